From an optimization exercise on the open Yosys and OpenROAD flow, aimed at small area, a short achievable clock period and few clock cycles per item; shortcuts taken in it are not production practice.
RTL that was checked went through simulation tests only; none was proved equivalent to the original.
The runs stand in the order in which they began. Some may have run side by side, so a run need not build on the results above it, and the first need not be the original design.
Some runs may be left out. An edit can pass the tests and still lose a function that they never use.
For runs 2 to 5, only the layout was checked, not whether the RTL still works.
Power figures rest on the tool's default switching activity, not on a simulated workload.

## flow/run.sh

```bash
#!/bin/bash
# synth_recipe.tcl (not shown) runs the flow's synth.tcl, then flattens the netlist and writes it again
# the make line also repeats each setting of config.mk as NAME=value (left out here)
make -C /OpenROAD-flow-scripts/flow DESIGN_CONFIG=/design/flow/config.mk WORK_HOME=/design/flow/orfs CLKGATE_MAP_FILE= SYNTH_SCRIPT=/design/flow/synth_recipe.tcl finish
```

## flow/config.mk

```make
export PLATFORM = sky130hd
export DESIGN_NAME = md5_core
export DESIGN_NICKNAME = md5_core
export VERILOG_FILES = /design/flow/design.v
export SDC_FILE = /design/flow/constraint.sdc
export NUM_CORES = 4
export LEC_CHECK = 0
export CAP_MARGIN = 20
export CORE_MARGIN = 2
export CORE_UTILIZATION = 40
export SLEW_MARGIN = 20
```

## flow/constraint.sdc

```tcl
create_clock -name core_clock -period 12.0 [get_ports {clk}]
set_input_delay 2.4000 -clock core_clock [delete_from_list [all_inputs] [get_ports {clk}]]
set_output_delay 2.4000 -clock core_clock [all_outputs]
set_load 0.01 [all_outputs]
```

## flow/design.v

```verilog
module md5_core (
    input  wire         clk,
    input  wire         rst,       
    input  wire         init,
    input  wire         start,
    input  wire [511:0] block,
    output wire         ready,
    output reg          done,
    output wire [127:0] digest
);
    localparam [31:0] IV_A = 32'h67452301,
                      IV_B = 32'hefcdab89,
                      IV_C = 32'h98badcfe,
                      IV_D = 32'h10325476;
    reg         busy;
    reg [5:0]   i;
    reg [511:0] m;
    reg [31:0]  a, b, c, d;
    reg [31:0]  h0, h1, h2, h3;
    wire [31:0] x [0:15];
    genvar gj;
    generate
        for (gj = 0; gj < 16; gj = gj + 1) begin : g_x
            assign x[gj] = {m[511-8*(4*gj+3) -: 8], m[511-8*(4*gj+2) -: 8],
                            m[511-8*(4*gj+1) -: 8], m[511-8*(4*gj)   -: 8]};
        end
    endgenerate
    reg [31:0] t_i;
    always @(*) begin
        case (i)
            6'd0: t_i = 32'hd76aa478;
            6'd1: t_i = 32'he8c7b756;
            6'd2: t_i = 32'h242070db;
            6'd3: t_i = 32'hc1bdceee;
            6'd4: t_i = 32'hf57c0faf;
            6'd5: t_i = 32'h4787c62a;
            6'd6: t_i = 32'ha8304613;
            6'd7: t_i = 32'hfd469501;
            6'd8: t_i = 32'h698098d8;
            6'd9: t_i = 32'h8b44f7af;
            6'd10: t_i = 32'hffff5bb1;
            6'd11: t_i = 32'h895cd7be;
            6'd12: t_i = 32'h6b901122;
            6'd13: t_i = 32'hfd987193;
            6'd14: t_i = 32'ha679438e;
            6'd15: t_i = 32'h49b40821;
            6'd16: t_i = 32'hf61e2562;
            6'd17: t_i = 32'hc040b340;
            6'd18: t_i = 32'h265e5a51;
            6'd19: t_i = 32'he9b6c7aa;
            6'd20: t_i = 32'hd62f105d;
            6'd21: t_i = 32'h02441453;
            6'd22: t_i = 32'hd8a1e681;
            6'd23: t_i = 32'he7d3fbc8;
            6'd24: t_i = 32'h21e1cde6;
            6'd25: t_i = 32'hc33707d6;
            6'd26: t_i = 32'hf4d50d87;
            6'd27: t_i = 32'h455a14ed;
            6'd28: t_i = 32'ha9e3e905;
            6'd29: t_i = 32'hfcefa3f8;
            6'd30: t_i = 32'h676f02d9;
            6'd31: t_i = 32'h8d2a4c8a;
            6'd32: t_i = 32'hfffa3942;
            6'd33: t_i = 32'h8771f681;
            6'd34: t_i = 32'h6d9d6122;
            6'd35: t_i = 32'hfde5380c;
            6'd36: t_i = 32'ha4beea44;
            6'd37: t_i = 32'h4bdecfa9;
            6'd38: t_i = 32'hf6bb4b60;
            6'd39: t_i = 32'hbebfbc70;
            6'd40: t_i = 32'h289b7ec6;
            6'd41: t_i = 32'heaa127fa;
            6'd42: t_i = 32'hd4ef3085;
            6'd43: t_i = 32'h04881d05;
            6'd44: t_i = 32'hd9d4d039;
            6'd45: t_i = 32'he6db99e5;
            6'd46: t_i = 32'h1fa27cf8;
            6'd47: t_i = 32'hc4ac5665;
            6'd48: t_i = 32'hf4292244;
            6'd49: t_i = 32'h432aff97;
            6'd50: t_i = 32'hab9423a7;
            6'd51: t_i = 32'hfc93a039;
            6'd52: t_i = 32'h655b59c3;
            6'd53: t_i = 32'h8f0ccc92;
            6'd54: t_i = 32'hffeff47d;
            6'd55: t_i = 32'h85845dd1;
            6'd56: t_i = 32'h6fa87e4f;
            6'd57: t_i = 32'hfe2ce6e0;
            6'd58: t_i = 32'ha3014314;
            6'd59: t_i = 32'h4e0811a1;
            6'd60: t_i = 32'hf7537e82;
            6'd61: t_i = 32'hbd3af235;
            6'd62: t_i = 32'h2ad7d2bb;
            6'd63: t_i = 32'heb86d391;
            default: t_i = 32'h00000000;
        endcase
    end
    reg [4:0] s_i;
    always @(*) begin
        case ({i[5:4], i[1:0]})
            4'b0000: s_i = 5'd7;   4'b0001: s_i = 5'd12;
            4'b0010: s_i = 5'd17;  4'b0011: s_i = 5'd22;
            4'b0100: s_i = 5'd5;   4'b0101: s_i = 5'd9;
            4'b0110: s_i = 5'd14;  4'b0111: s_i = 5'd20;
            4'b1000: s_i = 5'd4;   4'b1001: s_i = 5'd11;
            4'b1010: s_i = 5'd16;  4'b1011: s_i = 5'd23;
            4'b1100: s_i = 5'd6;   4'b1101: s_i = 5'd10;
            4'b1110: s_i = 5'd15;  default: s_i = 5'd21;
        endcase
    end
    reg [31:0] f;
    reg [3:0]  g;
    always @(*) begin
        case (i[5:4])
            2'd0: begin f = (b & c) | (~b & d); g = i[3:0];              end
            2'd1: begin f = (b & d) | (c & ~d); g = 4'd5 * i[3:0] + 4'd1; end
            2'd2: begin f = b ^ c ^ d;          g = 4'd3 * i[3:0] + 4'd5; end
            default: begin f = c ^ (b | ~d);    g = 4'd7 * i[3:0];        end
        endcase
    end
    wire [31:0] sum   = a + f + t_i + x[g];
    wire [31:0] rot   = (sum << s_i) | (sum >> (6'd32 - {1'b0, s_i}));
    wire [31:0] b_new = b + rot;
    assign ready = !busy;
    assign digest = {h0[7:0], h0[15:8], h0[23:16], h0[31:24],
                     h1[7:0], h1[15:8], h1[23:16], h1[31:24],
                     h2[7:0], h2[15:8], h2[23:16], h2[31:24],
                     h3[7:0], h3[15:8], h3[23:16], h3[31:24]};
    always @(posedge clk) begin
        if (rst) begin
            busy <= 1'b0;
            done <= 1'b0;
            h0   <= IV_A;
            h1   <= IV_B;
            h2   <= IV_C;
            h3   <= IV_D;
        end else begin
            done <= 1'b0;
            if (!busy) begin
                if (init) begin
                    h0 <= IV_A;
                    h1 <= IV_B;
                    h2 <= IV_C;
                    h3 <= IV_D;
                end else if (start) begin
                    m    <= block;
                    a    <= h0;
                    b    <= h1;
                    c    <= h2;
                    d    <= h3;
                    i    <= 6'd0;
                    busy <= 1'b1;
                end
            end else begin
                a <= d;
                b <= b_new;
                c <= b;
                d <= c;
                i <= i + 6'd1;
                if (i == 6'd63) begin
                    h0   <= h0 + d;
                    h1   <= h1 + b_new;
                    h2   <= h2 + b;
                    h3   <= h3 + c;
                    busy <= 1'b0;
                    done <= 1'b1;
                end
            end
        end
    end
endmodule
```

==> results.py, run 1 <==
metrics = {
    "run_status": {
        "status": "no timing/DRC/antenna violations",
    },
    "pwr": {
        "p_switching_mw": 9.40,
        "clkPwrFrac": 0.135,
        "swShare": 0.435,
        "leakage_nw": 23.3,
        "p_per_area_mw_per_mm2": 341,
        "vdd_drop_max_mv": 0.374,
        "p_comb_frac": 0.708,
        "power_frac_seq": 0.157,
        "p_int_mw": 12.2,
    },
    "timing": {
        "slew_headroom": 0.285,
        "holdWs_ns": 0.499,
        "setup_violations": 0,
        "clock_skew_ns": 0.0268,
        "fin_crit_ns": 11.59,
        "clock.fmax_mhz": 86.3,
        "worst_pin_slew_ns": 1.06,
        "min_period_over_period": 0.966,
        "final_hold_viol_count": 0,
        "drv_slew": 0,
    },
    "clock_tree": {
        "cts_max_level": 3,
        "cts_tree": "done",
        "cts_root_buffer": "clkbuf_16",
        "clk_latency_ns": 0.70,
        "clk_pin_slew_ns": 0.07,
        "cts_sinks": 813,
        "cts-buffers-inserted": 93,
        "cts_hold_buf": 0,
        "cts.path.max_buffers": 3,
    },
    "placed_design": {
        "hpwlAfterDp_um": 153000,
        "placed_area_mm2": 0.0593,
        "globalplace.congestion": 0.968,
        "io_buffer_count": 645,
    },
    "routing": {
        "drt_iter0_drc": 5480,
        "drcViolationCount": 0,
        "wl_per_cell_um": 27.6,
        "vias": 43100,
        "viasPerCell": 5.91,
        "route.antenna.remaining_nets": 0,
        "wl_um": 201000,
        "first_pass_iters": 9,
    },
    "floorplanning": {
        "dieWidth_um": 350,
        "fp.coreArea_mm2": 0.118,
        "start_util": 0.405,
        "placement_rows": 126,
        "die_y_um": 350,
        "die_area_mm2": 0.123,
        "io_pins": 646,
    },
    "synthesis": {
        "synth_flop_cell": "edfxtp_1",
        "synthesis.nets": 5436,
        "synth_top_cell_area_share": 0.405,
        "ys_async_sr_fraction": 0,
        "synthAdderAreaFrac": 0.0864,
        "synth_compound_area_frac": 0.205,
        "synth_area_per_cell_um2": 10.3,
        "yosysTopAreaCell": "edfxtp_1",
        "ys_ff_latch": 813,
        "synth_comb_area_leader": "compound AO/OA/AOI/OAI gates",
        "synth.area.top_cells": "edfxtp_1 (40%), dfxtp_1 (7.0%), ha_1 (5.6%), a21oi_1 (4.6%), nand2_1 (3.7%)",
        "ys_types": 96,
        "synth-simple-area-share": 0.117,
        "synthCells": 4638,
        "synth_xor_area_frac": 0.0390,
        "synth_area_mm2": 0.0479,
        "yosysWarningCount": 1,
        "synth_mux_area_frac": 0.0488,
        "synth-edff-count": 646,
        "yosysSeqAreaShare": 0.475,
    },
    "cells_and_area": {
        "final_common_cell": "edfxtp_1",
        "layout_common_cells": "edfxtp_1 (646), clkdlybuf4s50_1 (644), nand2_1 (463), buf_4 (452), a21oi_1 (422)",
        "nets": 6388,
        "syn2layout_area_growth_pct": 32.0,
        "drive_above_1_share": 0.168,
        "n_fill_cell": 10500,
        "fin_area_mm2": 0.0632,
        "multi_input_area_mm2": 0.0246,
        "seq_area_mm2": 0.0227,
    },
    "flow_run": {
        "maxCapViolations": 0,
    },
    "critical_path": {
        "crit_path_start_kind": "flip-flop",
        "end_kind": "flip-flop",
        "worst_ep_arrival_time_ns": 12.18,
        "slowest_stage": "fa_1",
        "regToRegSetupSlack_ns": 0.41,
        "max_stage_delay_ns": 0.52,
        "critPathMostFrequentCell": "buf_4",
        "cp.required_ns": 12.58,
        "worst-path-max-fanout": 8,
        "worstSetupPathType": "reg2reg",
    },
    "grt": {
        "grt_pass1_wl_um": 284000,
        "grt_pass1_vias": 40500,
        "grt_max_degree": 132,
        "grt_overflow": 0,
        "track_usage": 0.318,
        "antenna_found_initial": 37,
    },
    "hold_path": {
        "hold_class": "reg2reg",
    },
}
-- per-layer routing --
| metal | vias to the layer above | part of all wire | global-route usage |
|---|---|---|---|
| met2 | 2158 | 0.45 | 0.494 |
| met4 | 18 | 0.034 | 0.105 |
| met5 | - | 0.00047 | 0 |
| met3 | 326 | 0.10 | 0.0802 |
| met1 | 21100 | 0.41 | 0.434 |
| li1 | 19600 | - | - |
-- stage by stage --
| stage | setup TNS [ns] | setup WS [ns] | cells | total power [mW] | utilization |
|---|---|---|---|---|---|
| 2_1_floorplan | 0 | 0.148 | 4638 | 11.5 | - |
| 3_5_place_dp | -0.910 | -0.234 | 7084 | 17.7 | 0.500 |
| 5_1_grt | -0.118 | -0.114 | 7293 | 23.0 | 0.534 |
| 6_report | 0 | 0.409 | 7296 | 21.6 | 0.534 |
| 3_3_place_gp | 0 | 0.0346 | 7084 | 17.7 | 0.500 |
| 4_1_cts | 0 | 0.00639 | 7260 | 20.8 | 0.527 |
-- Yosys cell counts (all sizes together), types with 15 or more instances --
master,number
edfxtp,646
a22oi,103
mux2i,59
o21bai,16
a22o,38
nor3,109
a211oi,50
and2,18
and3,25
o21a,32
a221oi,59
mux2,135
o211ai,52
inv,85
o22a,21
o22ai,37
nand2b,36
a21o,66
nand3,96
or3,15
nor2b,31
dfxtp,167
o21ai,295
clkbuf,222
nor3b,27
xor2,105
nand2,469
buf,46
fa,69
xnor2,99
o221ai,24
a31oi,81
nor2,378
ha,213
a21oi,438
or2,16
nand4,18
-- area by class of cell --
type                    count  area share
multi-input cells        3465       0.389
flip-flops and latches    813       0.360
repair buffers           1125       0.164
clock buffers             121      0.0401
well taps                1600      0.0317
clock inverters            54     0.00879
inverters                  92     0.00558
diodes                     26     0.00103
-- power groups by stage --
| stage | Clock [mW] | Sequential (mW) | Combinational [mW] |
|---|---|---|---|
| global placement | 0 | 3.44 | 14.3 |
| detailed placement | 0 | 3.44 | 14.3 |
| floorplan | 0 | 3.35 | 8.18 |
| finish | 2.92 | 3.38 | 15.3 |
| CTS | 2.96 | 3.38 | 14.4 |
| global route | 3.05 | 3.39 | 16.6 |
-- state kept, by name, summed over array words and instances, names as in the netlist, 32 cells and up --
name and flops:
a 32, t_i 32, h3 32, m 512, c 32, b 32
d 32, h2 32, h0 32, h1 32
-- logic make-up after synthesis --
family,count (synthesis)
AO/OA/AOI/OAI,1501
XOR/XNOR,206
adder cells (fa/ha/maj),291
buffers and inverters,360
flip-flops,813
multiplexers,204
AND/OR/NAND/NOR,1263
-- worst paths after layout --
check,start,to,cells after the start
worst min-delay path,h2[31],h2[31],1
worst max register to register,i[1],h1[31],59
worst max-delay path,i[1],h1[31],59
worst min register to register,h2[31],h2[31],1
-- critical path: cells and delay by family, from the launching register on --
kind | cells | cell delay (ns)
simple gates | 15 | 2.60
buf+inv | 11 | 1.50
compound gates | 21 | 3.87
mux | 2 | 0.36
xor+xnor | 4 | 0.54
flops | 1 | 0.40
fa+ha+maj | 6 | 2.21
-- repair_timing --
| item | 4_1_cts | 5_1_grt |
|---|---|---|
| cloned | 0 | 0 |
| pin swaps | 1 | 73 |
| endpoints found under the setup margin | 7 | 18 |
| gates resized for setup | 13 | 137 |
| setup buffers | 1 | 10 |
Testbench counts, summed over its fixed seeds: cycles 66,624, items 1,024.
==> run 2, diff against run 1 <==
==> flow/design.v (replaced) <==
module md5_core (
    input  wire         clk,
    input  wire         rst,       
    input  wire         init,
    input  wire         start,
    input  wire [511:0] block,
    output wire         ready,
    output reg          done,
    output wire [127:0] digest
);
    localparam [31:0] IV_A = 32'h67452301,
                      IV_B = 32'hefcdab89,
                      IV_C = 32'h98badcfe,
                      IV_D = 32'h10325476;
    localparam [31:0] K0   = 32'hd76aa478;
    reg         busy;      
    reg         setup;     
    reg         fin;       
    reg         pend;      
    reg  [6:0]  t;         
    reg  [511:0] m;
    reg  [31:0] b, c, d;
    reg  [31:0] pre, kx;
    reg  [31:0] h0, h1, h2, h3;
    reg  [3:0]  rnd;       
    reg  [4:0]  s;         
    wire last = busy && (t == 7'd64);
    wire s61  = busy && (t == 7'd62);
    wire s62  = busy && (t == 7'd63);
    assign ready = !busy || last;
    wire take_start = ready && start;
    wire take_init  = ready && init;
    wire [31:0] x [0:15];
    genvar gj;
    generate
        for (gj = 0; gj < 16; gj = gj + 1) begin : g_x
            assign x[gj] = {m[511-8*(4*gj+3) -: 8], m[511-8*(4*gj+2) -: 8],
                            m[511-8*(4*gj+1) -: 8], m[511-8*(4*gj)   -: 8]};
        end
    endgenerate
    reg [31:0] kx_k;
    reg [3:0]  kx_g;
    always @(*) begin
        case (t[5:0])
            6'd0: begin kx_k = 32'he8c7b756; kx_g = 4'd1; end
            6'd1: begin kx_k = 32'h242070db; kx_g = 4'd2; end
            6'd2: begin kx_k = 32'hc1bdceee; kx_g = 4'd3; end
            6'd3: begin kx_k = 32'hf57c0faf; kx_g = 4'd4; end
            6'd4: begin kx_k = 32'h4787c62a; kx_g = 4'd5; end
            6'd5: begin kx_k = 32'ha8304613; kx_g = 4'd6; end
            6'd6: begin kx_k = 32'hfd469501; kx_g = 4'd7; end
            6'd7: begin kx_k = 32'h698098d8; kx_g = 4'd8; end
            6'd8: begin kx_k = 32'h8b44f7af; kx_g = 4'd9; end
            6'd9: begin kx_k = 32'hffff5bb1; kx_g = 4'd10; end
            6'd10: begin kx_k = 32'h895cd7be; kx_g = 4'd11; end
            6'd11: begin kx_k = 32'h6b901122; kx_g = 4'd12; end
            6'd12: begin kx_k = 32'hfd987193; kx_g = 4'd13; end
            6'd13: begin kx_k = 32'ha679438e; kx_g = 4'd14; end
            6'd14: begin kx_k = 32'h49b40821; kx_g = 4'd15; end
            6'd15: begin kx_k = 32'hf61e2562; kx_g = 4'd1; end
            6'd16: begin kx_k = 32'hc040b340; kx_g = 4'd6; end
            6'd17: begin kx_k = 32'h265e5a51; kx_g = 4'd11; end
            6'd18: begin kx_k = 32'he9b6c7aa; kx_g = 4'd0; end
            6'd19: begin kx_k = 32'hd62f105d; kx_g = 4'd5; end
            6'd20: begin kx_k = 32'h02441453; kx_g = 4'd10; end
            6'd21: begin kx_k = 32'hd8a1e681; kx_g = 4'd15; end
            6'd22: begin kx_k = 32'he7d3fbc8; kx_g = 4'd4; end
            6'd23: begin kx_k = 32'h21e1cde6; kx_g = 4'd9; end
            6'd24: begin kx_k = 32'hc33707d6; kx_g = 4'd14; end
            6'd25: begin kx_k = 32'hf4d50d87; kx_g = 4'd3; end
            6'd26: begin kx_k = 32'h455a14ed; kx_g = 4'd8; end
            6'd27: begin kx_k = 32'ha9e3e905; kx_g = 4'd13; end
            6'd28: begin kx_k = 32'hfcefa3f8; kx_g = 4'd2; end
            6'd29: begin kx_k = 32'h676f02d9; kx_g = 4'd7; end
            6'd30: begin kx_k = 32'h8d2a4c8a; kx_g = 4'd12; end
            6'd31: begin kx_k = 32'hfffa3942; kx_g = 4'd5; end
            6'd32: begin kx_k = 32'h8771f681; kx_g = 4'd8; end
            6'd33: begin kx_k = 32'h6d9d6122; kx_g = 4'd11; end
            6'd34: begin kx_k = 32'hfde5380c; kx_g = 4'd14; end
            6'd35: begin kx_k = 32'ha4beea44; kx_g = 4'd1; end
            6'd36: begin kx_k = 32'h4bdecfa9; kx_g = 4'd4; end
            6'd37: begin kx_k = 32'hf6bb4b60; kx_g = 4'd7; end
            6'd38: begin kx_k = 32'hbebfbc70; kx_g = 4'd10; end
            6'd39: begin kx_k = 32'h289b7ec6; kx_g = 4'd13; end
            6'd40: begin kx_k = 32'heaa127fa; kx_g = 4'd0; end
            6'd41: begin kx_k = 32'hd4ef3085; kx_g = 4'd3; end
            6'd42: begin kx_k = 32'h04881d05; kx_g = 4'd6; end
            6'd43: begin kx_k = 32'hd9d4d039; kx_g = 4'd9; end
            6'd44: begin kx_k = 32'he6db99e5; kx_g = 4'd12; end
            6'd45: begin kx_k = 32'h1fa27cf8; kx_g = 4'd15; end
            6'd46: begin kx_k = 32'hc4ac5665; kx_g = 4'd2; end
            6'd47: begin kx_k = 32'hf4292244; kx_g = 4'd0; end
            6'd48: begin kx_k = 32'h432aff97; kx_g = 4'd7; end
            6'd49: begin kx_k = 32'hab9423a7; kx_g = 4'd14; end
            6'd50: begin kx_k = 32'hfc93a039; kx_g = 4'd5; end
            6'd51: begin kx_k = 32'h655b59c3; kx_g = 4'd12; end
            6'd52: begin kx_k = 32'h8f0ccc92; kx_g = 4'd3; end
            6'd53: begin kx_k = 32'hffeff47d; kx_g = 4'd10; end
            6'd54: begin kx_k = 32'h85845dd1; kx_g = 4'd1; end
            6'd55: begin kx_k = 32'h6fa87e4f; kx_g = 4'd8; end
            6'd56: begin kx_k = 32'hfe2ce6e0; kx_g = 4'd15; end
            6'd57: begin kx_k = 32'ha3014314; kx_g = 4'd6; end
            6'd58: begin kx_k = 32'h4e0811a1; kx_g = 4'd13; end
            6'd59: begin kx_k = 32'hf7537e82; kx_g = 4'd4; end
            6'd60: begin kx_k = 32'hbd3af235; kx_g = 4'd11; end
            6'd61: begin kx_k = 32'h2ad7d2bb; kx_g = 4'd2; end
            6'd62: begin kx_k = 32'heb86d391; kx_g = 4'd9; end
            default: begin kx_k = 32'h0; kx_g = 4'd0; end
        endcase
    end
    reg [3:0] ct_r;
    reg [4:0] ct_s;
    always @(*) begin
        case (t[5:0])
            6'd0: begin ct_r = 4'b0001; ct_s = 5'd7; end
            6'd1: begin ct_r = 4'b0001; ct_s = 5'd12; end
            6'd2: begin ct_r = 4'b0001; ct_s = 5'd17; end
            6'd3: begin ct_r = 4'b0001; ct_s = 5'd22; end
            6'd4: begin ct_r = 4'b0001; ct_s = 5'd7; end
            6'd5: begin ct_r = 4'b0001; ct_s = 5'd12; end
            6'd6: begin ct_r = 4'b0001; ct_s = 5'd17; end
            6'd7: begin ct_r = 4'b0001; ct_s = 5'd22; end
            6'd8: begin ct_r = 4'b0001; ct_s = 5'd7; end
            6'd9: begin ct_r = 4'b0001; ct_s = 5'd12; end
            6'd10: begin ct_r = 4'b0001; ct_s = 5'd17; end
            6'd11: begin ct_r = 4'b0001; ct_s = 5'd22; end
            6'd12: begin ct_r = 4'b0001; ct_s = 5'd7; end
            6'd13: begin ct_r = 4'b0001; ct_s = 5'd12; end
            6'd14: begin ct_r = 4'b0001; ct_s = 5'd17; end
            6'd15: begin ct_r = 4'b0001; ct_s = 5'd22; end
            6'd16: begin ct_r = 4'b0010; ct_s = 5'd5; end
            6'd17: begin ct_r = 4'b0010; ct_s = 5'd9; end
            6'd18: begin ct_r = 4'b0010; ct_s = 5'd14; end
            6'd19: begin ct_r = 4'b0010; ct_s = 5'd20; end
            6'd20: begin ct_r = 4'b0010; ct_s = 5'd5; end
            6'd21: begin ct_r = 4'b0010; ct_s = 5'd9; end
            6'd22: begin ct_r = 4'b0010; ct_s = 5'd14; end
            6'd23: begin ct_r = 4'b0010; ct_s = 5'd20; end
            6'd24: begin ct_r = 4'b0010; ct_s = 5'd5; end
            6'd25: begin ct_r = 4'b0010; ct_s = 5'd9; end
            6'd26: begin ct_r = 4'b0010; ct_s = 5'd14; end
            6'd27: begin ct_r = 4'b0010; ct_s = 5'd20; end
            6'd28: begin ct_r = 4'b0010; ct_s = 5'd5; end
            6'd29: begin ct_r = 4'b0010; ct_s = 5'd9; end
            6'd30: begin ct_r = 4'b0010; ct_s = 5'd14; end
            6'd31: begin ct_r = 4'b0010; ct_s = 5'd20; end
            6'd32: begin ct_r = 4'b0100; ct_s = 5'd4; end
            6'd33: begin ct_r = 4'b0100; ct_s = 5'd11; end
            6'd34: begin ct_r = 4'b0100; ct_s = 5'd16; end
            6'd35: begin ct_r = 4'b0100; ct_s = 5'd23; end
            6'd36: begin ct_r = 4'b0100; ct_s = 5'd4; end
            6'd37: begin ct_r = 4'b0100; ct_s = 5'd11; end
            6'd38: begin ct_r = 4'b0100; ct_s = 5'd16; end
            6'd39: begin ct_r = 4'b0100; ct_s = 5'd23; end
            6'd40: begin ct_r = 4'b0100; ct_s = 5'd4; end
            6'd41: begin ct_r = 4'b0100; ct_s = 5'd11; end
            6'd42: begin ct_r = 4'b0100; ct_s = 5'd16; end
            6'd43: begin ct_r = 4'b0100; ct_s = 5'd23; end
            6'd44: begin ct_r = 4'b0100; ct_s = 5'd4; end
            6'd45: begin ct_r = 4'b0100; ct_s = 5'd11; end
            6'd46: begin ct_r = 4'b0100; ct_s = 5'd16; end
            6'd47: begin ct_r = 4'b0100; ct_s = 5'd23; end
            6'd48: begin ct_r = 4'b1000; ct_s = 5'd6; end
            6'd49: begin ct_r = 4'b1000; ct_s = 5'd10; end
            6'd50: begin ct_r = 4'b1000; ct_s = 5'd15; end
            6'd51: begin ct_r = 4'b1000; ct_s = 5'd21; end
            6'd52: begin ct_r = 4'b1000; ct_s = 5'd6; end
            6'd53: begin ct_r = 4'b1000; ct_s = 5'd10; end
            6'd54: begin ct_r = 4'b1000; ct_s = 5'd15; end
            6'd55: begin ct_r = 4'b1000; ct_s = 5'd21; end
            6'd56: begin ct_r = 4'b1000; ct_s = 5'd6; end
            6'd57: begin ct_r = 4'b1000; ct_s = 5'd10; end
            6'd58: begin ct_r = 4'b1000; ct_s = 5'd15; end
            6'd59: begin ct_r = 4'b1000; ct_s = 5'd21; end
            6'd60: begin ct_r = 4'b1000; ct_s = 5'd6; end
            6'd61: begin ct_r = 4'b1000; ct_s = 5'd10; end
            6'd62: begin ct_r = 4'b1000; ct_s = 5'd15; end
            6'd63: begin ct_r = 4'b1000; ct_s = 5'd21; end
            default: begin ct_r = 4'b0001; ct_s = 5'd7; end
        endcase
    end
    wire [31:0] f = ({32{rnd[0]}} & ((b & c) | (~b & d)))
                  | ({32{rnd[1]}} & ((b & d) | (c & ~d)))
                  | ({32{rnd[2]}} & (b ^ c ^ d))
                  | ({32{rnd[3]}} & (c ^ (b | ~d)));
    wire [31:0] sum   = pre + f;
    wire [31:0] rot   = (sum << s) | (sum >> (6'd32 - {1'b0, s}));
    wire [31:0] b_new = b + rot;
    wire [31:0] hsel  = s61 ? h0 : s62 ? h3 : last ? h2 : h1;
    wire [31:0] hsum  = hsel + b;
    wire [31:0] a0 = pend ? IV_A : h0;
    wire [31:0] b0 = pend ? IV_B : (fin ? hsum : h1);
    wire [31:0] c0 = pend ? IV_C : h2;
    wire [31:0] d0 = pend ? IV_D : h3;
    wire [31:0] p1 = setup ? a0 : d;
    wire [31:0] p2 = setup ? K0 : kx;
    wire [31:0] p3 = setup ? x[0] : 32'd0;
    wire [31:0] cs_s = p1 ^ p2 ^ p3;
    wire [31:0] cs_c = (p1 & p2) | (p1 & p3) | (p2 & p3);
    wire [31:0] pre_next = cs_s + {cs_c[30:0], 1'b0};
    assign digest = {h0[7:0], h0[15:8], h0[23:16], h0[31:24],
                     h1[7:0], h1[15:8], h1[23:16], h1[31:24],
                     h2[7:0], h2[15:8], h2[23:16], h2[31:24],
                     h3[7:0], h3[15:8], h3[23:16], h3[31:24]};
    always @(posedge clk) begin
        if (take_start)
            m <= block;
        kx  <= kx_k + x[kx_g];
        pre <= pre_next;
        rnd <= ct_r;
        s   <= ct_s;
        if (setup) begin
            b <= b0;
            c <= c0;
            d <= d0;
        end else begin
            b <= b_new;
            c <= b;
            d <= c;
        end
    end
    always @(posedge clk) begin
        if (rst) begin
            busy  <= 1'b0;
            setup <= 1'b0;
            fin   <= 1'b0;
            pend  <= 1'b0;
            done  <= 1'b0;
            t     <= 7'd0;
            h0    <= IV_A;
            h1    <= IV_B;
            h2    <= IV_C;
            h3    <= IV_D;
        end else begin
            fin  <= last;
            done <= fin;
            if (take_start) begin
                busy  <= 1'b1;
                setup <= 1'b1;
                t     <= 7'd0;
            end else begin
                setup <= 1'b0;
                if (last)
                    busy <= 1'b0;
                if (busy)
                    t <= t + 7'd1;
            end
            if (s61)  h0 <= hsum;
            if (s62)  h3 <= hsum;
            if (last) h2 <= hsum;
            if (fin)  h1 <= hsum;
            if (take_init) begin
                if (last || fin) begin
                    pend <= 1'b1;
                end else begin
                    h0 <= IV_A;
                    h1 <= IV_B;
                    h2 <= IV_C;
                    h3 <= IV_D;
                end
            end
            if (done && pend) begin
                pend <= 1'b0;
                h0   <= IV_A;
                h1   <= IV_B;
                h2   <= IV_C;
                h3   <= IV_D;
            end
        end
    end
endmodule
==> run 2 against run 1 <==
Clock skew increased by 0.050 ns; sequential cell count increased by 44; worst setup slack improved by 2.3 ns; total power decreased by 19%; sequential share of layout area increased by 1.8 points; cell count decreased by 2.4%; critical path type unchanged; critical endpoint is now b[30].
==> results.py, run 2 <==
metrics = {
    "run_status": {
        "status": "no timing/DRC/antenna violations",
    },
    "pwr": {
        "p_int_mw": 9.43,
        "p_per_area_mw_per_mm2": 297,
        "p_comb_frac": 0.601,
        "p_switching_mw": 8.08,
        "clkPwrFrac": 0.170,
        "leakage_nw": 21.7,
        "swShare": 0.461,
        "vdd_drop_max_mv": 0.231,
        "power_frac_seq": 0.229,
    },
    "floorplanning": {
        "io_pins": 646,
        "dieWidth_um": 349,
        "die_y_um": 349,
        "start_util": 0.404,
        "placement_rows": 126,
        "die_area_mm2": 0.122,
        "fp.coreArea_mm2": 0.118,
    },
    "grt": {
        "antenna_found_initial": 46,
        "grt_pass1_wl_um": 294000,
        "track_usage": 0.331,
        "grt_max_degree": 182,
        "grt_overflow": 0,
        "grt_pass1_vias": 40500,
    },
    "clock_tree": {
        "cts-resized-gates": 0,
        "postCtsSetupBuffers": 0,
        "cts_hold_buf": 0,
        "cts_root_buffer": "clkbuf_16",
        "cts_max_level": 3,
        "cts.path.max_buffers": 3,
        "cts_sinks": 857,
        "clk_latency_ns": 0.75,
        "cts-buffers-inserted": 95,
        "clk_pin_slew_ns": 0.06,
        "cts_tree": "done",
    },
    "timing": {
        "clock_skew_ns": 0.0766,
        "setup_tns_ns": 0,
        "worst_pin_slew_ns": 1.10,
        "setup_violations": 0,
        "clock.fmax_mhz": 108,
        "fin_crit_ns": 9.25,
        "final_hold_viol_count": 0,
        "rsz0062_at_grt": "false",
        "min_period_over_period": 0.770,
        "drv_slew": 0,
        "slew_headroom": 0.263,
    },
    "synthesis": {
        "ys_top_cells_by_count": "nand2_1 (588), edfxtp_1 (512), a21oi_1 (438)",
        "ys_ff_latch": 857,
        "synthesis.nets": 5719,
        "synth_area_per_cell_um2": 9.58,
        "yosysWarningCount": 1,
        "yosysSeqAreaShare": 0.467,
        "ys_types": 106,
        "synth.area.top_cells": "edfxtp_1 (32%), dfxtp_1 (14%), ha_1 (5.3%), nand2_1 (4.6%), a21oi_1 (4.6%)",
        "ys_async_sr_fraction": 0,
        "yosysTopAreaCell": "edfxtp_1",
        "synth_top_cell_area_share": 0.322,
        "synthCells": 4981,
        "synth-edff-count": 512,
        "synth_area_mm2": 0.0477,
        "yosysMostFrequentCell": "nand2_1",
        "synth_flop_cell": "edfxtp_1",
    },
    "placed_design": {
        "placed_cells": 6917,
        "globalplace.congestion": 0.958,
        "hpwlAfterDp_um": 160000,
        "io_buffer_count": 645,
    },
    "routing": {
        "first_pass_iters": 8,
        "route.met3.wl_um": 16100,
        "drcViolationCount": 0,
        "viasPerCell": 6.05,
        "dr_wl_met2_um": 101000,
        "wl_um": 209000,
        "wl_per_cell_um": 29.3,
        "drt_iter0_drc": 5131,
        "vias": 43100,
        "route.antenna.remaining_nets": 0,
        "wl_met1_um": 84100,
        "routed.top_layer": "met5",
    },
    "cells_and_area": {
        "final_common_cell": "clkdlybuf4s50_1",
        "layout_common_cells": "clkdlybuf4s50_1 (645), nand2_1 (586), edfxtp_1 (512), a21oi_1 (438), o21ai_0 (340)",
        "largest_reg_flops": 512,
        "post_layout_nonfiller_instances": 7124,
        "drive_above_1_share": 0.0666,
        "nets": 6217,
        "largest-register": "m",
        "syn2layout_area_growth_pct": 23.7,
        "n_fill_cell": 10900,
    },
    "critical_path": {
        "cp.required_ns": 12.60,
        "end_kind": "flip-flop",
        "slowest_stage": "dfxtp_2",
        "worst-path-max-fanout": 32,
        "crit_path_start_kind": "flip-flop",
        "critPathMostFrequentCell": "o21ai_0",
        "worst_ep_arrival_time_ns": 9.84,
        "max_stage_delay_ns": 0.72,
        "worstSetupPathType": "reg2reg",
    },
    "flow_run": {
        "maxCapViolations": 0,
    },
    "hold_path": {
        "hold_class": "reg2reg",
    },
}
[run 2: changes by cell type in the layout (fill, tap and decap cells not counted), sizes merged, moves of 39 or more]
cell    previous run  this run
buf              481        96
dfxtp            167       345
edfxtp           646       512
nand2            469       588
mux2             135        24
a22oi            103       206
xnor2             99       172
o21ai            295       353
fa                69        20
xor2             105        57
o22a              21        67
nor2             378       335
mux2i             59        99
nand4             18        57
[run 2: logic make-up after synthesis]
group / count (synthesis) / synth area share
buffers and inverters: 457 / 0.0364
multiplexers: 129 / 0.0298
XOR/XNOR: 230 / 0.0425
flip-flops: 857 / 0.467
AO/OA/AOI/OAI: 1670 / 0.229
AND/OR/NAND/NOR: 1416 / 0.134
adder cells (fa/ha/maj): 222 / 0.0614
[run 2: final cells by class]
class / instances / area (µm²) / area share
Timing Repair Buffer: 741 / 7210 / 0.122
Sequential cell: 857 / 22300 / 0.378
Inverter: 117 / 443 / 0.00751
Clock buffer: 132 / 2630 / 0.0445
Multi-Input combinational cell: 3667 / 23900 / 0.405
Antenna cell: 35 / 87.6 / 0.00148
Clock inverter: 39 / 533 / 0.00903
Tap cell: 1536 / 1920 / 0.0326
[run 2: power by group through the flow]
| stage | Combinational [mW] | Sequential (mW) | Clock [mW] |
|---|---|---|---|
| finish | 10.5 | 4.01 | 2.98 |
| global route | 11.4 | 4.05 | 3.12 |
| CTS | 10.3 | 4.01 | 3.00 |
| detailed placement | 10.3 | 4.07 | 0 |
| global placement | 10.2 | 4.06 | 0 |
| floorplan | 7.49 | 3.86 | 0 |
[run 2: final timing paths]
kind,slack [ns],start,cells after the start,endpoint
max,2.75,rnd[1],32,b[30]
min reg2reg,0.49,kx_k[0],1,kx[0]
max reg2reg,2.75,rnd[1],32,b[30]
min,0.49,kx_k[0],1,kx[0]
[run 2: worst max-delay path: cells and delay by family (launching register included)]
family / cells / cell delay (ns)
buffers and inverters: 2 / 0.69
muxes: 4 / 0.93
AOI/OAI and AO/OA: 16 / 4.10
and+or+nand+nor: 7 / 1.56
DFF: 1 / 0.72
adders and majority gates: 3 / 1.09
[run 2: routing by layer]
| metal | up-vias | global-route usage |
|---|---|---|
| met3 | 342 | 0.0575 |
| met5 | - | 0 |
| met2 | 2066 | 0.553 |
| met4 | 16 | 0.123 |
| li1 | 19600 | - |
| met1 | 21100 | 0.428 |
[run 2: stage by stage]
step | total power, mW | util | hold WS (ns) | setup slack [ns] | area (µm²)
after floorplan | 11.3 | - | 0.432 | 0.0168 | 47700
after global placement | 14.3 | 0.471 | 0.492 | 2.73 | 55700
after detailed placement | 14.3 | 0.471 | 0.475 | 2.49 | 55700
after CTS | 17.4 | 0.498 | 0.493 | 2.43 | 58900
after global routing | 18.6 | 0.499 | 0.493 | 2.26 | 59000
final | 17.5 | 0.499 | 0.486 | 2.75 | 59000
==> run 3, diff against run 2 <==
==> flow/design.v (replaced) <==
module md5_core (
    input  wire         clk,
    input  wire         rst,       
    input  wire         init,
    input  wire         start,
    input  wire [511:0] block,
    output wire         ready,
    output reg          done,
    output wire [127:0] digest
);
    localparam [31:0] IV_A = 32'h67452301,
                      IV_B = 32'hefcdab89,
                      IV_C = 32'h98badcfe,
                      IV_D = 32'h10325476;
    reg          rdy;       
    reg          busy;      
    reg          setup;     
    reg          fin;       
    reg          pend;      
    reg  [5:0]   t;         
    reg  [511:0] m;
    reg  [31:0]  b, c, d;
    reg  [31:0]  u, v;
    reg  [31:0]  pre;
    reg  [31:0]  h0, h1, h2, h3;
    reg  [15:0]  oh;        
    reg          s61, s62;  
    reg          last;      
    assign ready = rdy;
    wire take_start = rdy && start;
    wire take_init  = rdy && init;
    wire [31:0] x [0:15];
    genvar gj;
    generate
        for (gj = 0; gj < 16; gj = gj + 1) begin : g_x
            assign x[gj] = {m[511-8*(4*gj+3) -: 8], m[511-8*(4*gj+2) -: 8],
                            m[511-8*(4*gj+1) -: 8], m[511-8*(4*gj)   -: 8]};
        end
    endgenerate
    reg [31:0] kt;
    reg [3:0]  gt;
    always @(*) begin
        case (t)
            6'd0: begin kt = 32'hd76aa478; gt = 4'd0; end
            6'd1: begin kt = 32'he8c7b756; gt = 4'd1; end
            6'd2: begin kt = 32'h242070db; gt = 4'd2; end
            6'd3: begin kt = 32'hc1bdceee; gt = 4'd3; end
            6'd4: begin kt = 32'hf57c0faf; gt = 4'd4; end
            6'd5: begin kt = 32'h4787c62a; gt = 4'd5; end
            6'd6: begin kt = 32'ha8304613; gt = 4'd6; end
            6'd7: begin kt = 32'hfd469501; gt = 4'd7; end
            6'd8: begin kt = 32'h698098d8; gt = 4'd8; end
            6'd9: begin kt = 32'h8b44f7af; gt = 4'd9; end
            6'd10: begin kt = 32'hffff5bb1; gt = 4'd10; end
            6'd11: begin kt = 32'h895cd7be; gt = 4'd11; end
            6'd12: begin kt = 32'h6b901122; gt = 4'd12; end
            6'd13: begin kt = 32'hfd987193; gt = 4'd13; end
            6'd14: begin kt = 32'ha679438e; gt = 4'd14; end
            6'd15: begin kt = 32'h49b40821; gt = 4'd15; end
            6'd16: begin kt = 32'hf61e2562; gt = 4'd1; end
            6'd17: begin kt = 32'hc040b340; gt = 4'd6; end
            6'd18: begin kt = 32'h265e5a51; gt = 4'd11; end
            6'd19: begin kt = 32'he9b6c7aa; gt = 4'd0; end
            6'd20: begin kt = 32'hd62f105d; gt = 4'd5; end
            6'd21: begin kt = 32'h02441453; gt = 4'd10; end
            6'd22: begin kt = 32'hd8a1e681; gt = 4'd15; end
            6'd23: begin kt = 32'he7d3fbc8; gt = 4'd4; end
            6'd24: begin kt = 32'h21e1cde6; gt = 4'd9; end
            6'd25: begin kt = 32'hc33707d6; gt = 4'd14; end
            6'd26: begin kt = 32'hf4d50d87; gt = 4'd3; end
            6'd27: begin kt = 32'h455a14ed; gt = 4'd8; end
            6'd28: begin kt = 32'ha9e3e905; gt = 4'd13; end
            6'd29: begin kt = 32'hfcefa3f8; gt = 4'd2; end
            6'd30: begin kt = 32'h676f02d9; gt = 4'd7; end
            6'd31: begin kt = 32'h8d2a4c8a; gt = 4'd12; end
            6'd32: begin kt = 32'hfffa3942; gt = 4'd5; end
            6'd33: begin kt = 32'h8771f681; gt = 4'd8; end
            6'd34: begin kt = 32'h6d9d6122; gt = 4'd11; end
            6'd35: begin kt = 32'hfde5380c; gt = 4'd14; end
            6'd36: begin kt = 32'ha4beea44; gt = 4'd1; end
            6'd37: begin kt = 32'h4bdecfa9; gt = 4'd4; end
            6'd38: begin kt = 32'hf6bb4b60; gt = 4'd7; end
            6'd39: begin kt = 32'hbebfbc70; gt = 4'd10; end
            6'd40: begin kt = 32'h289b7ec6; gt = 4'd13; end
            6'd41: begin kt = 32'heaa127fa; gt = 4'd0; end
            6'd42: begin kt = 32'hd4ef3085; gt = 4'd3; end
            6'd43: begin kt = 32'h04881d05; gt = 4'd6; end
            6'd44: begin kt = 32'hd9d4d039; gt = 4'd9; end
            6'd45: begin kt = 32'he6db99e5; gt = 4'd12; end
            6'd46: begin kt = 32'h1fa27cf8; gt = 4'd15; end
            6'd47: begin kt = 32'hc4ac5665; gt = 4'd2; end
            6'd48: begin kt = 32'hf4292244; gt = 4'd0; end
            6'd49: begin kt = 32'h432aff97; gt = 4'd7; end
            6'd50: begin kt = 32'hab9423a7; gt = 4'd14; end
            6'd51: begin kt = 32'hfc93a039; gt = 4'd5; end
            6'd52: begin kt = 32'h655b59c3; gt = 4'd12; end
            6'd53: begin kt = 32'h8f0ccc92; gt = 4'd3; end
            6'd54: begin kt = 32'hffeff47d; gt = 4'd10; end
            6'd55: begin kt = 32'h85845dd1; gt = 4'd1; end
            6'd56: begin kt = 32'h6fa87e4f; gt = 4'd8; end
            6'd57: begin kt = 32'hfe2ce6e0; gt = 4'd15; end
            6'd58: begin kt = 32'ha3014314; gt = 4'd6; end
            6'd59: begin kt = 32'h4e0811a1; gt = 4'd13; end
            6'd60: begin kt = 32'hf7537e82; gt = 4'd4; end
            6'd61: begin kt = 32'hbd3af235; gt = 4'd11; end
            6'd62: begin kt = 32'h2ad7d2bb; gt = 4'd2; end
            6'd63: begin kt = 32'heb86d391; gt = 4'd9; end
        endcase
    end
    reg [15:0] ct_oh;
    always @(*) begin
        case (t)
            6'd0: ct_oh = 16'b0000000000000001;
            6'd1: ct_oh = 16'b0000000000000010;
            6'd2: ct_oh = 16'b0000000000000100;
            6'd3: ct_oh = 16'b0000000000001000;
            6'd4: ct_oh = 16'b0000000000000001;
            6'd5: ct_oh = 16'b0000000000000010;
            6'd6: ct_oh = 16'b0000000000000100;
            6'd7: ct_oh = 16'b0000000000001000;
            6'd8: ct_oh = 16'b0000000000000001;
            6'd9: ct_oh = 16'b0000000000000010;
            6'd10: ct_oh = 16'b0000000000000100;
            6'd11: ct_oh = 16'b0000000000001000;
            6'd12: ct_oh = 16'b0000000000000001;
            6'd13: ct_oh = 16'b0000000000000010;
            6'd14: ct_oh = 16'b0000000000000100;
            6'd15: ct_oh = 16'b0000000000001000;
            6'd16: ct_oh = 16'b0000000000010000;
            6'd17: ct_oh = 16'b0000000000100000;
            6'd18: ct_oh = 16'b0000000001000000;
            6'd19: ct_oh = 16'b0000000010000000;
            6'd20: ct_oh = 16'b0000000000010000;
            6'd21: ct_oh = 16'b0000000000100000;
            6'd22: ct_oh = 16'b0000000001000000;
            6'd23: ct_oh = 16'b0000000010000000;
            6'd24: ct_oh = 16'b0000000000010000;
            6'd25: ct_oh = 16'b0000000000100000;
            6'd26: ct_oh = 16'b0000000001000000;
            6'd27: ct_oh = 16'b0000000010000000;
            6'd28: ct_oh = 16'b0000000000010000;
            6'd29: ct_oh = 16'b0000000000100000;
            6'd30: ct_oh = 16'b0000000001000000;
            6'd31: ct_oh = 16'b0000000010000000;
            6'd32: ct_oh = 16'b0000000100000000;
            6'd33: ct_oh = 16'b0000001000000000;
            6'd34: ct_oh = 16'b0000010000000000;
            6'd35: ct_oh = 16'b0000100000000000;
            6'd36: ct_oh = 16'b0000000100000000;
            6'd37: ct_oh = 16'b0000001000000000;
            6'd38: ct_oh = 16'b0000010000000000;
            6'd39: ct_oh = 16'b0000100000000000;
            6'd40: ct_oh = 16'b0000000100000000;
            6'd41: ct_oh = 16'b0000001000000000;
            6'd42: ct_oh = 16'b0000010000000000;
            6'd43: ct_oh = 16'b0000100000000000;
            6'd44: ct_oh = 16'b0000000100000000;
            6'd45: ct_oh = 16'b0000001000000000;
            6'd46: ct_oh = 16'b0000010000000000;
            6'd47: ct_oh = 16'b0000100000000000;
            6'd48: ct_oh = 16'b0001000000000000;
            6'd49: ct_oh = 16'b0010000000000000;
            6'd50: ct_oh = 16'b0100000000000000;
            6'd51: ct_oh = 16'b1000000000000000;
            6'd52: ct_oh = 16'b0001000000000000;
            6'd53: ct_oh = 16'b0010000000000000;
            6'd54: ct_oh = 16'b0100000000000000;
            6'd55: ct_oh = 16'b1000000000000000;
            6'd56: ct_oh = 16'b0001000000000000;
            6'd57: ct_oh = 16'b0010000000000000;
            6'd58: ct_oh = 16'b0100000000000000;
            6'd59: ct_oh = 16'b1000000000000000;
            6'd60: ct_oh = 16'b0001000000000000;
            6'd61: ct_oh = 16'b0010000000000000;
            6'd62: ct_oh = 16'b0100000000000000;
            6'd63: ct_oh = 16'b1000000000000000;
            default: ct_oh = 16'b0;
        endcase
    end
    wire [31:0] f     = (b & u) | (~b & v);
    wire [31:0] sum   = pre + f;
    wire [31:0] rot   = ({32{oh[0]}} & {sum[24:0], sum[31:25]})
                   | ({32{oh[1]}} & {sum[19:0], sum[31:20]})
                   | ({32{oh[2]}} & {sum[14:0], sum[31:15]})
                   | ({32{oh[3]}} & {sum[9:0], sum[31:10]})
                   | ({32{oh[4]}} & {sum[26:0], sum[31:27]})
                   | ({32{oh[5]}} & {sum[22:0], sum[31:23]})
                   | ({32{oh[6]}} & {sum[17:0], sum[31:18]})
                   | ({32{oh[7]}} & {sum[11:0], sum[31:12]})
                   | ({32{oh[8]}} & {sum[27:0], sum[31:28]})
                   | ({32{oh[9]}} & {sum[20:0], sum[31:21]})
                   | ({32{oh[10]}} & {sum[15:0], sum[31:16]})
                   | ({32{oh[11]}} & {sum[8:0], sum[31:9]})
                   | ({32{oh[12]}} & {sum[25:0], sum[31:26]})
                   | ({32{oh[13]}} & {sum[21:0], sum[31:22]})
                   | ({32{oh[14]}} & {sum[16:0], sum[31:17]})
                   | ({32{oh[15]}} & {sum[10:0], sum[31:11]})
                   | ({32{fin}} & b);
    wire [31:0] hsel  = s61 ? h0 : s62 ? h3 : h2;
    wire [31:0] hsum  = hsel + b;
    wire [31:0] a0 = pend ? IV_A : h0;
    wire [31:0] b0 = pend ? IV_B : h1;
    wire [31:0] c0 = pend ? IV_C : h2;
    wire [31:0] d0 = pend ? IV_D : h3;
    wire [31:0] b_new = (fin ? h1 : setup ? b0 : b) + rot;
    wire [31:0] cn = setup ? c0 : b;
    wire [31:0] dn = setup ? d0 : c;
    reg  [31:0] u_next, v_next;
    always @(*) begin
        case (t[5:4])
            2'd0:    begin u_next = cn;         v_next = dn;         end
            2'd1:    begin u_next = cn | dn;    v_next = cn & ~dn;   end
            2'd2:    begin u_next = ~(cn ^ dn); v_next = cn ^ dn;    end
            default: begin u_next = ~cn;        v_next = ~(cn ^ dn); end
        endcase
    end
    wire [31:0] p1 = setup ? a0 : d;
    wire [31:0] p2 = kt;
    wire [31:0] p3 = x[gt];
    wire [31:0] cs_s = p1 ^ p2 ^ p3;
    wire [31:0] cs_c = (p1 & p2) | (p1 & p3) | (p2 & p3);
    wire [31:0] pre_next = cs_s + {cs_c[30:0], 1'b0};
    assign digest = {h0[7:0], h0[15:8], h0[23:16], h0[31:24],
                     h1[7:0], h1[15:8], h1[23:16], h1[31:24],
                     h2[7:0], h2[15:8], h2[23:16], h2[31:24],
                     h3[7:0], h3[15:8], h3[23:16], h3[31:24]};
    always @(posedge clk) begin
        if (rdy)
            m <= block;
        pre <= pre_next;
        u   <= u_next;
        v   <= v_next;
        b   <= b_new;
        if (setup) begin
            c <= c0;
            d <= d0;
        end else begin
            c <= b;
            d <= c;
        end
    end
    always @(posedge clk) begin
        if (rst) begin
            rdy   <= 1'b1;
            busy  <= 1'b0;
            setup <= 1'b0;
            fin   <= 1'b0;
            pend  <= 1'b0;
            done  <= 1'b0;
            t     <= 6'd0;
            oh    <= 16'd0;
            s61   <= 1'b0;
            s62   <= 1'b0;
            last  <= 1'b0;
            h0    <= IV_A;
            h1    <= IV_B;
            h2    <= IV_C;
            h3    <= IV_D;
        end else begin
            fin  <= last;
            done <= fin;
            oh   <= (busy && !last) ? ct_oh : 16'd0;
            s61  <= busy && (t == 6'd61);
            s62  <= s61;
            last <= s62;
            if (take_start) begin
                rdy   <= 1'b0;
                busy  <= 1'b1;
                setup <= 1'b1;
                t     <= 6'd0;
            end else begin
                rdy   <= !busy || last || s62;
                setup <= 1'b0;
                if (last)
                    busy <= 1'b0;
                if (busy)
                    t <= t + 6'd1;
            end
            if (s61)  h0 <= hsum;
            if (s62)  h3 <= hsum;
            if (last) h2 <= hsum;
            if (fin)  h1 <= b_new;
            if (take_init)
                pend <= 1'b1;
            if (pend && !fin) begin
                pend <= 1'b0;
                h0   <= IV_A;
                h1   <= IV_B;
                h2   <= IV_C;
                h3   <= IV_D;
            end
        end
    end
endmodule
==> run 3 against run 2 <==
Count of clock-buffer cells in the layout unchanged; synthesized cell count fell by 7.8%; sequential cell count increased by 42; still clean on timing, DRC and antenna.
==> results.py, run 3 <==
metrics = {
    "placed_design": {
        "placed_cells": 6523,
        "hpwlAfterDp_um": 147000,
        "globalplace.congestion": 0.994,
        "io_buffer_count": 645,
    },
    "timing": {
        "fin_crit_ns": 7.48,
        "rsz0062_at_grt": "false",
        "clock_skew_ns": 0.0794,
        "slew_headroom": 0.230,
        "clock.fmax_mhz": 134,
        "worst_pin_slew_ns": 1.15,
        "drv_slew": 0,
        "setup_violations": 0,
        "final_hold_viol_count": 0,
        "min_period_over_period": 0.623,
        "setup_tns_ns": 0,
    },
    "cells_and_area": {
        "post-route-util": 0.502,
        "layout_common_cells": "clkdlybuf4s50_1 (644), edfxtp_1 (512), nand2_1 (389), dfxtp_1 (379), nor2_1 (360)",
        "post_layout_nonfiller_instances": 6735,
        "nets": 5861,
        "drive_above_1_share": 0.0766,
        "syn2layout_area_growth_pct": 24.7,
        "final_common_cell": "clkdlybuf4s50_1",
        "largest-register": "m",
        "largest_reg_flops": 512,
    },
    "pwr": {
        "leakage_nw": 21.6,
        "p_per_area_mw_per_mm2": 240,
        "vdd_drop_max_mv": 0.298,
    },
    "clock_tree": {
        "cts_tree": "done",
        "cts_hold_buf": 0,
        "postCtsSetupBuffers": 0,
        "cts_sinks": 899,
        "cts.path.max_buffers": 3,
        "cts-buffers-inserted": 99,
        "cts-resized-gates": 0,
        "cts_root_buffer": "clkbuf_16",
        "cts_max_level": 3,
        "clk_pin_slew_ns": 0.06,
        "clk_latency_ns": 0.75,
    },
    "synthesis": {
        "synth_area_mm2": 0.0468,
        "ys_top_cells_by_count": "edfxtp_1 (512), nand2_1 (390), dfxtp_1 (387)",
        "synthesis.nets": 5352,
        "ys_async_sr_fraction": 0,
        "synth_top_cell_area_share": 0.329,
        "yosysWarningCount": 1,
        "synth_area_per_cell_um2": 10.2,
        "synthCells": 4592,
        "synth-edff-count": 512,
        "yosysTopAreaCell": "edfxtp_1",
        "synth_flop_cell": "edfxtp_1",
        "synth.area.top_cells": "edfxtp_1 (33%), dfxtp_1 (17%), ha_1 (5.6%), a22oi_1 (4.1%), a21oi_1 (3.2%)",
        "yosysMostFrequentCell": "edfxtp_1",
        "yosysSeqAreaShare": 0.494,
        "ys_types": 76,
        "ys_ff_latch": 899,
    },
    "grt": {
        "track_usage": 0.326,
        "grt_pass1_vias": 38700,
        "grt_overflow": 0,
        "grt_pass1_wl_um": 285000,
        "antenna_found_initial": 58,
        "grt_max_degree": 178,
    },
    "critical_path": {
        "worst_ep_arrival_time_ns": 8.07,
        "worstSetupPathType": "reg2reg",
        "cp.required_ns": 12.59,
        "worst-path-max-fanout": 15,
        "r2r_start": "b[0]",
        "regToRegSetupSlack_ns": 4.52,
        "worstSetupEndpoint": "h1[30]",
        "crit_path_start_kind": "flip-flop",
        "timing.rr.end": "h1[30]",
        "end_kind": "flip-flop",
        "cp-startpoint": "b[0]",
        "reg2reg_depth": 27,
    },
    "floorplanning": {
        "start_util": 0.403,
        "die_area_mm2": 0.120,
        "dieWidth_um": 346,
        "fp.coreArea_mm2": 0.116,
        "placement_rows": 125,
        "io_pins": 646,
        "die_y_um": 346,
    },
    "routing": {
        "wl_per_cell_um": 30.0,
        "wl_um": 202000,
        "viasPerCell": 6.07,
        "route.antenna.remaining_nets": 0,
        "drcViolationCount": 0,
        "drt_iter0_drc": 5369,
        "first_pass_iters": 10,
        "vias": 40900,
    },
    "flow_run": {
        "maxCapViolations": 0,
    },
    "hold_path": {
        "hp-start": "h1[27]",
        "hold_class": "reg2reg",
    },
    "run_status": {
        "status": "no timing/DRC/antenna violations",
    },
}
run 3: cell types whose count changed after synthesis, moves of 40 or more:
| cell | before | now |
|---|---|---|
| a22oi_1 | 205 | 258 |
| a222oi_1 | 1 | 54 |
| dfxtp_1 | 345 | 387 |
| xnor2_1 | 172 | 83 |
| a221oi_1 | 35 | 76 |
| a31o_2 | 6 | 46 |
| mux2i_1 | 97 | 145 |
| nand2_1 | 588 | 390 |
| a21oi_1 | 438 | 302 |
| o21ai_0 | 341 | 270 |
run 3: cell type report:
class / instances / area, µm²
Antenna cell: 29 / 72.6
Clock buffer: 132 / 2680
Clock inverter: 50 / 603
Fill cell: 10600 / 57800
Inverter: 141 / 529
Multi-Input combinational cell: 3209 / 22100
Sequential cell: 899 / 23100
Tap cell: 1524 / 1910
Timing Repair Buffer: 751 / 7290
run 3: worst min path at each step:
stage,end,cells after the start
floorplan,h3[30],2
global placement,h1[8],2
detailed placement,h1[8],2
CTS,h0[7],2
global route,h0[7],2
finish,h1[27],2
run 3: layer usage:
metal | vias to the layer above | track usage | wire length (µm)
met5 | - | 0 | 289
met4 | 44 | 0.167 | 11400
met3 | 485 | 0.0801 | 17800
met2 | 2209 | 0.539 | 96000
met1 | 19800 | 0.395 | 76700
li1 | 18300 | - | -
run 3: cell families after synthesis:
family | Yosys count | share of synthesized area
buffers and inverters | 484 | 0.0389
DFF | 899 | 0.494
adders and majority gates | 244 | 0.0709
muxes | 178 | 0.0391
AOI/OAI and AO/OA | 1472 | 0.217
and+or+nand+nor | 1168 | 0.112
xor gates and xnor gates | 147 | 0.0275
run 3: through the flow:
stage	instance area (µm²)	setup slack [ns]	hold WS [ns]	total power, mW
finish	58300	4.52	0.533	14.0
global route	58300	4.15	0.565	14.6
CTS	58200	4.63	0.535	13.8
detailed placement	54900	4.68	0.514	10.7
global placement	54900	4.79	0.507	10.7
floorplan	46800	1.99	0.510	8.05
run 3: worst max-delay path: stages (launching register included):
cell and delay, ns:
dfxtp_1 0.41, mux2_2 0.37, ha_1 0.23, fa_1 0.48, a211oi_1 0.38, o211ai_1 0.24, a31oi_1 0.31, o21ai_1 0.19
a21oi_1 0.26, xnor2_2 0.35, a22oi_1 0.28, nand3_1 0.09, a221oi_1 0.23, nand4_1 0.11, a221o_1 0.28, ha_1 0.23
fa_1 0.47, a21o_1 0.17, a21oi_1 0.25, o21bai_1 0.10, a21oi_1 0.23, a21oi_1 0.22, a211oi_1 0.39, o31ai_1 0.25
a41oi_1 0.33, o21bai_1 0.11, xnor2_1 0.15, o31a_1 0.24
run 3: report_power, final:
part	internal (mW)	switching (mW)
combinational	2.23	4.67
sequential	3.74	0.273
clock	1.74	1.37
==> run 4, diff against run 3 <==
--- a/flow/config.mk
+++ b/flow/config.mk
@@ -8,4 +8,5 @@
 export CAP_MARGIN = 20
 export CORE_MARGIN = 2
 export CORE_UTILIZATION = 40
+export SETUP_SLACK_MARGIN = 5
 export SLEW_MARGIN = 20
==> run 4 against run 3 <==
Synthesized cell count unchanged; cell count rose by 0.22%; worst hold slack got worse by 0.017 ns; non-clock buffer count is 9 higher; worst setup slack improved by 0.83 ns; area after synthesis unchanged; count of clock-buffer cells in the layout shrank 12; clock skew shrank 0.015 ns; die area unchanged; routed wire length about the same; via count increased by 0.22%; critical endpoint is now h1[29].
==> results.py, run 4 <==
metrics = {
    "run_status": {
        "status": "no timing/DRC/antenna violations",
    },
    "synthesis": {
        "ys_top_cells_by_count": "edfxtp_1 (512), nand2_1 (390), dfxtp_1 (387)",
        "synth_flop_cell": "edfxtp_1",
        "synth.area.top_cells": "edfxtp_1 (33%), dfxtp_1 (17%), ha_1 (5.6%), a22oi_1 (4.1%), a21oi_1 (3.2%)",
        "yosysMostFrequentCell": "edfxtp_1",
        "yosysWarningCount": 1,
        "yosysSeqAreaShare": 0.494,
        "synth_comb_area_leader": "compound AO/OA/AOI/OAI gates",
        "synth_area_per_cell_um2": 10.2,
        "synth-simple-area-share": 0.112,
        "ys_ff_latch": 899,
        "yosysTopAreaCell": "edfxtp_1",
        "synth_xor_area_frac": 0.0275,
        "synth_compound_area_frac": 0.217,
        "synthCells": 4592,
        "synthAdderAreaFrac": 0.0709,
        "synthesis.nets": 5352,
        "ys_types": 76,
        "synth_top_cell_area_share": 0.329,
        "ys_async_sr_fraction": 0,
        "synth_mux_area_frac": 0.0391,
        "synth_area_mm2": 0.0468,
        "synth-edff-count": 512,
    },
    "flow_run": {
        "maxCapViolations": 0,
    },
    "cells_and_area": {
        "fin_area_mm2": 0.0585,
        "largest_reg_flops": 512,
        "seq_area_mm2": 0.0231,
        "n_fill_cell": 10500,
        "multi_input_area_mm2": 0.0222,
        "post_layout_nonfiller_instances": 6750,
        "syn2layout_area_growth_pct": 25.1,
        "final_common_cell": "clkdlybuf4s50_1",
        "nets": 5869,
        "largest-register": "m",
        "layout_common_cells": "clkdlybuf4s50_1 (644), edfxtp_1 (512), nand2_1 (389), dfxtp_1 (378), nor2_1 (360)",
        "drive_above_1_share": 0.0822,
    },
    "floorplanning": {
        "placement_rows": 125,
        "die_y_um": 346,
        "fp.coreArea_mm2": 0.116,
        "io_pins": 646,
        "dieWidth_um": 346,
        "start_util": 0.403,
        "die_area_mm2": 0.120,
    },
    "routing": {
        "route.antenna.remaining_nets": 0,
        "first_pass_iters": 10,
        "drcViolationCount": 0,
        "vias": 41000,
        "wl_per_cell_um": 30.0,
        "drt_iter0_drc": 5424,
        "viasPerCell": 6.07,
        "wl_um": 202000,
    },
    "placed_design": {
        "post-place-ws_ns": 4.58,
        "hpwlAfterDp_um": 149000,
        "placed_area_mm2": 0.0549,
        "placed_cells": 6529,
        "globalplace.congestion": 0.985,
        "io_buffer_count": 645,
    },
    "clock_tree": {
        "clk_pin_slew_ns": 0.06,
        "cts_sinks": 899,
        "cts_max_level": 3,
        "cts_tree": "done",
        "cts-buffers-inserted": 98,
        "cts.path.max_buffers": 3,
        "clk_latency_ns": 0.74,
        "cts_root_buffer": "clkbuf_16",
    },
    "critical_path": {
        "crit_path_start_kind": "flip-flop",
        "regToRegSetupSlack_ns": 5.35,
        "reg2reg_depth": 21,
        "cp.required_ns": 12.60,
        "timing.rr.end": "h1[29]",
        "worst-path-max-fanout": 10,
        "worstSetupPathType": "reg2reg",
        "r2r_start": "b[31]",
        "end_kind": "flip-flop",
        "worst_ep_arrival_time_ns": 7.24,
    },
    "pwr": {
        "power_mw": 14.2,
        "leakage_nw": 21.7,
        "p_per_area_mw_per_mm2": 242,
        "vdd_drop_max_mv": 0.313,
    },
    "grt": {
        "globalRoute.busiestLayer": "met2",
        "grt_pass1_wl_um": 285000,
        "grt_overflow": 0,
        "met3_usage": 0.0793,
        "antenna_found_initial": 52,
        "use_met1": 0.391,
        "grt_pass1_vias": 39100,
        "grt_max_degree": 90,
        "track_usage": 0.326,
        "met2_usage": 0.540,
    },
    "timing": {
        "slew_headroom": 0.273,
        "final_hold_viol_count": 0,
        "setup_violations": 0,
        "worst_pin_slew_ns": 1.08,
        "clock_skew_ns": 0.0648,
        "min_period_over_period": 0.554,
        "rsz0062_at_grt": "false",
        "clock.fmax_mhz": 150,
        "postLayoutSetupSlackWorst_ns": 5.35,
        "fin_crit_ns": 6.65,
        "drv_slew": 0,
        "setup_tns_ns": 0,
    },
    "hold_path": {
        "min_path_cells": 2,
        "hold_class": "reg2reg",
        "min_to": "h2[29]",
        "hp-start": "h2[29]",
    },
}
[run 4: layout make-up]
type,instances,share of cell area
Sequential cell,899,0.396
Multi-Input combinational cell,3209,0.380
Timing Repair Buffer,760,0.125
Clock buffer,120,0.0444
Tap cell,1524,0.0326
Clock inverter,66,0.0121
Inverter,141,0.00905
Antenna cell,31,0.00133
[run 4: cell families after synthesis]
logic type      count (synthesis)
flops                         899
simple gates                 1168
fa+ha+maj                     244
mux                           178
xor+xnor                      147
compound gates               1472
buf+inv                       484
[run 4: critical path, cell delays in order (launching register included)]
cell      delay, ns
dfxtp_1        0.68
mux2i_1        0.75
xor2_1         0.49
mux2_4         0.44
a31o_2         0.29
a222oi_1       0.59
nand4_1        0.17
a221oi_1       0.23
nand3_1        0.11
a221o_1        0.32
ha_1           0.34
o21ai_0        0.18
nand2b_1       0.09
a31oi_2        0.28
o22ai_2        0.15
a31oi_2        0.32
o211a_1        0.28
o31a_1         0.20
o21bai_1       0.09
a21oi_1        0.30
nor3_1         0.09
a211oi_1       0.17
[run 4: how the worst max path moves through the flow]
stage | start | end | slack (ns) | cells past startpoint
after global placement | b[0] | h1[30] | 4.64 | 27
after global routing | b[3] | h1[29] | 4.97 | 26
final | b[31] | h1[29] | 5.35 | 21
after CTS | b[0] | h1[31] | 5.00 | 24
after detailed placement | b[0] | h1[30] | 4.58 | 27
after floorplan | rdy | p2[8] | 5.22 | 10
[run 4: routing by layer]
metal | part of all wire | wire (µm)
met5 | 0.0012 | 236
met1 | 0.38 | 76000
met4 | 0.061 | 12400
met2 | 0.47 | 95900
met3 | 0.087 | 17700
[run 4: report_power, final]
group          leakage (nW)  total [mW]  switching, mW  internal (mW)
sequential             8.40        4.05          0.307           3.74
clock                  1.61        3.13           1.36           1.77
combinational          11.7        6.99           4.68           2.31
[run 4: through the flow]
| stage | hold WS, ns | util |
|---|---|---|
| floorplan | 0.510 | - |
| global placement | 0.506 | 0.473 |
| detailed placement | 0.508 | 0.473 |
| CTS | 0.517 | 0.502 |
| global route | 0.549 | 0.504 |
| finish | 0.517 | 0.504 |
[run 4: repair_timing]
action,in CTS,in global routing
pin swaps,4,5
hold buffers,0,0
setup endpoints to repair,18,28
gates resized for setup,11,18
gates cloned,0,0
setup buffers,3,1
hold endpoints to repair,0,0
==> run 5, diff against run 4 <==
--- a/flow/design.v
+++ b/flow/design.v
@@ -37,74 +37,75 @@
                             m[511-8*(4*gj+1) -: 8], m[511-8*(4*gj)   -: 8]};
         end
     endgenerate
-    reg [31:0] kt;
-    reg [3:0]  gt;
+    localparam [2047:0] KTAB = 2048'heb86d3912ad7d2bbbd3af235f7537e824e0811a1a3014314fe2ce6e06fa87e4f85845dd1ffeff47d8f0ccc92655b59c3fc93a039ab9423a7432aff97f4292244c4ac56651fa27cf8e6db99e5d9d4d03904881d05d4ef3085eaa127fa289b7ec6bebfbc70f6bb4b604bdecfa9a4beea44fde5380c6d9d61228771f681fffa39428d2a4c8a676f02d9fcefa3f8a9e3e905455a14edf4d50d87c33707d621e1cde6e7d3fbc8d8a1e68102441453d62f105de9b6c7aa265e5a51c040b340f61e256249b40821a679438efd9871936b901122895cd7beffff5bb18b44f7af698098d8fd469501a83046134787c62af57c0fafc1bdceee242070dbe8c7b756d76aa478;
+    wire [31:0] kt = KTAB[{t, 5'd0} +: 32];
+    reg  [3:0]  gt;
     always @(*) begin
         case (t)
-            6'd0: begin kt = 32'hd76aa478; gt = 4'd0; end
-            6'd1: begin kt = 32'he8c7b756; gt = 4'd1; end
-            6'd2: begin kt = 32'h242070db; gt = 4'd2; end
-            6'd3: begin kt = 32'hc1bdceee; gt = 4'd3; end
-            6'd4: begin kt = 32'hf57c0faf; gt = 4'd4; end
-            6'd5: begin kt = 32'h4787c62a; gt = 4'd5; end
-            6'd6: begin kt = 32'ha8304613; gt = 4'd6; end
-            6'd7: begin kt = 32'hfd469501; gt = 4'd7; end
-            6'd8: begin kt = 32'h698098d8; gt = 4'd8; end
-            6'd9: begin kt = 32'h8b44f7af; gt = 4'd9; end
-            6'd10: begin kt = 32'hffff5bb1; gt = 4'd10; end
-            6'd11: begin kt = 32'h895cd7be; gt = 4'd11; end
-            6'd12: begin kt = 32'h6b901122; gt = 4'd12; end
-            6'd13: begin kt = 32'hfd987193; gt = 4'd13; end
-            6'd14: begin kt = 32'ha679438e; gt = 4'd14; end
-            6'd15: begin kt = 32'h49b40821; gt = 4'd15; end
-            6'd16: begin kt = 32'hf61e2562; gt = 4'd1; end
-            6'd17: begin kt = 32'hc040b340; gt = 4'd6; end
-            6'd18: begin kt = 32'h265e5a51; gt = 4'd11; end
-            6'd19: begin kt = 32'he9b6c7aa; gt = 4'd0; end
-            6'd20: begin kt = 32'hd62f105d; gt = 4'd5; end
-            6'd21: begin kt = 32'h02441453; gt = 4'd10; end
-            6'd22: begin kt = 32'hd8a1e681; gt = 4'd15; end
-            6'd23: begin kt = 32'he7d3fbc8; gt = 4'd4; end
-            6'd24: begin kt = 32'h21e1cde6; gt = 4'd9; end
-            6'd25: begin kt = 32'hc33707d6; gt = 4'd14; end
-            6'd26: begin kt = 32'hf4d50d87; gt = 4'd3; end
-            6'd27: begin kt = 32'h455a14ed; gt = 4'd8; end
-            6'd28: begin kt = 32'ha9e3e905; gt = 4'd13; end
-            6'd29: begin kt = 32'hfcefa3f8; gt = 4'd2; end
-            6'd30: begin kt = 32'h676f02d9; gt = 4'd7; end
-            6'd31: begin kt = 32'h8d2a4c8a; gt = 4'd12; end
-            6'd32: begin kt = 32'hfffa3942; gt = 4'd5; end
-            6'd33: begin kt = 32'h8771f681; gt = 4'd8; end
-            6'd34: begin kt = 32'h6d9d6122; gt = 4'd11; end
-            6'd35: begin kt = 32'hfde5380c; gt = 4'd14; end
-            6'd36: begin kt = 32'ha4beea44; gt = 4'd1; end
-            6'd37: begin kt = 32'h4bdecfa9; gt = 4'd4; end
-            6'd38: begin kt = 32'hf6bb4b60; gt = 4'd7; end
-            6'd39: begin kt = 32'hbebfbc70; gt = 4'd10; end
-            6'd40: begin kt = 32'h289b7ec6; gt = 4'd13; end
-            6'd41: begin kt = 32'heaa127fa; gt = 4'd0; end
-            6'd42: begin kt = 32'hd4ef3085; gt = 4'd3; end
-            6'd43: begin kt = 32'h04881d05; gt = 4'd6; end
-            6'd44: begin kt = 32'hd9d4d039; gt = 4'd9; end
-            6'd45: begin kt = 32'he6db99e5; gt = 4'd12; end
-            6'd46: begin kt = 32'h1fa27cf8; gt = 4'd15; end
-            6'd47: begin kt = 32'hc4ac5665; gt = 4'd2; end
-            6'd48: begin kt = 32'hf4292244; gt = 4'd0; end
-            6'd49: begin kt = 32'h432aff97; gt = 4'd7; end
-            6'd50: begin kt = 32'hab9423a7; gt = 4'd14; end
-            6'd51: begin kt = 32'hfc93a039; gt = 4'd5; end
-            6'd52: begin kt = 32'h655b59c3; gt = 4'd12; end
-            6'd53: begin kt = 32'h8f0ccc92; gt = 4'd3; end
-            6'd54: begin kt = 32'hffeff47d; gt = 4'd10; end
-            6'd55: begin kt = 32'h85845dd1; gt = 4'd1; end
-            6'd56: begin kt = 32'h6fa87e4f; gt = 4'd8; end
-            6'd57: begin kt = 32'hfe2ce6e0; gt = 4'd15; end
-            6'd58: begin kt = 32'ha3014314; gt = 4'd6; end
-            6'd59: begin kt = 32'h4e0811a1; gt = 4'd13; end
-            6'd60: begin kt = 32'hf7537e82; gt = 4'd4; end
-            6'd61: begin kt = 32'hbd3af235; gt = 4'd11; end
-            6'd62: begin kt = 32'h2ad7d2bb; gt = 4'd2; end
-            6'd63: begin kt = 32'heb86d391; gt = 4'd9; end
+            6'd0: gt = 4'd0;
+            6'd1: gt = 4'd1;
+            6'd2: gt = 4'd2;
+            6'd3: gt = 4'd3;
+            6'd4: gt = 4'd4;
+            6'd5: gt = 4'd5;
+            6'd6: gt = 4'd6;
+            6'd7: gt = 4'd7;
+            6'd8: gt = 4'd8;
+            6'd9: gt = 4'd9;
+            6'd10: gt = 4'd10;
+            6'd11: gt = 4'd11;
+            6'd12: gt = 4'd12;
+            6'd13: gt = 4'd13;
+            6'd14: gt = 4'd14;
+            6'd15: gt = 4'd15;
+            6'd16: gt = 4'd1;
+            6'd17: gt = 4'd6;
+            6'd18: gt = 4'd11;
+            6'd19: gt = 4'd0;
+            6'd20: gt = 4'd5;
+            6'd21: gt = 4'd10;
+            6'd22: gt = 4'd15;
+            6'd23: gt = 4'd4;
+            6'd24: gt = 4'd9;
+            6'd25: gt = 4'd14;
+            6'd26: gt = 4'd3;
+            6'd27: gt = 4'd8;
+            6'd28: gt = 4'd13;
+            6'd29: gt = 4'd2;
+            6'd30: gt = 4'd7;
+            6'd31: gt = 4'd12;
+            6'd32: gt = 4'd5;
+            6'd33: gt = 4'd8;
+            6'd34: gt = 4'd11;
+            6'd35: gt = 4'd14;
+            6'd36: gt = 4'd1;
+            6'd37: gt = 4'd4;
+            6'd38: gt = 4'd7;
+            6'd39: gt = 4'd10;
+            6'd40: gt = 4'd13;
+            6'd41: gt = 4'd0;
+            6'd42: gt = 4'd3;
+            6'd43: gt = 4'd6;
+            6'd44: gt = 4'd9;
+            6'd45: gt = 4'd12;
+            6'd46: gt = 4'd15;
+            6'd47: gt = 4'd2;
+            6'd48: gt = 4'd0;
+            6'd49: gt = 4'd7;
+            6'd50: gt = 4'd14;
+            6'd51: gt = 4'd5;
+            6'd52: gt = 4'd12;
+            6'd53: gt = 4'd3;
+            6'd54: gt = 4'd10;
+            6'd55: gt = 4'd1;
+            6'd56: gt = 4'd8;
+            6'd57: gt = 4'd15;
+            6'd58: gt = 4'd6;
+            6'd59: gt = 4'd13;
+            6'd60: gt = 4'd4;
+            6'd61: gt = 4'd11;
+            6'd62: gt = 4'd2;
+            6'd63: gt = 4'd9;
         endcase
     end
     reg [15:0] ct_oh;
==> flow/flow/run.sh (new file) <==
#!/bin/bash
set -euo pipefail
bash standard.sh "BUFFER_PORTS_ARGS=-buffer_cell sky130_fd_sc_hd__buf_1" \
    SETUP_SLACK_MARGIN=8 finish > standard_flow.log 2>&1
==> flow/standard.sh (new file) <==
#!/bin/bash
# synth_recipe.tcl (not shown) runs the flow's synth.tcl, then flattens the netlist and writes it again
# the make line also repeats each setting of config.mk as NAME=value (left out here)
make -C /OpenROAD-flow-scripts/flow DESIGN_CONFIG=/design/flow/config.mk WORK_HOME=/design/flow/orfs CLKGATE_MAP_FILE= SYNTH_SCRIPT=/design/flow/synth_recipe.tcl "${@:-finish}"
--- a/flow/config.mk
+++ b/flow/config.mk
@@ -8,5 +8,4 @@
 export CAP_MARGIN = 20
 export CORE_MARGIN = 2
 export CORE_UTILIZATION = 40
-export SETUP_SLACK_MARGIN = 5
 export SLEW_MARGIN = 20
removed: flow/run.sh
==> run 5 against run 4 <==
Total power up 9.7%; cell area down 0.54%; via count up 3.3%; global-route usage up 0.72 points.
==> results.py, run 5 <==
metrics = {
    "timing": {
        "worst_pin_slew_ns": 1.11,
        "clock_skew_ns": 0.0549,
        "rsz0062_at_grt": "true",
        "slew_headroom": 0.257,
        "holdWs_ns": 0.518,
        "drv_slew": 0,
        "fin_crit_ns": 6.44,
        "setup_tns_ns": 0,
        "clock.fmax_mhz": 155,
        "min_period_over_period": 0.537,
        "setup_violations": 0,
        "final_hold_viol_count": 0,
    },
    "synthesis": {
        "ys_ff_latch": 867,
        "synthesis.nets": 5298,
        "synth_top_cell_area_share": 0.333,
        "synth_area_mm2": 0.0462,
        "yosysSeqAreaShare": 0.487,
        "synthCells": 4537,
        "yosysTopAreaCell": "edfxtp_1",
        "ys_async_sr_fraction": 0,
        "synth_flop_cell": "edfxtp_1",
        "synth-edff-count": 512,
        "synth.area.top_cells": "edfxtp_1 (33%), dfxtp_1 (15%), ha_1 (5.7%), a22oi_1 (4.3%), mux2i_1 (3.4%)",
        "yosysWarningCount": 1,
        "synth_area_per_cell_um2": 10.2,
        "ys_top_cells_by_count": "edfxtp_1 (512), nand2_1 (384), dfxtp_1 (355)",
        "yosysMostFrequentCell": "edfxtp_1",
        "ys_types": 87,
    },
    "cells_and_area": {
        "final_common_cell": "buf_1",
        "post_layout_nonfiller_instances": 6871,
        "largest-register": "m",
        "syn2layout_area_growth_pct": 26.0,
        "layout_common_cells": "buf_1 (644), edfxtp_1 (512), nand2_1 (364), nor2_1 (318), dfxtp_1 (315)",
        "nets": 6011,
        "drive_above_1_share": 0.178,
        "largest_reg_flops": 512,
        "fin_area_mm2": 0.0582,
    },
    "placed_design": {
        "io_buffer_count": 645,
        "placed_area_mm2": 0.0507,
        "globalplace.congestion": 0.987,
        "placed_cells": 6453,
        "hpwlAfterDp_um": 143000,
    },
    "clock_tree": {
        "cts_sinks": 867,
        "cts_max_level": 3,
        "clk_pin_slew_ns": 0.06,
        "clk_latency_ns": 0.71,
        "cts.path.max_buffers": 3,
        "cts_root_buffer": "clkbuf_16",
        "cts_hold_buf": 0,
        "cts-buffers-inserted": 96,
        "cts_tree": "done",
    },
    "critical_path": {
        "worst_ep_arrival_time_ns": 7.04,
        "end_kind": "flip-flop",
        "cp.required_ns": 12.60,
        "worst-path-max-fanout": 16,
        "worstSetupPathType": "reg2reg",
        "reg2reg_depth": 25,
        "crit_path_start_kind": "flip-flop",
    },
    "pwr": {
        "leakage_nw": 21.4,
        "p_per_area_mw_per_mm2": 267,
        "vdd_drop_max_mv": 0.314,
        "power_mw": 15.5,
    },
    "floorplanning": {
        "placement_rows": 124,
        "fp.coreArea_mm2": 0.114,
        "io_pins": 646,
        "dieWidth_um": 344,
        "die_area_mm2": 0.118,
        "start_util": 0.404,
        "die_y_um": 344,
    },
    "routing": {
        "first_pass_iters": 11,
        "vias": 42300,
        "drt_iter0_drc": 6848,
        "drcViolationCount": 0,
        "wl_per_cell_um": 29.9,
        "route.antenna.remaining_nets": 0,
        "wl_um": 205000,
        "viasPerCell": 6.16,
    },
    "grt": {
        "grt_overflow": 0,
        "grt_pass1_wl_um": 284000,
        "track_usage": 0.333,
        "antenna_found_initial": 40,
        "grt_max_degree": 91,
        "grt_pass1_vias": 38900,
    },
    "run_status": {
        "status": "no timing/DRC/antenna violations",
    },
    "hold_path": {
        "min_path_cells": 1,
        "hold_class": "reg2reg",
    },
    "flow_run": {
        "maxCapViolations": 0,
    },
}
-- run 5: cell count changes in the layout (fill, tap and decap cells not counted), moves of 30 or more --
cell	change
a21oi_2	+30
buf_6	+52
dfxtp_1	-63
ha_1	-45
buf_1	+644
a21oi_1	-76
nor2_1	-42
buf_4	+85
clkdlybuf4s50_1	-644
ha_4	+35
o21ai_0	-38
-- run 5: through the flow --
stage / util / setup WS [ns]
after floorplan: - / 5.89
after detailed placement: 0.443 / 5.12
after global placement: 0.443 / 5.17
after CTS: 0.498 / 5.61
final: 0.509 / 5.56
after global routing: 0.509 / 5.41
-- run 5: final timing paths --
check | from | to | slack [ns]
min reg2reg | h1[26] | h1[26] | 0.52
max | b[8] | h1[31] | 5.56
max reg2reg | b[8] | h1[31] | 5.56
min | h1[26] | h1[26] | 0.52
-- run 5: cell families after synthesis --
group,count (synthesis),synth area share
and+or+nand+nor,1180,0.116
buffers and inverters,476,0.0388
adders and majority gates,245,0.0721
muxes,187,0.0414
DFF,867,0.487
xor gates and xnor gates,148,0.0282
AOI/OAI and AO/OA,1434,0.216
-- run 5: repair_timing --
action | 4_1_cts | 5_1_grt
setup buffers | 150 | 49
pin swaps | 149 | 114
setup endpoints to repair | 242 | 106
gates resized for setup | 368 | 158
gates cloned | 8 | 4
-- run 5: cell type report --
class / instances / area [µm²]
multi-input combinational: 3194 / 24300
antenna: 30 / 75.1
tap: 1512 / 1890
sequential: 867 / 22600
inverter: 140 / 569
clock buffer: 120 / 2570
clock inverter: 57 / 526
timing repair buffer: 951 / 5640
fill: 10300 / 56200
-- run 5: worst max-delay path, stage by stage (launching register included) --
cell and delay (ns):
dfxtp_1 0.40, mux2_2 0.41, ha_1 0.44, nand2_1 0.16
o21ai_1 0.34, nor3_2 0.10, a21oi_4 0.28, a2bb2oi_1 0.29
a221o_1 0.25, xor2_1 0.09, buf_4 0.22, a221o_1 0.36
a221o_1 0.26, a221o_1 0.30, ha_4 0.28, and4_4 0.21
and4_1 0.21, nor3b_4 0.27, o2111ai_2 0.19, a21oi_2 0.19
nor2_1 0.07, a211o_1 0.32, o21ai_2 0.13, a21oi_1 0.07
or2_1 0.29, o221a_1 0.21
-- run 5: where the power goes --
group	total (mW)	switching, mW	internal [mW]
clock	2.95	1.28	1.68
sequential	3.98	0.287	3.69
combinational	8.61	5.34	3.27
total	15.5	6.90	8.64
-- run 5: routing by layer --
layer	wire length, µm	track usage	up-vias
li1	-	-	18600
met5	103	0	-
met1	79800	0.442	20300
met2	88800	0.504	2853
met3	25600	0.0944	554
met4	10900	0.154	16
==> run 6, diff against run 5 <==
--- a/flow/design.v
+++ b/flow/design.v
@@ -23,12 +23,14 @@
     reg  [31:0]  u, v;
     reg  [31:0]  pre;
     reg  [31:0]  h0, h1, h2, h3;
-    reg  [15:0]  oh;        
+    reg  [1:0]   rsel;      
+    reg  [1:0]   isel;      
     reg          s61, s62;  
     reg          last;      
     assign ready = rdy;
     wire take_start = rdy && start;
     wire take_init  = rdy && init;
+    wire step_next  = busy && !last;    
     wire [31:0] x [0:15];
     genvar gj;
     generate
@@ -108,95 +110,18 @@
             6'd63: gt = 4'd9;
         endcase
     end
-    reg [15:0] ct_oh;
-    always @(*) begin
-        case (t)
-            6'd0: ct_oh = 16'b0000000000000001;
-            6'd1: ct_oh = 16'b0000000000000010;
-            6'd2: ct_oh = 16'b0000000000000100;
-            6'd3: ct_oh = 16'b0000000000001000;
-            6'd4: ct_oh = 16'b0000000000000001;
-            6'd5: ct_oh = 16'b0000000000000010;
-            6'd6: ct_oh = 16'b0000000000000100;
-            6'd7: ct_oh = 16'b0000000000001000;
-            6'd8: ct_oh = 16'b0000000000000001;
-            6'd9: ct_oh = 16'b0000000000000010;
-            6'd10: ct_oh = 16'b0000000000000100;
-            6'd11: ct_oh = 16'b0000000000001000;
-            6'd12: ct_oh = 16'b0000000000000001;
-            6'd13: ct_oh = 16'b0000000000000010;
-            6'd14: ct_oh = 16'b0000000000000100;
-            6'd15: ct_oh = 16'b0000000000001000;
-            6'd16: ct_oh = 16'b0000000000010000;
-            6'd17: ct_oh = 16'b0000000000100000;
-            6'd18: ct_oh = 16'b0000000001000000;
-            6'd19: ct_oh = 16'b0000000010000000;
-            6'd20: ct_oh = 16'b0000000000010000;
-            6'd21: ct_oh = 16'b0000000000100000;
-            6'd22: ct_oh = 16'b0000000001000000;
-            6'd23: ct_oh = 16'b0000000010000000;
-            6'd24: ct_oh = 16'b0000000000010000;
-            6'd25: ct_oh = 16'b0000000000100000;
-            6'd26: ct_oh = 16'b0000000001000000;
-            6'd27: ct_oh = 16'b0000000010000000;
-            6'd28: ct_oh = 16'b0000000000010000;
-            6'd29: ct_oh = 16'b0000000000100000;
-            6'd30: ct_oh = 16'b0000000001000000;
-            6'd31: ct_oh = 16'b0000000010000000;
-            6'd32: ct_oh = 16'b0000000100000000;
-            6'd33: ct_oh = 16'b0000001000000000;
-            6'd34: ct_oh = 16'b0000010000000000;
-            6'd35: ct_oh = 16'b0000100000000000;
-            6'd36: ct_oh = 16'b0000000100000000;
-            6'd37: ct_oh = 16'b0000001000000000;
-            6'd38: ct_oh = 16'b0000010000000000;
-            6'd39: ct_oh = 16'b0000100000000000;
-            6'd40: ct_oh = 16'b0000000100000000;
-            6'd41: ct_oh = 16'b0000001000000000;
-            6'd42: ct_oh = 16'b0000010000000000;
-            6'd43: ct_oh = 16'b0000100000000000;
-            6'd44: ct_oh = 16'b0000000100000000;
-            6'd45: ct_oh = 16'b0000001000000000;
-            6'd46: ct_oh = 16'b0000010000000000;
-            6'd47: ct_oh = 16'b0000100000000000;
-            6'd48: ct_oh = 16'b0001000000000000;
-            6'd49: ct_oh = 16'b0010000000000000;
-            6'd50: ct_oh = 16'b0100000000000000;
-            6'd51: ct_oh = 16'b1000000000000000;
-            6'd52: ct_oh = 16'b0001000000000000;
-            6'd53: ct_oh = 16'b0010000000000000;
-            6'd54: ct_oh = 16'b0100000000000000;
-            6'd55: ct_oh = 16'b1000000000000000;
-            6'd56: ct_oh = 16'b0001000000000000;
-            6'd57: ct_oh = 16'b0010000000000000;
-            6'd58: ct_oh = 16'b0100000000000000;
-            6'd59: ct_oh = 16'b1000000000000000;
-            6'd60: ct_oh = 16'b0001000000000000;
-            6'd61: ct_oh = 16'b0010000000000000;
-            6'd62: ct_oh = 16'b0100000000000000;
-            6'd63: ct_oh = 16'b1000000000000000;
-            default: ct_oh = 16'b0;
-        endcase
-    end
     wire [31:0] f     = (b & u) | (~b & v);
     wire [31:0] sum   = pre + f;
-    wire [31:0] rot   = ({32{oh[0]}} & {sum[24:0], sum[31:25]})
-                   | ({32{oh[1]}} & {sum[19:0], sum[31:20]})
-                   | ({32{oh[2]}} & {sum[14:0], sum[31:15]})
-                   | ({32{oh[3]}} & {sum[9:0], sum[31:10]})
-                   | ({32{oh[4]}} & {sum[26:0], sum[31:27]})
-                   | ({32{oh[5]}} & {sum[22:0], sum[31:23]})
-                   | ({32{oh[6]}} & {sum[17:0], sum[31:18]})
-                   | ({32{oh[7]}} & {sum[11:0], sum[31:12]})
-                   | ({32{oh[8]}} & {sum[27:0], sum[31:28]})
-                   | ({32{oh[9]}} & {sum[20:0], sum[31:21]})
-                   | ({32{oh[10]}} & {sum[15:0], sum[31:16]})
-                   | ({32{oh[11]}} & {sum[8:0], sum[31:9]})
-                   | ({32{oh[12]}} & {sum[25:0], sum[31:26]})
-                   | ({32{oh[13]}} & {sum[21:0], sum[31:22]})
-                   | ({32{oh[14]}} & {sum[16:0], sum[31:17]})
-                   | ({32{oh[15]}} & {sum[10:0], sum[31:11]})
-                   | ({32{fin}} & b);
+    wire [31:0] rq0 = isel[1] ? (isel[0] ? {sum[9:0], sum[31:10]} : {sum[14:0], sum[31:15]})
+                           : (isel[0] ? {sum[19:0], sum[31:20]} : {sum[24:0], sum[31:25]});
+    wire [31:0] rq1 = isel[1] ? (isel[0] ? {sum[11:0], sum[31:12]} : {sum[17:0], sum[31:18]})
+                           : (isel[0] ? {sum[22:0], sum[31:23]} : {sum[26:0], sum[31:27]});
+    wire [31:0] rq2 = isel[1] ? (isel[0] ? {sum[8:0], sum[31:9]} : {sum[15:0], sum[31:16]})
+                           : (isel[0] ? {sum[20:0], sum[31:21]} : {sum[27:0], sum[31:28]});
+    wire [31:0] rq3 = isel[1] ? (isel[0] ? {sum[10:0], sum[31:11]} : {sum[16:0], sum[31:17]})
+                           : (isel[0] ? {sum[21:0], sum[31:22]} : {sum[25:0], sum[31:26]});
+    wire [31:0] rot   = (rsel[1] ? (rsel[0] ? rq3 : rq2) : (rsel[0] ? rq1 : rq0))
+                      | ({32{fin}} & b);
     wire [31:0] hsel  = s61 ? h0 : s62 ? h3 : h2;
     wire [31:0] hsum  = hsel + b;
     wire [31:0] a0 = pend ? IV_A : h0;
@@ -228,9 +153,9 @@
     always @(posedge clk) begin
         if (rdy)
             m <= block;
-        pre <= pre_next;
-        u   <= u_next;
-        v   <= v_next;
+        pre <= {32{step_next}} & pre_next;
+        u   <= {32{step_next}} & u_next;
+        v   <= {32{step_next}} & v_next;
         b   <= b_new;
         if (setup) begin
             c <= c0;
@@ -249,7 +174,8 @@
             pend  <= 1'b0;
             done  <= 1'b0;
             t     <= 6'd0;
-            oh    <= 16'd0;
+            rsel  <= 2'd0;
+            isel  <= 2'd0;
             s61   <= 1'b0;
             s62   <= 1'b0;
             last  <= 1'b0;
@@ -260,7 +186,8 @@
         end else begin
             fin  <= last;
             done <= fin;
-            oh   <= (busy && !last) ? ct_oh : 16'd0;
+            rsel <= t[5:4];
+            isel <= t[1:0];
             s61  <= busy && (t == 6'd61);
             s62  <= s61;
             last <= s62;
==> flow/flow/run.sh (replaced) <==
#!/bin/bash
# The standard layout (standard synthesis, floorplan, placement, CTS,
# routing), with one change to how it is made: the port buffers that the
# placement step puts on every input and output are the smallest plain
# buffer instead of the default delay buffer. Every port still gets its
# buffer. All of the flow's output goes to standard_flow.log here; ORFS
# keeps each step's own log under orfs/logs.
set -euo pipefail
bash standard.sh "BUFFER_PORTS_ARGS=-buffer_cell sky130_fd_sc_hd__buf_1" finish \
    > standard_flow.log 2>&1
--- a/flow/config.mk
+++ b/flow/config.mk
@@ -8,4 +8,6 @@
 export CAP_MARGIN = 20
 export CORE_MARGIN = 2
 export CORE_UTILIZATION = 40
+export CTS_BUF_LIST = sky130_fd_sc_hd__clkbuf_8
+export SETUP_SLACK_MARGIN = 5
 export SLEW_MARGIN = 20
==> run 6 against run 5 <==
Cell count about the same; global-route usage up 0.68 points; clock power down 13%; highest routed layer unchanged; sequential share of layout area up 2.9 points; first-iteration DRC count down 24%; critical path depth up 1; via count down 2.0%; critical path type unchanged; sequential power down 5%.
==> results.py, run 6 <==
metrics = {
    "flow_run": {
        "maxCapViolations": 0,
    },
    "timing": {
        "rsz0062_at_grt": "true",
        "postLayoutSetupSlackWorst_ns": 5.19,
        "min_period_over_period": 0.567,
        "clock_skew_ns": 0.0588,
        "clock.fmax_mhz": 147,
        "setup_violations": 0,
        "drv_slew": 0,
        "setup_tns_ns": 0,
        "final_hold_viol_count": 0,
        "worst_pin_slew_ns": 1.17,
        "fin_crit_ns": 6.81,
        "slew_headroom": 0.209,
    },
    "placed_design": {
        "hpwlAfterDp_um": 156000,
        "post-place-ws_ns": 4.62,
        "globalplace.congestion": 1.04,
        "placed_area_mm2": 0.0503,
        "io_buffer_count": 645,
    },
    "grt": {
        "track_usage": 0.340,
        "grt_overflow": 0,
        "antenna_found_initial": 40,
        "grt_pass1_wl_um": 287000,
        "grt_max_degree": 158,
        "grt_pass1_vias": 38800,
    },
    "critical_path": {
        "crit_buf_inv": 1,
        "critPathMostFrequentCell": "a21oi_1",
        "worst_ep_arrival_time_ns": 7.61,
        "max_stage_delay_ns": 0.44,
        "slowest_stage": "dfxtp_2",
        "crit_path_start_kind": "flip-flop",
        "cp.required_ns": 12.80,
        "timing.rr.end": "h1[31]",
        "worst-path-max-fanout": 5,
        "crit_family": "compound AO/OA/AOI/OAI gates",
        "reg2reg_depth": 26,
        "end_kind": "flip-flop",
        "r2r_start": "b[6]",
        "regToRegSetupSlack_ns": 5.19,
        "worstSetupPathType": "reg2reg",
    },
    "clock_tree": {
        "clk_latency_ns": 0.87,
        "cts_tree": "done",
        "cts_max_level": 4,
        "cts_root_buffer": "clkbuf_8",
        "clk_pin_slew_ns": 0.06,
        "cts_sinks": 855,
        "cts-buffers-inserted": 147,
        "cts_hold_buf": 0,
        "cts.path.max_buffers": 3,
    },
    "synthesis": {
        "synth-edff-count": 512,
        "yosysSeqAreaShare": 0.481,
        "synthAdderAreaFrac": 0.0738,
        "synth_area_mm2": 0.0463,
        "synth.area.top_cells": "edfxtp_1 (33%), dfxtp_1 (15%), ha_1 (5.9%), nor2_1 (4.0%), a21oi_1 (3.6%)",
        "synthesis.nets": 5407,
        "yosysTopAreaCell": "edfxtp_1",
        "synth_xor_area_frac": 0.0274,
        "ys_async_sr_fraction": 0,
        "synth_area_per_cell_um2": 9.98,
        "synth_top_cell_area_share": 0.332,
        "synth_flop_cell": "edfxtp_1",
        "ys_types": 92,
        "yosysMostFrequentCell": "edfxtp_1",
        "synthCells": 4639,
        "synth-simple-area-share": 0.124,
        "yosysWarningCount": 1,
        "synth_compound_area_frac": 0.216,
        "synth_mux_area_frac": 0.0406,
        "ys_ff_latch": 855,
        "synth_comb_area_leader": "compound AO/OA/AOI/OAI gates",
        "ys_top_cells_by_count": "edfxtp_1 (512), nor2_1 (491), dfxtp_1 (343)",
    },
    "floorplanning": {
        "die_y_um": 344,
        "placement_rows": 124,
        "die_area_mm2": 0.118,
        "start_util": 0.404,
        "io_pins": 646,
        "fp.coreArea_mm2": 0.115,
        "dieWidth_um": 344,
    },
    "cells_and_area": {
        "largest_reg_flops": 512,
        "final_common_cell": "buf_1",
        "syn2layout_area_growth_pct": 15.5,
        "nets": 5987,
        "largest-register": "m",
        "drive_above_1_share": 0.0955,
        "layout_common_cells": "buf_1 (644), edfxtp_1 (512), nor2_1 (478), a21oi_1 (326)",
        "fin_area_mm2": 0.0534,
    },
    "routing": {
        "wl_um": 207000,
        "route.antenna.remaining_nets": 0,
        "drcViolationCount": 0,
        "wl_per_cell_um": 30.1,
        "viasPerCell": 6.03,
        "drt_iter0_drc": 5187,
        "first_pass_iters": 6,
        "vias": 41400,
    },
    "hold_path": {
        "hp-start": "h1[9]",
        "min_to": "h1[9]",
        "hold_class": "reg2reg",
        "min_path_cells": 2,
    },
    "pwr": {
        "power_mw": 11.6,
        "vdd_drop_max_mv": 0.104,
        "p_per_area_mw_per_mm2": 217,
        "leakage_nw": 20.1,
    },
    "run_status": {
        "status": "no timing/DRC/antenna violations",
    },
}
[run 6: cell types whose count changed in the layout (fill, tap and decap cells not counted), moves of 65 or more]
cell and delta:
inv_1 +65, nor2_1 +160, buf_4 -100, clkbuf_16 -100
a21oi_1 +106, clkbuf_8 +149
[run 6: how the worst max path moves through the flow]
| stage | startpoint | endpoint | slack (ns) | cells after the start |
|---|---|---|---|---|
| after CTS | b[0] | h1[31] | 4.93 | 26 |
| after global placement | b[0] | h1[31] | 4.68 | 26 |
| after global routing | b[6] | h1[31] | 4.91 | 26 |
| after detailed placement | b[5] | h1[31] | 4.62 | 23 |
| after floorplan | b[1] | h1[31] | 5.87 | 23 |
| final | b[6] | h1[31] | 5.19 | 26 |
[run 6: routing by layer]
metal	share of wire	vias to the layer above	track usage
met5	0.00040	-	0
met4	0.067	12	0.205
met3	0.087	464	0.0668
met2	0.45	2384	0.530
met1	0.40	20000	0.438
li1	-	18500	-
[run 6: stage by stage]
step           utilization  instances  hold WS, ns
2_1_floorplan            -       4639        0.509
6_report             0.467       6873        0.526
5_1_grt              0.467       6867        0.529
3_3_place_gp         0.439       6573        0.499
3_5_place_dp         0.439       6573        0.501
4_1_cts              0.464       6833        0.522
[run 6: final cells by class]
cell class / count / area (µm²)
fill: 11100 / 61100
multi-input combinational: 3323 / 22700
sequential: 855 / 22300
timing repair buffer: 746 / 3200
clock buffer: 155 / 2130
tap: 1512 / 1890
clock inverter: 104 / 633
inverter: 146 / 553
antenna: 32 / 80.1
[run 6: kinds of logic (layout without fill, tap and decap cells)]
logic type,after synthesis,after routing
buf+inv,461,1151
compound gates,1486,1486
fa+ha+maj,252,252
xor+xnor,145,145
flops,855,855
mux,177,177
simple gates,1263,1263
other cells,0,32
[run 6: what timing repair did]
item | in CTS | in global routing
setup buffers | 1 | 8
endpoints found under the setup margin | 9 | 29
pin swaps | 1 | 6
gates resized for setup | 16 | 58
[run 6: tightest hold or removal path, cell delays in order, from the launching register on]
cell	delay [ns]
dfxtp_1	0.32
nor2_1	0.09
o21ai_0	0.06
[run 6: power by group]
part           switching [mW]  internal (mW)  total, mW
logic                    3.38           1.88       5.26
registers               0.237           3.56       3.79
clock network            1.31           1.26       2.57
Testbench counts for the RTL of run 6, summed over its fixed seeds: cycles 66,640, items 1,024.
==> run 7, diff against run 6 <==
==> flow/flow/run.sh (replaced) <==
#!/bin/bash
set -euo pipefail
bash standard.sh "BUFFER_PORTS_ARGS=-buffer_cell sky130_fd_sc_hd__buf_1" \
    SETUP_SLACK_MARGIN=6.5 finish > standard_flow.log 2>&1
--- a/flow/config.mk
+++ b/flow/config.mk
@@ -5,9 +5,9 @@
 export SDC_FILE = /design/flow/constraint.sdc
 export NUM_CORES = 4
 export LEC_CHECK = 0
+export ABC_AREA = 1
 export CAP_MARGIN = 20
 export CORE_MARGIN = 2
 export CORE_UTILIZATION = 40
 export CTS_BUF_LIST = sky130_fd_sc_hd__clkbuf_8
-export SETUP_SLACK_MARGIN = 5
 export SLEW_MARGIN = 20
==> run 7 against run 6 <==
Total power grew 3.4%; first-iteration DRC count grew 14%; critical path type unchanged; routed wire length grew 7.9%; synthesized cell count grew 13%; critical path depth grew 3; largest cell class is now flip-flops and latches; register-to-register slack gained 1.3 ns; largest power group unchanged.
==> results.py, run 7 <==
metrics = {
    "critical_path": {
        "max_stage_delay_ns": 0.51,
        "slowest_stage": "dfxtp_2",
        "cp.required_ns": 12.73,
        "critPathMostFrequentCell": "nand2_1",
        "end_kind": "flip-flop",
        "crit_path_start_kind": "flip-flop",
        "worst_ep_arrival_time_ns": 6.19,
        "worst-path-max-fanout": 5,
        "worstSetupPathType": "reg2reg",
    },
    "cells_and_area": {
        "post-route-util": 0.478,
        "post_layout_nonfiller_instances": 7533,
        "drive_above_1_share": 0.0914,
        "seq_area_mm2": 0.0223,
        "largest_reg_flops": 512,
        "largest-register": "m",
        "syn2layout_area_growth_pct": 18.1,
        "final_common_cell": "nand2_1",
        "n_fill_cell": 11200,
        "nets": 6659,
        "layout_common_cells": "nand2_1 (1114), buf_1 (645), inv_1 (613), edfxtp_1 (512), a21oi_1 (402)",
        "multi_input_area_mm2": 0.0212,
    },
    "floorplanning": {
        "placement_rows": 123,
        "die_y_um": 342,
        "start_util": 0.405,
        "io_pins": 646,
        "die_area_mm2": 0.117,
        "fp.coreArea_mm2": 0.113,
        "dieWidth_um": 342,
    },
    "grt": {
        "antenna_found_initial": 28,
        "grt_overflow": 0,
        "grt_max_degree": 157,
        "track_usage": 0.371,
        "grt_pass1_wl_um": 309000,
        "use_met1": 0.497,
        "globalRoute.busiestLayer": "met2",
        "grt_pass1_vias": 41800,
        "met3_usage": 0.0790,
        "met2_usage": 0.575,
    },
    "synthesis": {
        "ys_ff_latch": 855,
        "yosysTopAreaCell": "edfxtp_1",
        "ys_types": 64,
        "yosysMostFrequentCell": "nand2_1",
        "synth-edff-count": 512,
        "synthesis.nets": 6006,
        "synth_flop_cell": "edfxtp_1",
        "yosysSeqAreaShare": 0.487,
        "synth_area_mm2": 0.0457,
        "ys_async_sr_fraction": 0,
        "synth_area_per_cell_um2": 8.72,
        "yosysWarningCount": 1,
        "synth_top_cell_area_share": 0.337,
        "synth.area.top_cells": "edfxtp_1 (34%), dfxtp_1 (15%), nand2_1 (9.3%), ha_1 (5.9%), inv_1 (4.8%)",
        "synthCells": 5238,
        "ys_top_cells_by_count": "nand2_1 (1136), inv_1 (588), edfxtp_1 (512)",
    },
    "clock_tree": {
        "cts_hold_buf": 0,
        "cts_sinks": 855,
        "cts_max_level": 4,
        "cts-buffers-inserted": 150,
        "clk_pin_slew_ns": 0.06,
        "clk_latency_ns": 0.86,
        "cts_tree": "done",
        "cts.path.max_buffers": 3,
        "cts_root_buffer": "clkbuf_8",
    },
    "routing": {
        "wl_per_cell_um": 29.6,
        "drt_iter0_drc": 5900,
        "wl_um": 223000,
        "viasPerCell": 5.87,
        "route.antenna.remaining_nets": 0,
        "vias": 44200,
        "drcViolationCount": 0,
        "first_pass_iters": 6,
    },
    "pwr": {
        "leakage_nw": 22.4,
        "vdd_drop_max_mv": 0.0974,
        "p_per_area_mw_per_mm2": 223,
    },
    "placed_design": {
        "placed_cells": 7215,
        "hpwlAfterDp_um": 172000,
        "globalplace.congestion": 1.03,
        "io_buffer_count": 645,
        "post-place-ws_ns": 5.57,
    },
    "timing": {
        "min_period_over_period": 0.455,
        "worst_pin_slew_ns": 1.14,
        "holdWs_ns": 0.491,
        "slew_headroom": 0.238,
        "postLayoutSetupSlackWorst_ns": 6.54,
        "setup_tns_ns": 0,
        "fin_crit_ns": 5.46,
        "rsz0062_at_grt": "false",
        "clock.fmax_mhz": 183,
        "drv_slew": 0,
        "clock_skew_ns": 0.0610,
        "final_hold_viol_count": 0,
        "setup_violations": 0,
    },
    "flow_run": {
        "maxCapViolations": 0,
    },
    "hold_path": {
        "hold_class": "reg2reg",
    },
    "run_status": {
        "status": "no timing/DRC/antenna violations",
    },
}
run 7: cell count changes in the layout (fill, tap and decap cells not counted), sizes merged, moves of 54 or more:
cell / previous run / this run
a22oi: 188 / 22
xnor2: 87 / 26
a21oi: 334 / 416
nor2b: 59 / 0
inv: 205 / 634
mux2i: 137 / 2
nand2: 325 / 1138
o21ai: 300 / 367
a211oi: 102 / 22
a221oi: 40 / 155
o22ai: 29 / 100
nor2: 491 / 351
nor3: 78 / 24
nand3: 96 / 244
run 7: stage by stage:
step	cell area [µm²]	total power, mW
global placement	49700	8.92
detailed placement	49700	8.87
finish	53900	12.0
global route	53900	12.6
floorplan	45700	6.93
CTS	53000	11.6
run 7: timing repair:
| action | 4_1_cts | 5_1_grt |
|---|---|---|
| gates resized for setup | 77 | 175 |
| endpoints found under the setup margin | 59 | 61 |
| gates cloned | 2 | 0 |
| pin swaps | 2 | 9 |
| setup buffers | 5 | 17 |
run 7: logic make-up after synthesis:
| group | synth area share |
|---|---|
| XOR/XNOR | 0.0165 |
| AND/OR/NAND/NOR | 0.164 |
| multiplexers | 0.000685 |
| flip-flops | 0.487 |
| buffers and inverters | 0.0704 |
| AO/OA/AOI/OAI | 0.186 |
| adder cells (fa/ha/maj) | 0.0748 |
run 7: area by class of cell:
class	instances	share of cell area
clock buffer	163	0.0416
timing repair inverter	1	0.0000928
tap	1500	0.0348
clock inverter	107	0.0128
multi-input combinational	3544	0.393
inverter	592	0.0420
antenna	24	0.00111
sequential	855	0.414
timing repair buffer	747	0.0606
run 7: per-layer routing:
layer	wire length, µm	up-vias
li1	-	19600
met1	90100	21400
met2	100000	2658
met3	21500	488
met4	10800	8
met5	63	-
run 7: critical path: cells and delay by family, from the launching register on:
| family | cells | cell delay, ns |
|---|---|---|
| flops | 1 | 0.51 |
| fa+ha+maj | 2 | 0.80 |
| compound gates | 5 | 1.01 |
| buf+inv | 2 | 0.15 |
| simple gates | 19 | 2.56 |
| xor+xnor | 1 | 0.34 |
run 7: power breakdown:
part,internal (mW),switching [mW],leakage [nW],total (mW)
clock,1.38,1.33,1.67,2.71
sequential,3.59,0.353,8.01,3.94
combinational,1.70,3.68,12.7,5.38
run 7: final timing paths:
kind / startpoint / endpoint / slack, ns / depth (start not counted)
min reg2reg: c[31] / d[31] / 0.49 / 2
max: b[3] / h1[28] / 6.54 / 29
max reg2reg: b[3] / h1[28] / 6.54 / 29
min: c[31] / d[31] / 0.49 / 2
==> run 8, diff against run 7 <==
--- a/flow/design.v
+++ b/flow/design.v
@@ -40,7 +40,8 @@
         end
     endgenerate
     localparam [2047:0] KTAB = 2048'heb86d3912ad7d2bbbd3af235f7537e824e0811a1a3014314fe2ce6e06fa87e4f85845dd1ffeff47d8f0ccc92655b59c3fc93a039ab9423a7432aff97f4292244c4ac56651fa27cf8e6db99e5d9d4d03904881d05d4ef3085eaa127fa289b7ec6bebfbc70f6bb4b604bdecfa9a4beea44fde5380c6d9d61228771f681fffa39428d2a4c8a676f02d9fcefa3f8a9e3e905455a14edf4d50d87c33707d621e1cde6e7d3fbc8d8a1e68102441453d62f105de9b6c7aa265e5a51c040b340f61e256249b40821a679438efd9871936b901122895cd7beffff5bb18b44f7af698098d8fd469501a83046134787c62af57c0fafc1bdceee242070dbe8c7b756d76aa478;
-    wire [31:0] kt = KTAB[{t, 5'd0} +: 32];
+    wire [5:0]  t_nx = step_next ? t + 6'd1 : 6'd0;
+    reg  [31:0] kt;                  
     reg  [3:0]  gt;
     always @(*) begin
         case (t)
@@ -153,6 +154,7 @@
     always @(posedge clk) begin
         if (rdy)
             m <= block;
+        kt  <= KTAB[{t_nx, 5'd0} +: 32];
         pre <= {32{step_next}} & pre_next;
         u   <= {32{step_next}} & u_next;
         v   <= {32{step_next}} & v_next;
@@ -186,6 +188,7 @@
         end else begin
             fin  <= last;
             done <= fin;
+            t    <= t_nx;
             rsel <= t[5:4];
             isel <= t[1:0];
             s61  <= busy && (t == 6'd61);
@@ -195,14 +198,11 @@
                 rdy   <= 1'b0;
                 busy  <= 1'b1;
                 setup <= 1'b1;
-                t     <= 6'd0;
             end else begin
                 rdy   <= !busy || last || s62;
                 setup <= 1'b0;
                 if (last)
                     busy <= 1'b0;
-                if (busy)
-                    t <= t + 6'd1;
             end
             if (s61)  h0 <= hsum;
             if (s62)  h3 <= hsum;
==> flow/flow/run.sh (replaced) <==
#!/bin/bash
set -euo pipefail
bash standard.sh "BUFFER_PORTS_ARGS=-buffer_cell sky130_fd_sc_hd__buf_1" \
    SETUP_SLACK_MARGIN=7 finish > standard_flow.log 2>&1
==> run 8 against run 7 <==
Still clean on timing, DRC and antenna; via count hardly changed; first-iteration DRC count down 3.2%; count of clock-buffer cells in the layout is 10 higher; routed wire length decreased by 4.6%; clock power increased by 5%; area after synthesis grew 2.0%; die area rose by 2.0%; synthesized cell count is 1.4% higher; critical path type unchanged; critical endpoint is now pre[30]; largest cell class unchanged.
==> results.py, run 8 <==
metrics = {
    "critical_path": {
        "cp.required_ns": 12.71,
        "worst_ep_arrival_time_ns": 5.57,
        "crit_path_start_kind": "flip-flop",
        "r2r_start": "gt[0]",
        "cp-startpoint": "gt[0]",
        "worstSetupPathType": "reg2reg",
        "regToRegSetupSlack_ns": 7.13,
        "worstSetupEndpoint": "pre[30]",
        "timing.rr.end": "pre[30]",
        "end_kind": "flip-flop",
        "worst-path-max-fanout": 13,
        "reg2reg_depth": 19,
    },
    "cells_and_area": {
        "multi_input_area_mm2": 0.0219,
        "seq_area_mm2": 0.0230,
        "layout_common_cells": "nand2_1 (1074), buf_1 (644), inv_1 (619), edfxtp_1 (512), a21oi_1 (379)",
        "syn2layout_area_growth_pct": 20.0,
        "post_layout_nonfiller_instances": 7656,
        "drive_above_1_share": 0.120,
        "final_common_cell": "nand2_1",
        "nets": 6751,
        "largest-register": "m",
        "n_fill_cell": 11200,
        "largest_reg_flops": 512,
        "fin_area_mm2": 0.0559,
        "post-route-util": 0.482,
    },
    "synthesis": {
        "synth_top_cell_area_share": 0.330,
        "ys_types": 66,
        "synth-edff-count": 512,
        "synth_flop_cell": "edfxtp_1",
        "yosysMostFrequentCell": "nand2_1",
        "ys_top_cells_by_count": "nand2_1 (1129), inv_1 (603), edfxtp_1 (512)",
        "synth.area.top_cells": "edfxtp_1 (33%), dfxtp_1 (16%), nand2_1 (9.1%), ha_1 (5.6%), inv_1 (4.9%)",
        "ys_ff_latch": 887,
        "yosysWarningCount": 1,
        "synth_area_per_cell_um2": 8.77,
        "yosysTopAreaCell": "edfxtp_1",
        "synthesis.nets": 6070,
        "yosysSeqAreaShare": 0.491,
        "synth_area_mm2": 0.0466,
        "synthCells": 5310,
        "ys_async_sr_fraction": 0,
    },
    "timing": {
        "drv_slew": 0,
        "final_hold_viol_count": 0,
        "setup_tns_ns": 0,
        "rsz0062_at_grt": "true",
        "min_period_over_period": 0.406,
        "setup_violations": 0,
        "clock_skew_ns": 0.107,
        "slew_headroom": 0.240,
        "fin_crit_ns": 4.87,
        "worst_pin_slew_ns": 1.13,
        "clock.fmax_mhz": 205,
        "holdWs_ns": 0.504,
        "postLayoutSetupSlackWorst_ns": 7.13,
    },
    "grt": {
        "track_usage": 0.344,
        "grt_max_degree": 85,
        "antenna_found_initial": 27,
        "grt_pass1_wl_um": 297000,
        "grt_overflow": 0,
        "grt_pass1_vias": 42000,
    },
    "routing": {
        "drt_iter0_drc": 5713,
        "wl_met1_um": 82000,
        "wl_per_cell_um": 27.8,
        "viasPerCell": 5.78,
        "route.antenna.remaining_nets": 0,
        "wl_um": 213000,
        "vias": 44200,
        "first_pass_iters": 6,
        "dr_wl_met2_um": 96300,
        "routed.top_layer": "met5",
        "drcViolationCount": 0,
        "route.met3.wl_um": 19700,
    },
    "floorplanning": {
        "die_area_mm2": 0.119,
        "die_y_um": 345,
        "start_util": 0.402,
        "fp.coreArea_mm2": 0.116,
        "dieWidth_um": 345,
        "io_pins": 646,
        "placement_rows": 125,
    },
    "hold_path": {
        "hold_class": "reg2reg",
    },
    "clock_tree": {
        "clk_latency_ns": 0.91,
        "cts_max_level": 4,
        "cts.path.max_buffers": 3,
        "cts-buffers-inserted": 156,
        "cts_tree": "done",
        "clk_pin_slew_ns": 0.06,
        "cts_root_buffer": "clkbuf_8",
        "cts_sinks": 887,
    },
    "pwr": {
        "power_mw": 12.5,
        "p_per_area_mw_per_mm2": 223,
        "leakage_nw": 23.1,
        "vdd_drop_max_mv": 0.128,
    },
    "placed_design": {
        "placed_cells": 7292,
        "hpwlAfterDp_um": 161000,
        "io_buffer_count": 645,
        "post-place-ws_ns": 5.41,
        "globalplace.congestion": 1.00,
        "placed_area_mm2": 0.0504,
    },
    "run_status": {
        "status": "no timing/DRC/antenna violations",
    },
    "flow_run": {
        "maxCapViolations": 0,
    },
}
==> run 8: area by class of cell <==
type                       count  share of cell area
antenna                       19            0.000851
clock buffer                 173              0.0426
clock inverter               107              0.0134
inverter                     616              0.0431
multi-input combinational   3557               0.392
sequential                   887               0.411
tap                         1524              0.0341
timing repair buffer         771              0.0622
timing repair inverter         2            0.000291
==> run 8: power breakdown <==
part           switching, mW  internal, mW
logic                   3.66          1.92
clock network           1.38          1.46
registers              0.350          3.71
total                   5.39          7.09
==> run 8: layer usage <==
metal,track usage,up-vias
met5,0,-
met4,0.208,14
met3,0.0659,551
met2,0.547,2676
met1,0.435,21000
li1,-,20000
==> run 8: logic make-up (layout without fill, tap and decap cells) <==
| group | after synthesis | in the layout | synth area share |
|---|---|---|---|
| and+or+nand+nor | 1830 | 1832 | 0.162 |
| AOI/OAI and AO/OA | 1400 | 1400 | 0.188 |
| DFF | 887 | 887 | 0.491 |
| buffers and inverters | 868 | 1669 | 0.0716 |
| adders and majority gates | 244 | 244 | 0.0712 |
| xor gates and xnor gates | 81 | 81 | 0.0156 |
| other | 0 | 19 | 0 |
==> run 8: timing repair <==
action | in CTS | in global routing
resized for setup | 157 | 263
hold buffers | 0 | 0
endpoints found under the setup margin | 76 | 59
pin swaps | 18 | 65
setup buffers | 21 | 38
gates cloned | 4 | 1
==> run 8: how the worst min path moves through the flow <==
stage | cells after the start | endpoint | from | slack, ns
3_5_place_dp | 2 | d[8] | c[8] | 0.49
4_1_cts | 2 | d[24] | c[24] | 0.50
2_1_floorplan | 2 | s61 | t[3] | 0.44
5_1_grt | 2 | d[24] | c[24] | 0.52
6_report | 2 | h1[24] | h1[24] | 0.50
3_3_place_gp | 2 | d[16] | c[16] | 0.49
==> run 8: critical path: stages (launching register included) <==
cell and delay [ns]:
dfxtp_2 0.39, inv_1 0.09, nor2_4 0.13, inv_2 0.09, nor2_4 0.43, buf_4 0.35, inv_1 0.06, o21ai_0 0.37
a221oi_1 0.13, a41oi_2 0.51, fa_1 0.52, ha_1 0.39, nand2_1 0.14, inv_1 0.07, a21oi_1 0.21, o31ai_1 0.11
a21oi_1 0.14, o21ai_0 0.24, o21ai_0 0.22, a21oi_1 0.07
Testbench counts for the RTL of run 8, summed over its fixed seeds: cycles 66,640, items 1,024.
==> run 9, diff against run 8 <==
--- a/flow/config.mk
+++ b/flow/config.mk
@@ -8,6 +8,6 @@
 export ABC_AREA = 1
 export CAP_MARGIN = 20
 export CORE_MARGIN = 2
-export CORE_UTILIZATION = 40
+export CORE_UTILIZATION = 55
 export CTS_BUF_LIST = sky130_fd_sc_hd__clkbuf_8
 export SLEW_MARGIN = 20
==> run 9 against run 8 <==
Still clean; first-iteration DRC count rose by 0.28%; critical path depth rose by 2; sequential power fell by 1%; clock skew fell by 0.055 ns; cell count fell by 5.4%; routed wire length fell by 4.5%; fmax fell by 0.42%; non-clock buffer count fell by 7; worst hold slack got worse by 0.011 ns; sequential cell count did not move; critical endpoint is now pre[31]; largest cell class unchanged.
==> results.py, run 9 <==
metrics = {
    "placed_design": {
        "hpwlAfterDp_um": 153000,
        "placed_cells": 6902,
        "globalplace.congestion": 1.06,
        "post-place-ws_ns": 6.06,
        "placed_area_mm2": 0.0500,
        "io_buffer_count": 645,
    },
    "synthesis": {
        "synth-edff-count": 512,
        "synth_flop_cell": "edfxtp_1",
        "yosysSeqAreaShare": 0.491,
        "ys_ff_latch": 887,
        "synth_comb_area_leader": "compound AO/OA/AOI/OAI gates",
        "synth_area_per_cell_um2": 8.77,
        "synthesis.nets": 6070,
        "yosysMostFrequentCell": "nand2_1",
        "ys_types": 66,
        "synth.area.top_cells": "edfxtp_1 (33%), dfxtp_1 (16%), nand2_1 (9.1%), ha_1 (5.6%), inv_1 (4.9%)",
        "synth_mux_area_frac": 0,
        "synthAdderAreaFrac": 0.0712,
        "ys_async_sr_fraction": 0,
        "synth_area_mm2": 0.0466,
        "synth_top_cell_area_share": 0.330,
        "synth-simple-area-share": 0.162,
        "yosysWarningCount": 1,
        "ys_top_cells_by_count": "nand2_1 (1129), inv_1 (603), edfxtp_1 (512)",
        "synth_compound_area_frac": 0.188,
        "synthCells": 5310,
        "synth_xor_area_frac": 0.0156,
        "yosysTopAreaCell": "edfxtp_1",
    },
    "pwr": {
        "vdd_drop_max_mv": 0.134,
        "leakage_nw": 22.9,
        "p_per_area_mw_per_mm2": 222,
        "power_mw": 12.3,
    },
    "clock_tree": {
        "cts-buffers-inserted": 146,
        "clk_pin_slew_ns": 0.07,
        "cts_sinks": 887,
        "cts.path.max_buffers": 3,
        "cts_root_buffer": "clkbuf_8",
        "cts_max_level": 4,
        "cts_tree": "done",
        "clk_latency_ns": 0.87,
        "cts_hold_buf": 0,
    },
    "floorplanning": {
        "placement_rows": 106,
        "start_util": 0.556,
        "fp.coreArea_mm2": 0.0837,
        "die_area_mm2": 0.0870,
        "die_y_um": 295,
        "dieWidth_um": 295,
        "io_pins": 646,
    },
    "critical_path": {
        "end_kind": "flip-flop",
        "crit_path_start_kind": "flip-flop",
        "worstSetupPathType": "reg2reg",
        "worst_ep_arrival_time_ns": 5.62,
        "worst-path-max-fanout": 18,
        "cp.required_ns": 12.73,
    },
    "timing": {
        "postLayoutSetupSlackWorst_ns": 7.11,
        "min_period_over_period": 0.407,
        "rsz0062_at_grt": "true",
        "clock_skew_ns": 0.0514,
        "setup_tns_ns": 0,
        "fin_crit_ns": 4.89,
        "final_hold_viol_count": 0,
        "drv_slew": 0,
        "worst_pin_slew_ns": 1.11,
        "slew_headroom": 0.263,
        "setup_violations": 0,
        "holdWs_ns": 0.493,
        "clock.fmax_mhz": 205,
    },
    "flow_run": {
        "maxCapViolations": 0,
    },
    "routing": {
        "first_pass_iters": 10,
        "route.met3.wl_um": 20200,
        "wl_met1_um": 68700,
        "wl_um": 203000,
        "route.antenna.remaining_nets": 0,
        "vias": 45200,
        "drcViolationCount": 0,
        "dr_wl_met2_um": 93400,
        "viasPerCell": 6.24,
        "routed.top_layer": "met5",
        "drt_iter0_drc": 5729,
        "wl_per_cell_um": 28.0,
    },
    "cells_and_area": {
        "syn2layout_area_growth_pct": 18.5,
        "post-route-util": 0.659,
        "nets": 6730,
        "fin_area_mm2": 0.0552,
        "seq_area_mm2": 0.0230,
        "largest_reg_flops": 512,
        "final_common_cell": "nand2_1",
        "largest-register": "m",
        "n_fill_cell": 6853,
        "multi_input_area_mm2": 0.0221,
        "drive_above_1_share": 0.117,
        "post_layout_nonfiller_instances": 7243,
        "layout_common_cells": "nand2_1 (1065), buf_1 (645), inv_1 (622), edfxtp_1 (512), a21oi_1 (378)",
    },
    "hold_path": {
        "hold_class": "reg2reg",
    },
    "grt": {
        "grt_pass1_vias": 43100,
        "grt_overflow": 0,
        "grt_max_degree": 185,
        "grt_pass1_wl_um": 284000,
        "track_usage": 0.452,
        "antenna_found_initial": 22,
    },
    "run_status": {
        "status": "no timing/DRC/antenna violations",
    },
}
run 9: cell counts after synthesis:
Identical to the previous run, type by type.
run 9: kinds of logic (layout without fill, tap and decap cells):
kind of cell    Yosys count  after routing
xor+xnor                 81             81
other cells               0             19
simple gates           1830           1830
flops                   887            887
compound gates         1400           1400
fa+ha+maj               244            244
buf+inv                 868           1648
run 9: power breakdown:
group          switching, mW  internal [mW]  leakage, nW
combinational           3.70           1.90         13.0
clock                   1.31           1.34         1.62
sequential             0.315           3.70         8.28
run 9: final timing paths:
check         start      end  slack, ns  cells after the start
min reg2reg  h1[18]   h1[18]       0.49                      2
max           gt[0]  pre[31]       7.11                     21
max reg2reg   gt[0]  pre[31]       7.11                     21
min          h1[18]   h1[18]       0.49                      2
run 9: repair_timing:
| item | CTS | global route |
|---|---|---|
| pin swaps | 26 | 80 |
| gates resized for setup | 136 | 313 |
| setup buffers | 21 | 33 |
| endpoints found under the setup margin | 71 | 56 |
run 9: final cells by class:
class                      count  share of cell area
inverter                     616              0.0428
sequential                   887               0.416
timing repair buffer         764              0.0621
clock buffer                 166              0.0414
clock inverter               102              0.0105
multi-input combinational   3555               0.400
tap                         1134              0.0257
antenna                       19            0.000862
run 9: metal layers:
| metal | global-route usage | up-vias |
|---|---|---|
| li1 | - | 19900 |
| met1 | 0.519 | 21100 |
| met2 | 0.728 | 3264 |
| met3 | 0.0914 | 922 |
| met4 | 0.383 | 12 |
| met5 | 0 | - |
run 9: critical path, stage by stage (launching register included):
cell	delay, ns
dfxtp_2	0.36
inv_1	0.06
nor2_1	0.04
buf_4	0.21
nand2_2	0.14
clkinvlp_4	0.17
buf_6	0.25
a22o_1	0.22
a221oi_1	0.26
nand4_1	0.33
nor2_2	0.30
a21oi_1	0.17
fa_1	0.49
ha_1	0.41
a21oi_1	0.24
o21ai_0	0.16
a221oi_1	0.35
o21ai_0	0.18
a21oi_2	0.18
nand3_1	0.09
nand2_1	0.07
nor2_1	0.05
==> run 10, diff against run 9 <==
==> flow/flow/run.sh (replaced) <==
#!/bin/bash
set -euo pipefail
bash standard.sh "BUFFER_PORTS_ARGS=-buffer_cell sky130_fd_sc_hd__buf_1" \
    SETUP_SLACK_MARGIN=7.6 finish > standard_flow.log 2>&1
--- a/flow/config.mk
+++ b/flow/config.mk
@@ -8,6 +8,6 @@
 export ABC_AREA = 1
 export CAP_MARGIN = 20
 export CORE_MARGIN = 2
-export CORE_UTILIZATION = 55
+export CORE_UTILIZATION = 40
 export CTS_BUF_LIST = sky130_fd_sc_hd__clkbuf_8
 export SLEW_MARGIN = 20
==> run 10 against run 9 <==
Utilization shrank 14 points; synthesized cell count is the same; die area grew 37%.
==> results.py, run 10 <==
metrics = {
    "synthesis": {
        "synth_flop_cell": "edfxtp_1",
        "yosysWarningCount": 1,
        "synth_top_cell_area_share": 0.330,
        "yosysMostFrequentCell": "nand2_1",
        "synth_mux_area_frac": 0,
        "synthCells": 5310,
        "synth.area.top_cells": "edfxtp_1 (33%), dfxtp_1 (16%), nand2_1 (9.1%), ha_1 (5.6%), inv_1 (4.9%)",
        "synth_comb_area_leader": "compound AO/OA/AOI/OAI gates",
        "synth_xor_area_frac": 0.0156,
        "ys_async_sr_fraction": 0,
        "synth-edff-count": 512,
        "synthesis.nets": 6070,
        "yosysTopAreaCell": "edfxtp_1",
        "synth_area_per_cell_um2": 8.77,
        "ys_top_cells_by_count": "nand2_1 (1129), inv_1 (603), edfxtp_1 (512)",
        "ys_ff_latch": 887,
        "synth_area_mm2": 0.0466,
        "synthAdderAreaFrac": 0.0712,
        "synth_compound_area_frac": 0.188,
        "ys_types": 66,
        "yosysSeqAreaShare": 0.491,
        "synth-simple-area-share": 0.162,
    },
    "routing": {
        "viasPerCell": 5.84,
        "drcViolationCount": 0,
        "vias": 45800,
        "drt_iter0_drc": 5729,
        "wl_per_cell_um": 28.2,
        "wl_um": 221000,
        "first_pass_iters": 8,
        "route.antenna.remaining_nets": 0,
    },
    "cells_and_area": {
        "largest-register": "m",
        "n_fill_cell": 10700,
        "layout_common_cells": "nand2_1 (953), buf_1 (644), inv_1 (580), edfxtp_1 (512), a21oi_1 (336)",
        "final_common_cell": "nand2_1",
        "drive_above_1_share": 0.208,
        "syn2layout_area_growth_pct": 29.6,
        "post-route-util": 0.521,
        "nets": 6924,
        "largest_reg_flops": 512,
    },
    "timing": {
        "postLayoutSetupSlackWorst_ns": 7.31,
        "slew_headroom": 0.214,
        "rsz0062_at_grt": "true",
        "clock_skew_ns": 0.103,
        "holdWs_ns": 0.502,
        "drv_slew": 0,
        "min_period_over_period": 0.391,
        "clock.fmax_mhz": 213,
        "final_hold_viol_count": 0,
        "setup_tns_ns": 0,
        "setup_violations": 0,
        "fin_crit_ns": 4.69,
        "worst_pin_slew_ns": 1.17,
    },
    "critical_path": {
        "cp.required_ns": 12.83,
        "slowest_stage": "ha_2",
        "crit_path_start_kind": "flip-flop",
        "critPathMostFrequentCell": "nand2_1",
        "worst_ep_arrival_time_ns": 5.52,
        "end_kind": "flip-flop",
        "worstSetupPathType": "reg2reg",
        "cp-startpoint": "b[3]",
        "max_stage_delay_ns": 0.47,
        "worst-path-max-fanout": 6,
        "reg2reg_depth": 29,
        "r2r_start": "b[3]",
    },
    "clock_tree": {
        "cts_max_level": 4,
        "cts_hold_buf": 0,
        "cts_tree": "done",
        "clk_pin_slew_ns": 0.06,
        "cts.path.max_buffers": 3,
        "cts-buffers-inserted": 156,
        "cts_root_buffer": "clkbuf_8",
        "clk_latency_ns": 0.92,
        "cts_sinks": 887,
    },
    "floorplanning": {
        "die_area_mm2": 0.119,
        "placement_rows": 125,
        "fp.coreArea_mm2": 0.116,
        "io_pins": 646,
        "start_util": 0.402,
        "die_y_um": 345,
        "dieWidth_um": 345,
    },
    "pwr": {
        "leakage_nw": 24.6,
        "vdd_drop_max_mv": 0.147,
        "p_per_area_mw_per_mm2": 231,
    },
    "grt": {
        "grt_max_degree": 85,
        "grt_overflow": 0,
        "grt_pass1_vias": 43100,
        "grt_pass1_wl_um": 304000,
        "track_usage": 0.352,
        "antenna_found_initial": 32,
    },
    "flow_run": {
        "maxCapViolations": 0,
    },
    "hold_path": {
        "hold_class": "reg2reg",
        "hp-start": "c[24]",
        "min_path_cells": 2,
    },
    "placed_design": {
        "post-place-ws_ns": 5.41,
        "globalplace.congestion": 1.00,
        "hpwlAfterDp_um": 161000,
        "io_buffer_count": 645,
    },
    "run_status": {
        "status": "no timing/DRC/antenna violations",
    },
}
[run 10: cell counts after synthesis]
No cell type changed its count.
[run 10: per-layer routing]
metal	GRT usage	routed length [µm]	vias up
li1	-	-	20300
met3	0.0715	21100	634
met5	0	107	-
met4	0.221	16400	16
met2	0.555	100000	2912
met1	0.441	83000	21900
[run 10: worst paths after layout]
kind	endpoint	slack, ns
worst min-delay path	d[24]	0.50
worst min register to register	d[24]	0.50
worst max-delay path	h1[27]	7.31
worst max register to register	h1[27]	7.31
[run 10: area by class of cell]
class,instances,area (µm²),share of cell area
Antenna cell,23,57.6,0.000954
Clock buffer,173,2380,0.0395
Clock inverter,107,748,0.0124
Inverter,616,2440,0.0404
Multi-Input combinational cell,3557,24500,0.406
Sequential cell,887,23000,0.382
Tap cell,1524,1910,0.0316
Timing Repair Buffer,943,5240,0.0868
Timing Repair inverter,3,32.5,0.000539
[run 10: kinds of logic after synthesis]
logic type      Yosys count
fa+ha+maj               244
simple gates           1830
xor+xnor                 81
flops                   887
buf+inv                 868
compound gates         1400
[run 10: power by group]
part | internal (mW) | switching [mW] | leakage, nW | total, mW
Sequential | 3.72 | 0.304 | 8.29 | 4.02
Combinational | 2.70 | 4.34 | 14.6 | 7.04
Clock | 1.46 | 1.39 | 1.76 | 2.85
Total | 7.88 | 6.03 | 24.6 | 13.9
[run 10: critical path, delay by kind of cell, from the launching register on]
family,cells,cell delay [ns]
AND/OR/NAND/NOR,19,2.15
buffers and inverters,2,0.28
XOR/XNOR,1,0.17
adder cells (fa/ha/maj),2,0.80
flip-flops,1,0.39
AO/OA/AOI/OAI,5,0.79
[run 10: through the flow]
| stage | std cells | area [µm²] | power, mW |
|---|---|---|---|
| after CTS | 7692 | 57100 | 12.5 |
| after detailed placement | 7292 | 50400 | 8.78 |
| after floorplan | 5310 | 46600 | 7.06 |
| final | 7833 | 60300 | 13.9 |
| after global routing | 7827 | 60300 | 14.5 |
| after global placement | 7292 | 50400 | 8.79 |
[run 10: repair_timing]
action                     4_1_cts  5_1_grt
cloned                           8        6
setup buffers                  112      112
resized for setup              591      501
pin swaps                      147      215
setup endpoints to repair      116       81
==> run 11, diff against run 10 <==
--- a/flow/design.v
+++ b/flow/design.v
@@ -16,6 +16,7 @@
     reg          busy;      
     reg          setup;     
     reg          fin;       
+    reg          dcy;       
     reg          pend;      
     reg  [5:0]   t;         
     reg  [511:0] m;
@@ -126,7 +127,7 @@
     wire [31:0] hsel  = s61 ? h0 : s62 ? h3 : h2;
     wire [31:0] hsum  = hsel + b;
     wire [31:0] a0 = pend ? IV_A : h0;
-    wire [31:0] b0 = pend ? IV_B : h1;
+    wire [31:0] b0 = pend ? IV_B : dcy ? b : h1;
     wire [31:0] c0 = pend ? IV_C : h2;
     wire [31:0] d0 = pend ? IV_D : h3;
     wire [31:0] b_new = (fin ? h1 : setup ? b0 : b) + rot;
@@ -173,6 +174,7 @@
             busy  <= 1'b0;
             setup <= 1'b0;
             fin   <= 1'b0;
+            dcy   <= 1'b0;
             pend  <= 1'b0;
             done  <= 1'b0;
             t     <= 6'd0;
@@ -187,7 +189,8 @@
             h3    <= IV_D;
         end else begin
             fin  <= last;
-            done <= fin;
+            dcy  <= fin;
+            done <= dcy;
             t    <= t_nx;
             rsel <= t[5:4];
             isel <= t[1:0];
@@ -207,10 +210,10 @@
             if (s61)  h0 <= hsum;
             if (s62)  h3 <= hsum;
             if (last) h2 <= hsum;
-            if (fin)  h1 <= b_new;
+            if (dcy)  h1 <= b;
             if (take_init)
                 pend <= 1'b1;
-            if (pend && !fin) begin
+            if (pend && !fin && !dcy) begin
                 pend <= 1'b0;
                 h0   <= IV_A;
                 h1   <= IV_B;
==> flow/flow/run.sh (replaced) <==
#!/bin/bash
set -euo pipefail
bash standard.sh "BUFFER_PORTS_ARGS=-buffer_cell sky130_fd_sc_hd__buf_1" \
    SETUP_SLACK_MARGIN=7 finish > standard_flow.log 2>&1
==> run 11 against run 10 <==
Worst setup slack lost 0.19 ns; area after synthesis grew 0.78%; synthesized cell count grew 3.1%; total power shrank 12%; global-route usage grew 0.39 points; first-iteration DRC count grew 6.4%; cell count shrank 0.50%; fmax shrank 4.0%; utilization shrank 4.3 points; critical endpoint is now b[25]; largest power group unchanged.
==> results.py, run 11 <==
metrics = {
    "synthesis": {
        "synth_area_mm2": 0.0469,
        "ys_top_cells_by_count": "nand2_1 (1187), inv_1 (607), edfxtp_1 (512)",
        "yosysWarningCount": 1,
        "synth_flop_cell": "edfxtp_1",
        "synth.area.top_cells": "edfxtp_1 (33%), dfxtp_1 (16%), nand2_1 (9.5%), ha_1 (5.6%), a21oi_1 (4.9%)",
        "synth_area_per_cell_um2": 8.58,
        "synthCells": 5473,
        "ys_ff_latch": 888,
        "synthesis.nets": 6233,
        "yosysMostFrequentCell": "nand2_1",
        "yosysSeqAreaShare": 0.488,
        "yosysTopAreaCell": "edfxtp_1",
        "synth-edff-count": 512,
        "ys_async_sr_fraction": 0,
        "synth_top_cell_area_share": 0.328,
        "ys_types": 62,
    },
    "cells_and_area": {
        "largest-register": "m",
        "n_fill_cell": 11500,
        "syn2layout_area_growth_pct": 18.3,
        "layout_common_cells": "nand2_1 (1159), buf_1 (644), inv_1 (641), edfxtp_1 (512), a21oi_1 (443)",
        "largest_reg_flops": 512,
        "post-route-util": 0.478,
        "nets": 6883,
        "final_common_cell": "nand2_1",
        "drive_above_1_share": 0.0951,
    },
    "grt": {
        "globalRoute.busiestLayer": "met2",
        "grt_overflow": 0,
        "grt_max_degree": 178,
        "grt_pass1_vias": 42500,
        "antenna_found_initial": 46,
        "use_met1": 0.468,
        "met3_usage": 0.0725,
        "met2_usage": 0.551,
        "track_usage": 0.356,
        "grt_pass1_wl_um": 308000,
    },
    "pwr": {
        "p_int_mw": 6.84,
        "clkPwrFrac": 0.228,
        "p_switching_mw": 5.37,
        "p_per_area_mw_per_mm2": 220,
        "vdd_drop_max_mv": 0.122,
        "swShare": 0.440,
        "power_frac_seq": 0.334,
        "p_comb_frac": 0.439,
        "leakage_nw": 23.0,
    },
    "critical_path": {
        "end_kind": "flip-flop",
        "worst_ep_arrival_time_ns": 5.67,
        "crit_path_start_kind": "flip-flop",
        "cp.required_ns": 12.79,
        "worstSetupPathType": "reg2reg",
        "worst-path-max-fanout": 5,
        "regToRegSetupSlack_ns": 7.11,
    },
    "timing": {
        "worst_pin_slew_ns": 1.06,
        "rsz0062_at_grt": "true",
        "clock_skew_ns": 0.0850,
        "drv_slew": 0,
        "slew_headroom": 0.286,
        "final_hold_viol_count": 0,
        "setup_violations": 0,
        "min_period_over_period": 0.407,
        "clock.fmax_mhz": 205,
        "setup_tns_ns": 0,
        "fin_crit_ns": 4.89,
    },
    "routing": {
        "wl_um": 220000,
        "drcViolationCount": 0,
        "viasPerCell": 5.80,
        "vias": 45200,
        "route.antenna.remaining_nets": 0,
        "drt_iter0_drc": 6096,
        "first_pass_iters": 7,
        "wl_per_cell_um": 28.3,
    },
    "floorplanning": {
        "placement_rows": 125,
        "dieWidth_um": 347,
        "start_util": 0.404,
        "die_y_um": 347,
        "die_area_mm2": 0.120,
        "fp.coreArea_mm2": 0.116,
        "io_pins": 646,
    },
    "clock_tree": {
        "cts_tree": "done",
        "cts-buffers-inserted": 155,
        "cts.path.max_buffers": 3,
        "cts_max_level": 4,
        "cts_hold_buf": 0,
        "cts_sinks": 888,
        "clk_latency_ns": 0.91,
        "clk_pin_slew_ns": 0.06,
        "cts_root_buffer": "clkbuf_8",
    },
    "placed_design": {
        "io_buffer_count": 645,
        "globalplace.congestion": 1.03,
        "hpwlAfterDp_um": 169000,
    },
    "hold_path": {
        "hold_class": "reg2reg",
    },
    "flow_run": {
        "maxCapViolations": 0,
    },
    "run_status": {
        "status": "no timing/DRC/antenna violations",
    },
}
run 11: cell count changes in the layout (fill, tap and decap cells not counted), moves of 86 or more:
cell	before	now
a21oi_1	336	443
buf_4	237	93
nand3_1	151	237
nand2_1	953	1159
nor2_1	286	403
nand2_2	131	28
run 11: cell families after synthesis:
group,share of synthesized area
xor gates and xnor gates,0.0149
buffers and inverters,0.0720
AOI/OAI and AO/OA,0.183
DFF,0.488
and+or+nand+nor,0.171
adders and majority gates,0.0706
run 11: stage by stage:
step / instances / setup slack, ns / area [µm²] / power [mW] / hold slack, ns
floorplan: 5473 / 5.90 / 46900 / 7.02 / 0.424
global placement: 7448 / 5.79 / 50900 / 8.86 / 0.484
detailed placement: 7451 / 5.86 / 50900 / 8.83 / 0.491
CTS: 7745 / 7.01 / 54500 / 11.7 / 0.503
global route: 7789 / 6.93 / 55500 / 12.8 / 0.529
finish: 7794 / 7.11 / 55500 / 12.2 / 0.510
run 11: final timing paths:
check         from     to  cells after the start
min reg2reg  c[13]  d[13]                      2
max          b[19]  b[25]                     26
min          c[13]  d[13]                      2
max reg2reg  b[19]  b[25]                     26
run 11: power groups by stage:
stage | Combinational (mW) | Sequential, mW | Clock (mW)
4_1_cts | 4.88 | 4.03 | 2.80
6_report | 5.36 | 4.08 | 2.78
5_1_grt | 5.78 | 4.08 | 2.93
2_1_floorplan | 3.10 | 3.93 | 0
3_5_place_dp | 4.75 | 4.08 | 0
3_3_place_gp | 4.79 | 4.07 | 0
run 11: worst max-delay path, stage by stage, from the launching register on:
cell and delay [ns]:
dfxtp_4 0.45, inv_1 0.14, nand2_1 0.08, nand2_1 0.14, ha_2 0.46, nand2_1 0.14, inv_1 0.10, nand2_1 0.09
nor3_1 0.20, nand3_1 0.16, nand3_1 0.10, nand2_1 0.12, nand3_1 0.18, nand2_1 0.13, o21ai_0 0.32, nand3_1 0.21
o211ai_1 0.26, ha_4 0.30, a21oi_1 0.22, o21ai_0 0.13, a21oi_2 0.17, nand2_4 0.11, a21oi_2 0.19, o21ai_2 0.08
nand2_1 0.07, nand2_1 0.05, xor2_1 0.15
run 11: final cells by class:
cell class                      count  area [µm²]  share of cell area
Clock inverter                    112         759              0.0137
Sequential cell                   888       23000               0.414
Inverter                          620        2380              0.0428
Antenna cell                       26        65.1             0.00117
Timing Repair Buffer              755        3350              0.0604
Multi-Input combinational cell   3703       21800               0.393
Tap cell                         1524        1910              0.0344
Clock buffer                      166        2280              0.0412
run 11: metal layers:
layer  part of all wire  up-vias  wire length, µm
li1                   -    20300                -
met2               0.45     2843            98200
met5            0.00078        -              172
met4              0.059       26            12900
met3               0.10      493            22000
met1               0.39    21500            86900
run 11: repair_timing:
| action | 4_1_cts | 5_1_grt |
|---|---|---|
| pin swaps | 9 | 28 |
| setup endpoints to repair | 48 | 46 |
| gates resized for setup | 114 | 200 |
| setup buffers | 16 | 23 |
Testbench counts for the RTL of run 11, summed over its fixed seeds: cycles 66,648, items 1,024.
==> run 12, diff against run 11 <==
--- a/flow/design.v
+++ b/flow/design.v
@@ -16,7 +16,6 @@
     reg          busy;      
     reg          setup;     
     reg          fin;       
-    reg          dcy;       
     reg          pend;      
     reg  [5:0]   t;         
     reg  [511:0] m;
@@ -127,7 +126,7 @@
     wire [31:0] hsel  = s61 ? h0 : s62 ? h3 : h2;
     wire [31:0] hsum  = hsel + b;
     wire [31:0] a0 = pend ? IV_A : h0;
-    wire [31:0] b0 = pend ? IV_B : dcy ? b : h1;
+    wire [31:0] b0 = pend ? IV_B : h1;
     wire [31:0] c0 = pend ? IV_C : h2;
     wire [31:0] d0 = pend ? IV_D : h3;
     wire [31:0] b_new = (fin ? h1 : setup ? b0 : b) + rot;
@@ -174,7 +173,6 @@
             busy  <= 1'b0;
             setup <= 1'b0;
             fin   <= 1'b0;
-            dcy   <= 1'b0;
             pend  <= 1'b0;
             done  <= 1'b0;
             t     <= 6'd0;
@@ -189,8 +187,7 @@
             h3    <= IV_D;
         end else begin
             fin  <= last;
-            dcy  <= fin;
-            done <= dcy;
+            done <= fin;
             t    <= t_nx;
             rsel <= t[5:4];
             isel <= t[1:0];
@@ -210,10 +207,10 @@
             if (s61)  h0 <= hsum;
             if (s62)  h3 <= hsum;
             if (last) h2 <= hsum;
-            if (dcy)  h1 <= b;
+            if (fin)  h1 <= b_new;
             if (take_init)
                 pend <= 1'b1;
-            if (pend && !fin && !dcy) begin
+            if (pend && !fin) begin
                 pend <= 1'b0;
                 h0   <= IV_A;
                 h1   <= IV_B;
==> flow/flow/run.sh (replaced) <==
#!/bin/bash
set -euo pipefail
bash standard.sh "BUFFER_PORTS_ARGS=-buffer_cell sky130_fd_sc_hd__buf_1" \
    SETUP_SLACK_MARGIN=6.7 finish > standard_flow.log 2>&1
--- a/flow/config.mk
+++ b/flow/config.mk
@@ -8,6 +8,6 @@
 export ABC_AREA = 1
 export CAP_MARGIN = 20
 export CORE_MARGIN = 2
-export CORE_UTILIZATION = 40
+export CORE_UTILIZATION = 55
 export CTS_BUF_LIST = sky130_fd_sc_hd__clkbuf_8
 export SLEW_MARGIN = 20
==> run 12 against run 11 <==
Cell area decreased by 2.6%; synthesized cell count decreased by 3.0%; highest routed layer unchanged; total power decreased by 2.4%; worst hold slack got worse by 0.016 ns; area after synthesis decreased by 0.77%; clock skew decreased by 0.043 ns.
==> results.py, run 12 <==
metrics = {
    "run_status": {
        "status": "no timing/DRC/antenna violations",
    },
    "critical_path": {
        "cp.required_ns": 12.72,
        "critPathMostFrequentCell": "nand2_1",
        "cp-startpoint": "b[20]",
        "max_stage_delay_ns": 0.45,
        "worst_ep_arrival_time_ns": 5.92,
        "slowest_stage": "dfxtp_4",
        "reg2reg_depth": 29,
        "regToRegSetupSlack_ns": 6.79,
        "end_kind": "flip-flop",
        "timing.rr.end": "b[19]",
        "worstSetupPathType": "reg2reg",
        "worst-path-max-fanout": 5,
        "crit_path_start_kind": "flip-flop",
        "r2r_start": "b[20]",
    },
    "timing": {
        "min_period_over_period": 0.434,
        "fin_crit_ns": 5.21,
        "slew_headroom": 0.285,
        "clock.fmax_mhz": 192,
        "drv_slew": 0,
        "rsz0062_at_grt": "true",
        "final_hold_viol_count": 0,
        "clock_skew_ns": 0.0419,
        "setup_violations": 0,
        "worst_pin_slew_ns": 1.07,
        "postLayoutSetupSlackWorst_ns": 6.79,
        "setup_tns_ns": 0,
    },
    "cells_and_area": {
        "final_common_cell": "nand2_1",
        "seq_area_mm2": 0.0229,
        "post-route-util": 0.646,
        "nets": 6713,
        "largest-register": "m",
        "syn2layout_area_growth_pct": 16.1,
        "n_fill_cell": 7007,
        "fin_area_mm2": 0.0541,
        "multi_input_area_mm2": 0.0212,
        "layout_common_cells": "nand2_1 (1106), buf_1 (645), inv_1 (636), edfxtp_1 (512), a21oi_1 (387)",
        "drive_above_1_share": 0.0909,
        "largest_reg_flops": 512,
    },
    "routing": {
        "drt_iter0_drc": 5686,
        "drcViolationCount": 0,
        "vias": 45100,
        "viasPerCell": 6.25,
        "wl_per_cell_um": 27.8,
        "first_pass_iters": 9,
        "route.antenna.remaining_nets": 0,
        "wl_um": 201000,
    },
    "pwr": {
        "vdd_drop_max_mv": 0.192,
        "clkPwrFrac": 0.221,
        "p_comb_frac": 0.442,
        "power_frac_seq": 0.337,
        "p_int_mw": 6.75,
        "p_switching_mw": 5.16,
        "leakage_nw": 22.6,
        "p_per_area_mw_per_mm2": 220,
        "swShare": 0.433,
    },
    "flow_run": {
        "maxCapViolations": 0,
    },
    "hold_path": {
        "min_to": "h1[18]",
        "hold_class": "reg2reg",
        "hp-start": "h1[18]",
        "min_path_cells": 2,
    },
    "grt": {
        "antenna_found_initial": 18,
        "grt_overflow": 0,
        "grt_pass1_wl_um": 283000,
        "grt_pass1_vias": 42900,
        "grt_max_degree": 185,
        "track_usage": 0.449,
    },
    "synthesis": {
        "yosysWarningCount": 1,
        "synth_area_per_cell_um2": 8.77,
        "ys_async_sr_fraction": 0,
        "synth-edff-count": 512,
        "synth.area.top_cells": "edfxtp_1 (33%), dfxtp_1 (16%), nand2_1 (9.1%), ha_1 (5.6%), inv_1 (4.9%)",
        "yosysSeqAreaShare": 0.491,
        "yosysTopAreaCell": "edfxtp_1",
        "synth_flop_cell": "edfxtp_1",
        "ys_types": 66,
        "synthesis.nets": 6070,
        "synth_area_mm2": 0.0466,
        "ys_top_cells_by_count": "nand2_1 (1129), inv_1 (603), edfxtp_1 (512)",
        "synth_top_cell_area_share": 0.330,
        "yosysMostFrequentCell": "nand2_1",
        "ys_ff_latch": 887,
        "synthCells": 5310,
    },
    "placed_design": {
        "globalplace.congestion": 1.06,
        "placed_area_mm2": 0.0500,
        "io_buffer_count": 645,
        "hpwlAfterDp_um": 153000,
        "post-place-ws_ns": 6.06,
    },
    "clock_tree": {
        "cts_root_buffer": "clkbuf_8",
        "cts_max_level": 4,
        "cts-buffers-inserted": 146,
        "cts_sinks": 887,
        "cts_tree": "done",
        "clk_latency_ns": 0.86,
        "cts.path.max_buffers": 3,
        "cts_hold_buf": 0,
        "clk_pin_slew_ns": 0.06,
    },
    "floorplanning": {
        "placement_rows": 106,
        "die_y_um": 295,
        "fp.coreArea_mm2": 0.0837,
        "start_util": 0.556,
        "dieWidth_um": 295,
        "io_pins": 646,
        "die_area_mm2": 0.0870,
    },
}
run 12: changes by cell type in the layout (fill, tap and decap cells not counted), moves of 11 or more:
cell      previous run  this run
nor2_1             403       316
a22oi_1             14        30
o22ai_1             68        92
a221oi_2            18         7
nand2_1           1159      1106
nand3_1            237       220
diode_2             26        15
a21oi_1            443       387
run 12: how the worst max path moves through the flow:
stage                         end  slack, ns  cells after the start
after CTS                   b[19]       6.65                     31
final                       b[19]       6.79                     29
after detailed placement  pre[21]       6.06                     24
after global routing       h1[19]       6.59                     33
after floorplan             ready       5.90                      0
after global placement    pre[22]       6.08                     22
run 12: logic make-up after synthesis:
group	Yosys count	share of synthesized area
buf+inv	868	0.0716
flops	887	0.491
simple gates	1830	0.162
fa+ha+maj	244	0.0712
xor+xnor	81	0.0156
compound gates	1400	0.188
run 12: what timing repair did:
action,4_1_cts,5_1_grt
endpoints found under the setup margin,47,58
pin swaps,0,35
setup buffers,0,36
endpoints found under the hold margin,0,0
gates resized for setup,34,187
run 12: cell type report:
| cell class | count | share of cell area |
|---|---|---|
| Sequential cell | 887 | 0.424 |
| Clock buffer | 166 | 0.0423 |
| Inverter | 616 | 0.0432 |
| Timing Repair Buffer | 747 | 0.0600 |
| Clock inverter | 102 | 0.0107 |
| Tap cell | 1134 | 0.0262 |
| Antenna cell | 15 | 0.000694 |
| Multi-Input combinational cell | 3555 | 0.393 |
run 12: worst max-delay path: cells and delay by family (launching register included):
| family | cells | cell delay, ns |
|---|---|---|
| flops | 1 | 0.45 |
| fa+ha+maj | 2 | 0.70 |
| simple gates | 15 | 2.11 |
| compound gates | 8 | 1.32 |
| buf+inv | 4 | 0.50 |
run 12: power groups by stage:
stage                     Clock [mW]  Combinational, mW  Sequential (mW)
after floorplan                    0               3.14             3.92
after global placement             0               4.77             4.02
after detailed placement           0               4.75             4.02
after CTS                       2.64               4.80             3.97
after global routing            2.76               5.66             4.02
final                           2.64               5.26             4.01
run 12: per-stage QoR:
stage | power, mW | cells | hold slack (ns)
after global routing | 12.4 | 7215 | 0.525
final | 11.9 | 7222 | 0.494
after detailed placement | 8.78 | 6902 | 0.488
after global placement | 8.78 | 6902 | 0.484
after floorplan | 7.06 | 5310 | 0.443
after CTS | 11.4 | 7170 | 0.497
run 12: metal layers:
| metal | track usage | up-vias | routed length [µm] |
|---|---|---|---|
| met2 | 0.726 | 3301 | 93100 |
| met3 | 0.0961 | 839 | 20200 |
| met4 | 0.370 | 12 | 19400 |
| li1 | - | 19800 | - |
| met5 | 0 | - | 80 |
| met1 | 0.515 | 21100 | 68000 |
Testbench counts for the RTL of run 12, summed over its fixed seeds: cycles 66,640, items 1,024.
==> run 13, diff against run 12 <==
==> flow/run.sh (new file) <==
#!/bin/bash
# synth_recipe.tcl (not shown) runs the flow's synth.tcl, then flattens the netlist and writes it again
# the make line also repeats each setting of config.mk as NAME=value (left out here)
make -C /OpenROAD-flow-scripts/flow DESIGN_CONFIG=/design/flow/config.mk WORK_HOME=/design/flow/orfs CLKGATE_MAP_FILE= SYNTH_SCRIPT=/design/flow/synth_recipe.tcl finish
--- a/flow/config.mk
+++ b/flow/config.mk
@@ -8,6 +8,7 @@
 export ABC_AREA = 1
 export CAP_MARGIN = 20
 export CORE_MARGIN = 2
-export CORE_UTILIZATION = 55
+export CORE_UTILIZATION = 40
 export CTS_BUF_LIST = sky130_fd_sc_hd__clkbuf_8
+export SETUP_SLACK_MARGIN = 5
 export SLEW_MARGIN = 20
removed: flow/flow/run.sh
removed: flow/standard.sh
==> run 13 against run 12 <==
Synthesized cell count is the same; largest cell class unchanged; still clean on timing, DRC and antenna; via count fell by 2.2%; critical path type unchanged; sequential cell count unchanged; fmax fell by 17%; sequential power shrank 1%; critical endpoint is now pre[21]; worst hold slack gained 0.016 ns; register-to-register slack lost 1.1 ns; global-route usage decreased by 8.8 points; highest routed layer unchanged; area after synthesis is the same; die area rose by 37%; cell count increased by 5.1%.
==> results.py, run 13 <==
metrics = {
    "routing": {
        "viasPerCell": 5.81,
        "drcViolationCount": 0,
        "drt_iter0_drc": 5353,
        "route.antenna.remaining_nets": 0,
        "first_pass_iters": 8,
        "wl_um": 221000,
        "wl_per_cell_um": 29.1,
        "vias": 44100,
    },
    "critical_path": {
        "worst-path-max-fanout": 41,
        "r2r_start": "gt[3]",
        "crit_buf_inv": 4,
        "end_kind": "flip-flop",
        "crit_chain": "nor2_2 -> inv_1 -> nor2_2 -> inv_2 -> buf_4 -> o21ai_0 -> a221oi_1 -> a41oi_2 -> fa_1 -> fa_1 -> nand3_1 -> nand2_1 -> nand2_1 -> nand2_1 -> a21oi_2 -> o21ai_1 -> a21boi_0 -> inv_1 -> nand2_1 -> nand2_1 -> nand2_1 -> nand2_1 -> o21ai_0 -> a21oi_1",
        "cp-startpoint": "gt[3]",
        "cp.required_ns": 12.79,
        "crit_family": "compound AO/OA/AOI/OAI gates",
        "crit_path_start_kind": "flip-flop",
        "critPathMostFrequentCell": "nand2_1",
        "max_stage_delay_ns": 0.71,
        "slowest_stage": "nor2_2",
        "worst_ep_arrival_time_ns": 7.08,
        "worstSetupPathType": "reg2reg",
    },
    "synthesis": {
        "yosysWarningCount": 1,
        "synth_compound_area_frac": 0.188,
        "synth_xor_area_frac": 0.0156,
        "synthAdderAreaFrac": 0.0712,
        "ys_types": 66,
        "synthesis.nets": 6070,
        "synth-edff-count": 512,
        "ys_async_sr_fraction": 0,
        "synth.area.top_cells": "edfxtp_1 (33%), dfxtp_1 (16%), nand2_1 (9.1%), ha_1 (5.6%), inv_1 (4.9%)",
        "ys_top_cells_by_count": "nand2_1 (1129), inv_1 (603), edfxtp_1 (512)",
        "synth_top_cell_area_share": 0.330,
        "synth_area_mm2": 0.0466,
        "synth-simple-area-share": 0.162,
        "synthCells": 5310,
        "synth_mux_area_frac": 0,
        "synth_flop_cell": "edfxtp_1",
        "synth_area_per_cell_um2": 8.77,
        "yosysTopAreaCell": "edfxtp_1",
        "yosysSeqAreaShare": 0.491,
        "ys_ff_latch": 887,
        "yosysMostFrequentCell": "nand2_1",
        "synth_comb_area_leader": "compound AO/OA/AOI/OAI gates",
    },
    "timing": {
        "final_hold_viol_count": 0,
        "worst_pin_slew_ns": 1.12,
        "setup_violations": 0,
        "min_period_over_period": 0.524,
        "drv_slew": 0,
        "slew_headroom": 0.243,
        "rsz0062_at_grt": "false",
        "setup_tns_ns": 0,
        "postLayoutSetupSlackWorst_ns": 5.71,
        "fin_crit_ns": 6.29,
        "clock_skew_ns": 0.0911,
        "clock.fmax_mhz": 159,
    },
    "pwr": {
        "leakage_nw": 24.3,
        "p_per_area_mw_per_mm2": 208,
        "vdd_drop_max_mv": 0.122,
        "power_mw": 12.0,
    },
    "flow_run": {
        "maxCapViolations": 0,
    },
    "floorplanning": {
        "io_pins": 646,
        "start_util": 0.402,
        "dieWidth_um": 345,
        "placement_rows": 125,
        "fp.coreArea_mm2": 0.116,
        "die_y_um": 345,
        "die_area_mm2": 0.119,
    },
    "clock_tree": {
        "cts_tree": "done",
        "cts_max_level": 4,
        "cts-buffers-inserted": 158,
        "cts_hold_buf": 0,
        "cts_sinks": 887,
        "clk_pin_slew_ns": 0.06,
        "cts_root_buffer": "clkbuf_8",
        "postCtsSetupBuffers": 0,
        "clk_latency_ns": 0.93,
        "cts.path.max_buffers": 3,
    },
    "cells_and_area": {
        "n_fill_cell": 11100,
        "final_common_cell": "nand2_1",
        "layout_common_cells": "nand2_1 (1128), inv_1 (652), clkdlybuf4s50_1 (645), edfxtp_1 (512), a21oi_1 (399)",
        "largest-register": "m",
        "drive_above_1_share": 0.0619,
        "syn2layout_area_growth_pct": 23.7,
        "largest_reg_flops": 512,
        "nets": 6686,
        "post-route-util": 0.497,
    },
    "grt": {
        "grt_max_degree": 162,
        "antenna_found_initial": 26,
        "track_usage": 0.361,
        "grt_overflow": 0,
        "grt_pass1_vias": 42600,
        "grt_pass1_wl_um": 310000,
    },
    "hold_path": {
        "hold_class": "reg2reg",
        "hp-start": "c[22]",
    },
    "placed_design": {
        "hpwlAfterDp_um": 172000,
        "post-place-ws_ns": 5.29,
        "io_buffer_count": 645,
        "globalplace.congestion": 1.01,
    },
    "run_status": {
        "status": "no timing/DRC/antenna violations",
    },
}
==> run 13: cell types whose count changed in the layout (fill, tap and decap cells not counted), sizes merged <==
cell / previous run / this run
bufinv: 3 / 4
clkinv: 43 / 50
clkbuf: 166 / 171
clkinvlp: 10 / 6
diode: 15 / 11
inv: 662 / 675
clkdlybuf4s50: 0 / 645
buf: 747 / 63
==> run 13: path summary, 6_finish.rpt <==
| check | to | slack, ns | depth (start not counted) |
|---|---|---|---|
| setup / recovery | pre[21] | 5.71 | 24 |
| hold / removal | d[22] | 0.51 | 2 |
| setup reg to reg | pre[21] | 5.71 | 24 |
| hold reg to reg | d[22] | 0.51 | 2 |
==> run 13: metrics by stage <==
stage               instance area (µm²)  hold slack, ns  cells
floorplan                         46600           0.443   5310
CTS                               57600           0.505   7580
finish                            57600           0.510   7591
global placement                  54500           0.495   7289
global route                      57600           0.519   7590
detailed placement                54500           0.493   7290
==> run 13: cells by family after synthesis <==
group | Yosys count
AND/OR/NAND/NOR | 1830
AO/OA/AOI/OAI | 1400
XOR/XNOR | 81
flip-flops | 887
adder cells (fa/ha/maj) | 244
buffers and inverters | 868
==> run 13: where the power goes <==
group          internal [mW]  switching [mW]
Sequential              3.68           0.292
Clock                   1.43            1.41
Combinational           1.62            3.55
==> run 13: layout make-up <==
class	instances	area, µm²	share of cell area
Tap cell	1524	1910	0.0331
Sequential cell	887	22900	0.397
Clock inverter	119	746	0.0129
Antenna cell	11	27.5	0.000478
Timing Repair Buffer	708	6950	0.121
Multi-Input combinational cell	3555	20400	0.355
Inverter	616	2310	0.0401
Clock buffer	171	2350	0.0408
==> run 13: routing by layer <==
metal	share of wire	up-vias	GRT usage
li1	-	19800	-
met4	0.067	16	0.219
met1	0.39	21200	0.456
met3	0.094	542	0.0770
met2	0.45	2642	0.567
met5	0.00045	-	0
==> run 13: worst min-delay path, cell delays in order, from the launching register on <==
cell and delay (ns):
dfxtp_1 0.30, inv_1 0.04, o22ai_1 0.10
==> run 13: timing repair <==
action                                 in CTS  in global routing
resized for setup                           0                  1
endpoints found under the hold margin       0                  0
setup endpoints to repair                   0                  1

[re-timing with driven ports]
The flow's constraints put no driver on any port. The routed layouts listed below were extracted and timed again, unchanged, in two steps. Step 1 sets driving cells, clkbuf_16 on the clock port and buf_2 on the other inputs (assumed; they add their load-dependent delay and slew). Step 2 also shifts input and output timing later by t, the mid clock arrival at the registers, as if the neighbouring blocks saw the same clock. a / b / c = ideal / step 1 / step 2; a / b = the first two.
| run | t (ns) | setup slack, ns | worst setup path at the end |
|---|---|---|---|
| run 1 | 0.768 | 0.409 / 0.409 / 0.409 | register to register |
| run 2 | 0.789 | 2.754 / 2.754 / 2.754 | register to register |
| run 3 | 0.793 | 4.524 / 4.524 / 4.524 | register to register |
| run 4 | 0.785 | 5.355 / 5.355 / 5.071 | input to register |
| run 5 | 0.750 | 5.560 / 5.560 / 5.560 | register to register |
| run 6 | 0.928 | 5.191 / 5.191 / 5.191 | register to register |
| run 7 | 0.905 | 6.540 / 6.540 / 6.540 | register to register |
| run 8 | 0.943 | 7.131 / 7.131 / 7.131 | register to register |
| run 9 | 0.893 | 7.110 / 7.110 / 7.110 | register to register |
| run 10 | 0.956 | 7.308 / 7.308 / 7.293 | input to register |
| run 11 | 0.949 | 7.114 / 7.114 / 6.608 | input to register |
| run 12 | 0.890 | 6.793 / 6.793 / 6.793 | register to register |
| run 13 | 0.966 | 5.708 / 5.708 / 5.708 | register to register |
After both steps every run listed still meets setup and hold. The setup slack of run 11, which loses most, moves by 0.000 ns with the drivers and by -0.506 ns with both steps.
